From an optimization exercise on the open Yosys and OpenROAD flow, aimed at small area; shortcuts taken in it are not production practice.
In this exercise RTL edits were held to simulation tests only and were not proved equivalent to the original.
Order is by start time. A run may have started before the one above it ended, and the first run may already hold edits.
Some runs may be left out. An edit can pass the tests and still lose a function that they never use.
The flow treats the clock pin as an ideal source, which a real chip does not have.
Power and IR drop assume default switching activity.

<file path="run.sh">
#!/bin/bash
# synth_recipe.tcl (not shown) runs the flow's synth.tcl, then flattens the netlist and writes it again
# the make line also repeats each setting of config.mk as NAME=value (left out here)
make -C /OpenROAD-flow-scripts/flow DESIGN_CONFIG=/design/flow/config.mk WORK_HOME=/design/flow/orfs CLKGATE_MAP_FILE= SYNTH_SCRIPT=/design/flow/synth_recipe.tcl finish
</file>
<file path="config.mk">
export PLATFORM = sky130hd
export DESIGN_NAME = ws_i2c
export DESIGN_NICKNAME = ws_i2c
export VERILOG_FILES = /design/flow/design.v
export SDC_FILE = /design/flow/constraint.sdc
export NUM_CORES = 4
export LEC_CHECK = 0
export CAP_MARGIN = 20
export CORE_MARGIN = 2
export CORE_UTILIZATION = 40
export SLEW_MARGIN = 20
</file>
<file path="constraint.sdc">
create_clock -name core_clock -period 10.0 [get_ports {clk}]
set_input_delay 2.0000 -clock core_clock [delete_from_list [all_inputs] [get_ports {clk}]]
set_output_delay 2.0000 -clock core_clock [all_outputs]
set_load 0.01 [all_outputs]
</file>
<file path="design.v">
module ws_core #(
    parameter [6:0] I2C_ADDR          = 7'h50,
    parameter [7:0] CMD_RESET_STATE   = 8'h01,
    parameter [7:0] CMD_READ_SENSORS  = 8'h02,
    parameter [7:0] CMD_GET_DATA      = 8'h03,
    parameter [7:0] CMD_DATA_READY    = 8'h04,
    parameter [7:0] CMD_RESET_RAIN    = 8'h05,
    parameter integer WINDOW          = 10000    
) (
    input  wire       clk,
    input  wire       rst,           
    input  wire [2:0] pins,
    input  wire       adc_eoc,       
    input  wire [7:0] adc_drl,       
    input  wire [7:0] adc_drh,       
    output reg        adc_ch,        
    output reg        adc_en,
    output wire       adc_start,
    input  wire       bus_valid,
    input  wire [2:0] bus_op,
    input  wire [7:0] bus_data,      
    output reg  [7:0] bus_rdata,
    output reg        bus_rvalid,
    output wire       host_ready
);
    localparam TW = $clog2(WINDOW);
    localparam [2:0] OP_START = 3'd0;
    localparam [2:0] OP_WRITE = 3'd1;
    localparam [2:0] OP_READ  = 3'd2;
    localparam [2:0] OP_NACK  = 3'd3;
    localparam [2:0] OP_STOP  = 3'd4;
    localparam [2:0] OP_BERR  = 3'd5;
    localparam [1:0] PH_IDLE  = 2'd0;
    localparam [1:0] PH_SRX   = 2'd1;
    localparam [1:0] PH_STX   = 2'd2;
    localparam [1:0] PH_NACKD = 2'd3;
    localparam [1:0] ADC_IDLE = 2'd0;
    localparam [1:0] ADC_UV   = 2'd1;
    localparam [1:0] ADC_DIR  = 2'd2;
    localparam RX_CAP = 2;
    reg  [2:0]    sync1, sync2;      
    reg  [2:0]    port;              
    reg  [2:0]    snap;              
    reg           port_pending;
    reg           data_ready;
    reg           host_ready_q;
    reg           timer_running;
    reg  [TW-1:0] timer;
    reg  [1:0]    adc_state;
    reg  [1:0]    start_seq;         
    reg  [15:0]   rain_count;
    reg  [15:0]   wind_count;
    reg  [15:0]   uv_raw;
    reg  [15:0]   dir_raw;
    reg  [7:0]    reset_code;
    reg  [7:0]    rx [0:RX_CAP-1];
    reg  [1:0]    rx_cursor;
    reg  [7:0]    tx [0:7];
    reg  [3:0]    tx_cursor;
    reg  [3:0]    amount;
    reg           tx_eot;
    reg           cmd_pending;
    reg  [1:0]    bus_phase;
    reg  [2:0]    n_snap;
    reg           n_port_pending;
    reg           n_data_ready;
    reg           n_host_ready;
    reg           n_timer_running;
    reg  [TW-1:0] n_timer;
    reg  [1:0]    n_adc_state;
    reg  [1:0]    n_start_seq;
    reg           n_adc_ch;
    reg           n_adc_en;
    reg  [15:0]   n_rain_count;
    reg  [15:0]   n_wind_count;
    reg  [15:0]   n_uv_raw;
    reg  [15:0]   n_dir_raw;
    reg  [7:0]    n_reset_code;
    reg  [7:0]    n_rx [0:RX_CAP-1];
    reg  [1:0]    n_rx_cursor;
    reg  [7:0]    n_tx [0:7];
    reg  [3:0]    n_tx_cursor;
    reg  [3:0]    n_amount;
    reg           n_tx_eot;
    reg           n_cmd_pending;
    reg  [1:0]    n_bus_phase;
    reg  [7:0]    n_bus_rdata;
    reg           n_bus_rvalid;
    reg  [2:0]    changed;
    reg           expire_due;
    reg           reloaded;
    reg  [9:0]    adc_value;
    integer       i;
    always @* begin
        n_snap          = snap;
        n_port_pending  = port_pending;
        n_data_ready    = data_ready;
        n_host_ready    = host_ready_q;
        n_timer_running = timer_running;
        n_adc_state     = adc_state;
        n_start_seq     = (start_seq != 2'd0) ? start_seq - 2'd1 : 2'd0;
        n_adc_ch        = adc_ch;
        n_adc_en        = adc_en;
        n_rain_count    = rain_count;
        n_wind_count    = wind_count;
        n_uv_raw        = uv_raw;
        n_dir_raw       = dir_raw;
        n_reset_code    = reset_code;
        for (i = 0; i < RX_CAP; i = i + 1)
            n_rx[i] = rx[i];
        n_rx_cursor     = rx_cursor;
        for (i = 0; i < 8; i = i + 1)
            n_tx[i] = tx[i];
        n_tx_cursor     = tx_cursor;
        n_amount        = amount;
        n_tx_eot        = tx_eot;
        n_cmd_pending   = cmd_pending;
        n_bus_phase     = bus_phase;
        n_bus_rdata     = bus_rdata;
        n_bus_rvalid    = 1'b0;
        changed         = 3'b000;
        reloaded        = 1'b0;
        adc_value       = {adc_drh[1:0], adc_drl};
        expire_due = timer_running && (timer == {TW{1'b0}});
        if (timer_running && !expire_due)
            n_timer = timer - 1'b1;
        else
            n_timer = timer;
        if (cmd_pending) begin
            if (rx[0] == CMD_RESET_STATE) begin
                n_tx[0]      = n_reset_code;
                n_reset_code = 8'h00;
                n_amount     = 4'd1;
            end else if (rx[0] == CMD_READ_SENSORS) begin
                n_adc_state     = ADC_UV;
                n_adc_ch        = 1'b0;
                n_adc_en        = 1'b1;
                n_start_seq     = 2'd3;
                n_wind_count    = 16'd0;
                n_data_ready    = 1'b0;
                n_timer         = WINDOW - 1;
                n_timer_running = 1'b1;
                reloaded        = 1'b1;
                n_host_ready    = 1'b0;
                n_amount        = 4'd0;
            end else if (rx[0] == CMD_GET_DATA) begin
                if (n_data_ready) begin
                    n_tx[0] = n_rain_count[15:8];
                    n_tx[1] = n_rain_count[7:0];
                    n_tx[2] = n_wind_count[15:8];
                    n_tx[3] = n_wind_count[7:0];
                    n_tx[4] = n_dir_raw[15:8];
                    n_tx[5] = n_dir_raw[7:0];
                    n_tx[6] = n_uv_raw[15:8];
                    n_tx[7] = n_uv_raw[7:0];
                end else begin
                    for (i = 0; i < 8; i = i + 1)
                        n_tx[i] = 8'hAA;
                end
                n_amount = 4'd8;
            end else if (rx[0] == CMD_DATA_READY) begin
                n_tx[0]  = {7'd0, n_data_ready};
                n_amount = 4'd1;
            end else if (rx[0] == CMD_RESET_RAIN) begin
                n_rain_count = 16'd0;
                n_amount     = 4'd0;
            end else begin
                n_amount = 4'd0;
            end
            n_tx_cursor   = 4'd0;
            n_cmd_pending = 1'b0;
        end
        if (port_pending) begin
            n_port_pending = 1'b0;
            changed = port ^ n_snap;
            if (changed[0] && !port[0]) begin
                n_adc_state     = ADC_UV;
                n_adc_ch        = 1'b0;
                n_adc_en        = 1'b1;
                n_start_seq     = 2'd3;
                n_wind_count    = 16'd0;
                n_data_ready    = 1'b0;
                n_timer         = WINDOW - 1;
                n_timer_running = 1'b1;
                reloaded        = 1'b1;
                n_host_ready    = 1'b0;
            end
            if (changed[1] && port[1])
                n_rain_count = n_rain_count + 16'd1;
            if (changed[2] && port[2] && n_timer_running)
                n_wind_count = n_wind_count + 16'd1;
            n_snap = port;
        end
        if (adc_eoc && n_adc_state != ADC_IDLE) begin
            n_adc_en = 1'b0;
            if (n_adc_state == ADC_UV) begin
                n_uv_raw    = {6'd0, adc_value};
                n_adc_state = ADC_DIR;
                n_adc_ch    = 1'b1;
                n_adc_en    = 1'b1;
                n_start_seq = 2'd3;
            end else begin
                n_dir_raw   = {6'd0, adc_value};
                n_adc_state = ADC_IDLE;
            end
        end
        if (expire_due && !reloaded) begin
            n_data_ready    = 1'b1;
            n_host_ready    = 1'b1;
            n_timer_running = 1'b0;
        end
        if (bus_valid) begin
            case (bus_op)
                OP_START: begin
                    if (bus_data[7:1] == I2C_ADDR) begin
                        n_bus_phase   = bus_data[0] ? PH_STX : PH_SRX;
                        n_rx_cursor   = 2'd0;
                        n_tx_cursor   = 4'd0;
                        n_cmd_pending = 1'b0;
                    end else begin
                        n_bus_phase = PH_IDLE;
                    end
                end
                OP_WRITE: begin
                    if (n_bus_phase == PH_SRX) begin
                        if (n_rx_cursor < RX_CAP) begin
                            n_rx[n_rx_cursor] = bus_data;
                            n_rx_cursor       = n_rx_cursor + 2'd1;
                        end
                    end
                end
                OP_READ: begin
                    if (n_bus_phase == PH_STX) begin
                        n_bus_rvalid = 1'b1;
                        if (n_tx_cursor < n_amount) begin
                            n_bus_rdata = n_tx[n_tx_cursor[2:0]];
                            n_tx_cursor = n_tx_cursor + 4'd1;
                        end else begin
                            n_bus_rdata = 8'hFF;
                            n_tx_eot    = 1'b1;
                        end
                    end
                end
                OP_NACK: begin
                    if (n_bus_phase == PH_STX) begin
                        n_bus_phase = PH_NACKD;
                        n_tx_eot    = 1'b0;
                        n_tx_cursor = 4'd0;
                    end
                end
                OP_STOP: begin
                    if (n_bus_phase == PH_SRX) begin
                        n_cmd_pending = 1'b1;
                        n_rx_cursor   = 2'd0;
                    end
                    n_bus_phase = PH_IDLE;
                end
                OP_BERR: begin
                    n_bus_phase = PH_IDLE;
                end
                default: ;
            endcase
        end
        if (sync2 != port)
            n_port_pending = 1'b1;
    end
    always @(posedge clk) begin
        sync1 <= pins;
        sync2 <= sync1;
        port  <= sync2;
    end
    always @(posedge clk) begin
        if (rst) begin
            snap          <= sync2;
            port_pending  <= 1'b0;
            data_ready    <= 1'b0;
            host_ready_q  <= 1'b0;
            timer_running <= 1'b0;
            timer         <= {TW{1'b0}};
            adc_state     <= ADC_IDLE;
            start_seq     <= 2'd0;
            adc_ch        <= 1'b0;
            adc_en        <= 1'b0;
            rain_count    <= 16'd0;
            wind_count    <= 16'd0;
            uv_raw        <= 16'd0;
            dir_raw       <= 16'd0;
            reset_code    <= 8'h01;
            for (i = 0; i < RX_CAP; i = i + 1)
                rx[i] <= 8'h00;
            rx_cursor     <= 2'd0;
            for (i = 0; i < 8; i = i + 1)
                tx[i] <= 8'h00;
            tx_cursor     <= 4'd0;
            amount        <= 4'd0;
            tx_eot        <= 1'b0;
            cmd_pending   <= 1'b0;
            bus_phase     <= PH_IDLE;
            bus_rdata     <= 8'h00;
            bus_rvalid    <= 1'b0;
        end else begin
            snap          <= n_snap;
            port_pending  <= n_port_pending;
            data_ready    <= n_data_ready;
            host_ready_q  <= n_host_ready;
            timer_running <= n_timer_running;
            timer         <= n_timer;
            adc_state     <= n_adc_state;
            start_seq     <= n_start_seq;
            adc_ch        <= n_adc_ch;
            adc_en        <= n_adc_en;
            rain_count    <= n_rain_count;
            wind_count    <= n_wind_count;
            uv_raw        <= n_uv_raw;
            dir_raw       <= n_dir_raw;
            reset_code    <= n_reset_code;
            for (i = 0; i < RX_CAP; i = i + 1)
                rx[i] <= n_rx[i];
            rx_cursor     <= n_rx_cursor;
            for (i = 0; i < 8; i = i + 1)
                tx[i] <= n_tx[i];
            tx_cursor     <= n_tx_cursor;
            amount        <= n_amount;
            tx_eot        <= n_tx_eot;
            cmd_pending   <= n_cmd_pending;
            bus_phase     <= n_bus_phase;
            bus_rdata     <= n_bus_rdata;
            bus_rvalid    <= n_bus_rvalid;
        end
    end
    assign adc_start  = (start_seq == 2'd3) || (start_seq == 2'd1);
    assign host_ready = host_ready_q;
endmodule
module ws_i2c #(
    parameter [6:0] I2C_ADDR = 7'h50
) (
    input  wire       clk,
    input  wire       rst,           
    input  wire [2:0] pins,
    input  wire       adc_eoc,
    input  wire [7:0] adc_drl,
    input  wire [7:0] adc_drh,
    output wire       adc_ch,
    output wire       adc_en,
    output wire       adc_start,
    input  wire       scl,           
    input  wire       sda,           
    output reg        sda_oe,        
    output wire       host_ready
);
    localparam [2:0] OP_START = 3'd0;
    localparam [2:0] OP_WRITE = 3'd1;
    localparam [2:0] OP_READ  = 3'd2;
    localparam [2:0] OP_NACK  = 3'd3;
    localparam [2:0] OP_STOP  = 3'd4;
    localparam [2:0] OP_BERR  = 3'd5;
    localparam [2:0] S_IDLE = 3'd0;    
    localparam [2:0] S_ADDR = 3'd1;    
    localparam [2:0] S_RX   = 3'd2;    
    localparam [2:0] S_ACK  = 3'd3;    
    localparam [2:0] S_TX   = 3'd4;    
    localparam [2:0] S_MACK = 3'd5;    
    localparam [2:0] S_LOAD = 3'd6;    
    reg        scl_s1, scl_s2, scl_q;
    reg        sda_s1, sda_s2, sda_q;
    reg  [2:0] state;
    reg  [3:0] bitcnt;
    reg  [7:0] shreg;
    reg        rw;
    reg        nacked;
    reg        ev_valid;
    reg  [2:0] ev_op;
    reg  [7:0] ev_data;
    wire [7:0] rdata;
    wire       rvalid;
    wire start_det = scl_s2 && scl_q && sda_q && !sda_s2;
    wire stop_det  = scl_s2 && scl_q && !sda_q && sda_s2;
    wire scl_rise  = scl_s2 && !scl_q;
    wire scl_fall  = !scl_s2 && scl_q;
    wire mid_byte  = ((state == S_ADDR || state == S_RX) && bitcnt >= 4'd2) ||
                     (state == S_TX && bitcnt != 4'd0);
    always @(posedge clk) begin
        scl_s1 <= scl;
        scl_s2 <= scl_s1;
        scl_q  <= scl_s2;
        sda_s1 <= sda;
        sda_s2 <= sda_s1;
        sda_q  <= sda_s2;
    end
    always @(posedge clk) begin
        if (rst) begin
            state    <= S_IDLE;
            bitcnt   <= 4'd0;
            shreg    <= 8'h00;
            rw       <= 1'b0;
            nacked   <= 1'b0;
            sda_oe   <= 1'b0;
            ev_valid <= 1'b0;
            ev_op    <= OP_START;
            ev_data  <= 8'h00;
        end else begin
            ev_valid <= 1'b0;
            if (start_det) begin
                if (mid_byte) begin
                    ev_valid <= 1'b1;
                    ev_op    <= OP_BERR;
                end
                state  <= S_ADDR;
                bitcnt <= 4'd0;
                sda_oe <= 1'b0;
            end else if (stop_det) begin
                ev_valid <= 1'b1;
                ev_op    <= mid_byte ? OP_BERR : OP_STOP;
                state    <= S_IDLE;
                bitcnt   <= 4'd0;
                sda_oe   <= 1'b0;
            end else if (scl_rise) begin
                if (state == S_ADDR || state == S_RX) begin
                    if (bitcnt != 4'd8) begin
                        shreg  <= {shreg[6:0], sda_s2};
                        bitcnt <= bitcnt + 4'd1;
                    end
                end else if (state == S_MACK) begin
                    nacked <= sda_s2;
                end
            end else if (scl_fall) begin
                case (state)
                    S_ADDR: begin
                        if (bitcnt == 4'd8) begin
                            ev_valid <= 1'b1;
                            ev_op    <= OP_START;
                            ev_data  <= shreg;
                            if (shreg[7:1] == I2C_ADDR) begin
                                sda_oe <= 1'b1;
                                rw     <= shreg[0];
                                state  <= S_ACK;
                            end else begin
                                state  <= S_IDLE;
                            end
                        end
                    end
                    S_RX: begin
                        if (bitcnt == 4'd8) begin
                            ev_valid <= 1'b1;
                            ev_op    <= OP_WRITE;
                            ev_data  <= shreg;
                            sda_oe   <= 1'b1;
                            state    <= S_ACK;
                        end
                    end
                    S_ACK: begin
                        sda_oe <= 1'b0;
                        bitcnt <= 4'd0;
                        if (rw) begin
                            ev_valid <= 1'b1;
                            ev_op    <= OP_READ;
                            state    <= S_LOAD;
                        end else begin
                            state    <= S_RX;
                        end
                    end
                    S_TX: begin
                        bitcnt <= bitcnt + 4'd1;
                        if (bitcnt == 4'd7) begin
                            sda_oe <= 1'b0;
                            state  <= S_MACK;
                        end else begin
                            sda_oe <= !shreg[6];
                            shreg  <= {shreg[6:0], 1'b0};
                        end
                    end
                    S_MACK: begin
                        ev_valid <= 1'b1;
                        if (nacked) begin
                            ev_op <= OP_NACK;
                            state <= S_IDLE;
                        end else begin
                            ev_op <= OP_READ;
                            state <= S_LOAD;
                        end
                    end
                    default: ;
                endcase
            end else if (state == S_LOAD && rvalid) begin
                shreg  <= rdata;
                sda_oe <= !rdata[7];
                bitcnt <= 4'd0;
                state  <= S_TX;
            end
        end
    end
    ws_core #(.I2C_ADDR(I2C_ADDR)) core (
        .clk(clk), .rst(rst), .pins(pins),
        .adc_eoc(adc_eoc), .adc_drl(adc_drl), .adc_drh(adc_drh),
        .adc_ch(adc_ch), .adc_en(adc_en), .adc_start(adc_start),
        .bus_valid(ev_valid), .bus_op(ev_op), .bus_data(ev_data),
        .bus_rdata(rdata), .bus_rvalid(rvalid),
        .host_ready(host_ready)
    );
endmodule
</file>
==> results.yml, run 1 <==
run_status:
  status: "timing/DRC/antenna clean"
logic_synthesis:
  yosysSeqAreaShare_pct: 44.9
  syn_area_mm2: 0.00982
  synth_seq_cells: 219
  ys_warn_count: 6
  yosysUniqueCellTypes: 77
  synthArstFlopShare_pct: 0
  synth_edf_count: 3
  synth.net_count: 1187
  ys.flop_type: "dfxtp_1"
  syn_area_per_cell_um2: 8.60
  syn_inst: 1142
global_routing:
  grt_pass1_vias: 7559
  grt.total_usage_pct: 18.3
  grt_overflow: 0
  antenna_found_initial: 0
  grt_max_degree: 69
  grt_pass1_wl_um: 39200
finish:
  fillers: 2403
  n_antenna_cell: 0
  final_nets: 1177
  multi_input_area_mm2: 0.00506
  drive_above_1_share_pct: 6.61
  syn2layout_area_growth_pct: 13.0
  seq_area_mm2: 0.00441
setup_path:
  crit_arrival_ns: 3.96
  worstPathRequired_ns: 10.37
  crit_top_cell: "buf_4"
  worstSetupPathType: "input pin to flip-flop"
  path_cells: "buf_4 -> buf_4 -> buf_4 -> nor3_1"
  max_stage_delay_ns: 0.71
  cp-start-kind: "input pin"
  crit_fanout: 68
  critPathSlowestCell: "buf_4"
  end_kind: "flip-flop"
  critPathTopFamily: "buffers and inverters"
  path_buf_inv: 3
timing:
  hold_violations: 0
  whs_ns: 0.327
  fin_crit_ns: 3.59
  clock.fmax_ghz: 0.279
  finalMaxSlewViolations: 0
  grt_setup_unrepaired: "no"
  tightest_slew_ns: 0.819
  final-setup-viol-count: 0
  fin_tns_setup_ns: 0
  slew_headroom_pct: 44.8
  finalCritPeriodShare_pct: 35.9
  final.setup_skew_ns: 0.0243
cts:
  clockRootBuffer: "clkbuf_16"
  cts_buffers: 24
  clock-sinks: 219
  cts_buffer_depth: 3
  cts_setup_buffers: 0
  postCtsHoldBufs: 0
  path_clk_slew_ns: 0.06
  htreeDepth: 1
  clk-insertion-delay-late_ns: 0.53
  cts-resized-gates: 0
  cts_tree: "done"
detailed_routing:
  drc: 0
  routed_wl_um: 23400
  drtAntennaViolNets: 0
  drt-initial-drc-count: 629
  via_count: 7913
  drtPass1Iterations: 5
  routedWlPerCell_um: 15.9
  viasPerCell: 5.37
die:
  dieArea_mm2: 0.0258
  io-pin-count: 29
  core_area_mm2: 0.0242
  die_h_um: 161
  placementRows: 57
  die_w_um: 161
  start_util_pct: 40.5
power:
  powerDensity_mw_per_mm2: 172
  p_leak_nw: 4.02
  ir_drop_uv: 135
job:
  cap_violations: 0
placement:
  place.gp.congestion: 0.817
  hpwl_um: 15900
  io_buffers: 22
hold_path:
  min_path_type: "flip-flop to flip-flop"
[layout make-up]
cell class	instances	share of cell area [%]
inverter	28	0.947
tap	324	3.65
clock inverter	11	1.30
clock buffer	33	6.08
multi-input combinational	826	45.6
timing repair buffer	33	2.71
sequential	219	39.8
[cell usage after synthesis, drive strengths merged, types with 11 or more instances]
master | n | area, um2
nor2 | 182 | 683
dfxtp | 216 | 4320
o22ai | 16 | 100
o21ai | 31 | 155
o21a | 11 | 82.6
nor4 | 11 | 68.8
or3 | 11 | 68.8
nor2b | 16 | 100
mux2i | 38 | 380
nand3 | 28 | 140
and3 | 14 | 87.6
a31oi | 13 | 81.3
xnor2 | 38 | 333
nor3 | 29 | 145
clkbuf | 61 | 229
nand2b | 19 | 119
inv | 28 | 105
ha | 21 | 263
nand2 | 96 | 360
a22oi | 28 | 210
and2 | 14 | 87.6
a21oi | 72 | 360
[stage by stage]
step / utilization (%) / total power [mW] / setup slack (ns) / cells / instance area [um2]
after floorplan: - / 0.992 / 6.65 / 1142 / 9820
after global placement: 42.4 / 1.02 / 5.88 / 1430 / 10300
after detailed placement: 42.4 / 1.02 / 5.88 / 1430 / 10300
final: 45.8 / 1.91 / 6.41 / 1474 / 11100
after CTS: 45.8 / 1.93 / 6.44 / 1474 / 11100
after global routing: 45.8 / 1.98 / 6.16 / 1474 / 11100
[flip-flops by register name, indices dropped and copies added, names as in the netlist, 4 cells and up]
name,cells
core.bus_rdata,8
core.tx,64
core.tx_cursor,4
core.dir_raw,10
core.amount,4
core.uv_raw,10
core.rx,8
bitcnt,4
core.timer,14
ev_data,8
core.rain_count,16
shreg,8
core.wind_count,16
[cells in the final DEF, fill, tap and decap left out, types with 10 or more instances in the layout]
cell type	instances
inv_1	28
nand2b_1	19
nor2_1	182
xnor2_1	38
o21ai_0	30
nand2_1	96
nand3_1	28
and2_1	13
o21a_1	11
buf_4	12
o22ai_1	16
nor3_1	28
a21oi_1	72
clkbuf_16	24
mux2i_1	38
a22oi_1	28
and3_1	14
or3_1	11
a31oi_1	13
dfxtp_1	216
ha_1	21
nor4_1	10
clkdlybuf4s50_1	21
nor2b_1	16
[worst paths after layout]
kind | from | endpoint | slack, ns | depth (start not counted)
min reg2reg | core.sync1[0] | core.sync2[0] | 0.33 | 0
min | core.sync1[0] | core.sync2[0] | 0.33 | 0
max | rst | core.tx[1][3] | 6.41 | 4
max reg2reg | core.cmd_pending | core.tx_cursor[3] | 6.54 | 9
[routing by layer]
metal	GRT usage, %	up-vias	share of wire [%]
li1	-	3999	-
met4	5.40	0	2.2
met1	25.6	3720	48
met5	0	-	0
met3	2.17	33	4.1
met2	29.7	161	45
[report_power, final]
part | switching (mW) | internal (mW)
logic | 0.0550 | 0.0381
clock network | 0.361 | 0.550
registers | 0.0164 | 0.891
total | 0.432 | 1.48
[cells by family (layout without fill, tap and decap cells)]
group	after synthesis	after routing	share of synthesized area, %
fa+ha+maj	22	22	2.78
simple gates	470	470	22.9
flops	219	219	44.9
xor+xnor	47	47	4.19
mux	45	45	4.68
buf+inv	97	105	3.73
compound gates	242	242	16.8
==> run 2: changes to the inputs <==
==> design.v (replaced) <==
module ws_core (
    input  wire       clk,
    input  wire       rst,           
    input  wire [2:0] pins,          
    input  wire       adc_eoc,
    input  wire [7:0] adc_drl,
    input  wire [7:0] adc_drh,
    output reg        adc_ch,
    output reg        adc_en,
    output wire       adc_start,
    input  wire       exec,          
    input  wire [2:0] cmd,           
    input  wire       cur_clr,       
    input  wire       cur_adv,       
    input  wire [2:0] bitidx,        
    output wire       txbit,
    output wire       host_ready
);
    localparam [1:0] M_FF    = 2'd0;
    localparam [1:0] M_SMALL = 2'd1;
    localparam [1:0] M_AA    = 2'd2;
    localparam [1:0] M_DATA  = 2'd3;
    localparam [13:0] T_INIT = 14'h00b7;
    localparam [13:0] T_MASK = 14'h2abf;
    reg  [2:0]  sync1, sync2, port, snap;
    reg         data_ready, running;
    reg  [13:0] timer;
    reg  [1:0]  start_seq;
    reg  [15:0] rain, wind;
    reg  [9:0]  uv, dir;
    reg         reset_code;
    reg  [1:0]  mode;
    reg  [7:0]  t0, t1, t2, t3, t5, t7;
    reg  [1:0]  t4, t6;
    reg  [3:0]  cursor;
    wire c1 = exec && cmd == 3'd1;
    wire c2 = exec && cmd == 3'd2;
    wire c3 = exec && cmd == 3'd3;
    wire c4 = exec && cmd == 3'd4;
    wire c5 = exec && cmd == 3'd5;
    wire rtc_fall  = snap[0] && !port[0];
    wire rain_rise = !snap[1] && port[1];
    wire wind_rise = !snap[2] && port[2];
    wire cs     = c2 || rtc_fall;                  
    wire expire = running && ((timer & T_MASK) == 14'd0);
    wire en_i   = cs || adc_en;
    wire ch_i   = !cs && adc_ch;
    wire done   = adc_eoc && en_i;
    wire [9:0] adc_value = {adc_drh[1:0], adc_drl};
    wire snap_en = c3 && data_ready;
    always @(posedge clk) begin
        sync1 <= pins;
        sync2 <= sync1;
        port  <= sync2;
        snap  <= rst ? sync2 : port;
    end
    always @(posedge clk) begin
        timer <= cs ? T_INIT : {timer[12:0], timer[13] ^ timer[12]};
        wind  <= (cs ? 16'd0 : wind) + {15'd0, wind_rise && (cs || running)};
        if (snap_en) begin
            t0[7:1] <= rain[15:9];
            t1 <= rain[7:0];
            t2 <= wind[15:8];
            t3 <= wind[7:0];
            t4 <= dir[9:8];
            t5 <= dir[7:0];
            t6 <= uv[9:8];
            t7 <= uv[7:0];
        end
        if (snap_en)
            t0[0] <= rain[8];
        else if (c1)
            t0[0] <= reset_code;
        else if (c4)
            t0[0] <= data_ready;
        if (cur_clr)
            cursor <= 4'd0;
        else if (cur_adv && !cursor[3])
            cursor <= cursor + 4'd1;
    end
    always @(posedge clk) begin
        if (rst) begin
            data_ready <= 1'b0;
            running    <= 1'b0;
            start_seq  <= 2'd0;
            adc_ch     <= 1'b0;
            adc_en     <= 1'b0;
            rain       <= 16'd0;
            uv         <= 10'd0;
            dir        <= 10'd0;
            reset_code <= 1'b1;
            mode       <= M_FF;
        end else begin
            if (cs) begin
                data_ready <= 1'b0;
                running    <= 1'b1;
            end else if (expire) begin
                data_ready <= 1'b1;
                running    <= 1'b0;
            end
            adc_ch <= done || ch_i;
            adc_en <= done ? !ch_i : en_i;
            if (cs || (done && !ch_i))
                start_seq <= 2'd3;
            else if (start_seq != 2'd0)
                start_seq <= start_seq - 2'd1;
            if (done && !ch_i)
                uv <= adc_value;
            if (done && ch_i)
                dir <= adc_value;
            rain <= (c5 ? 16'd0 : rain) + {15'd0, rain_rise};
            if (c1)
                reset_code <= 1'b0;
            if (exec)
                mode <= c3 ? (data_ready ? M_DATA : M_AA) :
                        (c1 || c4) ? M_SMALL : M_FF;
        end
    end
    reg [7:0] dbyte;
    always @* begin
        case (cursor[2:0])
            3'd0: dbyte = t0;
            3'd1: dbyte = t1;
            3'd2: dbyte = t2;
            3'd3: dbyte = t3;
            3'd4: dbyte = {6'd0, t4};
            3'd5: dbyte = t5;
            3'd6: dbyte = {6'd0, t6};
            default: dbyte = t7;
        endcase
    end
    reg tb;
    always @* begin
        if (cursor[3])
            tb = 1'b1;
        else case (mode)
            M_DATA:  tb = dbyte[bitidx];
            M_AA:    tb = bitidx[0];
            M_SMALL: tb = (cursor[2:0] == 3'd0) ? (bitidx == 3'd0 && t0[0]) : 1'b1;
            default: tb = 1'b1;
        endcase
    end
    assign txbit = tb;
    assign adc_start  = start_seq[0];
    assign host_ready = data_ready;
endmodule
module ws_i2c #(
    parameter [6:0] I2C_ADDR = 7'h50
) (
    input  wire       clk,
    input  wire       rst,           
    input  wire [2:0] pins,
    input  wire       adc_eoc,
    input  wire [7:0] adc_drl,
    input  wire [7:0] adc_drh,
    output wire       adc_ch,
    output wire       adc_en,
    output wire       adc_start,
    input  wire       scl,           
    input  wire       sda,           
    output wire       sda_oe,        
    output wire       host_ready
);
    localparam [2:0] S_IDLE  = 3'd0;
    localparam [2:0] S_ADDR  = 3'd4;
    localparam [2:0] S_RX    = 3'd5;
    localparam [2:0] S_ACK   = 3'd2;
    localparam [2:0] S_MACK  = 3'd3;
    localparam [2:0] S_TX    = 3'd6;
    localparam [2:0] S_LOAD1 = 3'd1;
    localparam [2:0] S_LOAD2 = 3'd7;
    reg        scl_s1, scl_s2, scl_q;
    reg        sda_s1, sda_s2, sda_q;
    reg  [2:0] state;
    reg  [3:0] bitcnt;
    reg        pfx;          
    reg  [2:0] sh;           
    reg        srx;          
    reg        taken;        
    reg  [2:0] cmd;          
    reg        pend1, pend2;
    wire       txbit;
    wire start_det = scl_s2 && scl_q && sda_q && !sda_s2;
    wire stop_det  = scl_s2 && scl_q && !sda_q && sda_s2;
    wire scl_rise  = scl_s2 && !scl_q;
    wire scl_fall  = !scl_s2 && scl_q;
    wire in_addr   = (state == S_ADDR);
    wire in_rx     = (state == S_RX);
    wire in_tx     = (state == S_TX);
    wire shifting  = in_addr || in_rx;
    wire mid_byte  = (shifting && (bitcnt[3] || bitcnt[2] || bitcnt[1])) ||
                     (in_tx && (bitcnt != 4'd0));
    wire bit8      = bitcnt[3];
    wire match     = pfx && !sh[2] && !sh[1];
    wire addr_ev   = scl_fall && !start_det && !stop_det && in_addr && bit8;
    wire write_ev  = scl_fall && !start_det && !stop_det && in_rx && bit8;
    wire tx_end    = scl_fall && !start_det && !stop_det && in_tx && (bitcnt[2:0] == 3'd7);
    wire exp_bit   = in_addr && (bitcnt[2:0] == 3'd0 || bitcnt[2:0] == 3'd2);
    wire pfx_cmp   = bitcnt[3] || (bitcnt[2] && (bitcnt[1] || bitcnt[0])) || (sda_s2 == exp_bit);
    always @(posedge clk) begin
        scl_s1 <= scl;
        scl_s2 <= scl_s1;
        scl_q  <= scl_s2;
        sda_s1 <= sda;
        sda_s2 <= sda_s1;
        sda_q  <= sda_s2;
    end
    always @(posedge clk) begin
        if (rst) begin
            state <= S_IDLE;
        end else if (start_det) begin
            state  <= S_ADDR;
            bitcnt <= 4'd0;
        end else if (stop_det) begin
            state  <= S_IDLE;
        end else if (scl_rise) begin
            if (shifting || state == S_MACK) begin
                sh     <= {sh[1:0], sda_s2};
                pfx    <= (pfx || bitcnt == 4'd0) && pfx_cmp;
                bitcnt <= bitcnt + 4'd1;
            end
        end else if (scl_fall) begin
            case (state)
                S_ADDR: if (bit8) state <= match ? S_ACK : S_IDLE;
                S_RX:   if (bit8) state <= S_ACK;
                S_ACK: begin
                    bitcnt <= 4'd0;
                    state  <= srx ? S_RX : S_LOAD1;
                end
                S_TX: begin
                    bitcnt <= bitcnt + 4'd1;
                    if (bitcnt[2:0] == 3'd7)
                        state <= S_MACK;
                end
                S_MACK: begin
                    bitcnt <= 4'd0;
                    state  <= sh[0] ? S_IDLE : S_LOAD1;
                end
                default: ;
            endcase
        end else if (state == S_LOAD1) begin
            state <= S_LOAD2;
        end else if (state == S_LOAD2) begin
            state <= S_TX;
        end
    end
    always @(posedge clk) begin
        if (rst) begin
            srx   <= 1'b0;
            cmd   <= 3'd0;
            pend1 <= 1'b0;
            pend2 <= 1'b0;
        end else begin
            pend1 <= stop_det && !mid_byte && srx;
            pend2 <= pend1;
            if (start_det ? mid_byte : stop_det)
                srx <= 1'b0;
            else if (addr_ev)
                srx <= match && !sh[0];
            if (addr_ev)
                taken <= 1'b0;
            if (write_ev) begin
                taken <= 1'b1;
                if (!taken)
                    cmd <= pfx ? sh : 3'd0;
            end
        end
    end
    assign sda_oe = (state == S_ACK) || (in_tx && !txbit);
    ws_core core (
        .clk(clk), .rst(rst), .pins(pins),
        .adc_eoc(adc_eoc), .adc_drl(adc_drl), .adc_drh(adc_drh),
        .adc_ch(adc_ch), .adc_en(adc_en), .adc_start(adc_start),
        .exec(pend2), .cmd(cmd),
        .cur_clr(addr_ev), .cur_adv(tx_end), .bitidx(~bitcnt[2:0]),
        .txbit(txbit),
        .host_ready(host_ready)
    );
endmodule
==> run 2 against run 1 <==
Compared with the run above:
- still clean on timing, DRC and antenna
- final area is 31% lower
- area after synthesis decreased by 32%
- clock skew fell by 0.014 ns
- critical path type is now flip-flop to output pin
==> results.yml, run 2 <==
setup_path:
  worstSetupPathType: "flip-flop to output pin"
  end_kind: "output pin"
  crit_fanout: 20
  cp-start-kind: "flip-flop"
  path_cells: "inv_2 -> ha_1 -> or4_4 -> o221ai_2 -> o2111a_1 -> o21ai_1 -> nand2_1 -> clkdlybuf4s50_1"
  crit_arrival_ns: 3.46
  r2r_slack_ns: 7.12
  worstPathRequired_ns: 8.00
  max_stage_delay_ns: 0.88
  critPathSlowestCell: "dfxtp_1"
logic_synthesis:
  syn_inst: 608
  ys_warn_count: 2
  synthTopCellsByArea: "dfxtp_1 (32%), edfxtp_1 (27%), nor2_1 (3.4%)"
  yosysSeqAreaShare_pct: 59.4
  yosys.area.top_type: "dfxtp_1"
  synthArstFlopShare_pct: 0
  synth.most_common_cell: "dfxtp_1"
  yosys.area.top_type_share_pct: 31.9
  synth_edf_count: 61
  synth_commonest_cells: "dfxtp_1 (106), edfxtp_1 (61), nor2_1 (61), nand2_1 (56), a21oi_1 (34)"
  yosysUniqueCellTypes: 67
  ys.flop_type: "dfxtp_1"
  syn_area_mm2: 0.00666
  synth.net_count: 645
  synth_seq_cells: 167
  syn_area_per_cell_um2: 11.0
global_routing:
  grt_overflow: 0
  grt_pass1_wl_um: 21900
  grt.total_usage_pct: 15.9
  antenna_found_initial: 0
  grt_pass1_vias: 4355
  grt_max_degree: 52
timing:
  hold_violations: 0
  finalMaxSlewViolations: 0
  final-setup-viol-count: 0
  grt_setup_unrepaired: "no"
  final.setup_skew_ns: 0.0106
  finalCritPeriodShare_pct: 54.6
  clock.fmax_ghz: 0.183
  tightest_slew_ns: 0.931
  fin_tns_setup_ns: 0
  fin_crit_ns: 5.46
  slew_headroom_pct: 37.9
cts:
  cts-resized-gates: 0
  clk-insertion-delay-late_ns: 0.43
  clockRootBuffer: "clkbuf_16"
  cts_buffers: 17
  cts_tree: "done"
  clock-sinks: 167
  htreeDepth: 4
  path_clk_slew_ns: 0.07
  postCtsHoldBufs: 0
  cts_setup_buffers: 0
  cts_buffer_depth: 2
finish:
  largestRegisters: "core.rain x16, core.wind x16, core.timer x14"
  final_nets: 662
  n_antenna_cell: 0
  syn2layout_area_growth_pct: 15.1
  final_cell_mix: "dfxtp_1 (106), nor2_1 (61), edfxtp_1 (61)"
  drive_above_1_share_pct: 9.25
  final_core_util_pct: 46.7
  final_common_cell: "dfxtp_1"
detailed_routing:
  routed_wl_um: 13000
  drtAntennaViolNets: 0
  viasPerCell: 5.12
  routedWlPerCell_um: 15.2
  via_count: 4397
  drtPass1Iterations: 4
  drt-initial-drc-count: 173
  drc: 0
die:
  die_h_um: 133
  start_util_pct: 40.6
  dieArea_mm2: 0.0177
  io-pin-count: 29
  placementRows: 47
  die_w_um: 133
  core_area_mm2: 0.0164
run_status:
  status: "timing/DRC/antenna clean"
job:
  cap_violations: 0
power:
  p_leak_nw: 2.70
  ir_drop_uv: 124
  powerDensity_mw_per_mm2: 191
hold_path:
  min_path_type: "flip-flop to flip-flop"
placement:
  io_buffers: 22
  place.gp.congestion: 0.790
  hpwl_um: 9160
[run 2: cells by family (layout without fill, tap and decap cells)]
group	count (synthesis)	in the layout	synth area share (%)
AND/OR/NAND/NOR	229	229	17.8
flip-flops	167	167	59.4
AO/OA/AOI/OAI	109	109	10.8
buffers and inverters	42	72	2.82
XOR/XNOR	27	27	3.55
multiplexers	21	21	3.23
adder cells (fa/ha/maj)	13	13	2.44
[run 2: per-layer routing]
metal / GRT usage (%) / part of all wire [%]
met3: 4.33 / 2.9
met1: 20.0 / 46
met4: 4.84 / 1.4
met5: 0 / 0
met2: 26.8 / 49
[run 2: final cells by class]
type | instances | area [um2]
well taps | 220 | 275
flip-flops and latches | 167 | 3950
clock buffers | 17 | 425
multi-input cells | 399 | 2520
inverters | 16 | 60.1
repair buffers | 24 | 230
fillers | 1506 | 8740
clock inverters | 15 | 196
[run 2: path summary, 6_finish.rpt]
path / from / cells after the start / end
setup / recovery: core.cursor[2] / 8 / sda_oe
hold / removal: scl_s1 / 0 / scl_s2
hold reg to reg: scl_s1 / 0 / scl_s2
setup reg to reg: cmd[1] / 10 / core.wind[14]
[run 2: critical path: cells and delay by family, from the launching register on]
kind | cells | cell delay (ns)
compound gates | 3 | 0.48
fa+ha+maj | 1 | 0.36
simple gates | 2 | 0.71
buf+inv | 2 | 0.62
flops | 1 | 0.88
[run 2: stage by stage]
stage | hold WS, ns | power [mW] | cells | instance area, um2 | setup WS, ns
2_1_floorplan | 0.310 | 0.792 | 608 | 6660 | 5.98
3_3_place_gp | 0.315 | 0.812 | 826 | 7040 | 4.97
3_5_place_dp | 0.313 | 0.815 | 826 | 7040 | 4.96
4_1_cts | 0.329 | 1.48 | 858 | 7660 | 4.48
5_1_grt | 0.340 | 1.52 | 858 | 7670 | 4.27
6_report | 0.327 | 1.46 | 858 | 7670 | 4.54
[run 2: where the power goes]
| group | leakage (nW) | switching, mW | internal (mW) |
|---|---|---|---|
| clock network | 0.302 | 0.319 | 0.345 |
| registers | 1.40 | 0.0143 | 0.724 |
| logic | 0.999 | 0.0299 | 0.0307 |
| total | 2.70 | 0.363 | 1.10 |
==> run 3: changes to the inputs <==
--- a/config.mk
+++ b/config.mk
@@ -7,5 +7,8 @@
 export LEC_CHECK = 0
 export CAP_MARGIN = 20
 export CORE_MARGIN = 2
-export CORE_UTILIZATION = 40
+export CORE_UTILIZATION = 65
+export CTS_BUF_LIST = sky130_fd_sc_hd__clkbuf_4 sky130_fd_sc_hd__clkbuf_8
+export CTS_CLUSTER_DIAMETER = 60
+export CTS_CLUSTER_SIZE = 30
 export SLEW_MARGIN = 20
==> run 3 against run 2 <==
Compared with the run above:
- core utilization grew 28 points
- die area shrank 37%
- sequential power is essentially flat
- setup slack lost 0.074 ns
- sequential cell count is the same
- cell count shrank 10%
- non-clock buffer count is the same
- critical path type unchanged
- highest routed layer unchanged
- critical endpoint unchanged
- first-iteration DRC count grew 53%
- still clean on timing, DRC and antenna
- wire length shrank 1.9%
- power shrank 13%
==> results.yml, run 3 <==
logic_synthesis:
  synth_edf_count: 61
  yosys.area.top_type_share_pct: 31.9
  yosysSeqAreaShare_pct: 59.4
  syn_area_per_cell_um2: 11.0
  synth_seq_cells: 167
  ys_warn_count: 2
  yosys.area.top_type: "dfxtp_1"
  synth.net_count: 645
  synth_commonest_cells: "dfxtp_1 (106), edfxtp_1 (61), nor2_1 (61), nand2_1 (56), a21oi_1 (34)"
  synth.most_common_cell: "dfxtp_1"
  syn_area_mm2: 0.00666
  yosysUniqueCellTypes: 67
  synthArstFlopShare_pct: 0
  syn_inst: 608
  ys.flop_type: "dfxtp_1"
  synthTopCellsByArea: "dfxtp_1 (32%), edfxtp_1 (27%), nor2_1 (3.4%)"
setup_path:
  cp-start-kind: "flip-flop"
  crit_arrival_ns: 3.53
  path_cells: "inv_2 -> ha_1 -> or4_4 -> o21ai_0 -> o22ai_1 -> o22a_1 -> nand2_1 -> clkdlybuf4s50_1"
  worstPathRequired_ns: 8.00
  crit_fanout: 20
  end_kind: "output pin"
  worstSetupPathType: "flip-flop to output pin"
  critPathSlowestCell: "dfxtp_1"
  max_stage_delay_ns: 0.91
cts:
  cts_buffer_depth: 2
  path_clk_slew_ns: 0.08
  cts_setup_buffers: 0
  clockRootBuffer: "clkbuf_8"
  postCtsHoldBufs: 0
  clk-insertion-delay-late_ns: 0.46
  cts-resized-gates: 0
  cts_tree: "done"
  cts_buffers: 17
  clock-sinks: 167
  htreeDepth: 4
timing:
  final-setup-viol-count: 0
  grt_setup_unrepaired: "no"
  tightest_slew_ns: 0.896
  hold_violations: 0
  fin_tns_setup_ns: 0
  clock.fmax_ghz: 0.181
  final.setup_skew_ns: 0.00994
  slew_headroom_pct: 40.2
  finalMaxSlewViolations: 0
  fin_crit_ns: 5.53
  finalCritPeriodShare_pct: 55.3
detailed_routing:
  routedWlPerCell_um: 16.6
  drtAntennaViolNets: 0
  drtPass1Iterations: 5
  drc: 0
  via_count: 4520
  viasPerCell: 5.86
  drt-initial-drc-count: 264
  routed_wl_um: 12800
global_routing:
  antenna_found_initial: 0
  grt_pass1_wl_um: 21200
  grt_overflow: 0
  grt.total_usage_pct: 25.0
  grt_max_degree: 52
  grt_pass1_vias: 4253
die:
  die_h_um: 105
  io-pin-count: 29
  start_util_pct: 67.5
  core_area_mm2: 0.00986
  placementRows: 36
  die_w_um: 105
  dieArea_mm2: 0.0111
job:
  cap_violations: 0
power:
  p_total_mw: 1.27
  ir_drop_uv: 151
  p_leak_nw: 2.61
  powerDensity_mw_per_mm2: 174
finish:
  final_cell_mix: "dfxtp_1 (106), nor2_1 (61), edfxtp_1 (61)"
  drive_above_1_share_pct: 8.93
  layout.cells.non_filler: 771
  n_antenna_cell: 0
  seq_area_mm2: 0.00395
  final_common_cell: "dfxtp_1"
  syn2layout_area_growth_pct: 10.0
  fillers: 678
  multi_input_area_mm2: 0.00252
  final_nets: 662
  largestRegisters: "core.rain x16, core.wind x16, core.timer x14"
placement:
  hpwl_um: 8610
  io_buffers: 22
  place.gp.congestion: 0.906
  dp.cells: 739
hold_path:
  min_path_type: "flip-flop to flip-flop"
run_status:
  status: "timing/DRC/antenna clean"
[run 3: cell types whose count changed in the layout (fill, tap and decap cells not counted)]
cell,previous run,this run
clkinvlp_4,0,1
inv_12,2,0
inv_6,1,2
clkbuf_4,0,3
clkbuf_8,0,18
clkinv_8,5,0
clkinv_4,2,1
clkinv_2,0,2
bufinv_16,0,2
clkinv_1,1,3
clkbuf_16,17,0
inv_8,5,1
[run 3: through the flow]
step	utilization (%)	area [um2]	worst slack (ns)	hold WS, ns
floorplan	-	6660	5.98	0.310
global placement	70.3	6930	5.01	0.310
detailed placement	70.3	6930	5.00	0.312
CTS	74.3	7320	4.47	0.331
global route	74.3	7330	4.27	0.337
finish	74.3	7330	4.47	0.331
[run 3: path summary, 6_finish.rpt]
path                                     start            end  slack [ns]  cells past startpoint
worst max-delay path            core.cursor[2]         sda_oe        4.47                      8
worst min-delay path                    scl_s1         scl_s2        0.33                      0
worst max register to register    core.snap[0]  core.wind[14]        7.22                     10
worst min register to register          scl_s1         scl_s2        0.33                      0
[run 3: layer usage]
layer  vias to the layer above  GRT usage (%)  share of wire, %
met3                        19           6.62               6.4
met2                       158           38.6                47
met5                         -              0                 0
met4                         0           9.71               1.9
li1                       2201              -                 -
met1                      2142           34.0                45
[run 3: area by class of cell]
cell class	count	share of cell area, %
clock inverters	11	1.67
clock buffers	21	3.69
inverters	16	0.820
flip-flops and latches	167	54.0
well taps	133	2.27
repair buffers	24	3.14
multi-input cells	399	34.5
[run 3: kinds of logic (layout without fill, tap and decap cells)]
family,count (synthesis),count (layout),share of synthesized area [%]
compound gates,109,109,10.8
simple gates,229,229,17.8
buf+inv,42,72,2.82
mux,21,21,3.23
flops,167,167,59.4
fa+ha+maj,13,13,2.44
xor+xnor,27,27,3.55
[run 3: power breakdown]
| part | total (mW) | switching, mW | internal (mW) |
|---|---|---|---|
| sequential | 0.738 | 0.0141 | 0.724 |
| combinational | 0.0603 | 0.0296 | 0.0307 |
| clock | 0.474 | 0.237 | 0.238 |
[run 3: worst max-delay path: cells and delay by family, from the launching register on]
kind                     cells  cell delay (ns)
AO/OA/AOI/OAI                3             0.48
adder cells (fa/ha/maj)      1             0.37
buffers and inverters        2             0.62
flip-flops                   1             0.91
AND/OR/NAND/NOR              2             0.70
==> run 4: changes to the inputs <==
==> config.mk (replaced) <==
export PLATFORM = sky130hd
export DESIGN_NAME = ws_i2c
export DESIGN_NICKNAME = ws_i2c
export VERILOG_FILES = /design/flow/design.v
export SDC_FILE = /design/flow/constraint.sdc
export NUM_CORES = 4
export LEC_CHECK = 0
export CAP_MARGIN = 20
export CORE_MARGIN = 2
export CORE_UTILIZATION = 40
export CTS_BUF_LIST = sky130_fd_sc_hd__clkbuf_8
export CTS_CLUSTER_DIAMETER = 100
export CTS_CLUSTER_SIZE = 50
export SLEW_MARGIN = 20
==> run 4 against run 3 <==
Compared with the run above:
- largest cell class unchanged
- wire length increased by 1.5%
- final area rose by 2.0%
- still clean on timing, DRC and antenna
- sequential share of layout area is 1.1 points lower
- combinational power about the same
- critical endpoint unchanged
- critical path type unchanged
- sequential cell count unchanged
- register-to-register slack got worse by 0.08 ns
- power increased by 1.8%
- synthesized cell count did not move
- largest power group unchanged
- global-route usage is 9.4 points lower
- clock power rose by 4.9%
==> results.yml, run 4 <==
run_status:
  status: "timing/DRC/antenna clean"
logic_synthesis:
  yosys.area_share.adder_pct: 2.44
  synthTopCellsByArea: "dfxtp_1 (32%), edfxtp_1 (27%), nor2_1 (3.4%)"
  ys_warn_count: 2
  syn_area_per_cell_um2: 11.0
  ys.flop_type: "dfxtp_1"
  yosysUniqueCellTypes: 67
  synth_compound_area_share_pct: 10.8
  synth.most_common_cell: "dfxtp_1"
  yosys.area.top_type: "dfxtp_1"
  yosys.area.top_type_share_pct: 31.9
  synth_seq_cells: 167
  yosysSeqAreaShare_pct: 59.4
  synthSimpleGateAreaFrac_pct: 17.8
  synth_commonest_cells: "dfxtp_1 (106), edfxtp_1 (61), nor2_1 (61), nand2_1 (56), a21oi_1 (34)"
  synth_edf_count: 61
  syn_inst: 608
  synth_xor_area_share_pct: 3.55
  synth.net_count: 645
  synth_comb_area_leader: "simple AND/OR/NAND/NOR gates"
  yosys-mux-area-fraction_pct: 3.23
  synthArstFlopShare_pct: 0
  syn_area_mm2: 0.00666
timing:
  finalMaxSlewViolations: 0
  fin_crit_ns: 5.51
  hold_violations: 0
  final-setup-viol-count: 0
  whs_ns: 0.333
  fin_ws_ns: 4.49
  fin_tns_setup_ns: 0
  tightest_slew_ns: 0.918
  clock.fmax_ghz: 0.182
  slew_headroom_pct: 38.8
  grt_setup_unrepaired: "no"
  finalCritPeriodShare_pct: 55.1
  final.setup_skew_ns: 0.0120
die:
  io-pin-count: 29
  dieArea_mm2: 0.0177
  die_w_um: 133
  die_h_um: 133
  core_area_mm2: 0.0164
  start_util_pct: 40.6
  placementRows: 47
power:
  power_frac_seq_pct: 57.0
  internal_power_uw: 953
  p_total_mw: 1.30
  p_leak_nw: 2.62
  powerDensity_mw_per_mm2: 173
  switching_power_uw: 343
  combPwrFrac_pct: 4.7
  ir_drop_uv: 145
  clockPowerShare_pct: 38.4
  p_sw_share_pct: 26.5
placement:
  hpwl_um: 9160
  place.gp.congestion: 0.790
  io_buffers: 22
  preCtsSetupSlack_ns: 4.96
setup_path:
  worstPathRequired_ns: 8.00
  crit_arrival_ns: 3.51
  end_kind: "output pin"
  critPathSlowestCell: "dfxtp_1"
  reg2regPathDepth: 10
  worstSetupPathType: "flip-flop to output pin"
  path_cells: "inv_2 -> ha_1 -> or4_4 -> o221ai_2 -> o2111a_1 -> o21ai_1 -> nand2_1 -> clkdlybuf4s50_1"
  cp-start-kind: "flip-flop"
  crit_fanout: 20
  max_stage_delay_ns: 0.90
detailed_routing:
  routedWlPerCell_um: 15.1
  drt-initial-drc-count: 195
  routed_wl_um: 13000
  via_count: 4390
  viasPerCell: 5.12
  drtPass1Iterations: 4
  drc: 0
  drtAntennaViolNets: 0
global_routing:
  grt_overflow: 0
  grt_max_degree: 52
  grt.total_usage_pct: 15.6
  grt_pass1_wl_um: 21800
  antenna_found_initial: 0
  grt_pass1_vias: 4346
cts:
  clk-insertion-delay-late_ns: 0.45
  clock-sinks: 167
  clockRootBuffer: "clkbuf_8"
  cts_tree: "done"
  cts_buffers: 17
  path_clk_slew_ns: 0.10
  cts-resized-gates: 0
  cts_setup_buffers: 0
  cts_buffer_depth: 2
  postCtsHoldBufs: 0
  htreeDepth: 4
job:
  cap_violations: 0
finish:
  final_cell_mix: "dfxtp_1 (106), nor2_1 (61), edfxtp_1 (61)"
  syn2layout_area_growth_pct: 12.2
  final_nets: 662
  largestRegisters: "core.rain x16, core.wind x16, core.timer x14"
  final_common_cell: "dfxtp_1"
  n_antenna_cell: 0
  fillers: 1519
  drive_above_1_share_pct: 9.25
hold_path:
  hold_depth: 0
  min_path_type: "flip-flop to flip-flop"
run 4: cell counts after synthesis:
Identical to the previous run, type by type.
run 4: cell families (layout without fill, tap and decap cells):
group,after synthesis,after routing
adder cells (fa/ha/maj),13,13
XOR/XNOR,27,27
multiplexers,21,21
flip-flops,167,167
buffers and inverters,42,72
AND/OR/NAND/NOR,229,229
AO/OA/AOI/OAI,109,109
run 4: power groups by stage:
stage / logic (mW) / clock network [mW] / registers, mW
floorplan: 0.0424 / 0 / 0.749
global placement: 0.0585 / 0 / 0.753
detailed placement: 0.0608 / 0 / 0.754
CTS: 0.0611 / 0.507 / 0.739
global route: 0.0679 / 0.535 / 0.742
finish: 0.0603 / 0.497 / 0.738
run 4: final timing paths:
kind	startpoint	end	slack, ns
worst max-delay path	core.cursor[2]	sda_oe	4.49
worst min-delay path	scl_s1	scl_s2	0.33
worst max register to register	cmd[1]	core.wind[14]	7.14
worst min register to register	scl_s1	scl_s2	0.33
run 4: cell type report:
type,count,area [um2],area share (%)
Clock inverter,15,196,2.63
Sequential cell,167,3950,52.9
Multi-Input combinational cell,399,2520,33.8
Timing Repair Buffer,24,230,3.08
Clock buffer,17,234,3.13
Tap cell,220,275,3.68
Inverter,16,60.1,0.803
run 4: worst max-delay path: cells and delay by family (launching register included):
| family | cells | cell delay (ns) |
|---|---|---|
| DFF | 1 | 0.90 |
| buffers and inverters | 2 | 0.62 |
| adders and majority gates | 1 | 0.36 |
| AOI/OAI and AO/OA | 3 | 0.48 |
| and+or+nand+nor | 2 | 0.71 |
run 4: routing by layer:
| metal | part of all wire (%) | vias up | track usage [%] |
|---|---|---|---|
| met2 | 50 | 61 | 26.8 |
| li1 | - | 2192 | - |
| met5 | 0 | - | 0 |
| met3 | 2.7 | 7 | 3.98 |
| met4 | 1.1 | 0 | 4.30 |
| met1 | 47 | 2130 | 19.6 |
run 4: through the flow:
| step | instance area (um2) | utilization, % | cells |
|---|---|---|---|
| floorplan | 6660 | - | 608 |
| global placement | 7040 | 42.9 | 826 |
| detailed placement | 7040 | 42.9 | 826 |
| CTS | 7470 | 45.5 | 858 |
| global route | 7470 | 45.6 | 858 |
| finish | 7470 | 45.6 | 858 |
==> run 5: changes to the inputs <==
==> flow/run.sh (new file) <==
#!/bin/bash
# Standard layout, with the port buffers as buf_1 and a clock tree without dummy loads.
set -euo pipefail
export BUFFER_PORTS_ARGS="-buffer_cell sky130_fd_sc_hd__buf_1"
export CTS_ARGS="-sink_clustering_enable -repair_clock_nets -dont_use_dummy_load -buf_list sky130_fd_sc_hd__clkbuf_8 -sink_clustering_size 30 -sink_clustering_max_diameter 80"
bash standard.sh > standard.log 2>&1
==> standard.sh (new file) <==
#!/bin/bash
# synth_recipe.tcl (not shown) runs the flow's synth.tcl, then flattens the netlist and writes it again
# the make line also repeats each setting of config.mk as NAME=value (left out here)
make -C /OpenROAD-flow-scripts/flow DESIGN_CONFIG=/design/flow/config.mk WORK_HOME=/design/flow/orfs CLKGATE_MAP_FILE= SYNTH_SCRIPT=/design/flow/synth_recipe.tcl "${@:-finish}"
--- a/config.mk
+++ b/config.mk
@@ -8,7 +8,4 @@
 export CAP_MARGIN = 20
 export CORE_MARGIN = 2
 export CORE_UTILIZATION = 40
-export CTS_BUF_LIST = sky130_fd_sc_hd__clkbuf_8
-export CTS_CLUSTER_DIAMETER = 100
-export CTS_CLUSTER_SIZE = 50
 export SLEW_MARGIN = 20
removed: run.sh
==> run 5 against run 4 <==
Compared with the run above:
- die area unchanged
- largest cell class unchanged
- wire length is 1.7% lower
- via count decreased by 0.64%
- sequential cell count unchanged
- worst hold slack got worse by 0.0018 ns
- sequential share of layout area is 2.4 points higher
- count of clock-buffer cells in the layout unchanged
- clock power down about 30%
- global-route usage down 0.12 points
- critical path type unchanged
==> results.yml, run 5 <==
setup_path:
  crit_fanout: 20
  regToRegStartpoint: "cmd[1]"
  worstSetupPathType: "flip-flop to output pin"
  crit_start: "core.cursor[2]"
  crit_arrival_ns: 3.10
  end_kind: "output pin"
  worstPathRequired_ns: 8.00
  cp-start-kind: "flip-flop"
timing:
  fin_crit_ns: 5.10
  final.setup_skew_ns: 0.0517
  fin_ws_ns: 4.90
  clock.fmax_ghz: 0.196
  slew_headroom_pct: 38.5
  grt_setup_unrepaired: "no"
  finalMaxSlewViolations: 0
  hold_violations: 0
  finalCritPeriodShare_pct: 51.0
  fin_tns_setup_ns: 0
  tightest_slew_ns: 0.923
  final-setup-viol-count: 0
die:
  io-pin-count: 29
  placementRows: 47
  core_area_mm2: 0.0164
  dieArea_mm2: 0.0177
  die_h_um: 133
  start_util_pct: 40.6
  die_w_um: 133
global_routing:
  grt.total_usage_pct: 15.5
  antenna_found_initial: 0
  grt_pass1_wl_um: 21400
  grt_max_degree: 52
  grt_pass1_vias: 4358
  grt.met2_usage_pct: 26.0
  grt_busiest_layer: "met2"
  use_met3_pct: 3.37
  grt_use_met1_pct: 19.0
  grt_overflow: 0
cts:
  postCtsHoldBufs: 0
  cts_buffer_depth: 2
  cts_setup_buffers: 0
  cts_tree: "done"
  path_clk_slew_ns: 0.08
  clockRootBuffer: "clkbuf_8"
  cts-resized-gates: 0
  clk-insertion-delay-late_ns: 0.47
  cts_buffers: 17
  clock-sinks: 167
  htreeDepth: 4
logic_synthesis:
  yosys-mux-area-fraction_pct: 3.23
  yosys.area.top_type_share_pct: 31.9
  ys.flop_type: "dfxtp_1"
  ys_warn_count: 2
  synthArstFlopShare_pct: 0
  synthTopCellsByArea: "dfxtp_1 (32%), edfxtp_1 (27%), nor2_1 (3.4%)"
  syn_area_mm2: 0.00666
  synth.most_common_cell: "dfxtp_1"
  synth.net_count: 645
  synth_edf_count: 61
  synth_seq_cells: 167
  yosys.area_share.adder_pct: 2.44
  synth_compound_area_share_pct: 10.8
  syn_area_per_cell_um2: 11.0
  synth_xor_area_share_pct: 3.55
  synthSimpleGateAreaFrac_pct: 17.8
  synth_commonest_cells: "dfxtp_1 (106), edfxtp_1 (61), nor2_1 (61), nand2_1 (56), a21oi_1 (34)"
  yosysUniqueCellTypes: 67
  yosysSeqAreaShare_pct: 59.4
  yosys.area.top_type: "dfxtp_1"
  syn_inst: 608
  synth_comb_area_leader: "simple AND/OR/NAND/NOR gates"
power:
  powerDensity_mw_per_mm2: 160
  ir_drop_uv: 88.1
  p_leak_nw: 2.48
hold_path:
  min_path_type: "flip-flop to flip-flop"
  min_from: "scl_s1"
job:
  cap_violations: 0
finish:
  n_antenna_cell: 0
  final_common_cell: "dfxtp_1"
  largestRegisters: "core.rain x16, core.wind x16, core.timer x14"
  drive_above_1_share_pct: 7.21
  final_cell_mix: "dfxtp_1 (106), nor2_1 (61), edfxtp_1 (61)"
  syn2layout_area_growth_pct: 7.34
  final_nets: 663
detailed_routing:
  drtPass1Iterations: 4
  drc: 0
  routedWlPerCell_um: 15.1
  via_count: 4362
  drt-initial-drc-count: 245
  drtAntennaViolNets: 0
  routed_wl_um: 12800
  viasPerCell: 5.17
placement:
  place.gp.congestion: 0.771
  preCtsSetupSlack_ns: 5.34
  hpwl_um: 9150
  io_buffers: 22
run_status:
  status: "timing/DRC/antenna clean"
run 5: critical path, cell delays in order, from the launching register on:
cell and delay (ns):
dfxtp_1 0.91, inv_2 0.07, ha_1 0.35, or4_4 0.60, o21ai_0 0.11, a211oi_1 0.07, o22ai_1 0.17, o22a_1 0.17
nand2_1 0.07, buf_1 0.14
run 5: cells by family after synthesis:
group | Yosys count
simple gates | 229
flops | 167
compound gates | 109
buf+inv | 42
xor+xnor | 27
mux | 21
fa+ha+maj | 13
run 5: per-layer routing:
layer	up-vias	share of wire, %	routed length [um]
li1	2175	-	-
met1	2108	45	5790
met2	55	49	6290
met3	24	2.6	336
met4	0	2.8	355
met5	-	0	0
run 5: worst paths after layout:
path / to / slack, ns / cells past startpoint
worst max-delay path: sda_oe / 4.90 / 9
worst min-delay path: scl_s2 / 0.33 / 0
worst max register to register: core.wind[14] / 7.14 / 10
worst min register to register: scl_s2 / 0.33 / 0
run 5: through the flow:
step | util, % | hold WS, ns | total power [mW] | std cells | cell area, um2
after floorplan | - | 0.310 | 0.792 | 608 | 6660
after global placement | 42.2 | 0.315 | 0.806 | 827 | 6920
after detailed placement | 42.2 | 0.315 | 0.810 | 827 | 6920
after CTS | 43.6 | 0.337 | 1.16 | 844 | 7150
after global routing | 43.6 | 0.347 | 1.19 | 844 | 7150
final | 43.6 | 0.332 | 1.14 | 844 | 7150
run 5: power breakdown:
part,internal [mW],switching (mW),leakage (nW)
sequential,0.725,0.0144,1.40
combinational,0.0248,0.0301,0.951
clock,0.150,0.199,0.122
total,0.899,0.243,2.48
run 5: layout make-up:
cell class | count | area (um2)
clock buffer | 17 | 234
fill | 1540 | 9260
inverter | 16 | 60.1
multi-input combinational | 399 | 2520
sequential | 167 | 3950
tap | 220 | 275
timing repair buffer | 25 | 106
==> run 6: changes to the inputs <==
==> flow/run.sh (replaced) <==
#!/bin/bash
# Standard layout, with the port buffers as buf_1 and a clock tree without dummy loads.
set -euo pipefail
export BUFFER_PORTS_ARGS="-buffer_cell sky130_fd_sc_hd__buf_1"
export CTS_ARGS="-sink_clustering_enable -repair_clock_nets -dont_use_dummy_load"
bash standard.sh > standard.log 2>&1
==> run 6 against run 5 <==
Compared with the run above:
- still clean
- register-to-register slack better by 0.03 ns
- combinational power about the same
- clock power rose by 47%
- wire length increased by 0.78%
- global-route usage rose by 0.063 points
- core utilization up 1.2 points
- worst hold slack got worse by 0.0046 ns
- fmax decreased by 0.49%
- largest cell class unchanged
- largest power group unchanged
==> results.yml, run 6 <==
run_status:
  status: "timing/DRC/antenna clean"
global_routing:
  grt_pass1_wl_um: 21600
  grt_overflow: 0
  antenna_found_initial: 0
  grt_pass1_vias: 4404
  grt_max_degree: 52
  grt.total_usage_pct: 15.6
setup_path:
  crit_arrival_ns: 3.12
  end_kind: "output pin"
  r2r-end: "core.wind[14]"
  crit_fanout: 20
  worstSetupPathType: "flip-flop to output pin"
  reg2regPathDepth: 10
  worstPathRequired_ns: 8.00
  cp-start-kind: "flip-flop"
  regToRegStartpoint: "cmd[1]"
  r2r_slack_ns: 7.17
logic_synthesis:
  synthTopCellsByArea: "dfxtp_1 (32%), edfxtp_1 (27%), nor2_1 (3.4%)"
  synth.net_count: 645
  synth_edf_count: 61
  synth_seq_cells: 167
  synth.most_common_cell: "dfxtp_1"
  synthArstFlopShare_pct: 0
  yosys.area.top_type_share_pct: 31.9
  syn_area_mm2: 0.00666
  ys_warn_count: 2
  synth_commonest_cells: "dfxtp_1 (106), edfxtp_1 (61), nor2_1 (61), nand2_1 (56), a21oi_1 (34)"
  yosysSeqAreaShare_pct: 59.4
  syn_inst: 608
  yosysUniqueCellTypes: 67
  syn_area_per_cell_um2: 11.0
  ys.flop_type: "dfxtp_1"
  yosys.area.top_type: "dfxtp_1"
cts:
  clock-sinks: 167
  cts_setup_buffers: 0
  cts_buffer_depth: 2
  clockRootBuffer: "clkbuf_16"
  cts_tree: "done"
  htreeDepth: 4
  cts_buffers: 17
  clk-insertion-delay-late_ns: 0.43
  path_clk_slew_ns: 0.06
  cts-resized-gates: 0
  postCtsHoldBufs: 0
timing:
  final-setup-viol-count: 0
  fin_crit_ns: 5.12
  hold_violations: 0
  clock.fmax_ghz: 0.195
  final.setup_skew_ns: 0.0369
  grt_setup_unrepaired: "no"
  slew_headroom_pct: 39.4
  finalCritPeriodShare_pct: 51.2
  tightest_slew_ns: 0.908
  fin_tns_setup_ns: 0
  finalMaxSlewViolations: 0
die:
  core_area_mm2: 0.0164
  dieArea_mm2: 0.0177
  die_h_um: 133
  die_w_um: 133
  io-pin-count: 29
  start_util_pct: 40.6
  placementRows: 47
placement:
  io_buffers: 22
  place.gp.congestion: 0.771
  dp.cells: 827
  hpwl_um: 9150
finish:
  final_nets: 663
  final_common_cell: "dfxtp_1"
  drive_above_1_share_pct: 7.21
  n_antenna_cell: 0
  largestRegisters: "core.rain x16, core.wind x16, core.timer x14"
  syn2layout_area_growth_pct: 10.2
  final_cell_mix: "dfxtp_1 (106), nor2_1 (61), edfxtp_1 (61)"
  fillers: 1509
  layout.cells.non_filler: 844
detailed_routing:
  drtAntennaViolNets: 0
  routedWlPerCell_um: 15.3
  drt-initial-drc-count: 223
  drc: 0
  routed_wl_um: 12900
  drtPass1Iterations: 5
  viasPerCell: 5.19
  via_count: 4381
hold_path:
  min_from: "scl_s1"
  hold_end: "scl_s2"
  hold_depth: 0
  min_path_type: "flip-flop to flip-flop"
power:
  p_total_mw: 1.31
  powerDensity_mw_per_mm2: 178
  p_leak_nw: 2.56
  ir_drop_uv: 120
job:
  cap_violations: 0
[run 6: cell counts after synthesis]
Identical to the previous run, type by type.
[run 6: how the worst max path moves through the flow]
stage	start	end	slack (ns)
finish	core.cursor[2]	sda_oe	4.88
floorplan	core.cursor[2]	sda_oe	5.98
detailed placement	core.cursor[2]	sda_oe	5.34
CTS	core.cursor[2]	sda_oe	4.89
global route	core.cursor[2]	sda_oe	4.65
global placement	core.cursor[2]	sda_oe	5.36
[run 6: area by class of cell]
cell class	instances	area, um2	area share (%)
Timing Repair Buffer	25	106	1.45
Multi-Input combinational cell	399	2520	34.3
Tap cell	220	275	3.75
Sequential cell	167	3950	53.9
Clock buffer	17	425	5.79
Inverter	16	60.1	0.818
[run 6: worst max-delay path: stages (launching register included)]
cell and delay (ns):
dfxtp_1 0.91, inv_2 0.07, ha_1 0.35, nor4_2 0.55
a221o_1 0.20, o22ai_1 0.06, o22ai_1 0.20, o22a_1 0.15
nand2_1 0.07, buf_1 0.14
[run 6: cells by family (layout without fill, tap and decap cells)]
group / Yosys count / in the layout / synth area share (%)
buffers and inverters: 42 / 58 / 2.82
AND/OR/NAND/NOR: 229 / 229 / 17.8
multiplexers: 21 / 21 / 3.23
adder cells (fa/ha/maj): 13 / 13 / 2.44
AO/OA/AOI/OAI: 109 / 109 / 10.8
flip-flops: 167 / 167 / 59.4
XOR/XNOR: 27 / 27 / 3.55
[run 6: routing by layer]
layer | GRT usage, % | vias up | wire, um
li1 | - | 2180 | -
met1 | 19.1 | 2120 | 5840
met2 | 25.8 | 54 | 6270
met3 | 3.49 | 27 | 346
met4 | 8.00 | 0 | 413
met5 | 0 | - | 0
[run 6: metrics by stage]
step	utilization (%)	setup WS (ns)	hold WS, ns	area [um2]
after floorplan	-	5.98	0.310	6660
after global placement	42.2	5.36	0.315	6920
after detailed placement	42.2	5.34	0.315	6920
after CTS	44.7	4.89	0.332	7340
after global routing	44.7	4.65	0.339	7340
final	44.7	4.88	0.327	7340
[run 6: power by group]
part	switching, mW	total [mW]	internal, mW
clock network	0.220	0.514	0.295
logic	0.0301	0.0549	0.0248
registers	0.0144	0.740	0.726
total	0.264	1.31	1.05
==> run 7: changes to the inputs <==
==> flow/run.sh (replaced) <==
#!/bin/bash
# Standard layout, with the port buffers as buf_1 and a clock tree without dummy loads.
set -euo pipefail
export BUFFER_PORTS_ARGS="-buffer_cell sky130_fd_sc_hd__buf_1"
export CTS_ARGS='-sink_clustering_enable -repair_clock_nets -dont_use_dummy_load -buf_list {sky130_fd_sc_hd__clkbuf_4 sky130_fd_sc_hd__clkbuf_8} -sink_clustering_size 30 -sink_clustering_max_diameter 80'
bash standard.sh > standard.log 2>&1
==> run 7 against run 6 <==
Compared with the run above:
- power fell by 13%
- die area unchanged
- first-iteration DRC count up 9.9%
- synthesized cell count stayed put
- setup slack gained 0.025 ns
- area after synthesis stayed put
- combinational power about the same
- sequential power barely moved
- largest cell class unchanged
==> results.yml, run 7 <==
logic_synthesis:
  synth.most_common_cell: "dfxtp_1"
  syn_inst: 608
  synthTopCellsByArea: "dfxtp_1 (32%), edfxtp_1 (27%), nor2_1 (3.4%)"
  syn_area_per_cell_um2: 11.0
  synth_commonest_cells: "dfxtp_1 (106), edfxtp_1 (61), nor2_1 (61), nand2_1 (56), a21oi_1 (34)"
  yosysSeqAreaShare_pct: 59.4
  synthArstFlopShare_pct: 0
  synth_seq_cells: 167
  ys.flop_type: "dfxtp_1"
  ys_warn_count: 2
  syn_area_mm2: 0.00666
  yosys.area.top_type_share_pct: 31.9
  yosysUniqueCellTypes: 67
  yosys.area.top_type: "dfxtp_1"
  synth.net_count: 645
  synth_edf_count: 61
placement:
  place.gp.congestion: 0.771
  dp.cells: 827
  preCtsSetupSlack_ns: 5.34
  hpwl_um: 9150
  io_buffers: 22
  placed_area_mm2: 0.00692
setup_path:
  worstSetupPathType: "flip-flop to output pin"
  critPathSlowestCell: "dfxtp_1"
  crit_fanout: 20
  crit_arrival_ns: 3.10
  max_stage_delay_ns: 0.91
  cp-start-kind: "flip-flop"
  path_cells: "inv_2 -> ha_1 -> or4_4 -> o21ai_0 -> a211oi_1 -> o22ai_1 -> o22a_1 -> nand2_1 -> buf_1"
  end_kind: "output pin"
  path_buf_inv: 2
  critPathTopFamily: "flip-flops"
  worstPathRequired_ns: 8.00
power:
  ir_drop_uv: 88.1
  p_total_mw: 1.14
  powerDensity_mw_per_mm2: 160
  p_leak_nw: 2.48
detailed_routing:
  via_count: 4362
  routed_wl_um: 12800
  routedWlPerCell_um: 15.1
  drt-initial-drc-count: 245
  drc: 0
  drtPass1Iterations: 4
  viasPerCell: 5.17
  drtAntennaViolNets: 0
cts:
  cts_buffers: 17
  cts_buffer_depth: 2
  clock-sinks: 167
  cts_tree: "done"
  postCtsHoldBufs: 0
  htreeDepth: 4
  clockRootBuffer: "clkbuf_8"
  cts-resized-gates: 0
  clk-insertion-delay-late_ns: 0.47
  path_clk_slew_ns: 0.08
  cts_setup_buffers: 0
timing:
  clock.fmax_ghz: 0.196
  slew_headroom_pct: 38.5
  hold_violations: 0
  finalMaxSlewViolations: 0
  fin_crit_ns: 5.10
  fin_ws_ns: 4.90
  fin_tns_setup_ns: 0
  finalCritPeriodShare_pct: 51.0
  tightest_slew_ns: 0.923
  final.setup_skew_ns: 0.0517
  final-setup-viol-count: 0
  grt_setup_unrepaired: "no"
  whs_ns: 0.332
global_routing:
  grt_pass1_wl_um: 21400
  antenna_found_initial: 0
  grt.total_usage_pct: 15.5
  grt_overflow: 0
  grt_pass1_vias: 4358
  grt_max_degree: 52
die:
  placementRows: 47
  core_area_mm2: 0.0164
  die_w_um: 133
  start_util_pct: 40.6
  die_h_um: 133
  io-pin-count: 29
  dieArea_mm2: 0.0177
finish:
  syn2layout_area_growth_pct: 7.34
  final_nets: 663
  finalInstanceArea_mm2: 0.00715
  drive_above_1_share_pct: 7.21
  layout.cells.non_filler: 844
  final_cell_mix: "dfxtp_1 (106), nor2_1 (61), edfxtp_1 (61)"
  final_core_util_pct: 43.6
  largestRegisters: "core.rain x16, core.wind x16, core.timer x14"
  fillers: 1540
  n_antenna_cell: 0
  final_common_cell: "dfxtp_1"
hold_path:
  min_path_type: "flip-flop to flip-flop"
run_status:
  status: "timing/DRC/antenna clean"
job:
  cap_violations: 0
run 7: cell count changes in the layout (fill, tap and decap cells not counted):
cell	before	now
clkbuf_16	17	0
clkbuf_8	0	17
run 7: worst paths after layout:
kind                       start            end  slack, ns  depth (start not counted)
setup / recovery  core.cursor[2]         sda_oe       4.90                          9
hold / removal            scl_s1         scl_s2       0.33                          0
setup reg to reg          cmd[1]  core.wind[14]       7.14                         10
hold reg to reg           scl_s1         scl_s2       0.33                          0
run 7: cell type report:
cell class	count	area [um2]	share of cell area, %
Clock buffer	17	234	3.27
Inverter	16	60.1	0.840
Multi-Input combinational cell	399	2520	35.3
Tap cell	220	275	3.85
Timing Repair Buffer	25	106	1.49
Sequential cell	167	3950	55.3
run 7: cells by family (layout without fill, tap and decap cells):
logic type               Yosys count  count (layout)  synth area share [%]
multiplexers                      21              21                  3.23
AO/OA/AOI/OAI                    109             109                  10.8
adder cells (fa/ha/maj)           13              13                  2.44
flip-flops                       167             167                  59.4
AND/OR/NAND/NOR                  229             229                  17.8
buffers and inverters             42              58                  2.82
XOR/XNOR                          27              27                  3.55
run 7: power breakdown:
part / internal (mW) / total (mW) / switching (mW)
clock network: 0.150 / 0.349 / 0.199
registers: 0.725 / 0.739 / 0.0144
logic: 0.0248 / 0.0549 / 0.0301
total: 0.899 / 1.14 / 0.243
run 7: metal layers:
layer	vias up	wire length, um	global-route usage [%]
met5	-	0	0
met3	24	336	3.37
met2	55	6290	26.0
li1	2175	-	-
met4	0	355	7.65
met1	2108	5790	19.0
run 7: worst reg2reg max path: stages (launching register included):
cell and delay (ns):
dfxtp_1 0.47, nand4bb_1 0.25, o21ai_2 0.39, nor2_1 0.12
nor3b_1 0.23, ha_1 0.22, ha_1 0.19, and2_1 0.30
nand4_1 0.16, or3_1 0.32, a21oi_1 0.14
==> run 8: changes to the inputs <==
==> flow/run.sh (replaced) <==
#!/bin/bash
# Standard layout, with the port buffers as buf_1 and a clock tree without dummy loads.
set -euo pipefail
export BUFFER_PORTS_ARGS="-buffer_cell sky130_fd_sc_hd__buf_1"
export CTS_ARGS='-repair_clock_nets -dont_use_dummy_load -buf_list sky130_fd_sc_hd__clkbuf_8'
bash standard.sh > standard.log 2>&1
==> run 8 against run 7 <==
Compared with the run above:
- register-to-register slack about the same
- highest routed layer unchanged
- power unchanged
- still clean on timing, DRC and antenna
- clock skew unchanged
==> results.yml, run 8 <==
timing:
  hold_violations: 0
  finalMaxSlewViolations: 0
  final.setup_skew_ns: 0.0517
  fin_ws_ns: 4.90
  fin_tns_setup_ns: 0
  tightest_slew_ns: 0.923
  finalCritPeriodShare_pct: 51.0
  final-setup-viol-count: 0
  clock.fmax_ghz: 0.196
  grt_setup_unrepaired: "no"
  slew_headroom_pct: 38.5
  fin_crit_ns: 5.10
logic_synthesis:
  yosys.area.top_type_share_pct: 31.9
  syn_area_per_cell_um2: 11.0
  synth_seq_cells: 167
  yosysUniqueCellTypes: 67
  ys_warn_count: 2
  synthArstFlopShare_pct: 0
  syn_area_mm2: 0.00666
  yosysSeqAreaShare_pct: 59.4
  yosys.area.top_type: "dfxtp_1"
  synth.most_common_cell: "dfxtp_1"
  ys.flop_type: "dfxtp_1"
  synth.net_count: 645
  syn_inst: 608
  synth_edf_count: 61
  synthTopCellsByArea: "dfxtp_1 (32%), edfxtp_1 (27%), nor2_1 (3.4%)"
  synth_commonest_cells: "dfxtp_1 (106), edfxtp_1 (61), nor2_1 (61), nand2_1 (56), a21oi_1 (34)"
cts:
  htreeDepth: 4
  postCtsHoldBufs: 0
  cts_tree: "done"
  cts_buffer_depth: 2
  path_clk_slew_ns: 0.08
  clockRootBuffer: "clkbuf_8"
  cts_buffers: 17
  clock-sinks: 167
  clk-insertion-delay-late_ns: 0.47
  cts_setup_buffers: 0
  cts-resized-gates: 0
placement:
  preCtsSetupSlack_ns: 5.34
  place.gp.congestion: 0.771
  hpwl_um: 9150
  io_buffers: 22
global_routing:
  grt.met2_usage_pct: 26.0
  grt_pass1_vias: 4358
  grt_max_degree: 52
  grt_busiest_layer: "met2"
  grt_use_met1_pct: 19.0
  grt_pass1_wl_um: 21400
  antenna_found_initial: 0
  use_met3_pct: 3.37
  grt_overflow: 0
  grt.total_usage_pct: 15.5
setup_path:
  worstSetupPathType: "flip-flop to output pin"
  end_kind: "output pin"
  crit_fanout: 20
  cp-start-kind: "flip-flop"
  worstPathRequired_ns: 8.00
  reg2regPathDepth: 10
  crit_arrival_ns: 3.10
die:
  start_util_pct: 40.6
  dieArea_mm2: 0.0177
  io-pin-count: 29
  placementRows: 47
  core_area_mm2: 0.0164
  die_h_um: 133
  die_w_um: 133
finish:
  drive_above_1_share_pct: 7.21
  final_nets: 663
  fillers: 1540
  largestRegisters: "core.rain x16, core.wind x16, core.timer x14"
  final_common_cell: "dfxtp_1"
  syn2layout_area_growth_pct: 7.34
  final_core_util_pct: 43.6
  final_cell_mix: "dfxtp_1 (106), nor2_1 (61), edfxtp_1 (61)"
  n_antenna_cell: 0
job:
  cap_violations: 0
detailed_routing:
  routed_wl_um: 12800
  drtAntennaViolNets: 0
  drc: 0
  routedWlPerCell_um: 15.1
  drt-initial-drc-count: 245
  drtPass1Iterations: 4
  via_count: 4362
  viasPerCell: 5.17
power:
  p_leak_nw: 2.48
  ir_drop_uv: 88.1
  powerDensity_mw_per_mm2: 160
run_status:
  status: "timing/DRC/antenna clean"
hold_path:
  min_path_type: "flip-flop to flip-flop"
  hold_depth: 0
==> run 8: cell counts after synthesis <==
Identical to the previous run, type by type.
==> run 8: power by group <==
group	leakage [nW]	internal [mW]	switching, mW
Combinational	0.951	0.0248	0.0301
Sequential	1.40	0.725	0.0144
Clock	0.122	0.150	0.199
Total	2.48	0.899	0.243
==> run 8: final cells by class <==
class                      instances  area [um2]  share of cell area (%)
tap                              220         275                    3.85
timing repair buffer              25         106                    1.49
multi-input combinational        399        2520                    35.3
sequential                       167        3950                    55.3
inverter                          16        60.1                   0.840
clock buffer                      17         234                    3.27
==> run 8: metrics by stage <==
step	total power [mW]	instance area [um2]	std cells	hold WS (ns)
4_1_cts	1.16	7150	844	0.337
3_5_place_dp	0.810	6920	827	0.315
5_1_grt	1.19	7150	844	0.347
6_report	1.14	7150	844	0.332
3_3_place_gp	0.806	6920	827	0.315
2_1_floorplan	0.792	6660	608	0.310
==> run 8: layer usage <==
metal,part of all wire (%),wire length (um)
met1,45,5790
met2,49,6290
met3,2.6,336
met4,2.8,355
met5,0,0
==> run 8: worst max-delay path: stages (launching register included) <==
cell	delay (ns)
dfxtp_1	0.91
inv_2	0.07
ha_1	0.35
or4_4	0.60
o21ai_0	0.11
a211oi_1	0.07
o22ai_1	0.17
o22a_1	0.17
nand2_1	0.07
buf_1	0.14
==> run 8: final timing paths <==
check	slack [ns]	from	end
setup / recovery	4.90	core.cursor[2]	sda_oe
hold / removal	0.33	scl_s1	scl_s2
setup reg to reg	7.14	cmd[1]	core.wind[14]
hold reg to reg	0.33	scl_s1	scl_s2
==> run 8: cell families after synthesis <==
family                   count (synthesis)  synth area share, %
adder cells (fa/ha/maj)                 13                 2.44
multiplexers                            21                 3.23
AND/OR/NAND/NOR                        229                 17.8
AO/OA/AOI/OAI                          109                 10.8
buffers and inverters                   42                 2.82
flip-flops                             167                 59.4
XOR/XNOR                                27                 3.55
==> run 9: changes to the inputs <==
==> flow/run.sh (replaced) <==
#!/bin/bash
# Standard layout, with the port buffers as buf_1 and a clock tree without dummy loads.
set -euo pipefail
export BUFFER_PORTS_ARGS="-buffer_cell sky130_fd_sc_hd__buf_1"
export CTS_ARGS='-sink_clustering_enable -repair_clock_nets -dont_use_dummy_load -buf_list sky130_fd_sc_hd__clkbuf_8 -sink_clustering_size 30 -sink_clustering_max_diameter 80 -sink_clustering_levels 1 -balance_levels'
bash standard.sh > standard.log 2>&1
==> run 9 against run 8 <==
Compared with the run above:
- still clean
- critical path depth unchanged
- via count unchanged
- power is the same
- sequential cell count did not move
- cell count unchanged
- sequential share of layout area did not move
- fmax stayed put
- count of clock-buffer cells in the layout is the same
==> results.yml, run 9 <==
timing:
  finalCritPeriodShare_pct: 51.0
  fin_tns_setup_ns: 0
  clock.fmax_ghz: 0.196
  final-setup-viol-count: 0
  slew_headroom_pct: 38.5
  final.setup_skew_ns: 0.0517
  fin_crit_ns: 5.10
  grt_setup_unrepaired: "no"
  finalMaxSlewViolations: 0
  tightest_slew_ns: 0.923
  hold_violations: 0
  fin_ws_ns: 4.90
  whs_ns: 0.332
job:
  cap_violations: 0
logic_synthesis:
  syn_area_mm2: 0.00666
  yosys.area.top_type_share_pct: 31.9
  yosys.area.top_type: "dfxtp_1"
  synth_edf_count: 61
  syn_inst: 608
  synth.net_count: 645
  ys.flop_type: "dfxtp_1"
  synth.most_common_cell: "dfxtp_1"
  yosysUniqueCellTypes: 67
  synth_seq_cells: 167
  syn_area_per_cell_um2: 11.0
  yosysSeqAreaShare_pct: 59.4
  ys_warn_count: 2
  synthArstFlopShare_pct: 0
  synthTopCellsByArea: "dfxtp_1 (32%), edfxtp_1 (27%), nor2_1 (3.4%)"
  synth_commonest_cells: "dfxtp_1 (106), edfxtp_1 (61), nor2_1 (61), nand2_1 (56), a21oi_1 (34)"
finish:
  largestRegisters: "core.rain x16, core.wind x16, core.timer x14"
  syn2layout_area_growth_pct: 7.34
  final_nets: 663
  layout.cells.non_filler: 844
  final_cell_mix: "dfxtp_1 (106), nor2_1 (61), edfxtp_1 (61)"
  drive_above_1_share_pct: 7.21
  final_core_util_pct: 43.6
  n_antenna_cell: 0
  final_common_cell: "dfxtp_1"
  fillers: 1540
  finalInstanceArea_mm2: 0.00715
detailed_routing:
  drc: 0
  via_count: 4362
  drtPass1Iterations: 4
  viasPerCell: 5.17
  drt-initial-drc-count: 245
  drtAntennaViolNets: 0
  routedWlPerCell_um: 15.1
  routed_wl_um: 12800
cts:
  clk-insertion-delay-late_ns: 0.47
  cts_setup_buffers: 0
  htreeDepth: 4
  cts_buffer_depth: 2
  cts_buffers: 17
  cts_tree: "done"
  clock-sinks: 167
  clockRootBuffer: "clkbuf_8"
  path_clk_slew_ns: 0.08
  cts-resized-gates: 0
  postCtsHoldBufs: 0
setup_path:
  end_kind: "output pin"
  crit_fanout: 20
  worstPathRequired_ns: 8.00
  worstSetupPathType: "flip-flop to output pin"
  cp-start-kind: "flip-flop"
  crit_arrival_ns: 3.10
run_status:
  status: "timing/DRC/antenna clean"
placement:
  dp.cells: 827
  io_buffers: 22
  hpwl_um: 9150
  placed_area_mm2: 0.00692
  place.gp.congestion: 0.771
  preCtsSetupSlack_ns: 5.34
die:
  io-pin-count: 29
  die_h_um: 133
  start_util_pct: 40.6
  placementRows: 47
  core_area_mm2: 0.0164
  dieArea_mm2: 0.0177
  die_w_um: 133
global_routing:
  grt_pass1_wl_um: 21400
  grt_pass1_vias: 4358
  grt_overflow: 0
  antenna_found_initial: 0
  grt.total_usage_pct: 15.5
  grt_max_degree: 52
power:
  powerDensity_mw_per_mm2: 160
  p_leak_nw: 2.48
  ir_drop_uv: 88.1
  p_total_mw: 1.14
hold_path:
  min_path_type: "flip-flop to flip-flop"
-- run 9: cell counts in the layout (fill, tap and decap cells not counted) --
Identical to the previous run, type by type.
-- run 9: cells by family after synthesis --
group | share of synthesized area (%)
XOR/XNOR | 3.55
buffers and inverters | 2.82
adder cells (fa/ha/maj) | 2.44
flip-flops | 59.4
multiplexers | 3.23
AND/OR/NAND/NOR | 17.8
AO/OA/AOI/OAI | 10.8
-- run 9: layout make-up --
cell class                      instances  area [um2]  area share [%]
Tap cell                              220         275            3.85
Clock buffer                           17         234            3.27
Multi-Input combinational cell        399        2520            35.3
Inverter                               16        60.1           0.840
Timing Repair Buffer                   25         106            1.49
Sequential cell                       167        3950            55.3
-- run 9: path summary, 6_finish.rpt --
kind | from | cells past startpoint | slack, ns | endpoint
worst max-delay path | core.cursor[2] | 9 | 4.90 | sda_oe
worst min-delay path | scl_s1 | 0 | 0.33 | scl_s2
worst max register to register | cmd[1] | 10 | 7.14 | core.wind[14]
worst min register to register | scl_s1 | 0 | 0.33 | scl_s2
-- run 9: critical path, cell delays in order, from the launching register on --
cell,delay (ns)
dfxtp_1,0.91
inv_2,0.07
ha_1,0.35
or4_4,0.60
o21ai_0,0.11
a211oi_1,0.07
o22ai_1,0.17
o22a_1,0.17
nand2_1,0.07
buf_1,0.14
-- run 9: report_power, final --
part	switching [mW]	leakage, nW	internal, mW
sequential	0.0144	1.40	0.725
clock	0.199	0.122	0.150
combinational	0.0301	0.951	0.0248
total	0.243	2.48	0.899
-- run 9: layer usage --
layer | share of wire, % | global-route usage (%) | up-vias
met5 | 0 | 0 | -
met4 | 2.8 | 7.65 | 0
met1 | 45 | 19.0 | 2108
met2 | 49 | 26.0 | 55
met3 | 2.6 | 3.37 | 24
li1 | - | - | 2175
==> run 10: changes to the inputs <==
--- a/design.v
+++ b/design.v
@@ -162,13 +162,11 @@
     output wire       host_ready
 );
     localparam [2:0] S_IDLE  = 3'd0;
-    localparam [2:0] S_ADDR  = 3'd4;
-    localparam [2:0] S_RX    = 3'd5;
-    localparam [2:0] S_ACK   = 3'd2;
+    localparam [2:0] S_ADDR  = 3'd6;
+    localparam [2:0] S_RX    = 3'd4;
+    localparam [2:0] S_ACK   = 3'd1;
     localparam [2:0] S_MACK  = 3'd3;
-    localparam [2:0] S_TX    = 3'd6;
-    localparam [2:0] S_LOAD1 = 3'd1;
-    localparam [2:0] S_LOAD2 = 3'd7;
+    localparam [2:0] S_TX    = 3'd2;    
     reg        scl_s1, scl_s2, scl_q;
     reg        sda_s1, sda_s2, sda_q;
     reg  [2:0] state;
@@ -189,7 +187,7 @@
     wire in_tx     = (state == S_TX);
     wire shifting  = in_addr || in_rx;
     wire mid_byte  = (shifting && (bitcnt[3] || bitcnt[2] || bitcnt[1])) ||
-                     (in_tx && (bitcnt != 4'd0));
+                     (in_tx && (bitcnt[2:0] != 3'd0));
     wire bit8      = bitcnt[3];
     wire match     = pfx && !sh[2] && !sh[1];
     wire addr_ev   = scl_fall && !start_det && !stop_det && in_addr && bit8;
@@ -224,8 +222,8 @@
                 S_ADDR: if (bit8) state <= match ? S_ACK : S_IDLE;
                 S_RX:   if (bit8) state <= S_ACK;
                 S_ACK: begin
-                    bitcnt <= 4'd0;
-                    state  <= srx ? S_RX : S_LOAD1;
+                    bitcnt <= srx ? 4'd0 : 4'd14;
+                    state  <= srx ? S_RX : S_TX;
                 end
                 S_TX: begin
                     bitcnt <= bitcnt + 4'd1;
@@ -233,15 +231,13 @@
                         state <= S_MACK;
                 end
                 S_MACK: begin
-                    bitcnt <= 4'd0;
-                    state  <= sh[0] ? S_IDLE : S_LOAD1;
+                    bitcnt <= 4'd14;
+                    state  <= sh[0] ? S_IDLE : S_TX;
                 end
                 default: ;
             endcase
-        end else if (state == S_LOAD1) begin
-            state <= S_LOAD2;
-        end else if (state == S_LOAD2) begin
-            state <= S_TX;
+        end else if (in_tx && bitcnt[3]) begin
+            bitcnt <= bitcnt + 4'd1;
         end
     end
     always @(posedge clk) begin
@@ -266,7 +262,7 @@
             end
         end
     end
-    assign sda_oe = (state == S_ACK) || (in_tx && !txbit);
+    assign sda_oe = (state == S_ACK) || (in_tx && !bitcnt[3] && !txbit);
     ws_core core (
         .clk(clk), .rst(rst), .pins(pins),
         .adc_eoc(adc_eoc), .adc_drl(adc_drl), .adc_drh(adc_drh),
==> flow/run.sh (replaced) <==
#!/bin/bash
# Standard layout, with the port buffers as buf_1 and a clock tree without dummy loads.
set -euo pipefail
export BUFFER_PORTS_ARGS="-buffer_cell sky130_fd_sc_hd__buf_1"
export CTS_ARGS="-sink_clustering_enable -repair_clock_nets -dont_use_dummy_load -buf_list sky130_fd_sc_hd__clkbuf_8 -sink_clustering_size 30 -sink_clustering_max_diameter 80"
bash standard.sh > standard.log 2>&1
==> run 10 against run 9 <==
Compared with the run above:
- still clean
- core utilization is 0.68 points higher
- power increased by 1.2%
- global-route usage rose by 0.22 points
- combinational power rose by about 20%
==> results.yml, run 10 <==
detailed_routing:
  viasPerCell: 5.27
  drtAntennaViolNets: 0
  drc: 0
  routedWlPerCell_um: 16.0
  drt-initial-drc-count: 287
  routed_wl_um: 13100
  via_count: 4329
  drtPass1Iterations: 8
timing:
  finalMaxSlewViolations: 0
  final.setup_skew_ns: 0.0335
  final-setup-viol-count: 0
  fin_ws_ns: 4.85
  hold_violations: 0
  fin_crit_ns: 5.15
  grt_setup_unrepaired: "no"
  tightest_slew_ns: 0.709
  slew_headroom_pct: 52.8
  finalCritPeriodShare_pct: 51.5
  clock.fmax_ghz: 0.194
  fin_tns_setup_ns: 0
logic_synthesis:
  yosysSeqAreaShare_pct: 60.4
  syn_area_per_cell_um2: 11.2
  synth.net_count: 623
  ys_warn_count: 2
  syn_inst: 586
  syn_area_mm2: 0.00654
  yosysUniqueCellTypes: 59
  ys.flop_type: "dfxtp_1"
  synthArstFlopShare_pct: 0
  synthTopCellsByArea: "dfxtp_1 (32%), edfxtp_1 (28%), nor2_1 (3.6%)"
  synth_commonest_cells: "dfxtp_1 (106), nor2_1 (62), edfxtp_1 (61), nand2_1 (57), a21oi_1 (34)"
  synth_seq_cells: 167
  yosys.area.top_type: "dfxtp_1"
  yosys.area.top_type_share_pct: 32.4
  synth.most_common_cell: "dfxtp_1"
  synth_edf_count: 61
job:
  cap_violations: 0
setup_path:
  cp-start-kind: "flip-flop"
  worstPathRequired_ns: 8.00
  critPathSlowestCell: "dfxtp_1"
  end_kind: "output pin"
  worstSetupPathType: "flip-flop to output pin"
  path_depth: 8
  max_stage_delay_ns: 0.65
  r2r_slack_ns: 6.60
  path_cells: "inv_1 -> ha_1 -> nor4_4 -> a221o_1 -> nor2_1 -> o311ai_1 -> a221oi_2 -> buf_1"
  reg2regPathDepth: 11
  r2r-end: "core.wind[12]"
  crit_arrival_ns: 3.15
  crit_fanout: 15
  critPathTopFamily: "compound AO/OA/AOI/OAI gates"
  regToRegStartpoint: "cmd[1]"
  path_buf_inv: 2
hold_path:
  min_path_type: "flip-flop to flip-flop"
  min_from: "core.sync1[1]"
  hold_end: "core.sync2[1]"
  hold_depth: 0
global_routing:
  grt_busiest_layer: "met2"
  grt_overflow: 0
  antenna_found_initial: 0
  grt_pass1_vias: 4317
  grt_max_degree: 52
  grt.met2_usage_pct: 25.8
  grt_pass1_wl_um: 21600
  use_met3_pct: 4.19
  grt_use_met1_pct: 19.7
  grt.total_usage_pct: 15.7
finish:
  final_common_cell: "dfxtp_1"
  final_cell_mix: "dfxtp_1 (106), nor2_1 (62), edfxtp_1 (61)"
  final_nets: 644
  n_antenna_cell: 0
  drive_above_1_share_pct: 7.11
  syn2layout_area_growth_pct: 7.86
  layout.cells.non_filler: 821
  largestRegisters: "core.rain x16, core.wind x16, core.timer x14"
  fillers: 1496
placement:
  hpwl_um: 9060
  preCtsSetupSlack_ns: 5.37
  place.gp.congestion: 0.845
  io_buffers: 22
  dp.cells: 804
die:
  dieArea_mm2: 0.0174
  die_h_um: 132
  core_area_mm2: 0.0159
  start_util_pct: 41.0
  die_w_um: 132
  io-pin-count: 29
  placementRows: 46
run_status:
  status: "timing/DRC/antenna clean"
power:
  ir_drop_uv: 130
  powerDensity_mw_per_mm2: 164
  p_leak_nw: 2.52
cts:
  cts-resized-gates: 0
  cts_tree: "done"
  postCtsHoldBufs: 0
  htreeDepth: 4
  clk-insertion-delay-late_ns: 0.45
  clockRootBuffer: "clkbuf_8"
  path_clk_slew_ns: 0.06
  cts_buffers: 17
  cts_buffer_depth: 2
  cts_setup_buffers: 0
  clock-sinks: 167
==> run 10: cell types whose count changed in the layout (fill, tap and decap cells not counted), moves of 4 or more <==
cell / before / now
a222oi_1: 0 / 8
a221oi_1: 6 / 2
a22oi_1: 11 / 2
nor2b_1: 18 / 11
nand3_1: 22 / 26
mux2i_1: 17 / 12
o21ai_2: 4 / 0
o21ai_1: 10 / 2
o22ai_1: 5 / 0
and2_1: 15 / 5
and3_1: 6 / 18
==> run 10: power by group <==
part | switching (mW) | total [mW] | internal, mW
sequential | 0.0144 | 0.737 | 0.722
clock | 0.204 | 0.354 | 0.150
combinational | 0.0366 | 0.0660 | 0.0294
==> run 10: through the flow <==
step | hold slack [ns] | power, mW | area [um2] | util [%]
floorplan | 0.310 | 0.798 | 6540 | -
detailed placement | 0.315 | 0.818 | 6820 | 42.8
global placement | 0.315 | 0.815 | 6820 | 42.8
global route | 0.341 | 1.21 | 7060 | 44.3
finish | 0.334 | 1.16 | 7060 | 44.3
CTS | 0.330 | 1.17 | 7050 | 44.2
==> run 10: worst max-delay path by stage <==
| stage | startpoint | endpoint | slack, ns |
|---|---|---|---|
| floorplan | core.cursor[1] | sda_oe | 6.06 |
| global placement | core.cursor[2] | sda_oe | 5.36 |
| detailed placement | core.cursor[2] | sda_oe | 5.37 |
| finish | core.cursor[2] | sda_oe | 4.85 |
| global route | core.cursor[2] | sda_oe | 4.60 |
| CTS | core.cursor[2] | sda_oe | 4.86 |
==> run 10: kinds of logic after synthesis <==
| group | share of synthesized area [%] |
|---|---|
| XOR/XNOR | 3.88 |
| AO/OA/AOI/OAI | 9.47 |
| multiplexers | 3.79 |
| adder cells (fa/ha/maj) | 2.49 |
| AND/OR/NAND/NOR | 17.8 |
| buffers and inverters | 2.12 |
| flip-flops | 60.4 |
==> run 10: final cells by class <==
cell class                 count  area (um2)  share of cell area [%]
clock buffer                  17         234                    3.32
inverter                      12        45.0                   0.638
multi-input combinational    385        2450                    34.8
sequential                   167        3950                    56.0
tap                          216         270                    3.83
timing repair buffer          24        98.8                    1.40
==> run 10: per-layer routing <==
layer,vias to the layer above,wire length (um)
met5,-,0
met4,0,138
met3,13,498
met2,80,6400
met1,2103,6070
li1,2133,-
==> run 11: changes to the inputs <==
--- a/config.mk
+++ b/config.mk
@@ -7,5 +7,5 @@
 export LEC_CHECK = 0
 export CAP_MARGIN = 20
 export CORE_MARGIN = 2
-export CORE_UTILIZATION = 40
+export CORE_UTILIZATION = 70
 export SLEW_MARGIN = 20
==> run 11 against run 10 <==
Compared with the run above:
- sequential power is essentially flat
- power shrank 0.37%
- critical path type unchanged
- still clean
- wire length shrank 4.1%
- count of clock-buffer cells in the layout is the same
- combinational power grew 2%
- worst hold slack lost 0.0096 ns
- final area shrank 1.9%
- via count grew 1.4%
- critical path depth is the same
- critical endpoint unchanged
- non-clock buffer count is the same
- highest routed layer unchanged
==> results.yml, run 11 <==
run_status:
  status: "timing/DRC/antenna clean"
logic_synthesis:
  synth_edf_count: 61
  yosys.area.top_type: "dfxtp_1"
  synth_commonest_cells: "dfxtp_1 (106), nor2_1 (62), edfxtp_1 (61), nand2_1 (57), a21oi_1 (34)"
  ys_warn_count: 2
  syn_inst: 586
  synth.most_common_cell: "dfxtp_1"
  synth_seq_cells: 167
  synthTopCellsByArea: "dfxtp_1 (32%), edfxtp_1 (28%), nor2_1 (3.6%)"
  synth.net_count: 623
  syn_area_mm2: 0.00654
  yosysUniqueCellTypes: 59
  ys.flop_type: "dfxtp_1"
  yosys.area.top_type_share_pct: 32.4
  syn_area_per_cell_um2: 11.2
  yosysSeqAreaShare_pct: 60.4
  synthArstFlopShare_pct: 0
detailed_routing:
  via_count: 4390
  drtAntennaViolNets: 0
  drc: 0
  viasPerCell: 6.13
  drtPass1Iterations: 6
  routedWlPerCell_um: 17.5
  drt-initial-drc-count: 321
  routed_wl_um: 12600
job:
  cap_violations: 0
timing:
  fin_crit_ns: 5.16
  whs_ns: 0.324
  clock.fmax_ghz: 0.194
  hold_violations: 0
  grt_setup_unrepaired: "no"
  finalCritPeriodShare_pct: 51.6
  fin_tns_setup_ns: 0
  final-setup-viol-count: 0
  tightest_slew_ns: 0.728
  final.setup_skew_ns: 0.0348
  slew_headroom_pct: 51.3
  finalMaxSlewViolations: 0
die:
  io-pin-count: 29
  die_w_um: 101
  dieArea_mm2: 0.0101
  die_h_um: 101
  placementRows: 35
  start_util_pct: 71.5
  core_area_mm2: 0.00915
setup_path:
  cp-start-kind: "flip-flop"
  worstPathRequired_ns: 8.00
  crit_arrival_ns: 3.16
  crit_fanout: 15
  end_kind: "output pin"
  worstSetupPathType: "flip-flop to output pin"
finish:
  syn2layout_area_growth_pct: 5.85
  final_nets: 644
  final_core_util_pct: 75.7
  final_cell_mix: "dfxtp_1 (106), nor2_1 (62), edfxtp_1 (61)"
  largestRegisters: "core.rain x16, core.wind x16, core.timer x14"
  n_antenna_cell: 0
  final_common_cell: "dfxtp_1"
  drive_above_1_share_pct: 7.11
  finalInstanceArea_mm2: 0.00693
cts:
  path_clk_slew_ns: 0.06
  clk-insertion-delay-late_ns: 0.45
  cts_buffers: 17
  htreeDepth: 4
  cts_setup_buffers: 0
  postCtsHoldBufs: 0
  clock-sinks: 167
  cts_buffer_depth: 2
  cts_tree: "done"
  cts-resized-gates: 0
  clockRootBuffer: "clkbuf_8"
power:
  powerDensity_mw_per_mm2: 166
  ir_drop_uv: 140
  p_leak_nw: 2.52
global_routing:
  antenna_found_initial: 0
  grt_pass1_wl_um: 20700
  grt.total_usage_pct: 26.7
  grt_max_degree: 52
  grt_overflow: 0
  grt_pass1_vias: 4229
placement:
  hpwl_um: 8630
  io_buffers: 22
  placed_area_mm2: 0.00669
  place.gp.congestion: 0.869
hold_path:
  min_path_type: "flip-flop to flip-flop"
run 11: cell counts after synthesis:
No cell type changed its count.
run 11: cells by family (layout without fill, tap and decap cells):
| group | Yosys count | after routing | synth area share, % |
|---|---|---|---|
| AO/OA/AOI/OAI | 91 | 91 | 9.47 |
| flip-flops | 167 | 167 | 60.4 |
| adder cells (fa/ha/maj) | 13 | 13 | 2.49 |
| multiplexers | 22 | 22 | 3.79 |
| buffers and inverters | 34 | 53 | 2.12 |
| AND/OR/NAND/NOR | 230 | 230 | 17.8 |
| XOR/XNOR | 29 | 29 | 3.88 |
run 11: cell type report:
type                       count  area, um2
tap                          111        139
timing repair buffer          24       98.8
clock buffer                  17        234
fill                         627       2230
multi-input combinational    385       2450
inverter                      12       45.0
sequential                   167       3950
run 11: critical path: stages, from the launching register on:
cell and delay (ns):
dfxtp_1 0.65, inv_1 0.22, ha_1 0.40, nor4_4 0.46, a221o_1 0.21, nor2_1 0.04
o311ai_1 0.44, a221oi_2 0.15, buf_1 0.15
run 11: per-layer routing:
metal | wire length [um] | vias to the layer above | track usage (%)
li1 | - | 2131 | -
met1 | 5510 | 2115 | 36.4
met2 | 6260 | 128 | 42.9
met3 | 656 | 16 | 6.93
met4 | 133 | 0 | 7.27
met5 | 0 | - | 0
run 11: report_power, final:
part           switching, mW  internal, mW
logic                 0.0379        0.0296
clock network          0.199         0.150
registers             0.0137         0.722
run 11: stage by stage:
| stage | setup slack [ns] | instances | total power, mW |
|---|---|---|---|
| 6_report | 4.84 | 716 | 1.15 |
| 4_1_cts | 4.89 | 716 | 1.16 |
| 5_1_grt | 4.61 | 716 | 1.20 |
| 3_5_place_dp | 5.38 | 699 | 0.818 |
| 2_1_floorplan | 6.06 | 586 | 0.798 |
| 3_3_place_gp | 5.37 | 699 | 0.814 |
run 11: final timing paths:
kind | from | endpoint | slack [ns] | depth (start not counted)
worst max-delay path | core.cursor[2] | sda_oe | 4.84 | 8
worst max register to register | cmd[1] | core.wind[15] | 6.70 | 10
worst min register to register | sda_s1 | sda_s2 | 0.32 | 0
worst min-delay path | sda_s1 | sda_s2 | 0.32 | 0
==> run 12: changes to the inputs <==
--- a/design.v
+++ b/design.v
@@ -48,6 +48,25 @@
     wire done   = adc_eoc && en_i;
     wire [9:0] adc_value = {adc_drh[1:0], adc_drl};
     wire snap_en = c3 && data_ready;
+    wire rain_keep = !(rst || c5);
+    wire wind_keep = !cs;
+    wire rain_inc  = rain_rise && !rst;
+    wire wind_inc  = wind_rise && (cs || running);
+    reg  [15:0] n_rain, n_wind;
+    reg         rc, wc;
+    integer     i;
+    always @* begin
+        rc = rain_inc;
+        wc = wind_inc;
+        for (i = 0; i < 16; i = i + 1) begin
+            n_rain[i] = (rain[i] ^ rc) && rain_keep;
+            n_wind[i] = (wind[i] ^ wc) && wind_keep;
+            rc = rc && rain[i];
+            wc = wc && wind[i];
+        end
+        n_rain[0] = (rain[0] && rain_keep) ^ rain_inc;
+        n_wind[0] = (wind[0] && wind_keep) ^ wind_inc;
+    end
     always @(posedge clk) begin
         sync1 <= pins;
         sync2 <= sync1;
@@ -56,7 +75,8 @@
     end
     always @(posedge clk) begin
         timer <= cs ? T_INIT : {timer[12:0], timer[13] ^ timer[12]};
-        wind  <= (cs ? 16'd0 : wind) + {15'd0, wind_rise && (cs || running)};
+        wind  <= n_wind;
+        rain  <= n_rain;
         if (snap_en) begin
             t0[7:1] <= rain[15:9];
             t1 <= rain[7:0];
@@ -85,7 +105,6 @@
             start_seq  <= 2'd0;
             adc_ch     <= 1'b0;
             adc_en     <= 1'b0;
-            rain       <= 16'd0;
             uv         <= 10'd0;
             dir        <= 10'd0;
             reset_code <= 1'b1;
@@ -108,7 +127,6 @@
                 uv <= adc_value;
             if (done && ch_i)
                 dir <= adc_value;
-            rain <= (c5 ? 16'd0 : rain) + {15'd0, rain_rise};
             if (c1)
                 reset_code <= 1'b0;
             if (exec)
--- a/config.mk
+++ b/config.mk
@@ -7,5 +7,5 @@
 export LEC_CHECK = 0
 export CAP_MARGIN = 20
 export CORE_MARGIN = 2
-export CORE_UTILIZATION = 70
+export CORE_UTILIZATION = 40
 export SLEW_MARGIN = 20
==> run 12 against run 11 <==
Compared with the run above:
- still clean
- critical path depth is 12 higher
- fmax is 7.1% lower
- sequential share of layout area is 0.23 points lower
- sequential cell count stayed put
- largest power group unchanged
==> results.yml, run 12 <==
power:
  powerDensity_mw_per_mm2: 171
  internal_power_uw: 912
  switching_power_uw: 276
  combPwrFrac_pct: 8.1
  p_leak_nw: 2.68
  ir_drop_uv: 84.7
  clockPowerShare_pct: 29.4
  p_sw_share_pct: 23.2
  power_frac_seq_pct: 62.5
setup_path:
  crit_arrival_ns: 5.89
  crit_fanout: 44
  worstPathRequired_ns: 10.33
  worstSetupPathType: "input pin to flip-flop"
  end_kind: "flip-flop"
  cp-start-kind: "input pin"
finish:
  syn2layout_area_growth_pct: 7.84
  final_core_util_pct: 43.9
  final_nets: 628
  final_cell_mix: "dfxtp_1 (106), edfxtp_1 (61), nand2_1 (47)"
  final_common_cell: "dfxtp_1"
  drive_above_1_share_pct: 6.56
  n_antenna_cell: 0
  largestRegisters: "core.rain x16, core.wind x16, core.timer x14"
timing:
  grt_setup_unrepaired: "no"
  slew_headroom_pct: 37.1
  hold_violations: 0
  final.setup_skew_ns: 0.0265
  tightest_slew_ns: 0.939
  fin_crit_ns: 5.56
  fin_tns_setup_ns: 0
  final-setup-viol-count: 0
  clock.fmax_ghz: 0.180
  finalCritPeriodShare_pct: 55.6
  finalMaxSlewViolations: 0
logic_synthesis:
  syn_area_per_cell_um2: 11.8
  synth_seq_cells: 167
  synth_edf_count: 61
  yosys.area.top_type_share_pct: 32.9
  yosysUniqueCellTypes: 61
  yosys.area.top_type: "dfxtp_1"
  ys.flop_type: "dfxtp_1"
  ys_warn_count: 2
  synth.net_count: 608
  synth.most_common_cell: "dfxtp_1"
  synthArstFlopShare_pct: 0
  synth_commonest_cells: "dfxtp_1 (106), edfxtp_1 (61), nand2_1 (47), nor2_1 (39), ha_1 (38)"
  synthTopCellsByArea: "dfxtp_1 (33%), edfxtp_1 (28%), ha_1 (7.4%)"
  syn_area_mm2: 0.00645
  yosysSeqAreaShare_pct: 61.3
  syn_inst: 546
hold_path:
  min_path_type: "flip-flop to flip-flop"
detailed_routing:
  viasPerCell: 5.14
  drc: 0
  routed_wl_um: 12200
  drtAntennaViolNets: 0
  via_count: 4007
  routedWlPerCell_um: 15.6
  drtPass1Iterations: 5
  drt-initial-drc-count: 323
cts:
  cts_setup_buffers: 0
  cts_buffer_depth: 2
  htreeDepth: 4
  cts_buffers: 17
  cts_tree: "done"
  clock-sinks: 167
  clockRootBuffer: "clkbuf_8"
  postCtsHoldBufs: 0
  cts-resized-gates: 0
  path_clk_slew_ns: 0.06
  clk-insertion-delay-late_ns: 0.46
die:
  core_area_mm2: 0.0158
  die_h_um: 131
  dieArea_mm2: 0.0172
  io-pin-count: 29
  die_w_um: 131
  start_util_pct: 40.7
  placementRows: 46
placement:
  place.gp.congestion: 0.818
  hpwl_um: 8370
  io_buffers: 22
global_routing:
  grt.total_usage_pct: 15.6
  grt_overflow: 0
  antenna_found_initial: 0
  grt_pass1_wl_um: 19900
  grt_pass1_vias: 3862
  grt_max_degree: 52
run_status:
  status: "timing/DRC/antenna clean"
job:
  cap_violations: 0
run 12: changes by cell type after synthesis, moves of 5 or more:
cell and delta:
a211oi_1 +6, nand3_1 -13, nand4_1 -5, a21oi_1 -9, xnor2_1 -5, ha_1 +25
and3_1 -17, clkbuf_1 +7, xor2_1 -16, nand2_1 -10, and2_1 +32, nor2_1 -23
run 12: per-layer routing:
layer / GRT usage [%] / vias up / share of wire, %
li1: - / 1988 / -
met1: 20.2 / 1909 / 46
met2: 25.0 / 90 / 48
met3: 4.36 / 20 / 4.5
met4: 6.01 / 0 / 1.9
met5: 0 / - / 0
run 12: final cells by class:
class | count | area [um2]
Fill cell | 1456 | 8870
Sequential cell | 167 | 3950
Multi-Input combinational cell | 341 | 2330
Tap cell | 216 | 270
Clock buffer | 17 | 234
Timing Repair Buffer | 26 | 114
Inverter | 13 | 48.8
run 12: kinds of logic after synthesis:
group / Yosys count / share of synthesized area, %
compound gates: 93 / 10.2
xor+xnor: 8 / 1.09
fa+ha+maj: 38 / 7.37
buf+inv: 38 / 2.54
flops: 167 / 61.3
mux: 19 / 3.05
simple gates: 183 / 14.4
run 12: worst paths after layout:
path	depth (start not counted)	startpoint	slack (ns)	endpoint
worst max-delay path	20	rst	4.44	core.rain[15]
worst min-delay path	0	core.sync1[1]	0.33	core.sync2[1]
worst max register to register	19	cmd[2]	5.76	core.wind[15]
worst min register to register	0	core.sync1[1]	0.33	core.sync2[1]
run 12: per-stage QoR:
stage          total power, mW  setup WS [ns]  cell area (um2)  instances  hold slack [ns]
5_1_grt                   1.24           4.21             6950        780            0.337
4_1_cts                   1.20           4.43             6950        780            0.332
2_1_floorplan            0.827           4.49             6450        546            0.310
3_5_place_dp             0.854           3.95             6720        763            0.315
3_3_place_gp             0.850           3.99             6720        763            0.310
6_report                  1.19           4.44             6950        780            0.330
run 12: critical path: stages:
cell	delay, ns
clkbuf_2	0.07
buf_4	0.40
nor2_1	0.12
and3_1	0.20
ha_1	0.20
ha_1	0.20
ha_1	0.20
ha_1	0.20
ha_1	0.20
ha_1	0.21
ha_1	0.21
ha_1	0.22
ha_1	0.20
ha_1	0.20
ha_1	0.20
ha_1	0.20
ha_1	0.20
ha_1	0.20
xor2_1	0.14
and2_1	0.14
run 12: power groups by stage:
| stage | registers (mW) | clock network [mW] | logic (mW) |
|---|---|---|---|
| 2_1_floorplan | 0.749 | 0 | 0.0781 |
| 3_3_place_gp | 0.756 | 0 | 0.0939 |
| 3_5_place_dp | 0.757 | 0 | 0.0968 |
| 4_1_cts | 0.742 | 0.361 | 0.0975 |
| 5_1_grt | 0.746 | 0.386 | 0.109 |
| 6_report | 0.743 | 0.349 | 0.0968 |
==> run 13: changes to the inputs <==
==> flow/run.sh (replaced) <==
#!/bin/bash
# Standard layout, with the port buffers as buf_1, a clock tree without dummy loads, and
# clock buffers made smaller after CTS where the flip-flops' clock slew stays low.
set -euo pipefail
export BUFFER_PORTS_ARGS="-buffer_cell sky130_fd_sc_hd__buf_1"
export CTS_ARGS="-sink_clustering_enable -repair_clock_nets -dont_use_dummy_load -buf_list sky130_fd_sc_hd__clkbuf_8 -sink_clustering_size 30 -sink_clustering_max_diameter 80"
export POST_CTS_TCL="$PWD/flow/downsize.tcl"
export MY_CTS_SLEW_PS=115
bash standard.sh > standard.log 2>&1
==> flow/downsize.tcl (new file) <==
# Downsize clock buffers where the flip-flop clock pins' slew stays under a limit.
set ds_limit [expr {[info exists ::env(MY_CTS_SLEW_PS)] ? $::env(MY_CTS_SLEW_PS) : 110}]
proc ds_worst {} {
  set w 0
  foreach pin [all_registers -clock_pins -edge_triggered] {
    foreach e {rise fall} { foreach a {min max} {
      set s [get_property $pin slew_${a}_$e]
      set w [expr {max($w, [sta::time_ui_sta $s] * 1e12)}]
    } }
  }
  return $w
}
estimate_parasitics -placement
puts "downsize: worst clock pin slew [ds_worst] ps before"
foreach size {4 2} {
  foreach inst [get_cells -quiet clkbuf_*] {
    set m [get_property $inst ref_name]
    if {![regexp {clkbuf_(\d+)$} $m -> cur] || $cur <= $size} { continue }
    replace_cell $inst sky130_fd_sc_hd__clkbuf_$size
    set w [ds_worst]
    if {$w > $ds_limit} {
      replace_cell $inst $m
    } else {
      puts "downsize: [get_name $inst] $m -> clkbuf_$size ($w ps)"
    }
  }
}
puts "downsize: worst clock pin slew [ds_worst] ps after"
==> run 13 against run 12 <==
Compared with the run above:
- critical endpoint is now sda_oe
- die area is the same
- global-route usage hardly changed
- still clean on timing, DRC and antenna
- sequential cell count did not move
- largest power group unchanged
- power is 6.1% lower
- first-iteration DRC count is 11% lower
- sequential share of layout area is 0.75 points higher
- clock power decreased by 21%
- synthesized cell count did not move
==> results.yml, run 13 <==
power:
  p_sw_share_pct: 23.8
  clockPowerShare_pct: 24.7
  p_leak_nw: 2.64
  combPwrFrac_pct: 8.7
  p_total_mw: 1.12
  power_frac_seq_pct: 66.5
  ir_drop_uv: 79.8
  powerDensity_mw_per_mm2: 162
  switching_power_uw: 265
  internal_power_uw: 850
logic_synthesis:
  yosysUniqueCellTypes: 61
  ys_warn_count: 2
  synthArstFlopShare_pct: 0
  syn_inst: 546
  synth.most_common_cell: "dfxtp_1"
  synth_commonest_cells: "dfxtp_1 (106), edfxtp_1 (61), nand2_1 (47), nor2_1 (39), ha_1 (38)"
  synth_seq_cells: 167
  synthTopCellsByArea: "dfxtp_1 (33%), edfxtp_1 (28%), ha_1 (7.4%)"
  synth_comb_area_leader: "simple AND/OR/NAND/NOR gates"
  synth.net_count: 608
  yosys.area.top_type_share_pct: 32.9
  synth_edf_count: 61
  synthSimpleGateAreaFrac_pct: 14.4
  synth_compound_area_share_pct: 10.2
  synth_xor_area_share_pct: 1.09
  syn_area_mm2: 0.00645
  syn_area_per_cell_um2: 11.8
  ys.flop_type: "dfxtp_1"
  yosys-mux-area-fraction_pct: 3.05
  yosysSeqAreaShare_pct: 61.3
  yosys.area_share.adder_pct: 7.37
  yosys.area.top_type: "dfxtp_1"
finish:
  final_common_cell: "dfxtp_1"
  syn2layout_area_growth_pct: 6.44
  seq_area_mm2: 0.00395
  drive_above_1_share_pct: 6.56
  fillers: 1469
  largestRegisters: "core.rain x16, core.wind x16, core.timer x14"
  layout.cells.non_filler: 780
  n_antenna_cell: 0
  final_core_util_pct: 43.4
  final_nets: 628
  multi_input_area_mm2: 0.00233
  final_cell_mix: "dfxtp_1 (106), edfxtp_1 (61), nand2_1 (47)"
setup_path:
  worstSetupPathType: "flip-flop to output pin"
  crit_fanout: 16
  cp-start-kind: "flip-flop"
  worstPathRequired_ns: 8.00
  crit_arrival_ns: 3.84
  end_kind: "output pin"
timing:
  tightest_slew_ns: 0.955
  hold_violations: 0
  finalMaxSlewViolations: 0
  finalCritPeriodShare_pct: 58.4
  clock.fmax_ghz: 0.171
  slew_headroom_pct: 36.1
  fin_tns_setup_ns: 0
  fin_ws_ns: 4.16
  final-setup-viol-count: 0
  fin_crit_ns: 5.84
  final.setup_skew_ns: 0.0372
  grt_setup_unrepaired: "no"
die:
  start_util_pct: 40.7
  core_area_mm2: 0.0158
  die_w_um: 131
  dieArea_mm2: 0.0172
  die_h_um: 131
  placementRows: 46
  io-pin-count: 29
detailed_routing:
  routed_wl_um: 12200
  drc: 0
  drtPass1Iterations: 5
  drt-initial-drc-count: 287
  routedWlPerCell_um: 15.6
  via_count: 4039
  viasPerCell: 5.18
  drtAntennaViolNets: 0
job:
  cap_violations: 0
placement:
  io_buffers: 22
  dp.cells: 763
  hpwl_um: 8370
  preCtsSetupSlack_ns: 3.95
  place.gp.congestion: 0.818
run_status:
  status: "timing/DRC/antenna clean"
global_routing:
  antenna_found_initial: 0
  grt_pass1_vias: 3892
  grt_overflow: 0
  grt_max_degree: 52
  grt.total_usage_pct: 15.5
  grt_pass1_wl_um: 19900
cts:
  clk-insertion-delay-late_ns: 0.71
  clock-sinks: 167
  path_clk_slew_ns: 0.10
  cts_tree: "done"
hold_path:
  min_path_type: "flip-flop to flip-flop"
## run 13: cell counts after synthesis
No cell type changed its count.
## run 13: layout make-up
cell class	instances	share of cell area (%)
tap	216	3.94
timing repair buffer	26	1.66
clock buffer	17	2.10
inverter	13	0.711
sequential	167	57.6
multi-input combinational	341	34.0
## run 13: through the flow
stage / hold slack [ns] / cell area, um2
after detailed placement: 0.315 / 6720
after floorplan: 0.310 / 6450
final: 0.334 / 6860
after global routing: 0.341 / 6860
after global placement: 0.310 / 6720
## run 13: worst max-delay path: stages, from the launching register on
cell	delay [ns]
dfxtp_1	0.69
inv_1	0.29
ha_1	0.41
nor4_1	0.70
nand3_1	0.16
o211ai_1	0.14
a211oi_1	0.08
a2111oi_2	0.45
buf_1	0.20
## run 13: logic make-up after synthesis
family | count (synthesis)
flops | 167
fa+ha+maj | 38
simple gates | 183
xor+xnor | 8
buf+inv | 38
compound gates | 93
mux | 19
## run 13: power groups by stage
stage	registers [mW]	clock network, mW	logic [mW]
3_3_place_gp	0.756	0	0.0939
2_1_floorplan	0.749	0	0.0781
3_5_place_dp	0.757	0	0.0968
5_1_grt	0.746	0.314	0.109
6_report	0.742	0.276	0.0972
## run 13: path summary, 6_finish.rpt
| path | start | to | slack [ns] | cells after the start |
|---|---|---|---|---|
| worst max-delay path | core.cursor[2] | sda_oe | 4.16 | 8 |
| worst min-delay path | scl_s1 | scl_s2 | 0.33 | 0 |
| worst max register to register | cmd[2] | core.wind[15] | 5.80 | 19 |
| worst min register to register | scl_s1 | scl_s2 | 0.33 | 0 |
## run 13: routing by layer
metal	GRT usage [%]	part of all wire (%)	vias up
li1	-	-	1992
met1	20.1	46	1938
met2	24.7	48	87
met3	3.38	3.6	22
met4	7.76	2.4	0
met5	0	0	-
==> run 14: changes to the inputs <==
--- a/flow/run.sh
+++ b/flow/run.sh
@@ -5,5 +5,5 @@
 export BUFFER_PORTS_ARGS="-buffer_cell sky130_fd_sc_hd__buf_1"
 export CTS_ARGS="-sink_clustering_enable -repair_clock_nets -dont_use_dummy_load -buf_list sky130_fd_sc_hd__clkbuf_8 -sink_clustering_size 30 -sink_clustering_max_diameter 80"
 export POST_CTS_TCL="$PWD/flow/downsize.tcl"
-export MY_CTS_SLEW_PS=115
+export MY_CTS_SLEW_PS=108
 bash standard.sh > standard.log 2>&1
==> run 14 against run 13 <==
Compared with the run above:
- cell count unchanged
- sequential share of layout area decreased by 0.21 points
- non-clock buffer count is the same
- critical path depth unchanged
- largest cell class unchanged
- worst hold slack barely moved
- clock power rose by 7%
- core utilization increased by 0.16 points
- largest power group unchanged
- register-to-register slack about the same
==> results.yml, run 14 <==
timing:
  grt_setup_unrepaired: "no"
  hold_violations: 0
  fin_tns_setup_ns: 0
  clock.fmax_ghz: 0.171
  finalMaxSlewViolations: 0
  finalCritPeriodShare_pct: 58.6
  fin_crit_ns: 5.86
  final.setup_skew_ns: 0.0361
  final-setup-viol-count: 0
  tightest_slew_ns: 0.956
  slew_headroom_pct: 36.1
logic_synthesis:
  synth.net_count: 608
  synth_seq_cells: 167
  synth_commonest_cells: "dfxtp_1 (106), edfxtp_1 (61), nand2_1 (47), nor2_1 (39), ha_1 (38)"
  yosysUniqueCellTypes: 61
  synth.most_common_cell: "dfxtp_1"
  yosys.area.top_type: "dfxtp_1"
  synthArstFlopShare_pct: 0
  synthTopCellsByArea: "dfxtp_1 (33%), edfxtp_1 (28%), ha_1 (7.4%)"
  yosysSeqAreaShare_pct: 61.3
  syn_inst: 546
  synth_edf_count: 61
  syn_area_per_cell_um2: 11.8
  ys_warn_count: 2
  ys.flop_type: "dfxtp_1"
  syn_area_mm2: 0.00645
  yosys.area.top_type_share_pct: 32.9
detailed_routing:
  drtAntennaViolNets: 0
  drc: 0
  via_count: 4033
  routedWlPerCell_um: 15.6
  routed_wl_um: 12200
  drtPass1Iterations: 5
  viasPerCell: 5.17
  drt-initial-drc-count: 289
global_routing:
  grt_pass1_vias: 3892
  grt.met2_usage_pct: 24.7
  use_met3_pct: 3.38
  grt_pass1_wl_um: 19900
  grt_max_degree: 52
  antenna_found_initial: 0
  grt.total_usage_pct: 15.5
  grt_overflow: 0
  grt_busiest_layer: "met2"
  grt_use_met1_pct: 20.1
cts:
  clock-sinks: 167
  path_clk_slew_ns: 0.10
  cts_tree: "done"
  clk-insertion-delay-late_ns: 0.73
setup_path:
  cp-start-kind: "flip-flop"
  worstPathRequired_ns: 8.00
  critPathTopFamily: "simple AND/OR/NAND/NOR gates"
  critPathSlowestCell: "nor4_1"
  crit_arrival_ns: 3.86
  max_stage_delay_ns: 0.70
  crit_fanout: 16
  worstSetupPathType: "flip-flop to output pin"
  r2r_slack_ns: 5.81
  end_kind: "output pin"
  path_buf_inv: 2
  path_cells: "inv_1 -> ha_1 -> nor4_1 -> nand3_1 -> o211ai_1 -> a211oi_1 -> a2111oi_2 -> buf_1"
power:
  ir_drop_uv: 80.2
  p_leak_nw: 2.65
  powerDensity_mw_per_mm2: 165
finish:
  drive_above_1_share_pct: 6.56
  n_antenna_cell: 0
  fillers: 1469
  final_cell_mix: "dfxtp_1 (106), edfxtp_1 (61), nand2_1 (47)"
  final_nets: 628
  largestRegisters: "core.rain x16, core.wind x16, core.timer x14"
  syn2layout_area_growth_pct: 6.83
  final_core_util_pct: 43.5
  final_common_cell: "dfxtp_1"
  finalInstanceArea_mm2: 0.00689
hold_path:
  min_path_type: "flip-flop to flip-flop"
placement:
  placed_area_mm2: 0.00672
  hpwl_um: 8370
  place.gp.congestion: 0.818
  io_buffers: 22
die:
  dieArea_mm2: 0.0172
  die_h_um: 131
  io-pin-count: 29
  placementRows: 46
  start_util_pct: 40.7
  core_area_mm2: 0.0158
  die_w_um: 131
run_status:
  status: "timing/DRC/antenna clean"
job:
  cap_violations: 0
-- run 14: cell counts after synthesis --
Identical to the previous run, type by type.
-- run 14: per-stage QoR --
stage | total power, mW | hold slack (ns) | instances | worst slack (ns)
final | 1.13 | 0.334 | 780 | 4.14
after global routing | 1.19 | 0.340 | 780 | 3.89
after detailed placement | 0.854 | 0.315 | 763 | 3.95
after global placement | 0.850 | 0.310 | 763 | 3.99
after floorplan | 0.827 | 0.310 | 546 | 4.49
-- run 14: cells by family (layout without fill, tap and decap cells) --
logic type | Yosys count | in the layout | share of synthesized area [%]
muxes | 19 | 19 | 3.05
adders and majority gates | 38 | 38 | 7.37
xor gates and xnor gates | 8 | 8 | 1.09
AOI/OAI and AO/OA | 93 | 93 | 10.2
buffers and inverters | 38 | 56 | 2.54
DFF | 167 | 167 | 61.3
and+or+nand+nor | 183 | 183 | 14.4
-- run 14: routing by layer --
metal	up-vias	routed length [um]
li1	1989	-
met1	1932	5620
met2	90	5820
met3	22	470
met4	0	265
met5	-	0
-- run 14: worst paths after layout --
path,startpoint,cells after the start,end
hold / removal,core.sync1[0],0,core.sync2[0]
hold reg to reg,core.sync1[0],0,core.sync2[0]
setup reg to reg,cmd[2],19,core.wind[15]
setup / recovery,core.cursor[2],8,sda_oe
-- run 14: worst register-to-register path: cells and delay by family (launching register included) --
family / cells / cell delay, ns
flip-flops: 1 / 0.50
adder cells (fa/ha/maj): 14 / 2.85
XOR/XNOR: 1 / 0.17
AO/OA/AOI/OAI: 1 / 0.27
AND/OR/NAND/NOR: 3 / 0.31
-- run 14: area by class of cell --
class | instances | area, um2 | share of cell area, %
Multi-Input combinational cell | 341 | 2330 | 33.9
Sequential cell | 167 | 3950 | 57.4
Tap cell | 216 | 270 | 3.92
Timing Repair Buffer | 26 | 114 | 1.65
Clock buffer | 17 | 169 | 2.45
Inverter | 13 | 48.8 | 0.708
-- run 14: where the power goes --
part / internal (mW) / total [mW] / switching, mW
sequential: 0.723 / 0.742 / 0.0191
clock: 0.105 / 0.295 / 0.190
combinational: 0.0389 / 0.0971 / 0.0582
total: 0.867 / 1.13 / 0.267
==> run 15: changes to the inputs <==
--- a/config.mk
+++ b/config.mk
@@ -5,7 +5,7 @@
 export SDC_FILE = /design/flow/constraint.sdc
 export NUM_CORES = 4
 export LEC_CHECK = 0
-export CAP_MARGIN = 20
+export CAP_MARGIN = 0
 export CORE_MARGIN = 2
 export CORE_UTILIZATION = 40
-export SLEW_MARGIN = 20
+export SLEW_MARGIN = 0
==> run 15 against run 14 <==
Compared with the run above:
- still clean
- area after synthesis unchanged
- power shrank 0.12%
- sequential power barely moved
- clock skew is 0.0032 ns higher
- count of clock-buffer cells in the layout unchanged
- global-route usage decreased by 0.056 points
- via count fell by 1.7%
- register-to-register slack worse by 0.03 ns
- non-clock buffer count did not move
- largest power group unchanged
==> results.yml, run 15 <==
run_status:
  status: "timing/DRC/antenna clean"
power:
  ir_drop_uv: 109
  p_leak_nw: 2.65
  powerDensity_mw_per_mm2: 164
  p_total_mw: 1.13
setup_path:
  worstSetupPathType: "flip-flop to output pin"
  crit_start: "core.cursor[2]"
  regToRegStartpoint: "cmd[2]"
  crit_arrival_ns: 3.75
  end_kind: "output pin"
  worstPathRequired_ns: 8.00
  r2r_slack_ns: 5.78
  crit_fanout: 16
  cp-start-kind: "flip-flop"
finish:
  finalInstanceArea_mm2: 0.00689
  final_nets: 628
  seq_area_mm2: 0.00395
  final_core_util_pct: 43.5
  multi_input_area_mm2: 0.00233
  drive_above_1_share_pct: 6.38
  layout.cells.non_filler: 780
  largestRegisters: "core.rain x16, core.wind x16, core.timer x14"
  final_common_cell: "dfxtp_1"
  fillers: 1491
  syn2layout_area_growth_pct: 6.81
  n_antenna_cell: 0
  final_cell_mix: "dfxtp_1 (106), edfxtp_1 (61), nand2_1 (47)"
global_routing:
  grt_overflow: 0
  grt.total_usage_pct: 15.5
  grt_pass1_wl_um: 20000
  grt_max_degree: 52
  grt_pass1_vias: 3925
  antenna_found_initial: 0
timing:
  finalCritPeriodShare_pct: 57.5
  final-setup-viol-count: 0
  fin_tns_setup_ns: 0
  hold_violations: 0
  slew_headroom_pct: 23.4
  grt_setup_unrepaired: "no"
  final.setup_skew_ns: 0.0393
  finalMaxSlewViolations: 0
  fin_crit_ns: 5.75
  tightest_slew_ns: 1.15
  clock.fmax_ghz: 0.174
hold_path:
  min_path_type: "flip-flop to flip-flop"
  min_from: "core.sync1[0]"
cts:
  clk-insertion-delay-late_ns: 0.72
  clock-sinks: 167
  path_clk_slew_ns: 0.10
  cts_tree: "done"
logic_synthesis:
  synth_commonest_cells: "dfxtp_1 (106), edfxtp_1 (61), nand2_1 (47), nor2_1 (39), ha_1 (38)"
  synthTopCellsByArea: "dfxtp_1 (33%), edfxtp_1 (28%), ha_1 (7.4%)"
  yosys.area.top_type_share_pct: 32.9
  syn_inst: 546
  yosysSeqAreaShare_pct: 61.3
  synth.net_count: 608
  synth.most_common_cell: "dfxtp_1"
  syn_area_per_cell_um2: 11.8
  synth_edf_count: 61
  syn_area_mm2: 0.00645
  synthArstFlopShare_pct: 0
  ys_warn_count: 2
  synth_seq_cells: 167
  ys.flop_type: "dfxtp_1"
  yosys.area.top_type: "dfxtp_1"
  yosysUniqueCellTypes: 61
job:
  cap_violations: 0
die:
  core_area_mm2: 0.0158
  placementRows: 46
  die_w_um: 131
  dieArea_mm2: 0.0172
  io-pin-count: 29
  die_h_um: 131
  start_util_pct: 40.7
detailed_routing:
  routed_wl_um: 12200
  via_count: 3966
  drtAntennaViolNets: 0
  viasPerCell: 5.08
  drc: 0
  routedWlPerCell_um: 15.6
  drt-initial-drc-count: 264
  drtPass1Iterations: 5
placement:
  io_buffers: 22
  place.gp.congestion: 0.818
  placed_area_mm2: 0.00672
  hpwl_um: 8380
  dp.cells: 763
==> run 15: cell counts after synthesis <==
No cell type changed its count.
==> run 15: logic make-up (layout without fill, tap and decap cells) <==
family,count (synthesis),in the layout,share of synthesized area (%)
compound gates,93,93,10.2
xor+xnor,8,8,1.09
fa+ha+maj,38,38,7.37
buf+inv,38,56,2.54
flops,167,167,61.3
mux,19,19,3.05
simple gates,183,183,14.4
==> run 15: layout make-up <==
class	instances	share of cell area (%)
Clock buffer	17	2.45
Timing Repair Buffer	26	1.65
Multi-Input combinational cell	341	33.8
Inverter	13	0.709
Sequential cell	167	57.4
Tap cell	216	3.92
==> run 15: path summary, 6_finish.rpt <==
check / to / cells after the start
worst min register to register: core.sync2[0] / 0
worst min-delay path: core.sync2[0] / 0
worst max register to register: core.wind[15] / 19
worst max-delay path: sda_oe / 7
==> run 15: power by group <==
part           switching (mW)  total [mW]  internal, mW
sequential             0.0187       0.742         0.723
combinational          0.0576      0.0964        0.0388
clock                   0.190       0.295         0.105
==> run 15: metrics by stage <==
step,worst slack [ns],hold WS [ns]
final,4.25,0.335
after global routing,3.94,0.344
after detailed placement,3.97,0.315
after global placement,3.99,0.310
after floorplan,4.49,0.310
==> run 15: per-layer routing <==
| metal | vias up | global-route usage (%) | share of wire [%] |
|---|---|---|---|
| li1 | 1999 | - | - |
| met1 | 1880 | 19.6 | 45 |
| met2 | 83 | 25.8 | 50 |
| met3 | 4 | 4.32 | 4.5 |
| met4 | 0 | 4.94 | 0.51 |
| met5 | - | 0 | 0 |
==> run 15: critical path, cell delays in order, from the launching register on <==
cell       delay (ns)
dfxtp_1          0.67
inv_1            0.28
ha_1             0.40
or4_4            0.53
o21ai_0          0.29
o221ai_1         0.19
a2111oi_2        0.46
buf_1            0.20
==> run 16: changes to the inputs <==
--- a/design.v
+++ b/design.v
@@ -21,9 +21,10 @@
     localparam [1:0] M_AA    = 2'd2;
     localparam [1:0] M_DATA  = 2'd3;
     localparam [13:0] T_INIT = 14'h00b7;
+    localparam [13:0] T_PARK = 14'h00f6;
     localparam [13:0] T_MASK = 14'h2abf;
     reg  [2:0]  sync1, sync2, port, snap;
-    reg         data_ready, running;
+    reg         data_ready;
     reg  [13:0] timer;
     reg  [1:0]  start_seq;
     reg  [15:0] rain, wind;
@@ -42,7 +43,7 @@
     wire rain_rise = !snap[1] && port[1];
     wire wind_rise = !snap[2] && port[2];
     wire cs     = c2 || rtc_fall;                  
-    wire expire = running && ((timer & T_MASK) == 14'd0);
+    wire expire = !data_ready && ((timer & T_MASK) == 14'd0);
     wire en_i   = cs || adc_en;
     wire ch_i   = !cs && adc_ch;
     wire done   = adc_eoc && en_i;
@@ -51,7 +52,7 @@
     wire rain_keep = !(rst || c5);
     wire wind_keep = !cs;
     wire rain_inc  = rain_rise && !rst;
-    wire wind_inc  = wind_rise && (cs || running);
+    wire wind_inc  = wind_rise && (cs || !data_ready);
     reg  [15:0] n_rain, n_wind;
     reg         rc, wc;
     integer     i;
@@ -74,7 +75,7 @@
         snap  <= rst ? sync2 : port;
     end
     always @(posedge clk) begin
-        timer <= cs ? T_INIT : {timer[12:0], timer[13] ^ timer[12]};
+        timer <= rst ? T_PARK : cs ? T_INIT : {timer[12:0], timer[13] ^ timer[12]};
         wind  <= n_wind;
         rain  <= n_rain;
         if (snap_en) begin
@@ -101,7 +102,6 @@
     always @(posedge clk) begin
         if (rst) begin
             data_ready <= 1'b0;
-            running    <= 1'b0;
             start_seq  <= 2'd0;
             adc_ch     <= 1'b0;
             adc_en     <= 1'b0;
@@ -110,13 +110,10 @@
             reset_code <= 1'b1;
             mode       <= M_FF;
         end else begin
-            if (cs) begin
+            if (cs)
                 data_ready <= 1'b0;
-                running    <= 1'b1;
-            end else if (expire) begin
+            else if (expire)
                 data_ready <= 1'b1;
-                running    <= 1'b0;
-            end
             adc_ch <= done || ch_i;
             adc_en <= done ? !ch_i : en_i;
             if (cs || (done && !ch_i))
--- a/config.mk
+++ b/config.mk
@@ -5,7 +5,7 @@
 export SDC_FILE = /design/flow/constraint.sdc
 export NUM_CORES = 4
 export LEC_CHECK = 0
-export CAP_MARGIN = 0
+export CAP_MARGIN = 20
 export CORE_MARGIN = 2
 export CORE_UTILIZATION = 40
-export SLEW_MARGIN = 0
+export SLEW_MARGIN = 20
==> run 16 against run 15 <==
Compared with the run above:
- combinational power shrank 8.5%
- sequential cell count fell by 1
- sequential power fell by 1%
- count of clock-buffer cells in the layout unchanged
- clock power about the same
- fmax is essentially flat
- sequential share of layout area barely moved
- clock skew down 0.0059 ns
- via count up 1.2%
- final area down 0.47%
- wire length increased by 0.76%
- critical path type unchanged
==> results.yml, run 16 <==
die:
  core_area_mm2: 0.0158
  io-pin-count: 29
  placementRows: 46
  die_w_um: 130
  die_h_um: 130
  start_util_pct: 40.5
  dieArea_mm2: 0.0170
setup_path:
  max_stage_delay_ns: 0.73
  end_kind: "output pin"
  crit_fanout: 18
  critPathTopFamily: "simple AND/OR/NAND/NOR gates"
  r2r_slack_ns: 5.77
  path_cells: "inv_1 -> ha_1 -> or4_4 -> or3_1 -> nand4_1 -> a211oi_1 -> a2111oi_1 -> a211o_1 -> buf_1"
  cp-start-kind: "flip-flop"
  r2r-end: "core.wind[15]"
  critPathSlowestCell: "dfxtp_1"
  regToRegStartpoint: "cmd[2]"
  crit_arrival_ns: 3.75
  reg2regPathDepth: 20
  worstSetupPathType: "flip-flop to output pin"
  path_buf_inv: 2
  worstPathRequired_ns: 8.00
  path_depth: 9
logic_synthesis:
  synthTopCellsByArea: "dfxtp_1 (33%), edfxtp_1 (29%), ha_1 (7.4%)"
  yosys.area.top_type: "dfxtp_1"
  ys.flop_type: "dfxtp_1"
  synth.most_common_cell: "dfxtp_1"
  yosysUniqueCellTypes: 54
  synth.net_count: 611
  synthArstFlopShare_pct: 0
  yosys.area.top_type_share_pct: 32.9
  syn_inst: 549
  yosysSeqAreaShare_pct: 61.6
  syn_area_mm2: 0.00638
  synth_commonest_cells: "dfxtp_1 (105), edfxtp_1 (61), nand2_1 (49), ha_1 (38)"
  synth_seq_cells: 166
  syn_area_per_cell_um2: 11.6
  ys_warn_count: 2
  synth_edf_count: 61
finish:
  final_nets: 633
  syn2layout_area_growth_pct: 7.35
  final_cell_mix: "dfxtp_1 (105), edfxtp_1 (61), nand2_1 (49)"
  final_common_cell: "dfxtp_1"
  layout.cells.non_filler: 785
  fillers: 1540
  multi_input_area_mm2: 0.00230
  seq_area_mm2: 0.00393
  drive_above_1_share_pct: 5.98
  largestRegisters: "core.rain x16, core.wind x16, core.timer x14"
  n_antenna_cell: 0
  finalInstanceArea_mm2: 0.00685
cts:
  path_clk_slew_ns: 0.09
  clock-sinks: 166
  cts_tree: "done"
  clk-insertion-delay-late_ns: 0.72
timing:
  final-setup-viol-count: 0
  finalCritPeriodShare_pct: 57.5
  final.setup_skew_ns: 0.0334
  fin_ws_ns: 4.25
  grt_setup_unrepaired: "no"
  clock.fmax_ghz: 0.174
  tightest_slew_ns: 0.674
  hold_violations: 0
  fin_crit_ns: 5.75
  finalMaxSlewViolations: 0
  slew_headroom_pct: 54.7
  fin_tns_setup_ns: 0
placement:
  dp.cells: 768
  hpwl_um: 8590
  io_buffers: 22
  preCtsSetupSlack_ns: 4.20
  place.gp.congestion: 0.852
  placed_area_mm2: 0.00668
power:
  power_frac_seq_pct: 65.5
  ir_drop_uv: 91.9
  powerDensity_mw_per_mm2: 163
  p_leak_nw: 2.66
  internal_power_uw: 858
  clockPowerShare_pct: 26.6
  switching_power_uw: 261
  p_sw_share_pct: 23.3
  combPwrFrac_pct: 7.9
  p_total_mw: 1.12
hold_path:
  hold_end: "core.sync2[2]"
  hold_depth: 0
  min_path_type: "flip-flop to flip-flop"
  min_from: "core.sync1[2]"
detailed_routing:
  drc: 0
  top_layer: "met4"
  drtAntennaViolNets: 0
  via_count: 4014
  viasPerCell: 5.11
  drtPass1Iterations: 5
  routed_wl_um: 12300
  drt-initial-drc-count: 214
  wl_met2_um: 6150
  wl_met1_um: 5540
  met3_length_um: 455
  routedWlPerCell_um: 15.6
job:
  cap_violations: 0
global_routing:
  grt_pass1_wl_um: 19800
  antenna_found_initial: 0
  grt_max_degree: 52
  grt_overflow: 0
  grt.total_usage_pct: 15.4
  grt_pass1_vias: 3872
run_status:
  status: "timing/DRC/antenna clean"
## run 16: cell count changes in the layout (fill, tap and decap cells not counted), sizes merged, moves of 3 or more
cell and delta:
nor2b -3, a21oi +12, nand3 -3, nand2b -5, and3 +3, o211ai -3, inv +3, a222oi -3
or3 +7, a31oi +4, nor3 -4
## run 16: cell type report
type / instances / share of cell area, %
timing repair buffer: 27 / 1.77
multi-input combinational: 343 / 33.6
inverter: 16 / 0.876
tap: 216 / 3.94
clock buffer: 17 / 2.46
sequential: 166 / 57.4
## run 16: cells by family after synthesis
| family | after synthesis | synth area share [%] |
|---|---|---|
| AND/OR/NAND/NOR | 178 | 14.1 |
| flip-flops | 166 | 61.6 |
| AO/OA/AOI/OAI | 99 | 10.0 |
| buffers and inverters | 40 | 2.49 |
| adder cells (fa/ha/maj) | 38 | 7.45 |
| multiplexers | 20 | 3.25 |
| XOR/XNOR | 8 | 1.10 |
## run 16: worst max-delay path by stage
stage,start,slack [ns],endpoint
global placement,rst,4.23,core.rain[15]
floorplan,rst,4.55,core.rain[15]
finish,core.cursor[2],4.25,sda_oe
detailed placement,rst,4.20,core.rain[15]
global route,core.cursor[2],3.90,sda_oe
## run 16: power by group through the flow
stage	sequential [mW]	combinational (mW)	clock [mW]
final	0.733	0.0882	0.298
after global routing	0.736	0.0996	0.338
after detailed placement	0.749	0.0878	0
after global placement	0.747	0.0850	0
after floorplan	0.741	0.0683	0
## run 16: metrics by stage
step / util, % / hold WS [ns]
floorplan: - / 0.310
global placement: 42.4 / 0.310
finish: 43.5 / 0.330
global route: 43.5 / 0.334
detailed placement: 42.4 / 0.315
## run 16: metal layers
layer | up-vias | track usage, %
met5 | - | 0
met4 | 0 | 5.07
met1 | 1936 | 19.6
met2 | 75 | 25.4
met3 | 6 | 4.35
li1 | 1997 | -
==> run 17: changes to the inputs <==
==> flow/run.sh (replaced) <==
#!/bin/bash
# Standard layout, with the port buffers as buf_1, a clock tree without dummy loads, and
# clock buffers and logic cells made smaller after CTS where slew and timing allow.
set -euo pipefail
export BUFFER_PORTS_ARGS="-buffer_cell sky130_fd_sc_hd__buf_1"
export CTS_ARGS="-sink_clustering_enable -repair_clock_nets -dont_use_dummy_load -buf_list sky130_fd_sc_hd__clkbuf_8 -sink_clustering_size 30 -sink_clustering_max_diameter 80"
export POST_CTS_TCL="$PWD/flow/post_cts.tcl"
export MY_CTS_SLEW_PS=108
bash standard.sh > standard.log 2>&1
==> flow/post_cts.tcl (new file) <==
# After CTS: smaller clock buffers, then smaller logic cells, where timing allows.
source [file join [file dirname [info script]] downsize.tcl]
source [file join [file dirname [info script]] shrink.tcl]
==> flow/shrink.tcl (new file) <==
# Give logic cells the smallest drive strength of their family that keeps timing, slew and
# capacitance clean (the layout has several ns of setup slack).
set sh_min_slack [expr {[info exists ::env(MY_SHRINK_SLACK_NS)] ? $::env(MY_SHRINK_SLACK_NS) : 2.0}]
estimate_parasitics -placement
proc sh_ok {} {
  global sh_min_slack
  if {[sta::max_slew_violation_count] > 0} { return 0 }
  if {[sta::max_capacitance_violation_count] > 0} { return 0 }
  if {[worst_slack -max] < $sh_min_slack} { return 0 }
  if {[worst_slack -min] < 0.1} { return 0 }
  return 1
}
set saved 0.0
if {[sh_ok]} {
  foreach inst [get_cells *] {

    set m [get_property $inst ref_name]
    if {![regexp {^(sky130_fd_sc_hd__([a-z0-9]+))_(\d+)$} $m -> fam base drive]} { continue }
    if {[regexp {^(e?df|dl|sdf|clkbuf|clkinv|clkdly|dly|probe|lpflow|tap|fill|decap|conb)} $base]} { continue }
    set a0 [get_property [get_lib_cells $m] area]
    set cands {}
    foreach lc [get_lib_cells ${fam}_*] {
      set n [get_name $lc]
      if {![regexp "^${fam}_\\d+\$" $n]} { continue }
      set a [get_property $lc area]
      if {$a < $a0} { lappend cands [list $a $n] }
    }
    foreach c [lsort -real -index 0 $cands] {
      replace_cell $inst [lindex $c 1]
      if {[sh_ok]} {
        set saved [expr {$saved + $a0 - [lindex $c 0]}]
        puts "shrink: [get_name $inst] $m -> [lindex $c 1]"
        break
      }
      replace_cell $inst $m
    }
  }
}
puts "shrink: saved $saved um2"
==> run 17 against run 16 <==
Compared with the run above:
- the run now fails in clock tree synthesis
- synthesized cell count unchanged
- area after synthesis unchanged
==> results.yml, run 17 <==
placement:
  hpwl_um: 8590
  place.gp.congestion: 0.852
  dp.cells: 768
  io_buffers: 22
logic_synthesis:
  yosys.area.top_type: "dfxtp_1"
  synthArstFlopShare_pct: 0
  syn_area_mm2: 0.00638
  synth_commonest_cells: "dfxtp_1 (105), edfxtp_1 (61), nand2_1 (49), ha_1 (38)"
  synthTopCellsByArea: "dfxtp_1 (33%), edfxtp_1 (29%), ha_1 (7.4%)"
  ys.flop_type: "dfxtp_1"
  ys_warn_count: 2
  synth_edf_count: 61
  synth.net_count: 611
  yosys.area.top_type_share_pct: 32.9
  synth.most_common_cell: "dfxtp_1"
  yosysSeqAreaShare_pct: 61.6
  yosysUniqueCellTypes: 54
  syn_area_per_cell_um2: 11.6
  synth_seq_cells: 166
  syn_inst: 549
cts:
  clock-sinks: 166
run_status:
  stop_error: "Error: cts.tcl, 90 can't read \"sh_min_slack\": no such variable"
  status: "aborted with a tool error"
  haltStage: "clock tree synthesis"
die:
  start_util_pct: 40.5
  die_w_um: 130
  io-pin-count: 29
  die_h_um: 130
  placementRows: 46
[run 17: cell counts after synthesis]
No cell type changed its count.
[run 17: metrics by stage]
step	power (mW)	hold slack (ns)	util, %	area (um2)	worst slack [ns]
floorplan	0.809	0.310	-	6380	4.55
global placement	0.832	0.310	42.4	6680	4.23
detailed placement	0.836	0.315	42.4	6680	4.20
[run 17: worst min path at each step]
stage                    endpoint  slack (ns)  depth (start not counted)
floorplan           core.sync2[0]        0.31                          0
global placement           scl_s2        0.31                          0
detailed placement  core.sync2[2]        0.32                          0
[run 17: power by group through the flow]
| stage | sequential, mW | clock (mW) | combinational, mW |
|---|---|---|---|
| after floorplan | 0.741 | 0 | 0.0683 |
| after global placement | 0.747 | 0 | 0.0850 |
| after detailed placement | 0.749 | 0 | 0.0878 |
[run 17: cell families after synthesis]
kind of cell	share of synthesized area [%]
AND/OR/NAND/NOR	14.1
flip-flops	61.6
AO/OA/AOI/OAI	10.0
buffers and inverters	2.49
adder cells (fa/ha/maj)	7.45
multiplexers	3.25
XOR/XNOR	1.10
==> run 18: changes to the inputs <==
--- a/flow/shrink.tcl
+++ b/flow/shrink.tcl
@@ -1,12 +1,11 @@
 # Give logic cells the smallest drive strength of their family that keeps timing, slew and
 # capacitance clean (the layout has several ns of setup slack).
-set sh_min_slack [expr {[info exists ::env(MY_SHRINK_SLACK_NS)] ? $::env(MY_SHRINK_SLACK_NS) : 2.0}]
+set ::sh_min_slack [expr {[info exists ::env(MY_SHRINK_SLACK_NS)] ? $::env(MY_SHRINK_SLACK_NS) : 2.0}]
 estimate_parasitics -placement
 proc sh_ok {} {
-  global sh_min_slack
   if {[sta::max_slew_violation_count] > 0} { return 0 }
   if {[sta::max_capacitance_violation_count] > 0} { return 0 }
-  if {[worst_slack -max] < $sh_min_slack} { return 0 }
+  if {[worst_slack -max] < $::sh_min_slack} { return 0 }
   if {[worst_slack -min] < 0.1} { return 0 }
   return 1
 }
==> run 18 against run 17 <==
Compared with the run above:
- the run now finishes clean
- synthesized cell count is the same
- area after synthesis stayed put
==> results.yml, run 18 <==
timing:
  fin_tns_setup_ns: 0
  final.setup_skew_ns: 0.0341
  tightest_slew_ns: 0.963
  grt_setup_unrepaired: "no"
  fin_ws_ns: 4.14
  fin_crit_ns: 5.86
  whs_ns: 0.327
  finalCritPeriodShare_pct: 58.6
  slew_headroom_pct: 35.8
  hold_violations: 0
  clock.fmax_ghz: 0.171
  finalMaxSlewViolations: 0
  final-setup-viol-count: 0
setup_path:
  critPathSlowestCell: "dfxtp_1"
  worstPathRequired_ns: 8.00
  r2r-end: "core.wind[15]"
  crit_arrival_ns: 3.86
  reg2regPathDepth: 20
  max_stage_delay_ns: 0.73
  crit_fanout: 18
  regToRegStartpoint: "cmd[2]"
  r2r_slack_ns: 5.23
  path_cells: "inv_1 -> ha_1 -> or4_1 -> or3_1 -> nand4_1 -> a211oi_1 -> a2111oi_0 -> a211o_1 -> buf_1"
  end_kind: "output pin"
  crit_start: "core.cursor[2]"
  endpoint: "sda_oe"
  worstSetupPathType: "flip-flop to output pin"
  cp-start-kind: "flip-flop"
placement:
  hpwl_um: 8590
  place.gp.congestion: 0.852
  preCtsSetupSlack_ns: 4.20
  io_buffers: 22
hold_path:
  min_path_type: "flip-flop to flip-flop"
global_routing:
  grt.total_usage_pct: 15.4
  grt_pass1_vias: 3874
  grt_overflow: 0
  grt_pass1_wl_um: 19700
  antenna_found_initial: 0
  grt_max_degree: 52
finish:
  syn2layout_area_growth_pct: 7.00
  n_antenna_cell: 0
  final_nets: 633
  drive_above_1_share_pct: 4.92
  final_common_cell: "dfxtp_1"
  final_cell_mix: "dfxtp_1 (105), edfxtp_1 (61), nand2_1 (49)"
  largestRegisters: "core.rain x16, core.wind x16, core.timer x14"
die:
  die_h_um: 130
  dieArea_mm2: 0.0170
  core_area_mm2: 0.0158
  io-pin-count: 29
  die_w_um: 130
  start_util_pct: 40.5
  placementRows: 46
logic_synthesis:
  yosysSeqAreaShare_pct: 61.6
  synthSimpleGateAreaFrac_pct: 14.1
  yosysUniqueCellTypes: 54
  syn_inst: 549
  synthTopCellsByArea: "dfxtp_1 (33%), edfxtp_1 (29%), ha_1 (7.4%)"
  synth_compound_area_share_pct: 10.0
  yosys.area_share.adder_pct: 7.45
  ys_warn_count: 2
  synth_xor_area_share_pct: 1.10
  synth_commonest_cells: "dfxtp_1 (105), edfxtp_1 (61), nand2_1 (49), ha_1 (38)"
  synth_seq_cells: 166
  syn_area_mm2: 0.00638
  yosys.area.top_type: "dfxtp_1"
  ys.flop_type: "dfxtp_1"
  synth_comb_area_leader: "simple AND/OR/NAND/NOR gates"
  synthArstFlopShare_pct: 0
  synth_edf_count: 61
  yosys.area.top_type_share_pct: 32.9
  syn_area_per_cell_um2: 11.6
  synth.most_common_cell: "dfxtp_1"
  synth.net_count: 611
  yosys-mux-area-fraction_pct: 3.25
job:
  cap_violations: 0
power:
  power_frac_seq_pct: 65.6
  switching_power_uw: 260
  internal_power_uw: 857
  ir_drop_uv: 91.8
  combPwrFrac_pct: 7.8
  powerDensity_mw_per_mm2: 164
  clockPowerShare_pct: 26.6
  p_leak_nw: 2.65
  p_sw_share_pct: 23.3
run_status:
  status: "timing/DRC/antenna clean"
cts:
  path_clk_slew_ns: 0.09
  clk-insertion-delay-late_ns: 0.72
  cts_tree: "done"
  clock-sinks: 166
detailed_routing:
  routed_wl_um: 12300
  viasPerCell: 5.10
  drtPass1Iterations: 5
  routedWlPerCell_um: 15.6
  drc: 0
  drtAntennaViolNets: 0
  via_count: 4006
  drt-initial-drc-count: 199
## run 18: kinds of logic (layout without fill, tap and decap cells)
logic type | after synthesis | in the layout
buffers and inverters | 40 | 60
adders and majority gates | 38 | 38
xor gates and xnor gates | 8 | 8
muxes | 20 | 20
DFF | 166 | 166
and+or+nand+nor | 178 | 178
AOI/OAI and AO/OA | 99 | 99
## run 18: worst min path at each step
stage                                to  cells after the start          start
after floorplan           core.sync2[0]                      0  core.sync1[0]
after global placement           scl_s2                      0         scl_s1
after detailed placement  core.sync2[2]                      0  core.sync1[2]
after global routing      core.sync2[2]                      0  core.sync1[2]
final                     core.sync2[2]                      0  core.sync1[2]
## run 18: power groups by stage
stage / registers, mW / clock network [mW] / logic, mW
6_report: 0.733 / 0.298 / 0.0869
5_1_grt: 0.736 / 0.338 / 0.0981
3_5_place_dp: 0.749 / 0 / 0.0878
3_3_place_gp: 0.747 / 0 / 0.0850
2_1_floorplan: 0.741 / 0 / 0.0683
## run 18: worst max-delay path, delay by kind of cell (launching register included)
family	cells	cell delay [ns]
AO/OA/AOI/OAI	3	0.74
flip-flops	1	0.73
AND/OR/NAND/NOR	3	0.94
buffers and inverters	2	0.38
adder cells (fa/ha/maj)	1	0.36
## run 18: area by class of cell
type,count,area [um2]
fill,1543,8940
sequential,166,3930
multi-input combinational,343,2290
tap,216,270
clock buffer,17,169
timing repair buffer,27,108
inverter,16,60.1
## run 18: through the flow
stage	cell area, um2	instances	util [%]	total power [mW]
2_1_floorplan	6380	549	-	0.809
3_3_place_gp	6680	768	42.4	0.832
3_5_place_dp	6680	768	42.4	0.836
5_1_grt	6830	785	43.3	1.17
6_report	6830	785	43.3	1.12
## run 18: routing by layer
metal / vias to the layer above / part of all wire (%) / global-route usage (%)
li1: 2001 / - / -
met1: 1914 / 45 / 19.5
met5: - / 0 / 0
met3: 8 / 4.0 / 4.35
met2: 83 / 49 / 25.4
met4: 0 / 1.1 / 5.26

-- re-timing with driven ports --
Ports are ideal in the flow. The routed layouts listed here were re-timed in OpenROAD.
Step 1 assumes that a clkbuf_16 drives the clock port and a buf_2 every other input.
Step 2, shift: input delay + t, output delay - t, t = (earliest + latest rising clock arrival at the registers) / 2. This alone moves slack from input paths to output paths.
Three values: ideal ports, drivers, drivers and shift; two values: the first two.
run | t, ns | setup WS [ns] | hold WS [ns] | worst setup path after step 2 | worst data-port slew with drivers (ns)
run 1 | 0.564 | 6.414 / 6.438 / 5.874 | 0.327 / 0.327 / 0.327 | input to register | 0.03
run 2 | 0.465 | 4.540 / 4.499 / 4.964 | 0.327 / 0.327 / 0.327 | register to output | 0.03
run 3 | 0.491 | 4.466 / 4.432 / 4.923 | 0.331 / 0.331 / 0.331 | register to output | 0.05
run 4 | 0.477 | 4.494 / 4.458 / 4.936 | 0.333 / 0.333 / 0.333 | register to output | 0.03
run 5 | 0.479 | 4.905 / 4.867 / 5.345 | 0.332 / 0.332 / 0.332 | register to output | 0.03
run 6 | 0.459 | 4.880 / 4.833 / 5.292 | 0.327 / 0.327 / 0.327 | register to output | 0.03
run 7 | 0.479 | 4.905 / 4.867 / 5.345 | 0.332 / 0.332 / 0.332 | register to output | 0.03
run 8 | 0.479 | 4.905 / 4.867 / 5.345 | 0.332 / 0.332 / 0.332 | register to output | 0.03
run 9 | 0.479 | 4.905 / 4.867 / 5.345 | 0.332 / 0.332 / 0.332 | register to output | 0.03
run 10 | 0.474 | 4.847 / 4.810 / 5.284 | 0.334 / 0.334 / 0.334 | register to output | 0.04
run 11 | 0.464 | 4.837 / 4.804 / 5.268 | 0.324 / 0.324 / 0.324 | register to output | 0.03
run 12 | 0.486 | 4.442 / 4.444 / 3.965 | 0.330 / 0.330 / 0.330 | input to register | 0.03
run 13 | 0.728 | 4.162 / 4.129 / 3.969 | 0.334 / 0.334 / 0.334 | input to register | 0.03
run 14 | 0.750 | 4.144 / 4.111 / 3.978 | 0.334 / 0.334 / 0.334 | input to register | 0.03
run 15 | 0.730 | 4.246 / 4.213 / 4.011 | 0.335 / 0.335 / 0.335 | input to register | 0.03
run 16 | 0.731 | 4.245 / 4.213 / 4.196 | 0.330 / 0.330 / 0.330 | input to register | 0.05
run 18 | 0.734 | 4.143 / 4.111 / 4.195 | 0.327 / 0.327 / 0.327 | input to register | 0.05
After both steps setup and hold are still met in every run listed. For run 1, which loses most, drivers alone change the setup slack by +0.024 ns; drivers and shift together by -0.540 ns.
